From an optimization exercise on the open Yosys and OpenROAD flow, aimed at small area, a short achievable clock period and few clock cycles; shortcuts taken in it are not production practice. Where RTL was checked, it was by simulation tests only, not by an equivalence proof against the original. Runs are listed by start time; runs that overlapped did not see each other's results, and the first one shown may already differ from the original design. Not every run is shown, and edits may drop behaviour that the tests do not exercise. Only the layout flow was run in runs 1 to 5; the RTL was not checked for function there. No activity file was given, so power comes from the tool's default toggle rates.

[flow/config.mk]
export PLATFORM = sky130hd
export DESIGN_NAME = huff_codegen
export DESIGN_NICKNAME = huff_codegen
export VERILOG_FILES = /design/flow/design.v
export SDC_FILE = /design/flow/constraint.sdc
export NUM_CORES = 8
export LEC_CHECK = 0
export CAP_MARGIN = 40
export CORE_MARGIN = 2
export CORE_UTILIZATION = 40
export SLEW_MARGIN = 20
[flow/constraint.sdc]
create_clock -name core_clock -period 10.0 [get_ports {clk}]
set_input_delay 2.0000 -clock core_clock [delete_from_list [all_inputs] [get_ports {clk}]]
set_output_delay 2.0000 -clock core_clock [all_outputs]
set_load 0.01 [all_outputs]
[flow/design.v]
module huff_codegen (
    input  wire        clk,
    input  wire        rst,
    input  wire        start,
    input  wire [8:0]  src_len,
    input  wire        in_valid,
    output wire        in_ready,
    input  wire [7:0]  in_data,
    output wire        busy,
    output wire        out_valid,
    input  wire        out_ready,
    output wire [7:0]  out_value,
    output wire [7:0]  out_len,
    output wire [15:0] out_code
);
    localparam S_IDLE  = 3'd0;
    localparam S_LOAD  = 3'd1;
    localparam S_SCAN  = 3'd2;
    localparam S_MERGE = 3'd3;
    localparam S_WALK  = 3'd4;
    localparam S_EMIT  = 3'd5;
    localparam S_DONE  = 3'd6;
    reg [2:0] state;
    reg [8:0] freq    [0:255];
    reg       lalive  [0:255];
    reg [7:0] lparent [0:255];
    reg       lbit    [0:255];
    reg [8:0] iw      [0:254];
    reg       ialive  [0:254];
    reg [7:0] iparent [0:254];
    reg       ibit    [0:254];
    reg [8:0] n;           
    reg [8:0] m;           
    reg [7:0] c;           
    reg [8:0] sidx;        
    reg       second;      
    reg       bvalid;
    reg [8:0] bw;
    reg       bint;        
    reg [7:0] bidx;
    reg [8:0] aw;          
    reg       aint;
    reg [7:0] aidx;
    reg [7:0] v;
    reg       wint;        
    reg [7:0] widx;
    reg [7:0] clen;
    reg [15:0] code;
    integer j;
    wire       s_int   = sidx[8];
    wire [7:0] s_idx   = sidx[7:0];
    wire       s_alive = s_int ? ialive[s_idx] : lalive[s_idx];
    wire [8:0] s_w     = s_int ? iw[s_idx] : freq[s_idx];
    wire       s_last  = s_int ? (s_idx == c - 8'd1) : (c == 8'd0 && s_idx == 8'd255);
    wire       take    = s_alive && (!bvalid || s_w < bw);
    wire       w_root   = wint && (widx == c - 8'd1);
    wire       w_bit    = wint ? ibit[widx] : lbit[widx];
    wire [7:0] w_parent = wint ? iparent[widx] : lparent[widx];
    always @(posedge clk) begin
        if (rst) begin
            state <= S_IDLE;
        end else begin
            case (state)
                S_IDLE: begin
                    if (start) begin
                        for (j = 0; j < 256; j = j + 1) begin
                            freq[j]   <= 9'd0;
                            lalive[j] <= 1'b0;
                        end
                        for (j = 0; j < 255; j = j + 1)
                            ialive[j] <= 1'b0;
                        n     <= src_len;
                        m     <= 9'd0;
                        c     <= 8'd0;
                        state <= (src_len == 9'd0) ? S_DONE : S_LOAD;
                    end
                end
                S_LOAD: begin
                    if (in_valid) begin
                        freq[in_data]   <= freq[in_data] + 9'd1;
                        lalive[in_data] <= 1'b1;
                        if (freq[in_data] == 9'd0)
                            m <= m + 9'd1;
                        n <= n - 9'd1;
                        if (n == 9'd1) begin
                            sidx   <= 9'd0;
                            second <= 1'b0;
                            bvalid <= 1'b0;
                            v      <= 8'd0;
                            state  <= S_MERGE;    
                        end
                    end
                end
                S_SCAN: begin
                    if (take) begin
                        bvalid <= 1'b1;
                        bw     <= s_w;
                        bint   <= s_int;
                        bidx   <= s_idx;
                    end
                    if (s_last) begin
                        state <= S_MERGE;
                    end
                    sidx <= sidx + 9'd1;
                end
                S_MERGE: begin
                    if (!bvalid) begin
                        if (m <= 9'd1) begin
                            v     <= 8'd0;
                            state <= S_WALK;
                        end else begin
                            sidx  <= 9'd0;
                            state <= S_SCAN;
                        end
                    end else if (!second) begin
                        if (bint) ialive[bidx] <= 1'b0;
                        else      lalive[bidx] <= 1'b0;
                        aw     <= bw;
                        aint   <= bint;
                        aidx   <= bidx;
                        second <= 1'b1;
                        bvalid <= 1'b0;
                        sidx   <= 9'd0;
                        state  <= S_SCAN;
                    end else begin
                        if (aint) begin
                            iparent[aidx] <= c;
                            ibit[aidx]    <= 1'b0;
                        end else begin
                            lparent[aidx] <= c;
                            lbit[aidx]    <= 1'b0;
                        end
                        if (bint) begin
                            ialive[bidx]  <= 1'b0;
                            iparent[bidx] <= c;
                            ibit[bidx]    <= 1'b1;
                        end else begin
                            lalive[bidx]  <= 1'b0;
                            lparent[bidx] <= c;
                            lbit[bidx]    <= 1'b1;
                        end
                        iw[c]     <= aw + bw;
                        ialive[c] <= 1'b1;
                        c         <= c + 8'd1;
                        m         <= m - 9'd1;
                        second    <= 1'b0;
                        bvalid    <= 1'b0;
                        if (m == 9'd2) begin
                            v     <= 8'd0;
                            state <= S_WALK;
                        end else begin
                            sidx  <= 9'd0;
                            state <= S_SCAN;
                        end
                    end
                end
                S_WALK: begin
                    if (freq[v] != 9'd0) begin
                        wint  <= 1'b0;
                        widx  <= v;
                        clen  <= (c == 8'd0) ? 8'd1 : 8'd0;
                        code  <= 16'd0;
                        state <= S_EMIT;
                    end else if (v == 8'd255) begin
                        state <= S_DONE;
                    end else begin
                        v <= v + 8'd1;
                    end
                end
                S_EMIT: begin
                    if (c == 8'd0) begin
                        if (out_ready) begin
                            if (v == 8'd255) state <= S_DONE;
                            else begin
                                v     <= v + 8'd1;
                                state <= S_WALK;
                            end
                        end
                    end else if (!w_root) begin
                        code <= code | ({15'd0, w_bit} << clen);
                        clen <= clen + 8'd1;
                        wint <= 1'b1;
                        widx <= w_parent;
                    end else if (out_ready) begin
                        if (v == 8'd255) state <= S_DONE;
                        else begin
                            v     <= v + 8'd1;
                            state <= S_WALK;
                        end
                    end
                end
                S_DONE: begin
                    state <= S_IDLE;
                end
                default: state <= S_IDLE;
            endcase
        end
    end
    assign busy      = (state != S_IDLE);
    assign in_ready  = (state == S_LOAD);
    assign out_valid = (state == S_EMIT) && (c == 8'd0 || w_root);
    assign out_value = v;
    assign out_len   = clen;
    assign out_code  = code;
endmodule
[flow/run.sh]
#!/bin/bash
# synth_recipe.tcl (not shown) runs the flow's synth.tcl, then flattens the netlist and writes it again
# the make line also repeats each setting of config.mk as NAME=value (left out here)
make -C /OpenROAD-flow-scripts/flow DESIGN_CONFIG=/design/flow/config.mk WORK_HOME=/design/flow/orfs CLKGATE_MAP_FILE= SYNTH_SCRIPT=/design/flow/synth_recipe.tcl finish
==> results of run 1 <==
==> cell usage after synthesis, types with 11 or more instances <==
cell / instances / share of area [%]
buf_1: 301 / 0.26
clkbuf_1: 1406 / 1.2
nor2_1: 3283 / 2.9
xor2_1: 36 / 0.073
buf_2: 366 / 0.43
or3_1: 32 / 0.047
o21ai_0: 1636 / 1.9
nor2b_1: 52 / 0.076
nand2_1: 842 / 0.74
a2111oi_0: 38 / 0.077
nand4_1: 27 / 0.039
buf_4: 43 / 0.075
a21oi_1: 263 / 0.31
buf_6: 40 / 0.10
o211ai_1: 276 / 0.48
nor4b_1: 14 / 0.029
xnor2_1: 34 / 0.069
mux4_2: 4029 / 21
nor4_1: 115 / 0.17
a211oi_1: 184 / 0.32
o311ai_0: 22 / 0.045
nor3_1: 419 / 0.49
a21o_1: 11 / 0.019
nand2b_1: 30 / 0.044
a211o_1: 13 / 0.027
o41ai_1: 18 / 0.037
a221oi_1: 22 / 0.045
and3_1: 17 / 0.025
inv_1: 49 / 0.043
a22o_1: 12 / 0.024
ha_1: 32 / 0.093
mux2_2: 49 / 0.13
mux2i_1: 115 / 0.27
or4_1: 15 / 0.026
dfxtp_1: 794 / 3.7
or2_2: 14 / 0.020
o22ai_1: 533 / 0.78
o31ai_1: 12 / 0.021
a22oi_1: 62 / 0.11
edfxtp_1: 9057 / 63
a31oi_1: 15 / 0.022
nand3_1: 101 / 0.12
==> flip-flops by register name, indices dropped and copies added (netlist names), 9 cells and up, named ones only <==
register,cells
freq,2304
iw,2295
lparent,2048
iparent,2040
ialive,256
lalive,256
lbit,256
ibit,255
code,16
aw,9
bw,9
m,9
n,9
sidx,9
==> cell families after synthesis <==
logic type                 count (synthesis)  share of synthesized area, %
AOI/OAI and AO/OA                       3186                         4.360
and+or+nand+nor                         4989                         4.733
DFF                                     9851                         67.00
muxes                                   4193                         21.52
adders and majority gates                 33                       0.09784
buffers and inverters                   2211                         2.146
xor gates and xnor gates                  72                        0.1503
==> where the power goes <==
group          internal [mW]  switching [mW]  total (mW)  leakage [nW]
logic                   8.52            15.1        23.6          48.0
registers               47.1            1.24        48.3          89.4
clock network           23.6            16.6        40.2          17.2
total                   79.2            32.9         112           155
==> cells in the final DEF (no fill, tap or decap), drive strengths merged, types with 52 or more instances in the layout <==
master  count
edfxtp   9057
mux4     4029
nor2     3285
o21ai    1640
buf      1514
clkbuf   1434
nand2     842
dfxtp     794
o22ai     533
nor3      421
clkinv    371
o211ai    276
a21oi     263
a211oi    184
mux2i     115
nor4      115
diode     108
nand3     102
bufinv     85
inv        78
a22oi      62
nor2b      52
==> layer usage <==
metal | wire length (um) | vias to the layer above
li1 | - | 101200
met1 | 519100 | 135500
met2 | 629000 | 16760
met3 | 165200 | 3411
met4 | 79380 | 60
met5 | 505 | -
==> stage by stage <==
| step | setup WS (ps) | cell area, sq um | setup TNS, ps | total power, mW |
|---|---|---|---|---|
| final | 2605 | 490300 | 0 | 112.1 |
| after global routing | 2537 | 490200 | 0 | 114.5 |
| after floorplan | -851.0 | 429700 | -933.2 | 62.27 |
| after detailed placement | 1800 | 453600 | 0 | 72.09 |
| after global placement | 1689 | 446700 | 0 | 71.65 |
| after CTS | 2189 | 488700 | 0 | 111.9 |
==> cell type report <==
| cell class | count | area, sq um | area share [%] |
|---|---|---|---|
| clock inverters | 509 | 4792 | 0.9773 |
| flip-flops and latches | 9851 | 287900 | 58.72 |
| clock buffers | 1410 | 30310 | 6.182 |
| multi-input cells | 12470 | 133800 | 27.28 |
| well taps | 14330 | 17920 | 3.655 |
| repair buffers | 1590 | 15090 | 3.078 |
| inverters | 55 | 231.5 | 0.04721 |
| diodes | 108 | 270.3 | 0.05512 |
==> worst max path at each step <==
stage / to / cells past startpoint / start
global route: bw[1] / 16 / flip-flop
finish: bw[1] / 16 / flip-flop
detailed placement: freq[215][4] / 16 / in_data[0]
global placement: freq[193][4] / 15 / in_data[0]
floorplan: out_valid / 8 / c[2]
CTS: bw[1] / 16 / flip-flop
==> flow_summary.yaml, run 1 <==
route:
  vias_per_cell: 6.372
  dr.first_iter.drc_count: 38810
  drc: 0
  post_drt_wl_per_cell_um: 34.55
  ant_nets: 0
  dr.pass1.iters: 8
  routed_wl_um: 1393000
  num_vias: 256900
floorplan:
  die_height_um: 1040
  initial_core_util_pct: 40.13
  core_area_sq_um: 1071000
  pin_count: 57
  dieArea_sq_um: 1082000
  fp-row-count: 380
  die_w_um: 1040
synthesis:
  ys_seq_area_share_pct: 67.00
  synth_flop_cell: "edfxtp_1"
  yosysUniqueCellTypes: 79
  synthArstFlopShare_pct: 0
  ys_seq_elements: 9851
  synth_warnings: 1
  synth_cells: 24540
  synth_area_sq_um: 429700
  syn_avg_cell_area_sq_um: 17.51
  synth_edf_count: 9057
grt:
  first_global_vias: 249000
  grtUsageMet1_pct: 33.69
  grtUsageTotal_pct: 25.10
  antenna_found_initial: 142
  gr-usage-met3_pct: 6.940
  met2_usage_pct: 37.96
  top_usage_layer: "met2"
  grt_max_degree: 256
  grt_pass1_wl_um: 1944000
  gr-total-overflow: 0
worst_setup_path:
  cpLargestDelayFamily: "multiplexers"
  startpoint_type: "flip-flop"
  cpMostUsedCell: "mux4_2"
  worstPathArrival_ps: 8270
  path_cells: "buf_12, buf_12, mux4_2, mux4_2, mux4_2, mux4_2, mux2_2, ha_1, a21o_1, a21o_1, a21oi_1, o21ai_0, a32oi_1, o311ai_0, nor3_2, buf_4"
  path_buf_inv: 3
  crit_fanout: 40
  r2r_cells: 16
  path_class: "flip-flop to flip-flop"
  critPathSlowestCell: "dfxtp_4"
  cp.required_ps: 10880
  critical-path-max-stage-delay_ps: 880
  r2r-end: "bw[1]"
  ff2ff_setup_slack_ps: 2600
  end_kind: "flip-flop"
sta:
  slew_viol_final: 0
  finalHoldViolations: 0
  fin_crit_ps: 7395
  finalSetupViolations: 0
  rsz0062_at_grt: "no"
  fin_hold_ws_ps: 424.3
  max_freq_ghz: 0.1352
  fin_crit_sh_pct: 73.95
  fin_skew_ps: 143.4
  tightest_slew_ps: 1214
  slew_headroom_pct: 19.09
placed_design:
  globalplace.congestion: 0.9570
  place_inst: 38190
  hpwl_um: 894900
  io_buffers: 56
clocking:
  cts.repair.resized: 0
  h-tree-depth: 7
  cts_buffers: 1136
  clock_path_buffers: 6
  ctsRootBufferMaster: "clkbuf_16"
  postCtsHoldBufs: 0
  cts_setup_buffers: 0
  clock_latency_ps: 1310
  clock_sinks: 9851
  clk_pin_slew_ps: 60
  cts_tree: "built"
layout:
  finalNonFillerCells: 40320
  utilization_pct: 45.79
  drive_gt1_share_pct: 28.55
  nFillCells: 90730
  nets: 25160
  areaGrowthSynthToFinish_pct: 14.12
hold_path:
  hp-class: "flip-flop to flip-flop"
  min_to: "aw[1]"
  min_path_cells: 0
  hold_start: "bw[1]"
power_and_ir_drop:
  static-leakage-power_nw: 154.5
  peakVddDrop_mv: 0.2729
  p_per_area_nw_per_um2: 228.7
status:
  status: "complete, no violations"
flow_run:
  maxCapViolations: 0
==> inputs of run 2 (changes only) <==
==> flow/design.v (replaced) <==
module huff_codegen (
    input  wire        clk,
    input  wire        rst,
    input  wire        start,
    input  wire [8:0]  src_len,
    input  wire        in_valid,
    output wire        in_ready,
    input  wire [7:0]  in_data,
    output wire        busy,
    output wire        out_valid,
    input  wire        out_ready,
    output wire [7:0]  out_value,
    output wire [7:0]  out_len,
    output wire [15:0] out_code
);
    localparam ST_IDLE  = 3'd0;
    localparam ST_LOAD  = 3'd1;
    localparam ST_MERGE = 3'd2;
    localparam ST_TDI   = 3'd3;
    localparam ST_TD    = 3'd4;
    localparam ST_OUT   = 3'd5;
    reg [2:0] state;
    wire s_load  = (state == ST_LOAD);
    wire s_merge = (state == ST_MERGE);
    wire s_td    = (state == ST_TD);
    wire s_out   = (state == ST_OUT);
    integer i;
    reg  [8:0] n;           
    reg        rdy_r;       
    reg  [8:0] m;           
    reg  [7:0] vfirst;      
    reg        iv1;         
    reg  [7:0] ca;          
    reg        v2;          
    reg  [7:0] wa;
    reg  [8:0] rcnt;        
    reg        fwd;         
    reg  [7:0] wlast;       
    reg  [7:0] L;
    reg  [7:0] lp1, ln8;    
    reg        hi_r;        
    reg  [255:0] cur;       
    reg        ma_r;        
    reg  [8:0] lleft;       
    reg  [7:0] j;           
    reg        ph;          
    reg  [8:0] aw;          
    reg        at;          
    reg  [7:0] qn;          
    reg  [1:0] bc;          
    reg        rf;          
    reg  [8:0] q0, q1;      
    reg  [7:0] ra;          
    reg  [7:0] tj, tip, tipm1;
    reg        troot;
    reg        byp;
    reg  [9:0] bypc;
    reg        o1v, o1l;
    reg        o2v, o2l, o2b;
    reg  [7:0] o2val;
    reg        o2r, o3r;
    reg  [7:0] mroot;       
    reg        o3v, o3l, o3b;
    reg  [7:0] o3val;
    reg        ov, olast;
    reg  [7:0] oval;
    reg  [3:0] olen;
    reg  [9:0] ocode;
    reg        skv, sklast;
    reg  [7:0] skval;
    reg  [3:0] sklen;
    reg  [9:0] skcode;
    wire adv = ~skv;
    wire [7:0]   cdw [0:255];
    wire [255:0] cs1, cs0;
    wire [255:0] eqv, hiv;
    wire [9:0] icw [0:254];
    wire [1:0] itw [0:254];
    reg  [11:0] rd;         
    wire [7:0] lnew = hi_r ? lp1 : ln8;
    wire       have_int = (qn != 8'd0);
    wire       f_ok = (bc != 2'd0) | rf;
    wire [8:0] f0 = (bc != 2'd0) ? q0 : rd[8:0];
    wire [8:0] f1 = (bc == 2'd2) ? q1 : rd[8:0];
    wire       le_f = ({1'b0, L} <= f0);
    wire       ge_f = (f0 <= {1'b0, L});
    wire       lzero = (lleft == 9'd0);
    wire       take_leaf = s_merge & ma_r & (~have_int | (f_ok & le_f));
    wire       take_int  = s_merge & ~take_leaf & f_ok & (lzero | ge_f);
    wire       ext  = take_leaf | take_int;
    wire       step = s_merge & ~ma_r & ~lzero;
    wire       create = ext & ph;
    wire [8:0] sum_l = aw + {1'b0, L};
    wire [8:0] sum_f = aw + f0;
    wire [8:0] wnew = take_leaf ? sum_l : sum_f;
    wire [8:0] xw = take_leaf ? {1'b0, L} : f0;
    reg  [255:0] oh;
    reg  [15:0]  cga, cgp;
    reg          cmore;
    always @* begin
        for (i = 0; i < 16; i = i + 1) cga[i] = |cur[16*i +: 16];
        cgp[0] = 1'b0;
        for (i = 1; i < 16; i = i + 1) cgp[i] = cgp[i-1] | cga[i-1];
        for (i = 0; i < 256; i = i + 1)
            oh[i] = cur[i] & ~cgp[i/16] & ((i % 16 == 0) ? 1'b1 : ~(|(cur[i - (i % 16) +: 16] & ((16'd1 << (i % 16)) - 16'd1))));
        cmore = |(cur & ~oh);
    end
    reg  [255:0] pk;
    reg  [15:0]  pga, pgp;
    reg  [7:0]   pv;
    reg          pany, pmore;
    always @* begin
        for (i = 0; i < 16; i = i + 1) pga[i] = |cs1[16*i +: 16];
        pgp[0] = 1'b0;
        for (i = 1; i < 16; i = i + 1) pgp[i] = pgp[i-1] | pga[i-1];
        for (i = 0; i < 256; i = i + 1)
            pk[i] = cs1[i] & ~pgp[i/16] & ((i % 16 == 0) ? 1'b1 : ~(|(cs1[i - (i % 16) +: 16] & ((16'd1 << (i % 16)) - 16'd1))));
        pv = 8'd0;
        for (i = 0; i < 256; i = i + 1)
            if (pk[i]) pv = pv | i[7:0];
        pany = |pga;
        pmore = |(cs1 & ~pk);
    end
    wire issue = s_out & adv & pany;
    wire [7:0] lbase = fwd ? wlast : rcnt[7:0];
    wire       lnewv = v2 & ~fwd & (rcnt == 9'd0);
    wire [7:0] lcnt = lbase + 8'd1;
    wire [7:0] cbus = s_load ? lcnt : j;
    wire       cstart = (state == ST_IDLE) & start;
    genvar g;
    generate
        for (g = 0; g < 256; g = g + 1) begin : gcell
            reg [7:0] d;
            reg       f1r, f0r;
            wire we_l = s_load & v2 & (wa == g);
            wire we_m = take_leaf & oh[g];
            always @(posedge clk) begin
                if (we_l | we_m) d <= cbus;
                if (cstart) begin
                    f1r <= 1'b0;
                    f0r <= 1'b0;
                end else begin
                    if (we_l) f0r <= 1'b1;
                    else if (we_m) f0r <= ph;
                    if (we_m) f1r <= 1'b1;
                    else if (issue & pk[g]) f1r <= 1'b0;
                end
            end
            assign cdw[g] = d;
            assign cs1[g] = f1r;
            assign cs0[g] = f0r;
            assign eqv[g] = (d == lnew);
            assign hiv[g] = (d[7:3] == lnew[7:3]) & (d[2:0] > lnew[2:0]);
        end
    endgenerate
    wire [255:0] cand = cs0 & ~cs1;
    wire [255:0] ncur = eqv & cand;
    wire [9:0] tdc  = troot ? 10'd1 : (byp ? bypc : rd[9:0]);
    wire       tt1  = rd[11];
    wire       tt0  = rd[10];
    wire       tdw  = s_td & (tt1 | tt0);
    wire       tdw2 = s_td & tt1 & tt0;
    generate
        for (g = 0; g < 255; g = g + 1) begin : gnode
            reg [9:0] c;
            reg [1:0] t;
            wire we_c = create & (j == g);
            wire w0 = tdw & (tip == g);
            wire w1 = tdw2 & (tipm1 == g);
            always @(posedge clk) begin
                if (we_c) begin
                    c <= {1'b0, wnew};
                    t <= {take_int, at};
                end else if (w0 | w1) begin
                    c <= {tdc[8:0], w0 & tt1};
                end
            end
            assign icw[g] = c;
            assign itw[g] = t;
        end
    endgenerate
    wire [10:0] full = {(o3r ? 10'd1 : rd[9:0]), o3b};
    reg  [3:0]  flen;
    reg  [9:0]  fcode;
    always @* begin
        flen = 4'd0;
        for (i = 1; i < 11; i = i + 1)
            if (full[i]) flen = i[3:0];
        fcode = full[9:0] & ~(10'd1 << flen);
    end
    wire [8:0] m_next = m + {8'd0, lnewv};
    wire       load_end = s_load & (n == 9'd0) & ~iv1;
    always @(posedge clk) begin
        if (~s_out | adv)
            rd <= {itw[ra], icw[ra]};
        if (rst) begin
            state <= ST_IDLE;
            rdy_r <= 1'b0;
            iv1   <= 1'b0;
            v2    <= 1'b0;
            o1v   <= 1'b0;
            o2v   <= 1'b0;
            o3v   <= 1'b0;
            ov    <= 1'b0;
            skv   <= 1'b0;
        end else begin
            iv1 <= in_valid & rdy_r;
            if (in_valid & rdy_r) begin
                n <= n - 9'd1;
                if (n == 9'd1) rdy_r <= 1'b0;
            end
            if (s_load) ca <= in_data;
            v2 <= iv1;
            if (iv1) begin
                wa   <= ca;
                rcnt <= (cs0[ca] & ~cs1[ca]) ? {1'b0, cdw[ca]} : 9'd0;
                fwd  <= v2 & (wa == ca);
            end
            if (v2) begin
                wlast <= lcnt;
                if (lnewv) begin
                    m <= m + 9'd1;
                    vfirst <= wa;
                end
            end
            case (state)
                ST_IDLE: begin
                    if (start) begin
                        n     <= src_len;
                        rdy_r <= (src_len != 9'd0);
                        m     <= 9'd0;
                        state <= ST_LOAD;
                    end
                end
                ST_LOAD: begin
                    if (load_end) begin
                        L     <= 8'd0;
                        lp1   <= 8'd1;
                        ln8   <= 8'd8;
                        hi_r  <= 1'b1;
                        cur   <= 256'd0;
                        ma_r  <= 1'b0;
                        lleft <= m_next;
                        j     <= 8'd0;
                        ph    <= 1'b0;
                        qn    <= 8'd0;
                        bc    <= 2'd0;
                        rf    <= 1'b0;
                        ra    <= 8'd0;
                        if (m_next == 9'd0) begin
                            state <= ST_IDLE;
                        end else if (m_next == 9'd1) begin
                            state <= ST_OUT;
                            ov    <= 1'b1;
                            olast <= 1'b1;
                            oval  <= (lnewv ? wa : vfirst);
                            olen  <= 4'd1;
                            ocode <= 10'd0;
                        end else begin
                            state <= ST_MERGE;
                        end
                    end
                end
                ST_MERGE: begin
                    if (step) begin
                        L    <= lnew;
                        lp1  <= lnew + 8'd1;
                        ln8  <= {lnew[7:3] + 5'd1, 3'd0};
                        hi_r <= |(hiv & cand);
                        cur  <= ncur;
                        ma_r <= |ncur;
                    end else if (take_leaf) begin
                        cur  <= cur & ~oh;
                        ma_r <= cmore;
                    end
                    if (take_leaf) lleft <= lleft - 9'd1;
                    if (ext) begin
                        ph <= ~ph;
                        if (~ph) begin
                            aw <= xw;
                            at <= take_int;
                        end else begin
                            j <= j + 8'd1;
                        end
                    end
                    qn <= qn + {7'd0, create} - {7'd0, take_int};
                    begin : win
                        reg [1:0] ws, rem;
                        reg [8:0] r0, r1;
                        reg       byp_n, iss;
                        ws  = bc + {1'b0, rf};
                        rem = ws - {1'b0, take_int};
                        r0  = take_int ? f1 : f0;
                        r1  = f1;
                        iss   = (ra != j) & (ws < 2'd2);
                        byp_n = create & (ra == j) & (rem < 2'd2);
                        rf <= iss;
                        if (iss | byp_n) ra <= ra + 8'd1;
                        bc <= rem + {1'b0, byp_n};
                        q0 <= (rem == 2'd0) ? wnew : r0;
                        q1 <= (rem == 2'd1) ? wnew : r1;
                    end
                    if (create & (j == m[7:0] - 8'd2)) begin
                        state <= ST_TDI;
                        ra    <= j;
                    end
                end
                ST_TDI: begin
                    mroot <= ra;
                    tj    <= ra;
                    tip   <= ra - 8'd1;
                    tipm1 <= ra - 8'd2;
                    ra    <= ra - 8'd1;
                    troot <= 1'b1;
                    byp   <= 1'b0;
                    state <= ST_TD;
                end
                ST_TD: begin
                    troot <= 1'b0;
                    byp   <= (tdw & (tip == ra)) | (tdw2 & (tipm1 == ra));
                    bypc  <= {tdc[8:0], (tip == ra) & tt1};
                    tip   <= tip - {7'd0, tt1} - {7'd0, tt0};
                    tipm1 <= tipm1 - {7'd0, tt1} - {7'd0, tt0};
                    tj    <= tj - 8'd1;
                    ra    <= ra - 8'd1;
                    if (tj == 8'd0) begin
                        state <= ST_OUT;
                        o1v <= 1'b0;
                        o2v <= 1'b0;
                        o3v <= 1'b0;
                    end
                end
                ST_OUT: begin
                    if (adv) begin
                        o1v <= pany;
                        o1l <= ~pmore;
                        if (pany) ca <= pv;
                        o2v   <= o1v;
                        o2l   <= o1l;
                        o2b   <= cs0[ca];
                        o2val <= ca;
                        ra    <= cdw[ca];
                        o2r   <= (cdw[ca] == mroot);
                        o3r   <= o2r;
                        o3v   <= o2v;
                        o3l   <= o2l;
                        o3b   <= o2b;
                        o3val <= o2val;
                    end
                    if (~ov | out_ready) begin
                        if (skv) begin
                            ov    <= 1'b1;
                            olast <= sklast;
                            oval  <= skval;
                            olen  <= sklen;
                            ocode <= skcode;
                            skv   <= 1'b0;
                        end else begin
                            ov    <= o3v;
                            olast <= o3l;
                            oval  <= o3val;
                            olen  <= flen;
                            ocode <= fcode;
                        end
                    end else if (o3v & adv) begin
                        skv    <= 1'b1;
                        sklast <= o3l;
                        skval  <= o3val;
                        sklen  <= flen;
                        skcode <= fcode;
                    end
                    if (ov & out_ready & olast) begin
                        state <= ST_IDLE;
                        ov    <= 1'b0;
                        o1v   <= 1'b0;
                        o2v   <= 1'b0;
                        o3v   <= 1'b0;
                    end
                end
                default: state <= ST_IDLE;
            endcase
        end
    end
    assign busy      = (state != ST_IDLE);
    assign in_ready  = rdy_r;
    assign out_valid = ov;
    assign out_value = oval;
    assign out_len   = {4'd0, olen};
    assign out_code  = {6'd0, ocode};
endmodule
==> flow_summary.yaml, run 2 <==
clocking:
  h-tree-depth: 6
  ctsRootBufferMaster: "clkbuf_16"
  cts_buffers: 719
  clock_sinks: 6158
  cts_setup_buffers: 0
  clock_path_buffers: 4
  postCtsHoldBufs: 0
  cts.repair.resized: 0
synthesis:
  synth_most_common_cell: "edfxtp_1"
  synth_top_area_share_pct: 51.40
  synth_cells: 28760
  synth_top_area_cell: "edfxtp_1"
  ys_seq_area_share_pct: 56.36
  yosysUniqueCellTypes: 99
  synth_warnings: 1
  synth_area_sq_um: 314300
  synth.area.top_cells: "edfxtp_1 (51%), dfxtp_1 (5.0%), o21ai_0 (3.8%), nand2_1 (3.6%), ha_1 (3.3%)"
  synth_simple_gate_area_share_pct: 13.68
  yosys-mux-area-fraction_pct: 3.124
  synth-xor-area-share_pct: 4.002
  synth_fa_ha_area_share_pct: 3.428
  syn_avg_cell_area_sq_um: 10.93
  ys_seq_elements: 6158
  synthArstFlopShare_pct: 0
  netlist_top_cells_count: "edfxtp_1 (5380), nand2_1 (2983), o21ai_0 (2362)"
  synth_edf_count: 5380
  synth-compound-area-share_pct: 15.88
  synth_comb_area_leader: "compound AO/OA/AOI/OAI gates"
  synth_flop_cell: "edfxtp_1"
floorplan:
  pin_count: 57
  die_height_um: 890.4
  fp-row-count: 325
  initial_core_util_pct: 40.13
  die_w_um: 890.4
placed_design:
  hpwl_um: 2535000
  post-place-ws_ps: 2598
  globalplace.congestion: 1.563
  place_inst: 39670
  post_dp_cell_area_sq_um: 350700
  io_buffers: 46
grt:
  first_global_vias: 393100
  grtUsageTotal_pct: 94.14
  gr-total-overflow: 43070
  grt_pass1_wl_um: 5080000
  grt_max_degree: 134
status:
  status: "stopped before the end"
  haltStage: "global routing (5_1_grt)"
  error: "[ERROR GRT-0116] Global routing finished with congestion. Check the congestion regions in the DRC Viewer."
run 2: cell types whose count changed after synthesis, moves of 691 or more:
cell,before,now
nor2_1,3283,2129
a21oi_1,263,1353
nand2_1,842,2983
edfxtp_1,9057,5380
a22oi_1,62,1311
xnor2_1,34,1173
nand4_1,27,718
mux4_2,4029,162
o21ai_0,1636,2362
ha_1,32,830
run 2: stage by stage:
step                TNS (ps)  power, mW  hold slack (ps)
detailed placement         0      51.87            404.5
floorplan           -1562790      39.38            400.3
CTS                        0      78.62            418.1
global placement           0      51.27            402.5
run 2: cells by family after synthesis:
logic type,after synthesis
other,1
XOR/XNOR,1436
multiplexers,777
adder cells (fa/ha/maj),865
AND/OR/NAND/NOR,8913
flip-flops,6158
buffers and inverters,2904
AO/OA/AOI/OAI,7708
run 2: worst max path at each step:
stage	slack, ps	from	to
4_1_cts	2590	hi_r	hi_r
3_5_place_dp	2600	hi_r	hi_r
3_3_place_gp	810	hi_r	ma_r
2_1_floorplan	-3050	state[2]	gcell[0].d[1]
run 2: power groups by stage:
stage	registers (mW)	logic (mW)	clock network [mW]
floorplan	31.1	8.24	0
global placement	30.9	20.4	0
detailed placement	30.9	21.0	0
CTS	30.3	21.0	27.3
run 2: per-layer routing:
layer  global-route usage (%)  overflow
met5                    64.32       195
met4                    94.08      9481
met3                    81.87      1939
met2                    110.7     29130
met1                    90.59      2334
==> inputs of run 3 (changes only) <==
--- a/flow/design.v
+++ b/flow/design.v
@@ -25,42 +25,95 @@
     wire s_td    = (state == ST_TD);
     wire s_out   = (state == ST_OUT);
     integer i;
-    reg  [8:0] n;           
-    reg        rdy_r;       
-    reg  [8:0] m;           
-    reg  [7:0] vfirst;      
-    reg        iv1;         
-    reg  [7:0] ca;          
-    reg        v2;          
+    function [255:0] dec8;
+        input [7:0] x;
+        reg [15:0] h, l;
+        integer k;
+        begin
+            h = 16'd1 << x[7:4];
+            l = 16'd1 << x[3:0];
+            for (k = 0; k < 256; k = k + 1)
+                dec8[k] = h[k / 16] & l[k % 16];
+        end
+    endfunction
+    function [513:0] low2;
+        input [255:0] x;
+        reg [255:0] ia, it;         
+        reg [15:0]  ga, gt;         
+        reg         ea, et, pa, pt, ba, bt;
+        integer g, k, s, q;
+        begin
+            ia = x;
+            it = 256'd0;
+            for (s = 1; s < 16; s = s * 2)
+                for (g = 0; g < 16; g = g + 1)
+                    for (k = 15; k >= 0; k = k - 1)
+                        if ((k & s) != 0) begin
+                            q = (k & ~(s - 1)) - 1;
+                            it[16*g + k] = it[16*g + k] | it[16*g + q] | (ia[16*g + k] & ia[16*g + q]);
+                            ia[16*g + k] = ia[16*g + k] | ia[16*g + q];
+                        end
+            for (g = 0; g < 16; g = g + 1) begin
+                ga[g] = ia[16*g + 15];
+                gt[g] = it[16*g + 15];
+            end
+            for (s = 1; s < 16; s = s * 2)
+                for (k = 15; k >= 0; k = k - 1)
+                    if ((k & s) != 0) begin
+                        q = (k & ~(s - 1)) - 1;
+                        gt[k] = gt[k] | gt[q] | (ga[k] & ga[q]);
+                        ga[k] = ga[k] | ga[q];
+                    end
+            for (g = 0; g < 16; g = g + 1) begin
+                pa = (g == 0) ? 1'b0 : ga[g - 1];
+                pt = (g == 0) ? 1'b0 : gt[g - 1];
+                for (k = 0; k < 16; k = k + 1) begin
+                    ea = (k == 0) ? 1'b0 : ia[16*g + k - 1];
+                    et = (k == 0) ? 1'b0 : it[16*g + k - 1];
+                    ba = pa | ea;
+                    bt = pt | et | (pa & ea);
+                    low2[16*g + k]       = x[16*g + k] & ~ba;
+                    low2[256 + 16*g + k] = x[16*g + k] & ba & ~bt;
+                end
+            end
+            low2[512] = ga[15];
+            low2[513] = gt[15];
+        end
+    endfunction
+    reg  [8:0] n;
+    reg        rdy_r;
+    reg  [8:0] m;
+    reg  [7:0] vfirst;
+    reg        iv1;
+    reg  [7:0] ca;
+    reg        v2;
     reg  [7:0] wa;
-    reg  [8:0] rcnt;        
-    reg        fwd;         
-    reg  [7:0] wlast;       
-    reg  [7:0] L;
-    reg  [7:0] lp1, ln8;    
-    reg        hi_r;        
-    reg  [255:0] cur;       
-    reg        ma_r;        
-    reg  [8:0] lleft;       
-    reg  [7:0] j;           
-    reg        ph;          
-    reg  [8:0] aw;          
-    reg        at;          
-    reg  [7:0] qn;          
-    reg  [1:0] bc;          
-    reg        rf;          
-    reg  [8:0] q0, q1;      
-    reg  [7:0] ra;          
-    reg  [7:0] tj, tip, tipm1;
+    reg  [8:0] rcnt;
+    reg        fwd;
+    reg  [7:0] wlast;
+    reg        ldw;         
+    reg  [7:0] L, LN;
+    reg  [255:0] cur;
+    reg  [8:0] lleft;
+    reg  [7:0] j;
+    reg        ph;
+    reg  [8:0] aw;
+    reg        at;
+    reg  [7:0] qn;
+    reg  [1:0] bc;
+    reg        rf;
+    reg  [8:0] q0, q1;
+    reg  [7:0] ra;
+    reg  [7:0] tip, tipm1;
     reg        troot;
+    reg        nv;          
     reg        byp;
     reg  [9:0] bypc;
+    reg  [7:0] mroot;
     reg        o1v, o1l;
-    reg        o2v, o2l, o2b;
+    reg        o2v, o2l, o2b, o2r;
     reg  [7:0] o2val;
-    reg        o2r, o3r;
-    reg  [7:0] mroot;       
-    reg        o3v, o3l, o3b;
+    reg        o3v, o3l, o3b, o3r;
     reg  [7:0] o3val;
     reg        ov, olast;
     reg  [7:0] oval;
@@ -71,13 +124,34 @@
     reg  [3:0] sklen;
     reg  [9:0] skcode;
     wire adv = ~skv;
+    function [7:0] enc8;
+        input [255:0] x;
+        integer k;
+        begin
+            enc8 = 8'd0;
+            for (k = 0; k < 256; k = k + 1)
+                if (x[k]) enc8 = enc8 | k[7:0];
+        end
+    endfunction
+    function [255:0] rev256;
+        input [255:0] x;
+        integer k;
+        begin
+            for (k = 0; k < 256; k = k + 1) rev256[k] = x[255 - k];
+        end
+    endfunction
     wire [7:0]   cdw [0:255];
     wire [255:0] cs1, cs0;
     wire [255:0] eqv, hiv;
-    wire [9:0] icw [0:254];
-    wire [1:0] itw [0:254];
-    reg  [11:0] rd;         
-    wire [7:0] lnew = hi_r ? lp1 : ln8;
+    wire [9:0]   icw [0:255];
+    wire [1:0]   itw [0:255];
+    wire [255:0] hasi;
+    reg  [11:0]  rd;
+    wire [513:0] lw = low2(cur);
+    wire [255:0] oh1 = lw[255:0];
+    wire [255:0] oh2 = lw[511:256];
+    wire       ma  = lw[512];
+    wire       two = lw[513];
     wire       have_int = (qn != 8'd0);
     wire       f_ok = (bc != 2'd0) | rf;
     wire [8:0] f0 = (bc != 2'd0) ? q0 : rd[8:0];
@@ -85,100 +159,96 @@
     wire       le_f = ({1'b0, L} <= f0);
     wire       ge_f = (f0 <= {1'b0, L});
     wire       lzero = (lleft == 9'd0);
-    wire       take_leaf = s_merge & ma_r & (~have_int | (f_ok & le_f));
+    wire       take_leaf = s_merge & ma & (~have_int | (f_ok & le_f));
+    wire       dbl = take_leaf & ~ph & two;
     wire       take_int  = s_merge & ~take_leaf & f_ok & (lzero | ge_f);
     wire       ext  = take_leaf | take_int;
-    wire       step = s_merge & ~ma_r & ~lzero;
-    wire       create = ext & ph;
+    wire       step = s_merge & ~ma & ~lzero;
+    wire       create = (ext & ph) | dbl;
     wire [8:0] sum_l = aw + {1'b0, L};
     wire [8:0] sum_f = aw + f0;
-    wire [8:0] wnew = take_leaf ? sum_l : sum_f;
+    wire [8:0] wnew = dbl ? {L, 1'b0} : (take_leaf ? sum_l : sum_f);
+    wire [1:0] tnew = {take_int & ~dbl, at & ~dbl};
     wire [8:0] xw = take_leaf ? {1'b0, L} : f0;
-    reg  [255:0] oh;
-    reg  [15:0]  cga, cgp;
-    reg          cmore;
-    always @* begin
-        for (i = 0; i < 16; i = i + 1) cga[i] = |cur[16*i +: 16];
-        cgp[0] = 1'b0;
-        for (i = 1; i < 16; i = i + 1) cgp[i] = cgp[i-1] | cga[i-1];
-        for (i = 0; i < 256; i = i + 1)
-            oh[i] = cur[i] & ~cgp[i/16] & ((i % 16 == 0) ? 1'b1 : ~(|(cur[i - (i % 16) +: 16] & ((16'd1 << (i % 16)) - 16'd1))));
-        cmore = |(cur & ~oh);
-    end
-    reg  [255:0] pk;
-    reg  [15:0]  pga, pgp;
-    reg  [7:0]   pv;
-    reg          pany, pmore;
-    always @* begin
-        for (i = 0; i < 16; i = i + 1) pga[i] = |cs1[16*i +: 16];
-        pgp[0] = 1'b0;
-        for (i = 1; i < 16; i = i + 1) pgp[i] = pgp[i-1] | pga[i-1];
-        for (i = 0; i < 256; i = i + 1)
-            pk[i] = cs1[i] & ~pgp[i/16] & ((i % 16 == 0) ? 1'b1 : ~(|(cs1[i - (i % 16) +: 16] & ((16'd1 << (i % 16)) - 16'd1))));
-        pv = 8'd0;
-        for (i = 0; i < 256; i = i + 1)
-            if (pk[i]) pv = pv | i[7:0];
-        pany = |pga;
-        pmore = |(cs1 & ~pk);
-    end
-    wire issue = s_out & adv & pany;
+    wire       hiN = |(hiv & cand);
+    wire [255:0] cand;
+    wire [255:0] ncur = eqv & cand;
+    wire [513:0] pw = low2(cs1);
+    wire [255:0] pk = pw[255:0];
+    wire         pany = pw[512];
+    wire         pmore = pw[513];
+    wire [7:0]   pv = enc8(pk);
+    wire         issue = s_out & adv & pany;
     wire [7:0] lbase = fwd ? wlast : rcnt[7:0];
     wire       lnewv = v2 & ~fwd & (rcnt == 9'd0);
     wire [7:0] lcnt = lbase + 8'd1;
-    wire [7:0] cbus = s_load ? lcnt : j;
-    wire       cstart = (state == ST_IDLE) & start;
+    wire [7:0]   cbus = s_load ? lcnt : j;
+    wire         cstart = (state == ST_IDLE) & start;
+    wire [255:0] dwa = dec8(wa);
+    wire         ldwe = s_load & v2;
     genvar g;
     generate
         for (g = 0; g < 256; g = g + 1) begin : gcell
             reg [7:0] d;
             reg       f1r, f0r;
-            wire we_l = s_load & v2 & (wa == g);
-            wire we_m = take_leaf & oh[g];
+            wire we_l = ldwe & dwa[g];
+            wire we_1 = take_leaf & oh1[g];
+            wire we_2 = dbl & oh2[g];
             always @(posedge clk) begin
-                if (we_l | we_m) d <= cbus;
+                if (we_l | we_1 | we_2) d <= cbus;
                 if (cstart) begin
                     f1r <= 1'b0;
                     f0r <= 1'b0;
                 end else begin
                     if (we_l) f0r <= 1'b1;
-                    else if (we_m) f0r <= ph;
-                    if (we_m) f1r <= 1'b1;
+                    else if (we_1 | we_2) f0r <= ph | we_2;
+                    if (we_1 | we_2) f1r <= 1'b1;
                     else if (issue & pk[g]) f1r <= 1'b0;
                 end
             end
             assign cdw[g] = d;
             assign cs1[g] = f1r;
             assign cs0[g] = f0r;
-            assign eqv[g] = (d == lnew);
-            assign hiv[g] = (d[7:3] == lnew[7:3]) & (d[2:0] > lnew[2:0]);
+            assign eqv[g] = (d == LN);
+            assign hiv[g] = (d[7:3] == LN[7:3]) & (d[2:0] > LN[2:0]);
         end
     endgenerate
-    wire [255:0] cand = cs0 & ~cs1;
-    wire [255:0] ncur = eqv & cand;
+    assign cand = cs0 & ~cs1;
     wire [9:0] tdc  = troot ? 10'd1 : (byp ? bypc : rd[9:0]);
     wire       tt1  = rd[11];
     wire       tt0  = rd[10];
     wire       tdw  = s_td & (tt1 | tt0);
     wire       tdw2 = s_td & tt1 & tt0;
+    wire [8:0] iabus = s_td ? tdc[8:0] : {1'b0, wnew[8:1]};
+    wire [255:0] dj  = dec8(j);
+    wire [255:0] dt0 = dec8(tip);
+    wire [255:0] dt1 = dec8(tipm1);
     generate
         for (g = 0; g < 255; g = g + 1) begin : gnode
             reg [9:0] c;
             reg [1:0] t;
-            wire we_c = create & (j == g);
-            wire w0 = tdw & (tip == g);
-            wire w1 = tdw2 & (tipm1 == g);
+            wire we_c = create & dj[g];
+            wire w0 = tdw & dt0[g];
+            wire w1 = tdw2 & dt1[g];
             always @(posedge clk) begin
-                if (we_c) begin
-                    c <= {1'b0, wnew};
-                    t <= {take_int, at};
-                end else if (w0 | w1) begin
-                    c <= {tdc[8:0], w0 & tt1};
-                end
+                if (we_c | w0 | w1)
+                    c <= {iabus, s_td ? (w0 & tt1) : wnew[0]};
+                if (we_c)
+                    t <= tnew;
             end
             assign icw[g] = c;
             assign itw[g] = t;
+            assign hasi[g] = t[1] | t[0];
         end
     endgenerate
+    assign icw[255] = 10'd0;
+    assign itw[255] = 2'd0;
+    assign hasi[255] = 1'b0;
+    wire [255:0] below_ra = ~(256'd0) >> (9'd256 - {1'b0, ra});
+    wire [513:0] tw = low2(rev256(hasi & below_ra));
+    wire [255:0] tnx = rev256(tw[255:0]);
+    wire         tany = tw[512];
+    wire [7:0]   tnext = enc8(tnx);
     wire [10:0] full = {(o3r ? 10'd1 : rd[9:0]), o3b};
     reg  [3:0]  flen;
     reg  [9:0]  fcode;
@@ -235,11 +305,8 @@
                 ST_LOAD: begin
                     if (load_end) begin
                         L     <= 8'd0;
-                        lp1   <= 8'd1;
-                        ln8   <= 8'd8;
-                        hi_r  <= 1'b1;
+                        LN    <= 8'd1;
                         cur   <= 256'd0;
-                        ma_r  <= 1'b0;
                         lleft <= m_next;
                         j     <= 8'd0;
                         ph    <= 1'b0;
@@ -247,6 +314,9 @@
                         bc    <= 2'd0;
                         rf    <= 1'b0;
                         ra    <= 8'd0;
+                        o1v   <= 1'b0;
+                        o2v   <= 1'b0;
+                        o3v   <= 1'b0;
                         if (m_next == 9'd0) begin
                             state <= ST_IDLE;
                         end else if (m_next == 9'd1) begin
@@ -263,18 +333,16 @@
                 end
                 ST_MERGE: begin
                     if (step) begin
-                        L    <= lnew;
-                        lp1  <= lnew + 8'd1;
-                        ln8  <= {lnew[7:3] + 5'd1, 3'd0};
-                        hi_r <= |(hiv & cand);
-                        cur  <= ncur;
-                        ma_r <= |ncur;
+                        L   <= LN;
+                        LN  <= hiN ? LN + 8'd1 : {LN[7:3] + 5'd1, 3'd0};
+                        cur <= ncur;
                     end else if (take_leaf) begin
-                        cur  <= cur & ~oh;
-                        ma_r <= cmore;
+                        cur <= cur & ~oh1 & ~(dbl ? oh2 : 256'd0);
                     end
-                    if (take_leaf) lleft <= lleft - 9'd1;
-                    if (ext) begin
+                    lleft <= lleft - {8'd0, take_leaf} - {8'd0, dbl};
+                    if (dbl) begin
+                        j <= j + 8'd1;
+                    end else if (ext) begin
                         ph <= ~ph;
                         if (~ph) begin
                             aw <= xw;
@@ -307,13 +375,14 @@
                 end
                 ST_TDI: begin
                     mroot <= ra;
-                    tj    <= ra;
                     tip   <= ra - 8'd1;
                     tipm1 <= ra - 8'd2;
-                    ra    <= ra - 8'd1;
+                    ra    <= tnext;
+                    nv    <= tany;
                     troot <= 1'b1;
                     byp   <= 1'b0;
                     state <= ST_TD;
+                    if (ra == 8'd0) state <= ST_OUT;    
                 end
                 ST_TD: begin
                     troot <= 1'b0;
@@ -321,14 +390,9 @@
                     bypc  <= {tdc[8:0], (tip == ra) & tt1};
                     tip   <= tip - {7'd0, tt1} - {7'd0, tt0};
                     tipm1 <= tipm1 - {7'd0, tt1} - {7'd0, tt0};
-                    tj    <= tj - 8'd1;
-                    ra    <= ra - 8'd1;
-                    if (tj == 8'd0) begin
-                        state <= ST_OUT;
-                        o1v <= 1'b0;
-                        o2v <= 1'b0;
-                        o3v <= 1'b0;
-                    end
+                    ra    <= tnext;
+                    if (~nv) state <= ST_OUT;
+                    nv    <= tany;
                 end
                 ST_OUT: begin
                     if (adv) begin
@@ -341,10 +405,10 @@
                         o2val <= ca;
                         ra    <= cdw[ca];
                         o2r   <= (cdw[ca] == mroot);
-                        o3r   <= o2r;
                         o3v   <= o2v;
                         o3l   <= o2l;
                         o3b   <= o2b;
+                        o3r   <= o2r;
                         o3val <= o2val;
                     end
                     if (~ov | out_ready) begin
--- a/flow/config.mk
+++ b/flow/config.mk
@@ -7,5 +7,5 @@
 export LEC_CHECK = 0
 export CAP_MARGIN = 40
 export CORE_MARGIN = 2
-export CORE_UTILIZATION = 40
+export CORE_UTILIZATION = 25
 export SLEW_MARGIN = 20
==> flow_summary.yaml, run 3 <==
clocking:
  clock_sinks: 6144
  ctsRootBufferMaster: "clkbuf_16"
  h-tree-depth: 6
  cts_buffers: 669
  cts_setup_buffers: 0
  cts.repair.resized: 0
  postCtsHoldBufs: 0
  clock_path_buffers: 5
synthesis:
  synth_most_common_cell: "edfxtp_1"
  synth_top_area_share_pct: 54.88
  syn_avg_cell_area_sq_um: 11.79
  netlist_top_cells_count: "edfxtp_1 (5621), nor2_1 (1922), nand2_1 (1848)"
  synthArstFlopShare_pct: 0
  synth_warnings: 1
  ys_seq_area_share_pct: 58.28
  synth_cells: 26090
  synth_area_sq_um: 307600
  yosysUniqueCellTypes: 121
  synth_top_area_cell: "edfxtp_1"
  synth_edf_count: 5621
  synth.area.top_cells: "edfxtp_1 (55%), dfxtp_1 (3.4%), ha_1 (3.4%), a22oi_1 (3.2%), xnor2_1 (2.7%)"
  synth_flop_cell: "edfxtp_1"
  ys_seq_elements: 6144
floorplan:
  fp-row-count: 407
  die_height_um: 1113
  pin_count: 57
  die_w_um: 1113
  initial_core_util_pct: 25.06
grt:
  first_global_vias: 402800
  gr-total-overflow: 14290
  grtUsageTotal_pct: 60.34
  grt_max_degree: 116
  grt_pass1_wl_um: 5081000
placed_design:
  hpwl_um: 2227000
  io_buffers: 46
  post-place-ws_ps: 335.1
  globalplace.congestion: 1.712
  place_inst: 45780
status:
  error: "[ERROR GRT-0116] Global routing finished with congestion. Check the congestion regions in the DRC Viewer."
  haltStage: "global routing (5_1_grt)"
  status: "stopped before the end"
==> run 3: cell types whose count changed after synthesis, moves of 268 or more <==
| cell | before | now |
|---|---|---|
| o221ai_1 | 10 | 318 |
| o22ai_1 | 575 | 304 |
| nand2_1 | 2983 | 1848 |
| or2_2 | 424 | 75 |
| clkbuf_1 | 2062 | 1293 |
| o21ai_0 | 2362 | 1181 |
| mux2i_1 | 604 | 108 |
| xor2_1 | 263 | 531 |
==> run 3: layer usage <==
metal | track usage [%] | GRT overflow
met3 | 54.07 | 1346
met4 | 56.07 | 3832
met1 | 61.31 | 1390
met2 | 68.22 | 7600
met5 | 38.19 | 121
==> run 3: metrics by stage <==
step | total power, mW | hold slack, ps | instance area (sq um)
3_5_place_dp | 42.53 | 404.5 | 373000
4_1_cts | 68.20 | 404.3 | 395300
3_3_place_gp | 42.14 | 401.8 | 366200
2_1_floorplan | 35.42 | 400.3 | 307700
==> run 3: cells by family after synthesis <==
family                     after synthesis  synth area share (%)
AOI/OAI and AO/OA                     7238                 16.68
xor gates and xnor gates              1483                 4.223
adders and majority gates              933                 3.733
muxes                                  295                 1.647
and+or+nand+nor                       7633                 12.47
DFF                                   6144                 58.28
other                                    1              0.001219
buffers and inverters                 2358                 2.964
==> run 3: worst max path at each step <==
stage	start	end	slack (ps)	cells after the start
after floorplan	bc[1]	gnode[0].c[5]	-3530	24
after global placement	cur[187]	gnode[4].c[8]	-410	42
after detailed placement	cur[187]	gnode[114].c[8]	340	42
after CTS	cur[187]	gnode[114].c[8]	230	42
==> run 3: power groups by stage <==
stage | Combinational, mW | Sequential [mW] | Clock, mW
after floorplan | 4.27 | 31.2 | 0
after global placement | 11.5 | 30.7 | 0
after detailed placement | 11.9 | 30.6 | 0
after CTS | 11.9 | 30.1 | 26.2
==> inputs of run 4 (changes only) <==
==> flow/design.v (replaced) <==
module huff_codegen (
    input  wire        clk,
    input  wire        rst,
    input  wire        start,
    input  wire [8:0]  src_len,
    input  wire        in_valid,
    output wire        in_ready,
    input  wire [7:0]  in_data,
    output wire        busy,
    output wire        out_valid,
    input  wire        out_ready,
    output wire [7:0]  out_value,
    output wire [7:0]  out_len,
    output wire [15:0] out_code
);
    localparam ST_IDLE  = 3'd0;
    localparam ST_LOAD  = 3'd1;
    localparam ST_MERGE = 3'd2;
    localparam ST_TDI   = 3'd3;
    localparam ST_TD    = 3'd4;
    localparam ST_OUT   = 3'd5;
    reg [2:0] state;
    wire s_load  = (state == ST_LOAD);
    wire s_merge = (state == ST_MERGE);
    wire s_td    = (state == ST_TD);
    wire s_out   = (state == ST_OUT);
    integer i;
    function [3:0] tadd;
        input [3:0] a, b;
        begin
            tadd[0] = a[0] | b[0];
            tadd[1] = a[1] | b[1] | (a[0] & b[0]);
            tadd[2] = a[2] | b[2] | (a[1] & b[0]) | (a[0] & b[1]);
            tadd[3] = a[3] | b[3] | (a[2] & b[0]) | (a[1] & b[1]) | (a[0] & b[2]);
        end
    endfunction
    function [3:0] tsum16;
        input [63:0] x;
        reg [3:0] a [0:15];
        integer k, s;
        begin
            for (k = 0; k < 16; k = k + 1) a[k] = x[4*k +: 4];
            for (s = 1; s < 16; s = s * 2)
                for (k = 0; k < 16; k = k + 2 * s)
                    a[k] = tadd(a[k], a[k + s]);
            tsum16 = a[0];
        end
    endfunction
    reg        clr;         
    reg  [8:0] n;           
    reg        rdy_r;
    reg  [8:0] m;           
    reg  [7:0] vfirst;
    reg        iv1;         
    reg  [7:0] ca;          
    reg        v2;          
    reg  [7:0] wa;
    reg  [8:0] rcnt;
    reg        fwd;
    reg  [7:0] wlast;
    reg  [7:0] L;           
    reg  [7:0] lsel;        
    reg  [3:0] pt;          
    reg  [8:0] lleft;
    reg  [7:0] j;
    reg        ph;
    reg  [8:0] aw;
    reg        at;
    reg  [7:0] qn;
    reg  [1:0] bc;
    reg        rf;
    reg  [8:0] q0, q1;
    reg  [7:0] ra;
    reg        wbv;         
    reg  [7:0] wbj;
    reg  [8:0] wbw;
    reg  [1:0] wbt;
    reg  [1:0] rtypes;      
    reg  [7:0] tip, tipm1;
    reg        troot;
    reg        nv;
    reg        byp;
    reg  [9:0] bypc;
    reg  [7:0] mroot;
    reg  [8:0] oc;          
    reg        o1v, o1l;
    reg        o2v, o2l, o2b, o2r;
    reg  [7:0] o2val;
    reg        o3v, o3l, o3b, o3r;
    reg  [7:0] o3val;
    reg        ov, olast;
    reg  [7:0] oval;
    reg  [3:0] olen;
    reg  [9:0] ocode;
    reg        skv, sklast;
    reg  [7:0] skval;
    reg  [3:0] sklen;
    reg  [9:0] skcode;
    wire adv = ~skv;
    wire       ma  = pt[0];
    wire       two = pt[1];
    wire       lzero = (lleft == 9'd0);
    wire       have_int = (qn != 8'd0);
    wire [11:0] rd;
    wire       f_ok = (bc != 2'd0) | rf;
    wire [8:0] f0 = (bc != 2'd0) ? q0 : rd[8:0];
    wire [8:0] f1 = (bc == 2'd2) ? q1 : rd[8:0];
    wire       le_f = ({1'b0, L} <= f0);
    wire       ge_f = (f0 <= {1'b0, L});
    wire       mrg = s_merge & ~lzero;
    wire       tkl = mrg & (~have_int | (f_ok & le_f));    
    wire       take_leaf = tkl & ma;
    wire       dbl = take_leaf & ~ph & two;
    wire       take_int = mrg & ~take_leaf & f_ok & ge_f;
    wire       ext = take_leaf | take_int;
    wire       step = mrg & ~ma;
    wire       create = (ext & ph) | dbl;
    wire [8:0] sum_l = aw + {1'b0, L};
    wire [8:0] sum_q = aw + q0;
    wire [8:0] sum_r = aw + rd[8:0];
    wire [8:0] sum_f = (bc != 2'd0) ? sum_q : sum_r;
    wire [8:0] wnew = dbl ? {L, 1'b0} : (take_leaf ? sum_l : sum_f);
    wire [1:0] tnew = {take_int, at & ~dbl};
    wire [8:0] xw = take_leaf ? {1'b0, L} : f0;
    wire [1:0] ntk = {1'b0, take_leaf} + {1'b0, dbl};
    wire       clps = s_merge & lzero;
    wire       tk2 = tkl & ~ph;
    wire [7:0] lcbase = fwd ? wlast : rcnt[7:0];
    wire       lnewv = v2 & ~fwd & (rcnt == 9'd0);
    wire [7:0] lcnt = lcbase + 8'd1;
    wire [7:0] cbus = s_load ? lcnt : j;
    wire       ldwe = s_load & v2;
    wire [15:0] c_ga, c_gt, c_hany, c_pany;
    wire [63:0] c_ccnt, c_ncnt;
    wire [9:0]  c_rd [0:15];
    wire [3:0]  c_pidx [0:15];
    reg  [15:0] c_pa, c_pt, p_first, sa, st;
    integer s, q;
    reg  [3:0]  p_gi;
    always @* begin
        sa = c_ga;
        st = c_gt;
        for (s = 1; s < 16; s = s * 2)
            for (i = 15; i >= 0; i = i - 1)
                if ((i & s) != 0) begin
                    q = (i & ~(s - 1)) - 1;
                    st[i] = st[i] | st[q] | (sa[i] & sa[q]);
                    sa[i] = sa[i] | sa[q];
                end
        c_pa[0] = 1'b0;
        c_pt[0] = 1'b0;
        for (i = 1; i < 16; i = i + 1) begin
            c_pa[i] = sa[i-1];
            c_pt[i] = st[i-1];
        end
        p_gi = 4'd0;
        for (i = 0; i < 16; i = i + 1) begin
            p_first[i] = c_pany[i] & ~(|(c_pany & ((16'd1 << i) - 16'd1)));
            if (p_first[i]) p_gi = p_gi | i[3:0];
        end
    end
    wire       pany = |c_pany;
    wire [7:0] pv = {p_gi, c_pidx[p_gi]};
    wire       issue = s_out & adv & pany;
    genvar g;
    generate
        for (g = 0; g < 16; g = g + 1) begin : gc
            hc_cgrp u (
                .clk(clk), .clr(clr),
                .ld_we(ldwe & (wa[7:4] == g)), .ld_lo(wa[3:0]),
                .cbus(cbus), .lsel(lsel),
                .tkl(tkl), .tk2(tk2), .ph(ph), .step(step), .s_merge(s_merge),
                .pa(c_pa[g]), .pt(c_pt[g]),
                .ra_lo(ca[3:0]),
                .pick(issue & p_first[g]),
                .rdata(c_rd[g]),
                .ga(c_ga[g]), .gt(c_gt[g]),
                .ccnt(c_ccnt[4*g +: 4]), .ncnt(c_ncnt[4*g +: 4]),
                .hany(c_hany[g]),
                .pany(c_pany[g]), .pidx(c_pidx[g])
            );
        end
    endgenerate
    wire [9:0] crd = c_rd[ca[7:4]];
    wire [3:0] pall = tsum16(c_ccnt);
    wire [3:0] pnew = tsum16(c_ncnt);
    wire [3:0] pnext = ntk[1] ? {2'b00, pall[3:2]} : (ntk[0] ? {1'b0, pall[3:1]} : pall);
    wire [9:0] tdc  = troot ? 10'd1 : (byp ? bypc : rd[9:0]);
    wire       tt1  = troot ? rtypes[1] : rd[11];
    wire       tt0  = troot ? rtypes[0] : rd[10];
    wire       tdw  = s_td & (tt1 | tt0);
    wire       tdw2 = s_td & tt1 & tt0;
    wire [11:0] n_rd [0:15];
    wire [15:0] n_hany;
    wire [3:0]  n_hidx [0:15];
    reg  [15:0] h_first;
    reg  [3:0]  h_gi;
    always @* begin
        h_gi = 4'd0;
        for (i = 0; i < 16; i = i + 1) begin
            h_first[i] = n_hany[i] & ~(|(n_hany & ~((16'd2 << i) - 16'd1)));
            if (h_first[i]) h_gi = h_gi | i[3:0];
        end
    end
    wire       tany  = |n_hany;
    wire [7:0] tnext = {h_gi, n_hidx[h_gi]};
    generate
        for (g = 0; g < 16; g = g + 1) begin : gn
            hc_ngrp u (
                .clk(clk),
                .wb_we(wbv & (wbj[7:4] == g)), .wb_lo(wbj[3:0]), .wbw(wbw), .wbt(wbt),
                .cl_all(clps & (j[7:4] < g)), .cl_part(clps & (j[7:4] == g)), .j_lo(j[3:0]),
                .ph(ph), .at(at),
                .s_td(s_td),
                .w0_we(tdw & (tip[7:4] == g)), .w0_lo(tip[3:0]),
                .w1_we(tdw2 & (tipm1[7:4] == g)), .w1_lo(tipm1[3:0]),
                .tbus(tdc[8:0]), .tt1(tt1),
                .ra_lo(ra[3:0]),
                .h_all(ra[7:4] > g), .h_part(ra[7:4] == g), .h_lim(ra[3:0]),
                .rdata(n_rd[g]),
                .h_any(n_hany[g]), .h_idx(n_hidx[g])
            );
        end
    endgenerate
    reg [11:0] rdr;         
    assign rd = rdr;
    wire [10:0] full = {(o3r ? 10'd1 : rd[9:0]), o3b};
    reg  [3:0]  flen;
    reg  [9:0]  fcode;
    always @* begin
        flen = 4'd0;
        for (i = 1; i < 11; i = i + 1)
            if (full[i]) flen = i[3:0];
        fcode = full[9:0] & ~(10'd1 << flen);
    end
    wire [8:0] m_next = m + {8'd0, lnewv};
    wire       load_end = s_load & ~clr & (n == 9'd0) & ~iv1;
    always @(posedge clk) begin
        if (~s_out | adv)
            rdr <= n_rd[ra[7:4]];
        if (rst) begin
            state <= ST_IDLE;
            clr   <= 1'b0;
            rdy_r <= 1'b0;
            iv1   <= 1'b0;
            v2    <= 1'b0;
            wbv   <= 1'b0;
            o1v   <= 1'b0;
            o2v   <= 1'b0;
            o3v   <= 1'b0;
            ov    <= 1'b0;
            skv   <= 1'b0;
        end else begin
            clr <= 1'b0;
            wbv <= 1'b0;
            iv1 <= in_valid & rdy_r;
            if (in_valid & rdy_r) begin
                n <= n - 9'd1;
                if (n == 9'd1) rdy_r <= 1'b0;
            end
            if (s_load) ca <= in_data;
            v2 <= iv1;
            if (iv1) begin
                wa   <= ca;
                rcnt <= (crd[8] & ~crd[9]) ? {1'b0, crd[7:0]} : 9'd0;
                fwd  <= v2 & (wa == ca);
            end
            if (v2) begin
                wlast <= lcnt;
                if (lnewv) begin
                    m <= m + 9'd1;
                    vfirst <= wa;
                end
            end
            case (state)
                ST_IDLE: begin
                    if (start) begin
                        n     <= src_len;
                        rdy_r <= (src_len != 9'd0);
                        m     <= 9'd0;
                        clr   <= 1'b1;
                        state <= ST_LOAD;
                    end
                end
                ST_LOAD: begin
                    if (load_end) begin
                        L     <= 8'd0;
                        lsel  <= 8'd1;
                        pt    <= 4'd0;
                        lleft <= m_next;
                        j     <= 8'd0;
                        ph    <= 1'b0;
                        qn    <= 8'd0;
                        bc    <= 2'd0;
                        rf    <= 1'b0;
                        ra    <= 8'd0;
                        oc    <= 9'd0;
                        o1v   <= 1'b0;
                        o2v   <= 1'b0;
                        o3v   <= 1'b0;
                        if (m_next == 9'd0) begin
                            state <= ST_IDLE;
                        end else if (m_next == 9'd1) begin
                            state <= ST_OUT;
                            ov    <= 1'b1;
                            olast <= 1'b1;
                            oval  <= (lnewv ? wa : vfirst);
                            olen  <= 4'd1;
                            ocode <= 10'd0;
                        end else begin
                            state <= ST_MERGE;
                        end
                    end
                end
                ST_MERGE: begin
                    if (step) begin
                        L    <= lsel;
                        lsel <= (|c_hany) ? lsel + 8'd1 : {lsel[7:3] + 5'd1, 3'd0};
                        pt   <= pnew;
                    end else begin
                        pt   <= pnext;
                    end
                    lleft <= lleft - {7'd0, ntk};
                    if (dbl) begin
                        j <= j + 8'd1;
                    end else if (ext) begin
                        ph <= ~ph;
                        if (~ph) begin
                            aw <= xw;
                            at <= take_int;
                        end else begin
                            j <= j + 8'd1;
                        end
                    end
                    if (create) begin
                        wbv <= 1'b1;
                        wbj <= j;
                        wbw <= wnew;
                        wbt <= tnew;
                    end
                    qn <= qn + {7'd0, create} - {7'd0, take_int};
                    begin : win
                        reg [1:0] ws, rem;
                        reg [8:0] r0, r1;
                        reg       byp_n, iss;
                        ws  = bc + {1'b0, rf};
                        rem = ws - {1'b0, take_int};
                        r0  = take_int ? f1 : f0;
                        r1  = f1;
                        iss   = (ra != j) & (ws < 2'd2) & ~(wbv & (wbj == ra));
                        byp_n = create & (ra == j) & (rem < 2'd2);
                        rf <= iss;
                        if (iss | byp_n) ra <= ra + 8'd1;
                        bc <= rem + {1'b0, byp_n};
                        q0 <= (rem == 2'd0) ? wnew : r0;
                        q1 <= (rem == 2'd1) ? wnew : r1;
                    end
                    if (create & (j == m[7:0] - 8'd2)) begin
                        state  <= ST_TDI;
                        ra     <= j;
                        rtypes <= tnew;
                    end
                    if (clps) begin
                        state  <= ST_TDI;
                        ra     <= m[7:0] - 8'd2;
                        rtypes <= {1'b1, ~((j == m[7:0] - 8'd2) & ph) | at};
                    end
                end
                ST_TDI: begin
                    mroot <= ra;
                    tip   <= ra - 8'd1;
                    tipm1 <= ra - 8'd2;
                    ra    <= tnext;
                    nv    <= tany;
                    troot <= 1'b1;
                    byp   <= 1'b0;
                    state <= ST_TD;
                    if (ra == 8'd0) state <= ST_OUT;    
                end
                ST_TD: begin
                    troot <= 1'b0;
                    byp   <= (tdw & (tip == ra)) | (tdw2 & (tipm1 == ra));
                    bypc  <= {tdc[8:0], (tip == ra) & tt1};
                    tip   <= tip - {7'd0, tt1} - {7'd0, tt0};
                    tipm1 <= tipm1 - {7'd0, tt1} - {7'd0, tt0};
                    ra    <= tnext;
                    if (~nv) state <= ST_OUT;
                    nv    <= tany;
                end
                ST_OUT: begin
                    if (adv) begin
                        o1v <= pany;
                        o1l <= (oc == m - 9'd1);
                        if (pany) begin
                            ca <= pv;
                            oc <= oc + 9'd1;
                        end
                        o2v   <= o1v;
                        o2l   <= o1l;
                        o2b   <= crd[8];
                        o2val <= ca;
                        ra    <= crd[7:0];
                        o2r   <= (crd[7:0] == mroot);
                        o3v   <= o2v;
                        o3l   <= o2l;
                        o3b   <= o2b;
                        o3r   <= o2r;
                        o3val <= o2val;
                    end
                    if (~ov | out_ready) begin
                        if (skv) begin
                            ov    <= 1'b1;
                            olast <= sklast;
                            oval  <= skval;
                            olen  <= sklen;
                            ocode <= skcode;
                            skv   <= 1'b0;
                        end else begin
                            ov    <= o3v;
                            olast <= o3l;
                            oval  <= o3val;
                            olen  <= flen;
                            ocode <= fcode;
                        end
                    end else if (o3v & adv) begin
                        skv    <= 1'b1;
                        sklast <= o3l;
                        skval  <= o3val;
                        sklen  <= flen;
                        skcode <= fcode;
                    end
                    if (ov & out_ready & olast) begin
                        state <= ST_IDLE;
                        ov    <= 1'b0;
                        o1v   <= 1'b0;
                        o2v   <= 1'b0;
                        o3v   <= 1'b0;
                    end
                end
                default: state <= ST_IDLE;
            endcase
        end
    end
    assign busy      = (state != ST_IDLE);
    assign in_ready  = rdy_r;
    assign out_valid = ov;
    assign out_value = oval;
    assign out_len   = {4'd0, olen};
    assign out_code  = {6'd0, ocode};
endmodule
module hc_cgrp (
    input  wire       clk,
    input  wire       clr,
    input  wire       ld_we,
    input  wire [3:0] ld_lo,
    input  wire [7:0] cbus,
    input  wire [7:0] lsel,
    input  wire       tkl,
    input  wire       tk2,
    input  wire       ph,
    input  wire       step,
    input  wire       s_merge,
    input  wire       pa,         
    input  wire       pt,         
    input  wire [3:0] ra_lo,
    input  wire       pick,       
    output wire [9:0] rdata,
    output wire       ga,
    output wire       gt,
    output wire [3:0] ccnt,
    output wire [3:0] ncnt,
    output wire       hany,
    output wire       pany,
    output reg  [3:0] pidx
);
    reg [7:0]  d  [0:15];
    reg [15:0] f1, f0, cu;
    wire [15:0] cand = f0 & ~f1;
    reg  [15:0] ncv, hcv, oh1, oh2, pk;
    reg  [15:0] ia, it;         
    reg  [15:0] pp;             
    reg         ba, bt;
    integer k, s, q;
    function [3:0] tadd;
        input [3:0] a, b;
        begin
            tadd[0] = a[0] | b[0];
            tadd[1] = a[1] | b[1] | (a[0] & b[0]);
            tadd[2] = a[2] | b[2] | (a[1] & b[0]) | (a[0] & b[1]);
            tadd[3] = a[3] | b[3] | (a[2] & b[0]) | (a[1] & b[1]) | (a[0] & b[2]);
        end
    endfunction
    function [3:0] therm16;
        input [15:0] x;
        reg [3:0] a [0:15];
        integer b, w;
        begin
            for (b = 0; b < 16; b = b + 1) a[b] = {3'b000, x[b]};
            for (w = 1; w < 16; w = w * 2)
                for (b = 0; b < 16; b = b + 2 * w)
                    a[b] = tadd(a[b], a[b + w]);
            therm16 = a[0];
        end
    endfunction
    always @* begin
        for (k = 0; k < 16; k = k + 1) begin
            ncv[k] = cand[k] & (d[k] == lsel);
            hcv[k] = cand[k] & (d[k][7:3] == lsel[7:3]) & (d[k][2:0] != lsel[2:0]);
        end
        ia = cu;
        it = 16'd0;
        pp = f1;
        for (s = 1; s < 16; s = s * 2)
            for (k = 15; k >= 0; k = k - 1)
                if ((k & s) != 0) begin
                    q = (k & ~(s - 1)) - 1;
                    it[k] = it[k] | it[q] | (ia[k] & ia[q]);
                    ia[k] = ia[k] | ia[q];
                    pp[k] = pp[k] | pp[q];
                end
        pidx = 4'd0;
        for (k = 0; k < 16; k = k + 1) begin
            ba = pa | ((k == 0) ? 1'b0 : ia[k-1]);
            bt = pt | ((k == 0) ? 1'b0 : it[k-1]) | (pa & ((k == 0) ? 1'b0 : ia[k-1]));
            oh1[k] = cu[k] & ~ba;
            oh2[k] = cu[k] & ba & ~bt;
            pk[k]  = f1[k] & ((k == 0) ? 1'b1 : ~pp[k-1]);
            if (pk[k]) pidx = pidx | k[3:0];
        end
    end
    assign ga   = ia[15];
    assign gt   = it[15];
    assign pany = pp[15];
    assign hany = |hcv;
    assign ccnt = therm16(cu);
    assign ncnt = therm16(ncv);
    assign rdata = {f1[ra_lo], f0[ra_lo], d[ra_lo]};
    always @(posedge clk) begin
        for (k = 0; k < 16; k = k + 1) begin
            if ((ld_we & (ld_lo == k)) | (tkl & oh1[k]) | (tk2 & oh2[k]))
                d[k] <= cbus;
            if (clr) begin
                f1[k] <= 1'b0;
                f0[k] <= 1'b0;
            end else begin
                if (ld_we & (ld_lo == k)) f0[k] <= 1'b1;
                else if ((tkl & oh1[k]) | (tk2 & oh2[k])) f0[k] <= ph | (tk2 & oh2[k]);
                if ((tkl & oh1[k]) | (tk2 & oh2[k])) f1[k] <= 1'b1;
                else if (pick & pk[k]) f1[k] <= 1'b0;
            end
            if (step) cu[k] <= ncv[k];
            else if ((tkl & oh1[k]) | (tk2 & oh2[k]) | ~s_merge) cu[k] <= 1'b0;
        end
    end
endmodule
module hc_ngrp (
    input  wire        clk,
    input  wire        wb_we,
    input  wire [3:0]  wb_lo,
    input  wire [8:0]  wbw,
    input  wire [1:0]  wbt,
    input  wire        cl_all,    
    input  wire        cl_part,   
    input  wire [3:0]  j_lo,
    input  wire        ph,
    input  wire        at,
    input  wire        s_td,
    input  wire        w0_we,
    input  wire [3:0]  w0_lo,
    input  wire        w1_we,
    input  wire [3:0]  w1_lo,
    input  wire [8:0]  tbus,
    input  wire        tt1,
    input  wire [3:0]  ra_lo,
    input  wire        h_all,     
    input  wire        h_part,    
    input  wire [3:0]  h_lim,
    output wire [11:0] rdata,
    output wire        h_any,
    output reg  [3:0]  h_idx
);
    reg [9:0] c [0:15];
    reg [1:0] t [0:15];
    reg [15:0] hs;
    integer k;
    always @* begin
        h_idx = 4'd0;
        for (k = 0; k < 16; k = k + 1) begin
            hs[k] = (t[k] != 2'd0) & (h_all | (h_part & (k < h_lim)));
            if (hs[k]) h_idx = k[3:0];
        end
    end
    assign h_any = |hs;
    assign rdata = {t[ra_lo], c[ra_lo]};
    always @(posedge clk) begin
        for (k = 0; k < 16; k = k + 1) begin
            if ((wb_we & (wb_lo == k)) | (w0_we & (w0_lo == k)) | (w1_we & (w1_lo == k)))
                c[k] <= s_td ? {tbus, w0_we & (w0_lo == k) & tt1} : {1'b0, wbw};
            if (wb_we & (wb_lo == k))
                t[k] <= wbt;
            else if (cl_all | (cl_part & (k >= j_lo)))
                t[k] <= {1'b1, ~(cl_part & (k == j_lo) & ph) | at};
        end
    end
endmodule
--- a/flow/config.mk
+++ b/flow/config.mk
@@ -5,7 +5,11 @@
 export SDC_FILE = /design/flow/constraint.sdc
 export NUM_CORES = 8
 export LEC_CHECK = 0
+export ABC_CLOCK_PERIOD_IN_PS = 5000
 export CAP_MARGIN = 40
 export CORE_MARGIN = 2
-export CORE_UTILIZATION = 25
+export CORE_UTILIZATION = 40
+export SETUP_SLACK_MARGIN = 3
 export SLEW_MARGIN = 20
+export SYNTH_HIERARCHICAL = 1
+export SYNTH_MINIMUM_KEEP_SIZE = 0
==> flow_summary.yaml, run 4 <==
route:
  routed_wl_um: 1496000
  vias_per_cell: 6.558
  num_vias: 292900
  ant_nets: 0
  dr.first_iter.drc_count: 44010
  post_drt_wl_per_cell_um: 33.48
  drc: 0
  dr.pass1.iters: 10
placed_design:
  hpwl_um: 1051000
  globalplace.congestion: 1.008
  io_buffers: 46
sta:
  max_freq_ghz: 0.1482
  slew_viol_final: 0
  fin_skew_ps: 187.3
  fin_crit_ps: 6747
  fin_crit_sh_pct: 67.47
  tightest_slew_ps: 1256
  finalHoldViolations: 0
  fin_hold_ws_ps: 408.6
  finalSetupViolations: 0
  setup_tns_ps: 0
  rsz0062_at_grt: "no"
  slew_headroom_pct: 16.25
flow_run:
  maxCapViolations: 0
power_and_ir_drop:
  peakVddDrop_mv: 0.3254
  clkPwrFrac_pct: 27.0
  p_per_area_nw_per_um2: 257.1
  pwr-share-seq_pct: 32.8
  p_sw_mw: 42.15
  p_int_mw: 57.29
  static-leakage-power_nw: 131.3
  power.share.switching_pct: 42.39
  finalPower_mw: 99.44
  combPwrFrac_pct: 40.2
grt:
  antenna_found_initial: 107
  grt_max_degree: 189
  grt_pass1_wl_um: 2077000
  grtUsageTotal_pct: 32.52
  first_global_vias: 271200
  gr-total-overflow: 0
synthesis:
  synth_cells: 32840
  syn_avg_cell_area_sq_um: 10.57
  synth_area_sq_um: 347100
  synth_warnings: 18
floorplan:
  fp-row-count: 342
  pin_count: 57
  die_w_um: 935.5
  initial_core_util_pct: 40.07
  die_height_um: 935.5
  dieArea_sq_um: 875100
  core_area_sq_um: 866100
worst_setup_path:
  ff2ff_setup_slack_ps: 3250
  cpLargestDelayFamily: "simple AND/OR/NAND/NOR gates"
  worstPathArrival_ps: 7550
  r2r-start: "gc[0].u.cu[3]"
  crit_fanout: 10
  end_kind: "flip-flop"
  critical-path-max-stage-delay_ps: 620
  cpMostUsedCell: "buf_4"
  cp.required_ps: 10800
  startpoint_type: "flip-flop"
  worstSetupStartpoint: "gc[0].u.cu[3]"
  path_buf_inv: 4
  path_cells: "or4_4, maj3_2, o31a_4, nor2_2, o211ai_1, buf_4, buf_4, or3_1, a2111oi_4, buf_4, nand3b_4, nor4_4, buf_4, nand3_4, a21o_2, nor2b_2, nand2b_1, nor2_8, and2_1, o21ai_0, nand2_1, nand2_1, nand2_1"
  critPathSlowestCell: "or4_4"
  path_class: "flip-flop to flip-flop"
layout:
  regMostFlops: "gn.u.c"
  utilization_pct: 44.65
  reg_top3: "gn.u.c (2560), gc.u.d (2048), gn.u.t (512)"
  final_common_cell: "edfxtp_1"
  areaGrowthSynthToFinish_pct: 11.42
  largest_reg_flops: 2560
  final_cell_mix: "edfxtp_1 (5665), nand2_1 (3156), nor2_1 (2659)"
  nets: 32500
  drive_gt1_share_pct: 11.25
clocking:
  clock_latency_ps: 1240
  cts_tree: "built"
  cts_buffers: 695
  clk_pin_slew_ps: 60
  h-tree-depth: 6
  ctsRootBufferMaster: "clkbuf_16"
  clock_sinks: 6190
  clock_path_buffers: 4
hold_path:
  hp-class: "flip-flop to flip-flop"
  hold_start: "o2val[2]"
status:
  status: "complete, no violations"
## run 4: metal layers
layer	global-route usage (%)	up-vias	routed length (um)
li1	-	123800	-
met1	42.23	145500	564100
met2	49.94	19750	660100
met3	6.264	3734	157600
met4	20.82	44	113400
met5	0.04358	-	352
## run 4: worst register-to-register path, stage by stage (launching register included)
cell and delay (ps):
edfxtp_1 410, or4_4 620, maj3_2 360, o31a_4 350, nor2_2 170, o211ai_1 130, buf_4 200, buf_4 190
or3_1 450, a2111oi_4 190, buf_4 190, nand3b_4 100, nor4_4 280, buf_4 190, nand3_4 140, a21o_2 260
nor2b_2 460, nand2b_1 490, nor2_8 270, and2_1 190, o21ai_0 110, nand2_1 80, nand2_1 100, nand2_1 410
## run 4: power by group through the flow
stage	Clock (mW)	Sequential (mW)	Combinational, mW
2_1_floorplan	0	32.4	23.0
3_3_place_gp	0	33.1	37.3
3_5_place_dp	0	33.1	38.1
4_1_cts	27.0	32.5	38.3
5_1_grt	27.9	32.7	41.2
6_report	26.9	32.6	40.0
## run 4: repair_timing
item	in CTS	in global routing
gates cloned	0	0
pin swaps	3	7
setup buffers	11	55
endpoints found under the setup margin	824	768
hold buffers	0	0
resized for setup	34	14
## run 4: path summary, 6_finish.rpt
check	endpoint	cells after the start
min reg2reg	o3val[2]	0
min	o3val[2]	0
max reg2reg	gc[12].u.d[14][1]	23
max	gc[12].u.d[14][1]	23
## run 4: final cells by class
class                      count  area [sq um]
inverter                     644          2435
timing repair buffer        1103         10400
multi-input combinational  23780        154800
fill                       80840        479400
tap                        11520         14420
clock inverter               433          5204
sequential                  6190        180600
clock buffer                 853         18420
antenna                      138         345.3
## run 4: per-stage QoR
step	cell area [sq um]	worst slack, ps	cells
global route	386500	2989	44570
floorplan	347100	916.3	32850
detailed placement	361200	1573	43110
finish	386700	3253	44660
global placement	358600	1309	42880
CTS	385000	3003	44400
==> inputs of run 5 (changes only) <==
--- a/flow/design.v
+++ b/flow/design.v
@@ -20,6 +20,7 @@
     localparam ST_TD    = 3'd4;
     localparam ST_OUT   = 3'd5;
     reg [2:0] state;
+    reg       bz;           
     wire s_load  = (state == ST_LOAD);
     wire s_merge = (state == ST_MERGE);
     wire s_td    = (state == ST_TD);
@@ -61,6 +62,7 @@
     reg  [7:0] L;           
     reg  [7:0] lsel;        
     reg  [3:0] pt;          
+    reg        pvok;        
     reg  [8:0] lleft;
     reg  [7:0] j;
     reg        ph;
@@ -113,7 +115,7 @@
     wire       dbl = take_leaf & ~ph & two;
     wire       take_int = mrg & ~take_leaf & f_ok & ge_f;
     wire       ext = take_leaf | take_int;
-    wire       step = mrg & ~ma;
+    wire       step = mrg & ~ma & pvok;
     wire       create = (ext & ph) | dbl;
     wire [8:0] sum_l = aw + {1'b0, L};
     wire [8:0] sum_q = aw + q0;
@@ -162,13 +164,22 @@
     wire       pany = |c_pany;
     wire [7:0] pv = {p_gi, c_pidx[p_gi]};
     wire       issue = s_out & adv & pany;
+    wire       lsel_we = step | (s_load & load_end);
+    wire [7:0] lsel_we_v = s_load ? 8'd1 : lsel_nx;
+    wire [15:0] ld_oh = 16'd1 << wa[3:0];
+    wire [15:0] wb_oh = 16'd1 << wbj[3:0];
+    wire [15:0] w0_oh = 16'd1 << tip[3:0];
+    wire [15:0] w1_oh = 16'd1 << tipm1[3:0];
+    wire [15:0] j_oh  = 16'd1 << j[3:0];
+    wire [15:0] j_ge  = 16'hffff << j[3:0];
+    wire [15:0] h_lt  = ~(16'hffff << ra[3:0]);
     genvar g;
     generate
         for (g = 0; g < 16; g = g + 1) begin : gc
             hc_cgrp u (
                 .clk(clk), .clr(clr),
-                .ld_we(ldwe & (wa[7:4] == g)), .ld_lo(wa[3:0]),
-                .cbus(cbus), .lsel(lsel),
+                .ld_we(ldwe & (wa[7:4] == g)), .ld_oh(ld_oh),
+                .cbus(cbus), .lsel_we(lsel_we), .lsel_nx(lsel_we_v),
                 .tkl(tkl), .tk2(tk2), .ph(ph), .step(step), .s_merge(s_merge),
                 .pa(c_pa[g]), .pt(c_pt[g]),
                 .ra_lo(ca[3:0]),
@@ -184,6 +195,7 @@
     wire [9:0] crd = c_rd[ca[7:4]];
     wire [3:0] pall = tsum16(c_ccnt);
     wire [3:0] pnew = tsum16(c_ncnt);
+    wire [7:0] lsel_nx = (|c_hany) ? lsel + 8'd1 : {lsel[7:3] + 5'd1, 3'd0};
     wire [3:0] pnext = ntk[1] ? {2'b00, pall[3:2]} : (ntk[0] ? {1'b0, pall[3:1]} : pall);
     wire [9:0] tdc  = troot ? 10'd1 : (byp ? bypc : rd[9:0]);
     wire       tt1  = troot ? rtypes[1] : rd[11];
@@ -208,15 +220,15 @@
         for (g = 0; g < 16; g = g + 1) begin : gn
             hc_ngrp u (
                 .clk(clk),
-                .wb_we(wbv & (wbj[7:4] == g)), .wb_lo(wbj[3:0]), .wbw(wbw), .wbt(wbt),
-                .cl_all(clps & (j[7:4] < g)), .cl_part(clps & (j[7:4] == g)), .j_lo(j[3:0]),
+                .wb_we(wbv & (wbj[7:4] == g)), .wb_oh(wb_oh), .wbw(wbw), .wbt(wbt),
+                .cl_all(clps & (j[7:4] < g)), .cl_part(clps & (j[7:4] == g)), .j_ge(j_ge), .j_oh(j_oh),
                 .ph(ph), .at(at),
                 .s_td(s_td),
-                .w0_we(tdw & (tip[7:4] == g)), .w0_lo(tip[3:0]),
-                .w1_we(tdw2 & (tipm1[7:4] == g)), .w1_lo(tipm1[3:0]),
+                .w0_we(tdw & (tip[7:4] == g)), .w0_oh(w0_oh),
+                .w1_we(tdw2 & (tipm1[7:4] == g)), .w1_oh(w1_oh),
                 .tbus(tdc[8:0]), .tt1(tt1),
                 .ra_lo(ra[3:0]),
-                .h_all(ra[7:4] > g), .h_part(ra[7:4] == g), .h_lim(ra[3:0]),
+                .h_all(ra[7:4] > g), .h_part(ra[7:4] == g), .h_lt(h_lt),
                 .rdata(n_rd[g]),
                 .h_any(n_hany[g]), .h_idx(n_hidx[g])
             );
@@ -240,6 +252,7 @@
             rdr <= n_rd[ra[7:4]];
         if (rst) begin
             state <= ST_IDLE;
+            bz    <= 1'b0;
             clr   <= 1'b0;
             rdy_r <= 1'b0;
             iv1   <= 1'b0;
@@ -280,6 +293,7 @@
                         m     <= 9'd0;
                         clr   <= 1'b1;
                         state <= ST_LOAD;
+                        bz    <= 1'b1;
                     end
                 end
                 ST_LOAD: begin
@@ -287,6 +301,7 @@
                         L     <= 8'd0;
                         lsel  <= 8'd1;
                         pt    <= 4'd0;
+                        pvok  <= 1'b0;
                         lleft <= m_next;
                         j     <= 8'd0;
                         ph    <= 1'b0;
@@ -300,6 +315,7 @@
                         o3v   <= 1'b0;
                         if (m_next == 9'd0) begin
                             state <= ST_IDLE;
+                            bz    <= 1'b0;
                         end else if (m_next == 9'd1) begin
                             state <= ST_OUT;
                             ov    <= 1'b1;
@@ -313,9 +329,10 @@
                     end
                 end
                 ST_MERGE: begin
+                    pvok <= ~step;
                     if (step) begin
                         L    <= lsel;
-                        lsel <= (|c_hany) ? lsel + 8'd1 : {lsel[7:3] + 5'd1, 3'd0};
+                        lsel <= lsel_nx;
                         pt   <= pnew;
                     end else begin
                         pt   <= pnext;
@@ -431,17 +448,21 @@
                     end
                     if (ov & out_ready & olast) begin
                         state <= ST_IDLE;
+                        bz    <= 1'b0;
                         ov    <= 1'b0;
                         o1v   <= 1'b0;
                         o2v   <= 1'b0;
                         o3v   <= 1'b0;
                     end
                 end
-                default: state <= ST_IDLE;
+                default: begin
+                    state <= ST_IDLE;
+                    bz    <= 1'b0;
+                end
             endcase
         end
     end
-    assign busy      = (state != ST_IDLE);
+    assign busy      = bz;
     assign in_ready  = rdy_r;
     assign out_valid = ov;
     assign out_value = oval;
@@ -452,9 +473,10 @@
     input  wire       clk,
     input  wire       clr,
     input  wire       ld_we,
-    input  wire [3:0] ld_lo,
+    input  wire [15:0] ld_oh,
     input  wire [7:0] cbus,
-    input  wire [7:0] lsel,
+    input  wire       lsel_we,    
+    input  wire [7:0] lsel_nx,
     input  wire       tkl,
     input  wire       tk2,
     input  wire       ph,
@@ -468,13 +490,14 @@
     output wire       ga,
     output wire       gt,
     output wire [3:0] ccnt,
-    output wire [3:0] ncnt,
-    output wire       hany,
+    output reg  [3:0] ncnt,       
+    output reg        hany,       
     output wire       pany,
     output reg  [3:0] pidx
 );
     reg [7:0]  d  [0:15];
     reg [15:0] f1, f0, cu;
+    reg [7:0]  lsel;
     wire [15:0] cand = f0 & ~f1;
     reg  [15:0] ncv, hcv, oh1, oh2, pk;
     reg  [15:0] ia, it;         
@@ -531,19 +554,20 @@
     assign ga   = ia[15];
     assign gt   = it[15];
     assign pany = pp[15];
-    assign hany = |hcv;
     assign ccnt = therm16(cu);
-    assign ncnt = therm16(ncv);
     assign rdata = {f1[ra_lo], f0[ra_lo], d[ra_lo]};
     always @(posedge clk) begin
+        if (lsel_we) lsel <= lsel_nx;
+        ncnt <= therm16(ncv);
+        hany <= |hcv;
         for (k = 0; k < 16; k = k + 1) begin
-            if ((ld_we & (ld_lo == k)) | (tkl & oh1[k]) | (tk2 & oh2[k]))
+            if ((ld_we & ld_oh[k]) | (tkl & oh1[k]) | (tk2 & oh2[k]))
                 d[k] <= cbus;
             if (clr) begin
                 f1[k] <= 1'b0;
                 f0[k] <= 1'b0;
             end else begin
-                if (ld_we & (ld_lo == k)) f0[k] <= 1'b1;
+                if (ld_we & ld_oh[k]) f0[k] <= 1'b1;
                 else if ((tkl & oh1[k]) | (tk2 & oh2[k])) f0[k] <= ph | (tk2 & oh2[k]);
                 if ((tkl & oh1[k]) | (tk2 & oh2[k])) f1[k] <= 1'b1;
                 else if (pick & pk[k]) f1[k] <= 1'b0;
@@ -556,25 +580,26 @@
 module hc_ngrp (
     input  wire        clk,
     input  wire        wb_we,
-    input  wire [3:0]  wb_lo,
+    input  wire [15:0] wb_oh,
     input  wire [8:0]  wbw,
     input  wire [1:0]  wbt,
     input  wire        cl_all,    
     input  wire        cl_part,   
-    input  wire [3:0]  j_lo,
+    input  wire [15:0] j_ge,      
+    input  wire [15:0] j_oh,
     input  wire        ph,
     input  wire        at,
     input  wire        s_td,
     input  wire        w0_we,
-    input  wire [3:0]  w0_lo,
+    input  wire [15:0] w0_oh,
     input  wire        w1_we,
-    input  wire [3:0]  w1_lo,
+    input  wire [15:0] w1_oh,
     input  wire [8:0]  tbus,
     input  wire        tt1,
     input  wire [3:0]  ra_lo,
     input  wire        h_all,     
     input  wire        h_part,    
-    input  wire [3:0]  h_lim,
+    input  wire [15:0] h_lt,
     output wire [11:0] rdata,
     output wire        h_any,
     output reg  [3:0]  h_idx
@@ -586,7 +611,7 @@
     always @* begin
         h_idx = 4'd0;
         for (k = 0; k < 16; k = k + 1) begin
-            hs[k] = (t[k] != 2'd0) & (h_all | (h_part & (k < h_lim)));
+            hs[k] = (t[k] != 2'd0) & (h_all | (h_part & h_lt[k]));
             if (hs[k]) h_idx = k[3:0];
         end
     end
@@ -594,12 +619,12 @@
     assign rdata = {t[ra_lo], c[ra_lo]};
     always @(posedge clk) begin
         for (k = 0; k < 16; k = k + 1) begin
-            if ((wb_we & (wb_lo == k)) | (w0_we & (w0_lo == k)) | (w1_we & (w1_lo == k)))
-                c[k] <= s_td ? {tbus, w0_we & (w0_lo == k) & tt1} : {1'b0, wbw};
-            if (wb_we & (wb_lo == k))
+            if ((wb_we & wb_oh[k]) | (w0_we & w0_oh[k]) | (w1_we & w1_oh[k]))
+                c[k] <= s_td ? {tbus, w0_we & w0_oh[k] & tt1} : {1'b0, wbw};
+            if (wb_we & wb_oh[k])
                 t[k] <= wbt;
-            else if (cl_all | (cl_part & (k >= j_lo)))
-                t[k] <= {1'b1, ~(cl_part & (k == j_lo) & ph) | at};
+            else if (cl_all | (cl_part & j_ge[k]))
+                t[k] <= {1'b1, ~(cl_part & j_oh[k] & ph) | at};
         end
     end
 endmodule
--- a/flow/config.mk
+++ b/flow/config.mk
@@ -5,11 +5,11 @@
 export SDC_FILE = /design/flow/constraint.sdc
 export NUM_CORES = 8
 export LEC_CHECK = 0
-export ABC_CLOCK_PERIOD_IN_PS = 5000
+export ABC_CLOCK_PERIOD_IN_PS = 4000
 export CAP_MARGIN = 40
 export CORE_MARGIN = 2
 export CORE_UTILIZATION = 40
-export SETUP_SLACK_MARGIN = 3
+export SETUP_SLACK_MARGIN = 5
 export SLEW_MARGIN = 20
 export SYNTH_HIERARCHICAL = 1
 export SYNTH_MINIMUM_KEEP_SIZE = 0
==> flow_summary.yaml, run 5 <==
floorplan:
  die_height_um: 933.6
  die_w_um: 933.6
  pin_count: 57
  fp-row-count: 341
  initial_core_util_pct: 40.10
  dieArea_sq_um: 871500
  core_area_sq_um: 861900
placed_design:
  io_buffers: 46
  hpwl_um: 1051000
  post_dp_cell_area_sq_um: 361300
  globalplace.congestion: 1.038
flow_run:
  maxCapViolations: 0
layout:
  nFillCells: 78550
  largest_reg_flops: 2560
  regMostFlops: "gn.u.c"
  areaGrowthSynthToFinish_pct: 15.91
  reg_top3: "gn.u.c (2560), gc.u.d (2048), gn.u.t (512)"
  nets: 32490
  final_common_cell: "edfxtp_1"
  design_area_sq_um: 400600
  drive_gt1_share_pct: 17.60
  final_cell_mix: "edfxtp_1 (5794), nand2_1 (3056), nor2_1 (2343)"
synthesis:
  synth_cells: 31970
  synth_warnings: 18
  synth_area_sq_um: 345600
  syn_avg_cell_area_sq_um: 10.81
power_and_ir_drop:
  peakVddDrop_mv: 0.2136
  static-leakage-power_nw: 137.3
  power.share.switching_pct: 34.48
  clkPwrFrac_pct: 34.9
  combPwrFrac_pct: 25.5
  p_sw_mw: 26.55
  p_int_mw: 50.45
  pwr-share-seq_pct: 39.5
  p_per_area_nw_per_um2: 192.2
sta:
  fin_crit_ps: 6178
  max_freq_ghz: 0.1619
  setup_tns_ps: 0
  finalSetupViolations: 0
  rsz0062_at_grt: "yes"
  finalHoldViolations: 0
  fin_crit_sh_pct: 61.78
  slew_viol_final: 0
  fin_skew_ps: 109.2
  slew_headroom_pct: 15.86
  tightest_slew_ps: 1262
hold_path:
  hold_start: "o2val[1]"
  min_to: "o3val[1]"
  min_path_cells: 0
  hp-class: "flip-flop to flip-flop"
grt:
  first_global_vias: 268200
  antenna_found_initial: 142
  gr-total-overflow: 0
  grt_pass1_wl_um: 2098000
  grtUsageTotal_pct: 33.39
  grt_max_degree: 177
worst_setup_path:
  r2r-start: "gc[1].u.cu[2]"
  worstPathArrival_ps: 7080
  ff2ff_setup_slack_ps: 3820
  end_kind: "flip-flop"
  r2r_cells: 21
  path_class: "flip-flop to flip-flop"
  crit_fanout: 8
  startpoint_type: "flip-flop"
  worstSetupStartpoint: "gc[1].u.cu[2]"
  r2r-end: "gc[15].u.d[9][6]"
  cp.required_ps: 10900
clocking:
  cts_buffers: 708
  ctsRootBufferMaster: "clkbuf_16"
  cts_tree: "built"
  h-tree-depth: 6
  clock_sinks: 6368
  clock_latency_ps: 1250
  clock_path_buffers: 4
  postCtsHoldBufs: 0
  clk_pin_slew_ps: 60
route:
  ant_nets: 0
  vias_per_cell: 6.525
  drc: 0
  post_drt_wl_per_cell_um: 34.49
  routed_wl_um: 1540000
  num_vias: 291400
  dr.pass1.iters: 9
  dr.first_iter.drc_count: 45090
status:
  status: "complete, no violations"
## run 5: worst max-delay path by stage
stage / endpoint / cells after the start / slack, ps
2_1_floorplan: gc[0].u.d[0][2] / 5 / 4410
3_3_place_gp: gc[13].u.d[2][6] / 18 / 1650
3_5_place_dp: gc[13].u.d[13][1] / 17 / 1690
4_1_cts: gc[14].u.d[5][4] / 23 / 3920
5_1_grt: gc[15].u.d[5][4] / 23 / 3720
6_report: gc[15].u.d[9][6] / 21 / 3820
## run 5: repair_timing
action                                  4_1_cts  5_1_grt
endpoints found under the setup margin     3061     2425
setup buffers                               461      226
pin swaps                                   363      374
cloned                                       14       10
gates resized for setup                    1168      740
## run 5: power groups by stage
stage	clock, mW	combinational, mW	sequential [mW]
5_1_grt	27.9	20.0	30.5
3_5_place_dp	0	17.3	31.1
6_report	26.9	19.6	30.5
4_1_cts	26.9	18.3	30.4
3_3_place_gp	0	16.8	31.1
2_1_floorplan	0	10.1	30.8
## run 5: layer usage
layer	share of wire [%]	track usage, %	routed length [um]
met5	0.036	0	553
met4	9.3	25.52	143600
met3	12	8.096	180900
met2	43	49.30	655700
met1	36	42.33	559200
## run 5: critical path, cell delays in order, from the launching register on
cell and delay, ps:
edfxtp_1 490, or4_4 570, maj3_2 330, a21o_1 190, o22ai_2 130, nand4_1 150
buf_6 190, or4_4 520, a211o_1 250, or3_4 430, or4_4 560, or2_4 270
nor4_4 190, buf_12 190, nand3_4 120, nand2b_4 220, nor2_4 220, nand2_4 110
buf_4 160, nor4b_4 250, o31ai_4 130, nand2_4 200
## run 5: cell type report
class,count,area (sq um),area share (%)
antenna,166,415.4,0.1037
tap,11490,14380,3.588
timing repair buffer,1906,19610,4.894
clock inverter,415,4533,1.132
multi-input combinational,22890,155200,38.74
sequential,6368,185500,46.30
inverter,525,2093,0.5225
clock buffer,898,18920,4.723
## run 5: metrics by stage
step / hold slack, ps / power (mW) / instances / utilization, % / setup WS, ps
after floorplan: 400.3 / 40.92 / 32020 / - / 4408
after global placement: 402.5 / 47.91 / 42050 / 41.41 / 1647
after detailed placement: 404.5 / 48.37 / 42380 / 41.92 / 1689
after CTS: 419.2 / 75.68 / 44170 / 45.71 / 3919
after global routing: 424.2 / 78.45 / 44510 / 46.44 / 3718
final: 419.1 / 77.00 / 44650 / 46.48 / 3822
==> inputs of run 6 (changes only) <==
--- a/flow/design.v
+++ b/flow/design.v
@@ -61,8 +61,6 @@
     reg  [7:0] wlast;
     reg  [7:0] L;           
     reg  [7:0] lsel;        
-    reg  [3:0] pt;          
-    reg        pvok;        
     reg  [8:0] lleft;
     reg  [7:0] j;
     reg        ph;
@@ -99,8 +97,30 @@
     reg  [3:0] sklen;
     reg  [9:0] skcode;
     wire adv = ~skv;
-    wire       ma  = pt[0];
-    wire       two = pt[1];
+    wire [15:0] c_ga, c_gt;
+    reg  [15:0] c_first, c_second;
+    integer q;
+    reg  [15:0] c_b1, c_b2;     
+    reg         c_two;
+    always @* begin
+        c_b1[0] = 1'b0;
+        c_b2[0] = 1'b0;
+        for (i = 1; i < 16; i = i + 1) begin
+            c_b1[i] = |(c_ga & ((16'd1 << i) - 16'd1));
+            c_b2[i] = 1'b0;
+            for (q = 0; q < i; q = q + 1)
+                c_b2[i] = c_b2[i] | (c_ga[q] & c_b1[q]);
+        end
+        for (i = 0; i < 16; i = i + 1) begin
+            c_first[i]  = c_ga[i] & ~c_b1[i];
+            c_second[i] = c_ga[i] & c_b1[i] & ~c_b2[i];
+        end
+        c_two = 1'b0;
+        for (i = 1; i < 16; i = i + 1) c_two = c_two | (c_ga[i] & c_b1[i]);
+    end
+    wire       a_one = ~(|(c_gt & c_first));
+    wire       ma  = |c_ga;
+    wire       two = (|c_gt) | c_two;
     wire       lzero = (lleft == 9'd0);
     wire       have_int = (qn != 8'd0);
     wire [11:0] rd;
@@ -115,7 +135,12 @@
     wire       dbl = take_leaf & ~ph & two;
     wire       take_int = mrg & ~take_leaf & f_ok & ge_f;
     wire       ext = take_leaf | take_int;
-    wire       step = mrg & ~ma & pvok;
+    wire [8:0] lleft_m1 = lleft - 9'd1;
+    wire [8:0] lleft_m2 = lleft - 9'd2;
+    wire [7:0] qn_p1 = qn + 8'd1;
+    wire [7:0] qn_m1 = qn - 8'd1;
+    wire [7:0] ra_p1 = ra + 8'd1;
+    wire       step = mrg & ~ma;
     wire       create = (ext & ph) | dbl;
     wire [8:0] sum_l = aw + {1'b0, L};
     wire [8:0] sum_q = aw + q0;
@@ -132,29 +157,12 @@
     wire [7:0] lcnt = lcbase + 8'd1;
     wire [7:0] cbus = s_load ? lcnt : j;
     wire       ldwe = s_load & v2;
-    wire [15:0] c_ga, c_gt, c_hany, c_pany;
-    wire [63:0] c_ccnt, c_ncnt;
+    wire [15:0] c_hany, c_pany;
     wire [9:0]  c_rd [0:15];
     wire [3:0]  c_pidx [0:15];
-    reg  [15:0] c_pa, c_pt, p_first, sa, st;
-    integer s, q;
+    reg  [15:0] p_first;
     reg  [3:0]  p_gi;
     always @* begin
-        sa = c_ga;
-        st = c_gt;
-        for (s = 1; s < 16; s = s * 2)
-            for (i = 15; i >= 0; i = i - 1)
-                if ((i & s) != 0) begin
-                    q = (i & ~(s - 1)) - 1;
-                    st[i] = st[i] | st[q] | (sa[i] & sa[q]);
-                    sa[i] = sa[i] | sa[q];
-                end
-        c_pa[0] = 1'b0;
-        c_pt[0] = 1'b0;
-        for (i = 1; i < 16; i = i + 1) begin
-            c_pa[i] = sa[i-1];
-            c_pt[i] = st[i-1];
-        end
         p_gi = 4'd0;
         for (i = 0; i < 16; i = i + 1) begin
             p_first[i] = c_pany[i] & ~(|(c_pany & ((16'd1 << i) - 16'd1)));
@@ -181,22 +189,18 @@
                 .ld_we(ldwe & (wa[7:4] == g)), .ld_oh(ld_oh),
                 .cbus(cbus), .lsel_we(lsel_we), .lsel_nx(lsel_we_v),
                 .tkl(tkl), .tk2(tk2), .ph(ph), .step(step), .s_merge(s_merge),
-                .pa(c_pa[g]), .pt(c_pt[g]),
+                .first(c_first[g]), .second(c_second[g]), .a_one(a_one),
                 .ra_lo(ca[3:0]),
                 .pick(issue & p_first[g]),
                 .rdata(c_rd[g]),
-                .ga(c_ga[g]), .gt(c_gt[g]),
-                .ccnt(c_ccnt[4*g +: 4]), .ncnt(c_ncnt[4*g +: 4]),
+                .gaR(c_ga[g]), .gtR(c_gt[g]),
                 .hany(c_hany[g]),
-                .pany(c_pany[g]), .pidx(c_pidx[g])
+                .paR(c_pany[g]), .pidx(c_pidx[g])
             );
         end
     endgenerate
     wire [9:0] crd = c_rd[ca[7:4]];
-    wire [3:0] pall = tsum16(c_ccnt);
-    wire [3:0] pnew = tsum16(c_ncnt);
     wire [7:0] lsel_nx = (|c_hany) ? lsel + 8'd1 : {lsel[7:3] + 5'd1, 3'd0};
-    wire [3:0] pnext = ntk[1] ? {2'b00, pall[3:2]} : (ntk[0] ? {1'b0, pall[3:1]} : pall);
     wire [9:0] tdc  = troot ? 10'd1 : (byp ? bypc : rd[9:0]);
     wire       tt1  = troot ? rtypes[1] : rd[11];
     wire       tt0  = troot ? rtypes[0] : rd[10];
@@ -300,8 +304,6 @@
                     if (load_end) begin
                         L     <= 8'd0;
                         lsel  <= 8'd1;
-                        pt    <= 4'd0;
-                        pvok  <= 1'b0;
                         lleft <= m_next;
                         j     <= 8'd0;
                         ph    <= 1'b0;
@@ -329,15 +331,12 @@
                     end
                 end
                 ST_MERGE: begin
-                    pvok <= ~step;
                     if (step) begin
                         L    <= lsel;
                         lsel <= lsel_nx;
-                        pt   <= pnew;
-                    end else begin
-                        pt   <= pnext;
                     end
-                    lleft <= lleft - {7'd0, ntk};
+                    if (dbl) lleft <= lleft_m2;
+                    else if (take_leaf) lleft <= lleft_m1;
                     if (dbl) begin
                         j <= j + 8'd1;
                     end else if (ext) begin
@@ -355,7 +354,8 @@
                         wbw <= wnew;
                         wbt <= tnew;
                     end
-                    qn <= qn + {7'd0, create} - {7'd0, take_int};
+                    if (create & ~take_int) qn <= qn_p1;
+                    else if (~create & take_int) qn <= qn_m1;
                     begin : win
                         reg [1:0] ws, rem;
                         reg [8:0] r0, r1;
@@ -367,7 +367,7 @@
                         iss   = (ra != j) & (ws < 2'd2) & ~(wbv & (wbj == ra));
                         byp_n = create & (ra == j) & (rem < 2'd2);
                         rf <= iss;
-                        if (iss | byp_n) ra <= ra + 8'd1;
+                        if (iss | byp_n) ra <= ra_p1;
                         bc <= rem + {1'b0, byp_n};
                         q0 <= (rem == 2'd0) ? wnew : r0;
                         q1 <= (rem == 2'd1) ? wnew : r1;
@@ -470,39 +470,41 @@
     assign out_code  = {6'd0, ocode};
 endmodule
 module hc_cgrp (
-    input  wire       clk,
-    input  wire       clr,
-    input  wire       ld_we,
+    input  wire        clk,
+    input  wire        clr,
+    input  wire        ld_we,
     input  wire [15:0] ld_oh,
-    input  wire [7:0] cbus,
-    input  wire       lsel_we,    
-    input  wire [7:0] lsel_nx,
-    input  wire       tkl,
-    input  wire       tk2,
-    input  wire       ph,
-    input  wire       step,
-    input  wire       s_merge,
-    input  wire       pa,         
-    input  wire       pt,         
-    input  wire [3:0] ra_lo,
-    input  wire       pick,       
-    output wire [9:0] rdata,
-    output wire       ga,
-    output wire       gt,
-    output wire [3:0] ccnt,
-    output reg  [3:0] ncnt,       
-    output reg        hany,       
-    output wire       pany,
-    output reg  [3:0] pidx
+    input  wire [7:0]  cbus,
+    input  wire        lsel_we,    
+    input  wire [7:0]  lsel_nx,
+    input  wire        tkl,
+    input  wire        tk2,
+    input  wire        ph,
+    input  wire        step,
+    input  wire        s_merge,
+    input  wire        first,      
+    input  wire        second,     
+    input  wire        a_one,      
+    input  wire [3:0]  ra_lo,
+    input  wire        pick,       
+    output wire [9:0]  rdata,
+    output reg         gaR,        
+    output reg         gtR,        
+    output wire        hany,       
+    output reg         paR,        
+    output reg  [3:0]  pidx        
 );
     reg [7:0]  d  [0:15];
     reg [15:0] f1, f0, cu;
     reg [7:0]  lsel;
     wire [15:0] cand = f0 & ~f1;
-    reg  [15:0] ncv, hcv, oh1, oh2, pk;
+    reg  [15:0] ncv, hcv, oh1, oh2, pk, we1, we2, f1n;
     reg  [15:0] ia, it;         
     reg  [15:0] pp;             
-    reg         ba, bt;
+    reg  [15:0] na, nt;         
+    reg         ea, et;
+    reg  [3:0]  ct;             
+    reg  [1:0]  r;              
     integer k, s, q;
     function [3:0] tadd;
         input [3:0] a, b;
@@ -533,6 +535,8 @@
         ia = cu;
         it = 16'd0;
         pp = f1;
+        na = ncv;
+        nt = 16'd0;
         for (s = 1; s < 16; s = s * 2)
             for (k = 15; k >= 0; k = k - 1)
                 if ((k & s) != 0) begin
@@ -540,40 +544,56 @@
                     it[k] = it[k] | it[q] | (ia[k] & ia[q]);
                     ia[k] = ia[k] | ia[q];
                     pp[k] = pp[k] | pp[q];
+                    nt[k] = nt[k] | nt[q] | (na[k] & na[q]);
+                    na[k] = na[k] | na[q];
                 end
         pidx = 4'd0;
         for (k = 0; k < 16; k = k + 1) begin
-            ba = pa | ((k == 0) ? 1'b0 : ia[k-1]);
-            bt = pt | ((k == 0) ? 1'b0 : it[k-1]) | (pa & ((k == 0) ? 1'b0 : ia[k-1]));
-            oh1[k] = cu[k] & ~ba;
-            oh2[k] = cu[k] & ba & ~bt;
+            ea = (k == 0) ? 1'b0 : ia[k-1];
+            et = (k == 0) ? 1'b0 : it[k-1];
+            oh1[k] = cu[k] & first & ~ea;
+            oh2[k] = cu[k] & (first ? (ea & ~et) : (second & a_one & ~ea));
+            we1[k] = tkl & oh1[k];
+            we2[k] = tk2 & oh2[k];
             pk[k]  = f1[k] & ((k == 0) ? 1'b1 : ~pp[k-1]);
             if (pk[k]) pidx = pidx | k[3:0];
+            if (clr)
+                f1n[k] = 1'b0;
+            else if (we1[k] | we2[k])
+                f1n[k] = 1'b1;
+            else
+                f1n[k] = f1[k] & ~(pick & pk[k]);
         end
+        ct = therm16(cu);
+        r  = {1'b0, |we1} + {1'b0, |we2};
     end
-    assign ga   = ia[15];
-    assign gt   = it[15];
-    assign pany = pp[15];
-    assign ccnt = therm16(cu);
+    assign hany  = |hcv;
     assign rdata = {f1[ra_lo], f0[ra_lo], d[ra_lo]};
     always @(posedge clk) begin
         if (lsel_we) lsel <= lsel_nx;
-        ncnt <= therm16(ncv);
-        hany <= |hcv;
+        f1  <= f1n;
+        paR <= |f1n;
+        if (step) begin
+            gaR <= na[15];
+            gtR <= nt[15];
+        end else if (~s_merge) begin
+            gaR <= 1'b0;
+            gtR <= 1'b0;
+        end else begin
+            gaR <= ct[r];
+            gtR <= (r == 2'd2) ? ct[3] : ct[r + 2'd1];
+        end
         for (k = 0; k < 16; k = k + 1) begin
-            if ((ld_we & ld_oh[k]) | (tkl & oh1[k]) | (tk2 & oh2[k]))
+            if ((ld_we & ld_oh[k]) | we1[k] | we2[k])
                 d[k] <= cbus;
-            if (clr) begin
-                f1[k] <= 1'b0;
+            if (clr)
                 f0[k] <= 1'b0;
-            end else begin
-                if (ld_we & ld_oh[k]) f0[k] <= 1'b1;
-                else if ((tkl & oh1[k]) | (tk2 & oh2[k])) f0[k] <= ph | (tk2 & oh2[k]);
-                if ((tkl & oh1[k]) | (tk2 & oh2[k])) f1[k] <= 1'b1;
-                else if (pick & pk[k]) f1[k] <= 1'b0;
-            end
+            else if (ld_we & ld_oh[k])
+                f0[k] <= 1'b1;
+            else if (we1[k] | we2[k])
+                f0[k] <= ph | we2[k];
             if (step) cu[k] <= ncv[k];
-            else if ((tkl & oh1[k]) | (tk2 & oh2[k]) | ~s_merge) cu[k] <= 1'b0;
+            else if (we1[k] | we2[k] | ~s_merge) cu[k] <= 1'b0;
         end
     end
 endmodule
==> flow_summary.yaml, run 6 <==
layout:
  final_common_cell: "edfxtp_1"
  reg_top3: "gn.u.c (2560), gc.u.d (2048), gn.u.t (512)"
  regMostFlops: "gn.u.c"
  drive_gt1_share_pct: 16.02
  nets: 34370
  areaGrowthSynthToFinish_pct: 15.47
  largest_reg_flops: 2560
  final_cell_mix: "edfxtp_1 (5791), nand2_1 (3673), nor2_1 (2493)"
  design_area_sq_um: 410900
sta:
  slew_headroom_pct: 17.98
  fin_skew_ps: 155.9
  slew_viol_final: 0
  fin_hold_ws_ps: 421.5
  fin_crit_sh_pct: 60.03
  finalSetupViolations: 0
  fin_crit_ps: 6003
  finalHoldViolations: 0
  setup_ws_ps: 3997
  tightest_slew_ps: 1230
  max_freq_ghz: 0.1666
  setup_tns_ps: 0
  rsz0062_at_grt: "yes"
clocking:
  clock_sinks: 6365
  clock_latency_ps: 1270
  clk_pin_slew_ps: 60
  cts_tree: "built"
  cts_buffers: 717
  clock_path_buffers: 4
  ctsRootBufferMaster: "clkbuf_16"
  h-tree-depth: 6
  postCtsHoldBufs: 0
floorplan:
  fp-row-count: 346
  dieArea_sq_um: 897100
  pin_count: 57
  core_area_sq_um: 887000
  initial_core_util_pct: 40.11
  die_height_um: 947.1
  die_w_um: 947.1
synthesis:
  synthArstFlopShare_pct: 0
  synth_flop_cell: "edfxtp_1"
  syn_avg_cell_area_sq_um: 10.51
  synth_most_common_cell: "edfxtp_1"
  synth_cells: 33840
  ys_seq_area_share_pct: 52.10
  ys_seq_elements: 6365
  synth_edf_count: 5791
  synth_top_area_share_pct: 48.87
  netlist_top_cells_count: "edfxtp_1 (5791), nand2_1 (3844), nor2_1 (2674)"
  synth.area.top_cells: "edfxtp_1 (49%), nand2_1 (4.1%), dfxtp_1 (3.2%), nor2_1 (2.8%), xor2_1 (2.8%)"
  synth_area_sq_um: 355800
  synth_warnings: 13
  yosysUniqueCellTypes: 126
  synth_top_area_cell: "edfxtp_1"
grt:
  grt_pass1_wl_um: 2354000
  gr-total-overflow: 0
  first_global_vias: 290100
  antenna_found_initial: 219
  grt_max_degree: 172
  grtUsageTotal_pct: 36.60
placed_design:
  globalplace.congestion: 1.073
  hpwl_um: 1202000
  io_buffers: 46
  post-place-ws_ps: 3059
  post_dp_cell_area_sq_um: 373200
worst_setup_path:
  path_cells: "nor2_4, buf_6, mux2i_4, inv_2, ha_4, o211ai_1, a21oi_2, o311a_1, o31ai_4, nor2_4, buf_12, buf_16, buf_16, and3b_2, o21ai_4, nor2_2, o21ai_2, nand4_1, nor4bb_2, and4_1, nand4_1, ha_4, nand2_1, o211ai_1"
  startpoint_type: "flip-flop"
  critPathSlowestCell: "o211ai_1"
  crit_fanout: 7
  cp.required_ps: 10970
  worstPathArrival_ps: 6980
  cpLargestDelayFamily: "compound AO/OA/AOI/OAI gates"
  path_class: "flip-flop to flip-flop"
  end_kind: "flip-flop"
  critical-path-max-stage-delay_ps: 780
  path_buf_inv: 5
route:
  post_drt_wl_per_cell_um: 37.10
  drc: 0
  num_vias: 318800
  vias_per_cell: 6.792
  ant_nets: 0
  dr.first_iter.drc_count: 56240
  routed_wl_um: 1741000
  dr.pass1.iters: 13
flow_run:
  maxCapViolations: 0
power_and_ir_drop:
  peakVddDrop_mv: 0.2387
  p_per_area_nw_per_um2: 168.9
  static-leakage-power_nw: 141.5
hold_path:
  hp-class: "flip-flop to flip-flop"
status:
  status: "complete, no violations"
run 6: cell count changes in the layout (fill, tap and decap cells not counted), moves of 158 or more:
cell,previous run,this run
inv_1,462,792
o22ai_1,345,598
nor2b_1,465,782
diode_2,166,324
a2111oi_0,34,229
xor2_1,868,1129
a222oi_1,19,247
buf_6,398,221
nand2_1,3056,3673
xnor2_1,1375,394
run 6: per-stage QoR:
step	utilization (%)	power (mW)	instances
2_1_floorplan	-	36.20	33890
3_3_place_gp	41.55	40.82	44290
3_5_place_dp	42.07	41.00	44650
4_1_cts	45.64	68.38	46350
5_1_grt	46.25	70.55	46710
6_report	46.32	69.37	46940
run 6: worst paths after layout:
path                            startpoint     endpoint  slack, ps  cells after the start
worst min-delay path              o2val[4]     o3val[4]        420                      0
worst max-delay path                 bc[1]  gc[6].u.gaR       4000                     24
worst max register to register       bc[1]  gc[6].u.gaR       4000                     24
worst min register to register    o2val[4]     o3val[4]        420                      0
run 6: power breakdown:
group          internal (mW)  switching, mW
logic                   3.37           8.77
registers               29.4          0.502
clock network           15.5           11.9
total                   48.2           21.2
run 6: kinds of logic (layout without fill, tap and decap cells):
group / after synthesis / after routing / synth area share [%]
and+or+nand+nor: 12290 / 12290 / 17.17
AOI/OAI and AO/OA: 8723 / 8723 / 16.93
DFF: 6365 / 6365 / 52.10
buffers and inverters: 3201 / 4096 / 4.060
xor gates and xnor gates: 1533 / 1533 / 3.785
muxes: 1478 / 1478 / 5.120
adders and majority gates: 249 / 249 / 0.8267
other: 2 / 371 / 0.002111
run 6: area by class of cell:
cell class | instances | area (sq um)
clock buffer | 899 | 19130
sequential | 6365 | 185400
tap | 11830 | 14800
timing repair inverter | 3 | 66.31
inverter | 901 | 3538
fill | 81530 | 476200
antenna | 324 | 810.8
multi-input combinational | 24320 | 162300
timing repair buffer | 1874 | 20210
clock inverter | 419 | 4592
run 6: modules after synthesis, one instance, submodules excluded:
module | times used | area (sq um) | flip-flops and latches
hc_cgrp | 16 | 11840 | 187
hc_ngrp | 16 | 8944 | 192
huff_codegen | 1 | 23230 | 301
run 6: repair_timing:
| action | in CTS | in global routing |
|---|---|---|
| cloned | 43 | 22 |
| endpoints found under the setup margin | 2805 | 1154 |
| resized for setup | 976 | 587 |
| setup buffers | 343 | 151 |
| pin swaps | 282 | 213 |
run 6: layer usage:
metal	up-vias	wire (um)	GRT usage, %
met3	5305	248400	12.61
li1	129900	-	-
met5	-	1656	0.4867
met1	157400	650300	48.19
met4	130	126700	22.30
met2	26060	714300	51.70
Testbench counts for the RTL of run 6, summed over its fixed seeds: cycles 15,951.
==> inputs of run 7 (changes only) <==
--- a/flow/config.mk
+++ b/flow/config.mk
@@ -8,7 +8,8 @@
 export ABC_CLOCK_PERIOD_IN_PS = 4000
 export CAP_MARGIN = 40
 export CORE_MARGIN = 2
-export CORE_UTILIZATION = 40
+export CORE_UTILIZATION = 50
+export PLACE_DENSITY = 0.7
 export SETUP_SLACK_MARGIN = 5
 export SLEW_MARGIN = 20
 export SYNTH_HIERARCHICAL = 1
==> flow_summary.yaml, run 7 <==
layout:
  regMostFlops: "gn.u.c"
  final_common_cell: "edfxtp_1"
  areaGrowthSynthToFinish_pct: 14.10
  final_cell_mix: "edfxtp_1 (5791), nand2_1 (3645), nor2_1 (2487)"
  finalNonFillerCells: 44540
  reg_top3: "gn.u.c (2560), gc.u.d (2048), gn.u.t (512)"
  drive_gt1_share_pct: 15.79
  largest_reg_flops: 2560
  utilization_pct: 57.29
  nets: 34320
power_and_ir_drop:
  combPwrFrac_pct: 17.1
  p_int_mw: 47.50
  p_per_area_nw_per_um2: 168.2
  pwr-share-seq_pct: 43.7
  power.share.switching_pct: 30.45
  p_sw_mw: 20.80
  static-leakage-power_nw: 140.3
  clkPwrFrac_pct: 39.1
  peakVddDrop_mv: 0.1941
worst_setup_path:
  r2r_cells: 31
  cpMostUsedCell: "buf_12"
  ff2ff_setup_slack_ps: 3970
  worstSetupStartpoint: "bc[1]"
  critPathSlowestCell: "edfxtp_1"
  crit_fanout: 14
  cp.required_ps: 11090
  end_kind: "flip-flop"
  r2r-start: "bc[1]"
  critical-path-max-stage-delay_ps: 430
  path_class: "flip-flop to flip-flop"
  startpoint_type: "flip-flop"
  r2r-end: "gc[11].u.gtR"
  worstPathArrival_ps: 7110
route:
  ant_nets: 0
  dr_wl_met2_um: 707400
  wl_met3_um: 238000
  dr.first_iter.drc_count: 56590
  num_vias: 320600
  post_drt_wl_per_cell_um: 38.35
  top_layer: "met5"
  drc: 0
  vias_per_cell: 7.198
  drt-met1-wl_um: 593900
  dr.pass1.iters: 10
  routed_wl_um: 1708000
grt:
  gr-total-overflow: 0
  grt_max_degree: 178
  first_global_vias: 290900
  grt_pass1_wl_um: 2307000
  grtUsageTotal_pct: 45.12
  antenna_found_initial: 201
placed_design:
  place_inst: 42190
  globalplace.congestion: 1.075
  hpwl_um: 1164000
  io_buffers: 46
  post-place-ws_ps: 2681
synthesis:
  synth_flop_cell: "edfxtp_1"
  synth_warnings: 13
  ys_seq_area_share_pct: 52.10
  synth_edf_count: 5791
  synth_cells: 33840
  synth_top_area_share_pct: 48.87
  ys_seq_elements: 6365
  synth.area.top_cells: "edfxtp_1 (49%), nand2_1 (4.1%), dfxtp_1 (3.2%), nor2_1 (2.8%), xor2_1 (2.8%)"
  synthArstFlopShare_pct: 0
  netlist_top_cells_count: "edfxtp_1 (5791), nand2_1 (3844), nor2_1 (2674)"
  synth_top_area_cell: "edfxtp_1"
  syn_avg_cell_area_sq_um: 10.51
  synth_most_common_cell: "edfxtp_1"
  synth_area_sq_um: 355800
  yosysUniqueCellTypes: 126
floorplan:
  die_height_um: 847.6
  fp-row-count: 309
  pin_count: 57
  initial_core_util_pct: 50.21
  core_area_sq_um: 708700
  dieArea_sq_um: 718400
  die_w_um: 847.6
hold_path:
  min_path_cells: 0
  min_to: "o3val[2]"
  hp-class: "flip-flop to flip-flop"
  hold_start: "o2val[2]"
clocking:
  clk_pin_slew_ps: 60
  postCtsHoldBufs: 0
  clock_path_buffers: 4
  clock_sinks: 6365
  h-tree-depth: 6
  clock_latency_ps: 1260
  cts_buffers: 696
  cts_tree: "built"
  ctsRootBufferMaster: "clkbuf_16"
sta:
  fin_crit_sh_pct: 60.26
  fin_skew_ps: 136.5
  slew_viol_final: 0
  rsz0062_at_grt: "yes"
  slew_headroom_pct: 9.953
  finalHoldViolations: 0
  tightest_slew_ps: 1351
  max_freq_ghz: 0.1659
  setup_tns_ps: 0
  setup_ws_ps: 3974
  fin_crit_ps: 6026
  finalSetupViolations: 0
status:
  status: "complete, no violations"
flow_run:
  maxCapViolations: 0
==> run 7: worst max path at each step <==
stage | endpoint | slack (ps) | depth (start not counted)
after CTS | gc[1].u.gaR | 4180 | 26
after detailed placement | gc[1].u.gaR | 2680 | 23
final | gc[11].u.gtR | 3970 | 31
after global routing | gc[2].u.gtR | 3870 | 31
after global placement | gc[1].u.gaR | 2790 | 22
after floorplan | gc[10].u.gtR | 4450 | 22
==> run 7: cell families after synthesis <==
logic type / Yosys count / synth area share, %
multiplexers: 1478 / 5.120
adder cells (fa/ha/maj): 249 / 0.8267
other: 2 / 0.002111
AND/OR/NAND/NOR: 12290 / 17.17
flip-flops: 6365 / 52.10
buffers and inverters: 3201 / 4.060
AO/OA/AOI/OAI: 8723 / 16.93
XOR/XNOR: 1533 / 3.785
==> run 7: layer usage <==
metal / track usage [%] / vias up
met5: 0.3835 / -
met4: 36.77 / 82
met3: 15.08 / 6780
met2: 63.87 / 27860
met1: 56.08 / 156200
li1: - / 129800
==> run 7: cell type report <==
class	instances	area, sq um
Inverter	901	3530
Timing Repair Buffer	1838	18850
Clock buffer	866	18470
Tap cell	9485	11870
Sequential cell	6365	185400
Timing Repair inverter	1	5.005
Multi-Input combinational cell	24330	162400
Antenna cell	350	875.8
Clock inverter	413	4636
Fill cell	59660	302700
==> run 7: power groups by stage <==
| stage | combinational (mW) | clock (mW) | sequential, mW |
|---|---|---|---|
| 6_report | 11.7 | 26.7 | 29.9 |
| 5_1_grt | 11.8 | 27.6 | 29.9 |
| 4_1_cts | 10.8 | 26.6 | 29.9 |
| 3_5_place_dp | 10.4 | 0 | 30.4 |
| 3_3_place_gp | 10.2 | 0 | 30.5 |
| 2_1_floorplan | 6.06 | 0 | 30.1 |
==> run 7: Yosys stat by module, one instance, submodules excluded <==
module        flops+latches  area (sq um)
huff_codegen            301         23230
hc_ngrp                 192          8944
hc_cgrp                 187         11840
==> run 7: critical path: cells and delay by family (launching register included) <==
| family | cells | cell delay, ps |
|---|---|---|
| AOI/OAI and AO/OA | 9 | 1860 |
| adders and majority gates | 2 | 550 |
| buffers and inverters | 10 | 1250 |
| DFF | 1 | 430 |
| muxes | 1 | 270 |
| and+or+nand+nor | 9 | 1450 |
==> run 7: what timing repair did <==
| item | in CTS | in global routing |
|---|---|---|
| setup endpoints to repair | 2913 | 1456 |
| gates resized for setup | 848 | 693 |
| cloned | 29 | 26 |
| setup buffers | 369 | 203 |
| pin swaps | 260 | 244 |
==> run 7: stage by stage <==
| stage | hold WS, ps | power [mW] | cell area [sq um] |
|---|---|---|---|
| 2_1_floorplan | 400.3 | 36.20 | 356100 |
| 3_3_place_gp | 402.6 | 40.68 | 365500 |
| 3_5_place_dp | 404.5 | 40.86 | 368900 |
| 4_1_cts | 413.6 | 67.21 | 399100 |
| 5_1_grt | 425.8 | 69.26 | 405400 |
| 6_report | 421.7 | 68.30 | 406000 |
==> inputs of run 8 (changes only) <==
--- a/flow/design.v
+++ b/flow/design.v
@@ -127,8 +127,12 @@
     wire       f_ok = (bc != 2'd0) | rf;
     wire [8:0] f0 = (bc != 2'd0) ? q0 : rd[8:0];
     wire [8:0] f1 = (bc == 2'd2) ? q1 : rd[8:0];
-    wire       le_f = ({1'b0, L} <= f0);
-    wire       ge_f = (f0 <= {1'b0, L});
+    wire       le_q = ({1'b0, L} <= q0);
+    wire       le_r = ({1'b0, L} <= rd[8:0]);
+    wire       ge_q = (q0 <= {1'b0, L});
+    wire       ge_r = (rd[8:0] <= {1'b0, L});
+    wire       le_f = (bc != 2'd0) ? le_q : le_r;
+    wire       ge_f = (bc != 2'd0) ? ge_q : ge_r;
     wire       mrg = s_merge & ~lzero;
     wire       tkl = mrg & (~have_int | (f_ok & le_f));    
     wire       take_leaf = tkl & ma;
@@ -504,7 +508,7 @@
     reg  [15:0] na, nt;         
     reg         ea, et;
     reg  [3:0]  ct;             
-    reg  [1:0]  r;              
+    reg         t1, t2;         
     integer k, s, q;
     function [3:0] tadd;
         input [3:0] a, b;
@@ -565,7 +569,8 @@
                 f1n[k] = f1[k] & ~(pick & pk[k]);
         end
         ct = therm16(cu);
-        r  = {1'b0, |we1} + {1'b0, |we2};
+        t1 = tkl & first;
+        t2 = tk2 & (first ? gtR : (second & a_one));
     end
     assign hany  = |hcv;
     assign rdata = {f1[ra_lo], f0[ra_lo], d[ra_lo]};
@@ -580,8 +585,8 @@
             gaR <= 1'b0;
             gtR <= 1'b0;
         end else begin
-            gaR <= ct[r];
-            gtR <= (r == 2'd2) ? ct[3] : ct[r + 2'd1];
+            gaR <= (t1 & t2) ? ct[2] : ((t1 | t2) ? ct[1] : ct[0]);
+            gtR <= (t1 & t2) ? ct[3] : ((t1 | t2) ? ct[2] : ct[1]);
         end
         for (k = 0; k < 16; k = k + 1) begin
             if ((ld_we & ld_oh[k]) | we1[k] | we2[k])
--- a/flow/config.mk
+++ b/flow/config.mk
@@ -8,8 +8,7 @@
 export ABC_CLOCK_PERIOD_IN_PS = 4000
 export CAP_MARGIN = 40
 export CORE_MARGIN = 2
-export CORE_UTILIZATION = 50
-export PLACE_DENSITY = 0.7
+export CORE_UTILIZATION = 40
 export SETUP_SLACK_MARGIN = 5
 export SLEW_MARGIN = 20
 export SYNTH_HIERARCHICAL = 1
==> flow_summary.yaml, run 8 <==
power_and_ir_drop:
  p_per_area_nw_per_um2: 201.6
  p_int_mw: 51.81
  p_sw_mw: 28.45
  static-leakage-power_nw: 133.1
  peakVddDrop_mv: 0.2204
  pwr-share-seq_pct: 39.1
  power.share.switching_pct: 35.44
  combPwrFrac_pct: 27.1
  clkPwrFrac_pct: 33.7
  finalPower_mw: 80.25
floorplan:
  die_height_um: 937.8
  die_w_um: 937.8
  pin_count: 57
  dieArea_sq_um: 879400
  initial_core_util_pct: 40.05
  core_area_sq_um: 870800
  fp-row-count: 343
synthesis:
  synth_area_sq_um: 348800
  ys_seq_elements: 6365
  ys_seq_area_share_pct: 53.16
  synthArstFlopShare_pct: 0
  yosysUniqueCellTypes: 118
  synth_top_area_cell: "edfxtp_1"
  synth_most_common_cell: "edfxtp_1"
  synth.area.top_cells: "edfxtp_1 (50%), nand2_1 (3.7%), xnor2_1 (3.5%), dfxtp_1 (3.3%), mux2i_1 (2.7%)"
  synth_edf_count: 5791
  netlist_top_cells_count: "edfxtp_1 (5791), nand2_1 (3469), nor2_1 (2520)"
  synth_warnings: 13
  synth_flop_cell: "edfxtp_1"
  syn_avg_cell_area_sq_um: 10.66
  synth_cells: 32710
  synth_top_area_share_pct: 49.86
sta:
  fin_skew_ps: 101.9
  fin_crit_sh_pct: 52.05
  tightest_slew_ps: 1231
  fin_crit_ps: 5205
  slew_headroom_pct: 17.94
  finalSetupViolations: 0
  slew_viol_final: 0
  finalHoldViolations: 0
  rsz0062_at_grt: "yes"
  max_freq_ghz: 0.1921
  setup_tns_ps: 0
route:
  num_vias: 300800
  dr.pass1.iters: 14
  vias_per_cell: 6.638
  routed_wl_um: 1632000
  drc: 0
  ant_nets: 0
  post_drt_wl_per_cell_um: 36.02
  dr.first_iter.drc_count: 47240
clocking:
  clock_path_buffers: 4
  clock_sinks: 6365
  h-tree-depth: 6
  ctsRootBufferMaster: "clkbuf_16"
  clock_latency_ps: 1230
  cts_tree: "built"
  postCtsHoldBufs: 0
  cts_buffers: 711
  clk_pin_slew_ps: 60
worst_setup_path:
  critical-path-max-stage-delay_ps: 740
  ff2ff_setup_slack_ps: 4800
  worstPathArrival_ps: 6180
  cp.required_ps: 10970
  crit_fanout: 54
  end_kind: "flip-flop"
  startpoint_type: "flip-flop"
  critPathSlowestCell: "nand4_1"
  r2r_cells: 12
  path_cells: "clkbuf_16, buf_12, buf_6, nor2b_1, buf_4, a22o_1, a221oi_2, a31oi_1, o32a_1, a22oi_1, nand4_1, o22a_1"
  path_class: "flip-flop to flip-flop"
status:
  status: "complete, no violations"
placed_design:
  post_dp_cell_area_sq_um: 366300
  hpwl_um: 1126000
  io_buffers: 46
  globalplace.congestion: 1.018
flow_run:
  maxCapViolations: 0
layout:
  drive_gt1_share_pct: 13.48
  areaGrowthSynthToFinish_pct: 14.14
  nets: 32980
  design_area_sq_um: 398100
  final_common_cell: "edfxtp_1"
  final_cell_mix: "edfxtp_1 (5791), nand2_1 (3399), nor2_1 (2377)"
  reg_top3: "gn.u.c (2560), gc.u.d (2048), gn.u.t (512)"
  largest_reg_flops: 2560
  regMostFlops: "gn.u.c"
  nFillCells: 80110
grt:
  antenna_found_initial: 170
  grt_pass1_wl_um: 2213000
  grt_max_degree: 161
  grtUsageTotal_pct: 35.25
  first_global_vias: 276000
  gr-total-overflow: 0
hold_path:
  min_path_cells: 0
  hp-class: "flip-flop to flip-flop"
## run 8: cell types whose count changed in the layout (fill, tap and decap cells not counted), moves of 201 or more
cell,change
a222oi_1,-238
buf_4,-280
inv_1,-279
nand2_1,-246
nor2b_1,-259
o22ai_1,-201
xnor2_1,+981
xor2_1,-601
## run 8: final cells by class
type	instances	area, sq um	area share, %
multi-input cells	23640	154800	38.89
inverters	592	2394	0.6013
well taps	11560	14460	3.633
diodes	325	813.3	0.2043
clock inverters	395	4431	1.113
repair buffers	1521	16640	4.181
flip-flops and latches	6365	185400	46.58
clock buffers	917	19110	4.802
## run 8: through the flow
stage	utilization [%]	hold WS (ps)	std cells	setup WS, ps
floorplan	-	400.3	32760	4190
global placement	41.48	402.1	42940	2117
detailed placement	42.07	404.5	43290	3281
CTS	45.24	408.6	44820	4806
global route	45.64	419.8	45070	4780
finish	45.71	413.7	45310	4795
## run 8: critical path: cells and delay by family (launching register included)
kind	cells	cell delay [ps]
buf+inv	4	1360
flops	1	470
compound gates	6	2070
simple gates	2	950
## run 8: path summary, 6_finish.rpt
path                                 end      from
worst max-delay path              rdr[4]     ra[3]
worst min register to register  skval[5]  o3val[5]
worst min-delay path            skval[5]  o3val[5]
worst max register to register    rdr[4]     ra[3]
## run 8: modules after synthesis (local to each module, per instance)
module        copies in the design  area (sq um)  cells inside  flops+latches
hc_ngrp                         16          8944           729            192
huff_codegen                     1         23530          2680            301
hc_cgrp                         16         11380          1148            187
## run 8: routing by layer
metal | wire, um | track usage [%] | vias up
met5 | 551 | 0 | -
li1 | - | - | 125100
met2 | 699700 | 51.74 | 21680
met3 | 187300 | 9.418 | 4829
met4 | 142000 | 26.51 | 66
met1 | 602400 | 44.56 | 149100
## run 8: cells by family (layout without fill, tap and decap cells)
| kind of cell | after synthesis | count (layout) | share of synthesized area [%] |
|---|---|---|---|
| simple gates | 11630 | 11640 | 16.42 |
| fa+ha+maj | 209 | 209 | 0.6996 |
| flops | 6365 | 6365 | 53.16 |
| other cells | 2 | 374 | 0.002153 |
| buf+inv | 2761 | 3425 | 3.580 |
| compound gates | 8236 | 8236 | 15.78 |
| xor+xnor | 1911 | 1911 | 4.799 |
| mux | 1599 | 1599 | 5.562 |
## run 8: power by group through the flow
stage                     Combinational [mW]  Clock [mW]  Sequential, mW
after floorplan                         12.0           0            31.3
after global placement                  19.1           0            32.1
after detailed placement                19.8           0            32.0
after CTS                               20.5        27.1            31.4
after global routing                    22.4        28.1            31.5
final                                   21.8        27.1            31.4
## run 8: what timing repair did
| action | 4_1_cts | 5_1_grt |
|---|---|---|
| hold endpoints to repair | 0 | 0 |
| setup endpoints to repair | 2269 | 581 |
| cloned | 31 | 11 |
| gates resized for setup | 445 | 408 |
| setup buffers | 187 | 77 |
| pin swaps | 63 | 75 |
Testbench counts for the RTL of run 8, summed over its fixed seeds: cycles 15,951.
==> inputs of run 9 (changes only) <==
==> flow/flow/run.sh (new file) <==
#!/bin/bash
set -euo pipefail
bash standard.sh finish SETUP_SLACK_MARGIN=6.5 > standard_flow.log 2>&1
==> flow/standard.sh (new file) <==
#!/bin/bash
# synth_recipe.tcl (not shown) runs the flow's synth.tcl, then flattens the netlist and writes it again
# the make line also repeats each setting of config.mk as NAME=value (left out here)
make -C /OpenROAD-flow-scripts/flow DESIGN_CONFIG=/design/flow/config.mk WORK_HOME=/design/flow/orfs CLKGATE_MAP_FILE= SYNTH_SCRIPT=/design/flow/synth_recipe.tcl "${@:-finish}"
--- a/flow/config.mk
+++ b/flow/config.mk
@@ -9,7 +9,6 @@
 export CAP_MARGIN = 40
 export CORE_MARGIN = 2
 export CORE_UTILIZATION = 40
-export SETUP_SLACK_MARGIN = 5
 export SLEW_MARGIN = 20
 export SYNTH_HIERARCHICAL = 1
 export SYNTH_MINIMUM_KEEP_SIZE = 0
removed: flow/run.sh
==> flow_summary.yaml, run 9 <==
status:
  status: "complete, no violations"
route:
  drc: 0
  num_vias: 319300
  ant_nets: 0
  post_drt_wl_per_cell_um: 37.67
  vias_per_cell: 6.773
  dr.first_iter.drc_count: 51510
  dr.pass1.iters: 14
  routed_wl_um: 1776000
synthesis:
  synthArstFlopShare_pct: 0
  synth_top_area_cell: "edfxtp_1"
  synth_most_common_cell: "edfxtp_1"
  synth_edf_count: 5791
  syn_avg_cell_area_sq_um: 10.66
  synth_area_sq_um: 348800
  synth_cells: 32710
  ys_seq_elements: 6365
  netlist_top_cells_count: "edfxtp_1 (5791), nand2_1 (3469), nor2_1 (2520)"
  synth_warnings: 13
  yosysUniqueCellTypes: 118
  ys_seq_area_share_pct: 53.16
  synth_top_area_share_pct: 49.86
  synth_flop_cell: "edfxtp_1"
  synth.area.top_cells: "edfxtp_1 (50%), nand2_1 (3.7%), xnor2_1 (3.5%), dfxtp_1 (3.3%), mux2i_1 (2.7%)"
layout:
  regMostFlops: "gn.u.c"
  final_common_cell: "edfxtp_1"
  largest_reg_flops: 2560
  reg_top3: "gn.u.c (2560), gc.u.d (2048), gn.u.t (512)"
  nets: 34810
  final_cell_mix: "edfxtp_1 (5791), nand2_1 (2971), nor2_1 (2165)"
  drive_gt1_share_pct: 25.34
  areaGrowthSynthToFinish_pct: 26.48
  nFillCells: 75700
  finalNonFillerCells: 47150
  design_area_sq_um: 441100
worst_setup_path:
  startpoint_type: "flip-flop"
  end_kind: "flip-flop"
  ff2ff_setup_slack_ps: 4800
  path_class: "flip-flop to flip-flop"
  worstSetupStartpoint: "state[2]"
  cp.required_ps: 11070
  critPathSlowestCell: "or4_4"
  r2r_cells: 14
  worstPathArrival_ps: 6260
  crit_fanout: 27
  critical-path-max-stage-delay_ps: 580
  path_cells: "buf_4, and3_1, buf_6, nand2b_2, a21oi_1, buf_4, and3_2, nand4_1, o21ai_1, a31oi_1, or4_4, or3_1, or4_4, or4_4"
  cpMostUsedCell: "or4_4"
  r2r-start: "state[2]"
  r2r-end: "gc[4].u.paR"
sta:
  fin_hold_ws_ps: 420.6
  fin_crit_sh_pct: 51.96
  rsz0062_at_grt: "yes"
  finalHoldViolations: 0
  slew_headroom_pct: 16.11
  finalSetupViolations: 0
  tightest_slew_ps: 1258
  slew_viol_final: 0
  fin_skew_ps: 83.16
  max_freq_ghz: 0.1925
  setup_tns_ps: 0
  fin_crit_ps: 5196
hold_path:
  min_to: "o3val[1]"
  hold_start: "o2val[1]"
  min_path_cells: 0
  hp-class: "flip-flop to flip-flop"
clocking:
  cts_buffers: 714
  postCtsHoldBufs: 0
  clock_latency_ps: 1230
  h-tree-depth: 6
  ctsRootBufferMaster: "clkbuf_16"
  cts_tree: "built"
  clk_pin_slew_ps: 70
  clock_sinks: 6365
  clock_path_buffers: 4
floorplan:
  dieArea_sq_um: 879400
  die_w_um: 937.8
  core_area_sq_um: 870800
  pin_count: 57
  fp-row-count: 343
  initial_core_util_pct: 40.05
  die_height_um: 937.8
grt:
  antenna_found_initial: 205
  grt_pass1_wl_um: 2344000
  grtUsageTotal_pct: 37.57
  gr-total-overflow: 0
  grt_max_degree: 156
  first_global_vias: 286800
placed_design:
  io_buffers: 46
  place_inst: 43300
  globalplace.congestion: 1.040
  post_dp_cell_area_sq_um: 366000
  hpwl_um: 1129000
flow_run:
  maxCapViolations: 0
power_and_ir_drop:
  peakVddDrop_mv: 0.2264
  p_per_area_nw_per_um2: 197.5
  finalPower_mw: 87.10
  static-leakage-power_nw: 152.9
-- run 9: changes by cell type in the layout (fill, tap and decap cells not counted), moves of 212 or more --
| cell | change |
|---|---|
| buf_4 | +811 |
| nand3_1 | -303 |
| nand3_2 | +265 |
| nand2_1 | -428 |
| a21oi_2 | +222 |
| nor2_1 | -212 |
| a21oi_1 | -284 |
| buf_6 | +496 |
-- run 9: modules after synthesis, one instance, submodules excluded --
module,area (sq um),times used
huff_codegen,23530,1
hc_ngrp,8944,16
hc_cgrp,11380,16
-- run 9: report_power, final --
group	switching, mW	leakage, nW	internal [mW]
sequential	1.26	58.5	30.3
clock	12.1	11.6	15.4
combinational	18.6	82.9	9.37
total	32.0	153	55.1
-- run 9: per-stage QoR --
step	setup slack [ps]	util (%)
2_1_floorplan	4631	-
3_3_place_gp	2897	41.51
3_5_place_dp	3194	42.03
4_1_cts	4986	48.11
5_1_grt	4778	50.59
6_report	4804	50.66
-- run 9: cell families (layout without fill, tap and decap cells) --
| kind of cell | count (synthesis) | count (layout) | share of synthesized area, % |
|---|---|---|---|
| simple gates | 11630 | 11650 | 16.42 |
| other cells | 2 | 369 | 0.002153 |
| compound gates | 8236 | 8236 | 15.78 |
| fa+ha+maj | 209 | 209 | 0.6996 |
| xor+xnor | 1911 | 1911 | 4.799 |
| buf+inv | 2761 | 5257 | 3.580 |
| mux | 1599 | 1599 | 5.562 |
| flops | 6365 | 6365 | 53.16 |
-- run 9: area by class of cell --
type                       instances  area, sq um  share of cell area, %
timing repair inverter             1        7.507               0.001702
tap                            11560        14460                  3.278
antenna                          320        800.8                 0.1815
multi-input combinational      23650       172800                  39.17
inverter                         592         2693                 0.6104
clock inverter                   452         5165                  1.171
clock buffer                     871        18830                  4.268
timing repair buffer            3341        40950                  9.284
sequential                      6365       185400                  42.04
-- run 9: per-layer routing --
| layer | up-vias | GRT usage [%] | part of all wire (%) |
|---|---|---|---|
| met5 | - | 0 | 0.029 |
| met2 | 26200 | 54.37 | 42 |
| li1 | 129000 | - | - |
| met4 | 72 | 29.68 | 9.9 |
| met1 | 157500 | 47.53 | 35 |
| met3 | 6550 | 10.12 | 13 |
-- run 9: worst max-delay path by stage --
stage,to
finish,gc[4].u.paR
global route,gc[0].u.paR
CTS,gc[0].u.paR
detailed placement,gc[7].u.lsel[7]
global placement,gc[7].u.lsel[7]
floorplan,gc[0].u.paR
-- run 9: what timing repair did --
item / in CTS / in global routing
setup buffers: 991 / 882
resized for setup: 3595 / 2634
pin swaps: 585 / 1163
gates cloned: 196 / 90
hold endpoints to repair: 0 / 0
endpoints found under the setup margin: 8134 / 5184
-- run 9: worst max-delay path: cells and delay by family, from the launching register on --
kind                   cells  cell delay, ps
flip-flops                 1             340
buffers and inverters      3             870
AND/OR/NAND/NOR            8            3050
AO/OA/AOI/OAI              3             730
==> inputs of run 10 (changes only) <==
==> flow/run.sh (new file) <==
#!/bin/bash
# synth_recipe.tcl (not shown) runs the flow's synth.tcl, then flattens the netlist and writes it again
# the make line also repeats each setting of config.mk as NAME=value (left out here)
make -C /OpenROAD-flow-scripts/flow DESIGN_CONFIG=/design/flow/config.mk WORK_HOME=/design/flow/orfs CLKGATE_MAP_FILE= SYNTH_SCRIPT=/design/flow/synth_recipe.tcl finish
--- a/flow/config.mk
+++ b/flow/config.mk
@@ -5,10 +5,11 @@
 export SDC_FILE = /design/flow/constraint.sdc
 export NUM_CORES = 8
 export LEC_CHECK = 0
-export ABC_CLOCK_PERIOD_IN_PS = 4000
+export ABC_AREA = 1
 export CAP_MARGIN = 40
 export CORE_MARGIN = 2
 export CORE_UTILIZATION = 40
+export SETUP_SLACK_MARGIN = 5
 export SLEW_MARGIN = 20
 export SYNTH_HIERARCHICAL = 1
 export SYNTH_MINIMUM_KEEP_SIZE = 0
removed: flow/flow/run.sh
removed: flow/standard.sh
==> flow_summary.yaml, run 10 <==
status:
  status: "complete, no violations"
layout:
  areaGrowthSynthToFinish_pct: 13.47
  finalNonFillerCells: 52400
  reg_top3: "gn.u.c (2560), gc.u.d (2048), gn.u.t (512)"
  drive_gt1_share_pct: 9.264
  final_cell_mix: "nand2_1 (12.97k), edfxtp_1 (5791), nor2_1 (3876)"
  final_common_cell: "nand2_1"
  nets: 40320
  largest_reg_flops: 2560
  regMostFlops: "gn.u.c"
clocking:
  clock_path_buffers: 4
  clk_pin_slew_ps: 60
  clock_latency_ps: 1220
  postCtsHoldBufs: 0
  cts_buffers: 708
  cts_tree: "built"
  ctsRootBufferMaster: "clkbuf_16"
  clock_sinks: 6365
  h-tree-depth: 6
sta:
  slew_viol_final: 0
  fin_crit_sh_pct: 51.87
  finalHoldViolations: 0
  max_freq_ghz: 0.1928
  setup_ws_ps: 4813
  tightest_slew_ps: 1136
  slew_headroom_pct: 24.25
  fin_skew_ps: 151.7
  finalSetupViolations: 0
  fin_hold_ws_ps: 387.9
  fin_crit_ps: 5187
  rsz0062_at_grt: "yes"
  setup_tns_ps: 0
grt:
  grt_pass1_wl_um: 2065000
  grt_max_degree: 132
  grtUsageTotal_pct: 32.88
  first_global_vias: 279200
  gr-total-overflow: 0
  antenna_found_initial: 144
synthesis:
  synthArstFlopShare_pct: 0
  netlist_top_cells_count: "nand2_1 (13.11k), edfxtp_1 (5791), nor2_1 (4052)"
  synth_area_sq_um: 343800
  synth.area.top_cells: "edfxtp_1 (51%), nand2_1 (14%), nor2_1 (4.4%), nand3_1 (4.2%), inv_1 (3.6%)"
  synth_edf_count: 5791
  ys_seq_area_share_pct: 53.92
  synth_top_area_cell: "edfxtp_1"
  synth_cells: 39400
  yosysUniqueCellTypes: 79
  syn_avg_cell_area_sq_um: 8.727
  synth_warnings: 13
  synth_flop_cell: "edfxtp_1"
  ys_seq_elements: 6365
  synth_top_area_share_pct: 50.58
  synth_most_common_cell: "nand2_1"
floorplan:
  fp-row-count: 340
  die_w_um: 931.1
  pin_count: 57
  dieArea_sq_um: 867000
  core_area_sq_um: 856800
  initial_core_util_pct: 40.13
  die_height_um: 931.1
route:
  routed_wl_um: 1490000
  vias_per_cell: 5.851
  ant_nets: 0
  num_vias: 306600
  dr.first_iter.drc_count: 44660
  dr.pass1.iters: 10
  drc: 0
  post_drt_wl_per_cell_um: 28.43
power_and_ir_drop:
  static-leakage-power_nw: 153.4
  finalPower_mw: 93.28
  p_per_area_nw_per_um2: 239.1
  peakVddDrop_mv: 0.2747
placed_design:
  io_buffers: 46
  post-place-ws_ps: 3165
  hpwl_um: 1087000
  place_inst: 50720
  globalplace.congestion: 1.040
worst_setup_path:
  startpoint_type: "flip-flop"
  critPathSlowestCell: "nand4_1"
  worstPathArrival_ps: 6080
  critical-path-max-stage-delay_ps: 790
  end_kind: "flip-flop"
  path_cells: "buf_4, nor2_2, inv_1, nor2_1, buf_4, nand2_1, nand2_1, a221oi_1, a31oi_2, a22o_1, a221oi_2, nand4_1, a211o_4"
  path_buf_inv: 3
  path_class: "flip-flop to flip-flop"
  crit_fanout: 30
  cp.required_ps: 10890
  cpLargestDelayFamily: "compound AO/OA/AOI/OAI gates"
hold_path:
  hp-class: "flip-flop to flip-flop"
flow_run:
  maxCapViolations: 0
-- run 10: power breakdown --
| group | internal, mW | switching [mW] | total [mW] |
|---|---|---|---|
| Sequential | 31.7 | 1.09 | 32.8 |
| Clock | 15.5 | 12.0 | 27.4 |
| Combinational | 7.87 | 25.2 | 33.1 |
-- run 10: per-layer routing --
metal	global-route usage [%]	wire length (um)
met1	45.61	603300
met5	0	1641
met2	47.59	614900
met4	14.66	80270
met3	9.676	189700
-- run 10: final timing paths --
check / startpoint / end / slack (ps) / cells after the start
worst min-delay path: o2val[7] / o3val[7] / 390 / 0
worst max register to register: ra[0] / rdr[9] / 4810 / 13
worst min register to register: o2val[7] / o3val[7] / 390 / 0
worst max-delay path: ra[0] / rdr[9] / 4810 / 13
-- run 10: logic make-up after synthesis --
family                   Yosys count  share of synthesized area (%)
buffers and inverters           4708                          5.998
XOR/XNOR                        1579                          4.022
AND/OR/NAND/NOR                22490                          27.68
AO/OA/AOI/OAI                   4121                          7.891
flip-flops                      6365                          53.92
other                              2                       0.002184
multiplexers                       6                        0.01820
adder cells (fa/ha/maj)          127                         0.4709
-- run 10: metrics by stage --
stage | instance area (sq um) | utilization (%)
final | 390100 | 45.54
after global routing | 389800 | 45.50
after CTS | 387400 | 45.21
after detailed placement | 361700 | 42.21
after global placement | 358600 | 41.85
after floorplan | 344100 | -
-- run 10: timing repair --
action	CTS	global route
gates resized for setup	285	273
pin swaps	34	57
setup buffers	61	84
endpoints found under the setup margin	2428	1728
gates cloned	4	3
-- run 10: modules after synthesis (local to each module, per instance) --
module | cell area (sq um) | copies in the design | flip-flops and latches
huff_codegen | 22810 | 1 | 301
hc_cgrp | 11580 | 16 | 187
hc_ngrp | 8487 | 16 | 192
-- run 10: final cells by class --
class / count / area (sq um)
Sequential cell: 6365 / 185400
Tap cell: 11460 / 14340
Multi-Input combinational cell: 28370 / 141000
Inverter: 3548 / 13500
Timing Repair inverter: 1 / 7.507
Clock inverter: 449 / 5414
Timing Repair Buffer: 1179 / 11490
Antenna cell: 156 / 390.4
Clock buffer: 871 / 18600
Fill cell: 81940 / 466600
==> inputs of run 11 (changes only) <==
--- a/flow/design.v
+++ b/flow/design.v
@@ -84,7 +84,7 @@
     reg  [7:0] mroot;
     reg  [8:0] oc;          
     reg        o1v, o1l;
-    reg        o2v, o2l, o2b, o2r;
+    reg        o2v, o2l, o2b;
     reg  [7:0] o2val;
     reg        o3v, o3l, o3b, o3r;
     reg  [7:0] o3val;
@@ -176,8 +176,7 @@
     wire       pany = |c_pany;
     wire [7:0] pv = {p_gi, c_pidx[p_gi]};
     wire       issue = s_out & adv & pany;
-    wire       lsel_we = step | (s_load & load_end);
-    wire [7:0] lsel_we_v = s_load ? 8'd1 : lsel_nx;
+    wire       lvinit = s_load & load_end;
     wire [15:0] ld_oh = 16'd1 << wa[3:0];
     wire [15:0] wb_oh = 16'd1 << wbj[3:0];
     wire [15:0] w0_oh = 16'd1 << tip[3:0];
@@ -191,7 +190,7 @@
             hc_cgrp u (
                 .clk(clk), .clr(clr),
                 .ld_we(ldwe & (wa[7:4] == g)), .ld_oh(ld_oh),
-                .cbus(cbus), .lsel_we(lsel_we), .lsel_nx(lsel_we_v),
+                .cbus(cbus), .lvinit(lvinit), .skp(skp),
                 .tkl(tkl), .tk2(tk2), .ph(ph), .step(step), .s_merge(s_merge),
                 .first(c_first[g]), .second(c_second[g]), .a_one(a_one),
                 .ra_lo(ca[3:0]),
@@ -204,7 +203,8 @@
         end
     endgenerate
     wire [9:0] crd = c_rd[ca[7:4]];
-    wire [7:0] lsel_nx = (|c_hany) ? lsel + 8'd1 : {lsel[7:3] + 5'd1, 3'd0};
+    wire       skp = ~(|c_hany);
+    wire [7:0] lvl = (skp & (lsel[2:0] != 3'd0)) ? {lsel[7:3] + 5'd1, 3'd0} : lsel;
     wire [9:0] tdc  = troot ? 10'd1 : (byp ? bypc : rd[9:0]);
     wire       tt1  = troot ? rtypes[1] : rd[11];
     wire       tt0  = troot ? rtypes[0] : rd[10];
@@ -336,8 +336,8 @@
                 end
                 ST_MERGE: begin
                     if (step) begin
-                        L    <= lsel;
-                        lsel <= lsel_nx;
+                        L    <= lvl;
+                        lsel <= lvl + 8'd1;
                     end
                     if (dbl) lleft <= lleft_m2;
                     else if (take_leaf) lleft <= lleft_m1;
@@ -421,11 +421,10 @@
                         o2b   <= crd[8];
                         o2val <= ca;
                         ra    <= crd[7:0];
-                        o2r   <= (crd[7:0] == mroot);
                         o3v   <= o2v;
                         o3l   <= o2l;
                         o3b   <= o2b;
-                        o3r   <= o2r;
+                        o3r   <= (ra == mroot);
                         o3val <= o2val;
                     end
                     if (~ov | out_ready) begin
@@ -479,8 +478,8 @@
     input  wire        ld_we,
     input  wire [15:0] ld_oh,
     input  wire [7:0]  cbus,
-    input  wire        lsel_we,    
-    input  wire [7:0]  lsel_nx,
+    input  wire        lvinit,     
+    input  wire        skp,        
     input  wire        tkl,
     input  wire        tk2,
     input  wire        ph,
@@ -494,17 +493,18 @@
     output wire [9:0]  rdata,
     output reg         gaR,        
     output reg         gtR,        
-    output wire        hany,       
+    output reg         hany,       
     output reg         paR,        
     output reg  [3:0]  pidx        
 );
     reg [7:0]  d  [0:15];
     reg [15:0] f1, f0, cu;
-    reg [7:0]  lsel;
+    reg [7:0]  lsel;               
+    wire [7:0] lvl = (skp & (lsel[2:0] != 3'd0)) ? {lsel[7:3] + 5'd1, 3'd0} : lsel;
     wire [15:0] cand = f0 & ~f1;
     reg  [15:0] ncv, hcv, oh1, oh2, pk, we1, we2, f1n;
     reg  [15:0] ia, it;         
-    reg  [15:0] pp;             
+    reg  [15:0] pp, ptw;        
     reg  [15:0] na, nt;         
     reg         ea, et;
     reg  [3:0]  ct;             
@@ -533,12 +533,13 @@
     endfunction
     always @* begin
         for (k = 0; k < 16; k = k + 1) begin
-            ncv[k] = cand[k] & (d[k] == lsel);
-            hcv[k] = cand[k] & (d[k][7:3] == lsel[7:3]) & (d[k][2:0] != lsel[2:0]);
+            ncv[k] = cand[k] & (d[k] == lvl);
+            hcv[k] = cand[k] & (d[k][7:3] == lvl[7:3]) & (d[k][2:0] != lvl[2:0]);
         end
         ia = cu;
         it = 16'd0;
         pp = f1;
+        ptw = 16'd0;
         na = ncv;
         nt = 16'd0;
         for (s = 1; s < 16; s = s * 2)
@@ -547,6 +548,7 @@
                     q = (k & ~(s - 1)) - 1;
                     it[k] = it[k] | it[q] | (ia[k] & ia[q]);
                     ia[k] = ia[k] | ia[q];
+                    ptw[k] = ptw[k] | ptw[q] | (pp[k] & pp[q]);
                     pp[k] = pp[k] | pp[q];
                     nt[k] = nt[k] | nt[q] | (na[k] & na[q]);
                     na[k] = na[k] | na[q];
@@ -572,12 +574,17 @@
         t1 = tkl & first;
         t2 = tk2 & (first ? gtR : (second & a_one));
     end
-    assign hany  = |hcv;
     assign rdata = {f1[ra_lo], f0[ra_lo], d[ra_lo]};
     always @(posedge clk) begin
-        if (lsel_we) lsel <= lsel_nx;
+        if (lvinit) begin
+            lsel <= 8'd1;
+            hany <= 1'b1;
+        end else if (step) begin
+            lsel <= lvl + 8'd1;
+            hany <= |hcv;
+        end
         f1  <= f1n;
-        paR <= |f1n;
+        paR <= pick ? ptw[15] : (|f1);
         if (step) begin
             gaR <= na[15];
             gtR <= nt[15];
--- a/flow/config.mk
+++ b/flow/config.mk
@@ -5,7 +5,7 @@
 export SDC_FILE = /design/flow/constraint.sdc
 export NUM_CORES = 8
 export LEC_CHECK = 0
-export ABC_AREA = 1
+export ABC_CLOCK_PERIOD_IN_PS = 4000
 export CAP_MARGIN = 40
 export CORE_MARGIN = 2
 export CORE_UTILIZATION = 40
==> flow_summary.yaml, run 11 <==
floorplan:
  dieArea_sq_um: 925100
  die_w_um: 961.8
  die_height_um: 961.8
  core_area_sq_um: 913900
  pin_count: 57
  initial_core_util_pct: 40.15
  fp-row-count: 351
sta:
  finalSetupViolations: 0
  slew_headroom_pct: 16.66
  slew_viol_final: 0
  setup_tns_ps: 0
  tightest_slew_ps: 1250
  fin_skew_ps: 150.5
  finalHoldViolations: 0
  setup_ws_ps: 4802
  fin_crit_ps: 5198
  fin_crit_sh_pct: 51.98
  rsz0062_at_grt: "yes"
  max_freq_ghz: 0.1924
route:
  vias_per_cell: 6.650
  routed_wl_um: 1691000
  drc: 0
  ant_nets: 0
  post_drt_wl_per_cell_um: 35.84
  num_vias: 313800
  dr.pass1.iters: 9
  dr.first_iter.drc_count: 48080
synthesis:
  synth_area_sq_um: 367000
  synth_flop_cell: "edfxtp_1"
  syn_avg_cell_area_sq_um: 10.71
  netlist_top_cells_count: "edfxtp_1 (5662), nand2_1 (3750), nor2_1 (2986)"
  synth.area.top_cells: "edfxtp_1 (46%), dfxtp_1 (3.9%), nand2_1 (3.8%), nor2_1 (3.1%), xnor3_1 (3.0%)"
  synth_top_area_cell: "edfxtp_1"
  yosysUniqueCellTypes: 122
  synth_edf_count: 5662
  synth_warnings: 13
  yosys-mux-area-fraction_pct: 5.535
  synth_cells: 34260
  synth-xor-area-share_pct: 7.578
  ys_seq_area_share_pct: 50.25
  synth_top_area_share_pct: 46.33
  ys_seq_elements: 6380
  synth_fa_ha_area_share_pct: 0.9925
  synth_comb_area_leader: "simple AND/OR/NAND/NOR gates"
  synth_most_common_cell: "edfxtp_1"
  synthArstFlopShare_pct: 0
  synth-compound-area-share_pct: 15.41
  synth_simple_gate_area_share_pct: 16.49
worst_setup_path:
  path_class: "flip-flop to flip-flop"
  startpoint_type: "flip-flop"
  ff2ff_setup_slack_ps: 4800
  crit_fanout: 43
  end_kind: "flip-flop"
  worstPathArrival_ps: 6050
  cp.required_ps: 10850
status:
  status: "complete, no violations"
layout:
  regMostFlops: "gn.u.c"
  nFillCells: 84190
  drive_gt1_share_pct: 13.89
  areaGrowthSynthToFinish_pct: 13.10
  nets: 34320
  final_common_cell: "edfxtp_1"
  largest_reg_flops: 2560
  utilization_pct: 45.41
  final_cell_mix: "edfxtp_1 (5662), nand2_1 (3681), nor2_1 (2814)"
  reg_top3: "gn.u.c (2560), gc.u.d (2048), gn.u.t (512)"
placed_design:
  globalplace.congestion: 1.045
  io_buffers: 46
  hpwl_um: 1180000
  post-place-ws_ps: 3203
clocking:
  clk_pin_slew_ps: 60
  clock_path_buffers: 5
  clock_latency_ps: 1140
  postCtsHoldBufs: 0
  cts_tree: "built"
  cts_buffers: 736
  h-tree-depth: 6
  ctsRootBufferMaster: "clkbuf_16"
  clock_sinks: 6380
grt:
  first_global_vias: 287600
  grt_max_degree: 135
  antenna_found_initial: 181
  grtUsageTotal_pct: 34.73
  grt_pass1_wl_um: 2302000
  gr-total-overflow: 0
power_and_ir_drop:
  p_per_area_nw_per_um2: 203.9
  static-leakage-power_nw: 143.6
  peakVddDrop_mv: 0.1786
hold_path:
  hp-class: "flip-flop to flip-flop"
flow_run:
  maxCapViolations: 0
-- run 11: layer usage --
metal	vias to the layer above	share of wire [%]	GRT usage, %
met5	-	0.061	0.1902
met4	100	8.1	24.09
met3	5189	12	9.435
met2	23190	43	51.21
met1	155400	37	44.41
li1	129900	-	-
-- run 11: through the flow --
stage                     instances  power, mW  hold WS, ps  cell area, sq um
after global placement        44970      54.44        401.0            379300
after CTS                     46740      83.08        415.8            410600
after global routing          46970      86.41        423.5            414500
after floorplan               34300      45.68        400.3            367200
after detailed placement      45260      55.06        404.5            383100
final                         47190      84.63        418.7            415100
-- run 11: timing repair --
| item | 4_1_cts | 5_1_grt |
|---|---|---|
| pin swaps | 34 | 44 |
| cloned | 31 | 22 |
| setup buffers | 105 | 92 |
| endpoints found under the setup margin | 2610 | 980 |
| resized for setup | 422 | 363 |
-- run 11: kinds of logic after synthesis --
logic type	count (synthesis)
compound gates	8287
mux	1554
xor+xnor	2382
simple gates	12410
buf+inv	2922
other cells	2
fa+ha+maj	321
flops	6380
-- run 11: critical path, stage by stage (launching register included) --
cell,delay [ps]
edfxtp_1,470
buf_12,240
buf_8,250
buf_16,270
mux4_2,590
a211oi_2,320
a31oi_1,120
o22a_1,350
mux2_2,350
a22oi_2,320
o221ai_1,180
o21ai_0,140
nand2_2,240
o21ai_2,180
buf_4,240
o221ai_1,160
a311o_1,370
-- run 11: final cells by class --
cell class / count / area (sq um) / share of cell area (%)
clock buffer: 938 / 19770 / 4.762
antenna: 253 / 633.1 / 0.1525
timing repair buffer: 1460 / 15680 / 3.779
multi-input combinational: 25010 / 172600 / 41.59
clock inverter: 405 / 4330 / 1.043
timing repair inverter: 3 / 41.29 / 0.009948
sequential: 6380 / 184400 / 44.43
inverter: 567 / 2300 / 0.5541
tap: 12180 / 15240 / 3.671
-- run 11: power breakdown --
part | leakage [nW] | internal, mW | switching (mW)
registers | 59.6 | 30.2 | 1.40
logic | 72.3 | 8.08 | 17.2
clock network | 11.7 | 15.7 | 12.1
-- run 11: Yosys stat by module (local to each module, per instance) --
module / cells / copies in the design / area, sq um / flip-flops and latches
hc_ngrp: 729 / 16 / 8944 / 192
hc_cgrp: 1240 / 16 / 12510 / 188
huff_codegen: 2756 / 1 / 23700 / 300
-- run 11: final timing paths --
| kind | depth (start not counted) | endpoint | from |
|---|---|---|---|
| max reg2reg | 16 | ra[3] | ca[0] |
| min | 0 | o3val[3] | o2val[3] |
| min reg2reg | 0 | o3val[3] | o2val[3] |
| max | 16 | ra[3] | ca[0] |
Testbench counts for the RTL of run 11, summed over its fixed seeds: cycles 15,951.
==> inputs of run 12 (changes only) <==
--- a/flow/design.v
+++ b/flow/design.v
@@ -175,8 +175,9 @@
     end
     wire       pany = |c_pany;
     wire [7:0] pv = {p_gi, c_pidx[p_gi]};
-    wire       issue = s_out & adv & pany;
-    wire       lvinit = s_load & load_end;
+    wire       issue = (s_out | (s_td & ~nv)) & adv & pany;
+    wire       lsel_we = step | (s_load & load_end);
+    wire [7:0] lsel_we_v = s_load ? 8'd1 : lsel_nx;
     wire [15:0] ld_oh = 16'd1 << wa[3:0];
     wire [15:0] wb_oh = 16'd1 << wbj[3:0];
     wire [15:0] w0_oh = 16'd1 << tip[3:0];
@@ -190,7 +191,7 @@
             hc_cgrp u (
                 .clk(clk), .clr(clr),
                 .ld_we(ldwe & (wa[7:4] == g)), .ld_oh(ld_oh),
-                .cbus(cbus), .lvinit(lvinit), .skp(skp),
+                .cbus(cbus), .lsel_we(lsel_we), .lsel_nx(lsel_we_v),
                 .tkl(tkl), .tk2(tk2), .ph(ph), .step(step), .s_merge(s_merge),
                 .first(c_first[g]), .second(c_second[g]), .a_one(a_one),
                 .ra_lo(ca[3:0]),
@@ -203,8 +204,7 @@
         end
     endgenerate
     wire [9:0] crd = c_rd[ca[7:4]];
-    wire       skp = ~(|c_hany);
-    wire [7:0] lvl = (skp & (lsel[2:0] != 3'd0)) ? {lsel[7:3] + 5'd1, 3'd0} : lsel;
+    wire [7:0] lsel_nx = (|c_hany) ? lsel + 8'd1 : {lsel[7:3] + 5'd1, 3'd0};
     wire [9:0] tdc  = troot ? 10'd1 : (byp ? bypc : rd[9:0]);
     wire       tt1  = troot ? rtypes[1] : rd[11];
     wire       tt0  = troot ? rtypes[0] : rd[10];
@@ -336,8 +336,8 @@
                 end
                 ST_MERGE: begin
                     if (step) begin
-                        L    <= lvl;
-                        lsel <= lvl + 8'd1;
+                        L    <= lsel;
+                        lsel <= lsel_nx;
                     end
                     if (dbl) lleft <= lleft_m2;
                     else if (take_leaf) lleft <= lleft_m1;
@@ -405,8 +405,16 @@
                     tip   <= tip - {7'd0, tt1} - {7'd0, tt0};
                     tipm1 <= tipm1 - {7'd0, tt1} - {7'd0, tt0};
                     ra    <= tnext;
-                    if (~nv) state <= ST_OUT;
                     nv    <= tany;
+                    if (~nv) begin
+                        state <= ST_OUT;
+                        o1v   <= pany;
+                        o1l   <= (oc == m - 9'd1);
+                        if (pany) begin
+                            ca <= pv;
+                            oc <= oc + 9'd1;
+                        end
+                    end
                 end
                 ST_OUT: begin
                     if (adv) begin
@@ -478,8 +486,8 @@
     input  wire        ld_we,
     input  wire [15:0] ld_oh,
     input  wire [7:0]  cbus,
-    input  wire        lvinit,     
-    input  wire        skp,        
+    input  wire        lsel_we,    
+    input  wire [7:0]  lsel_nx,
     input  wire        tkl,
     input  wire        tk2,
     input  wire        ph,
@@ -493,18 +501,17 @@
     output wire [9:0]  rdata,
     output reg         gaR,        
     output reg         gtR,        
-    output reg         hany,       
+    output wire        hany,       
     output reg         paR,        
     output reg  [3:0]  pidx        
 );
     reg [7:0]  d  [0:15];
     reg [15:0] f1, f0, cu;
-    reg [7:0]  lsel;               
-    wire [7:0] lvl = (skp & (lsel[2:0] != 3'd0)) ? {lsel[7:3] + 5'd1, 3'd0} : lsel;
+    reg [7:0]  lsel;
     wire [15:0] cand = f0 & ~f1;
     reg  [15:0] ncv, hcv, oh1, oh2, pk, we1, we2, f1n;
     reg  [15:0] ia, it;         
-    reg  [15:0] pp, ptw;        
+    reg  [15:0] pp;             
     reg  [15:0] na, nt;         
     reg         ea, et;
     reg  [3:0]  ct;             
@@ -533,13 +540,12 @@
     endfunction
     always @* begin
         for (k = 0; k < 16; k = k + 1) begin
-            ncv[k] = cand[k] & (d[k] == lvl);
-            hcv[k] = cand[k] & (d[k][7:3] == lvl[7:3]) & (d[k][2:0] != lvl[2:0]);
+            ncv[k] = cand[k] & (d[k] == lsel);
+            hcv[k] = cand[k] & (d[k][7:3] == lsel[7:3]) & (d[k][2:0] != lsel[2:0]);
         end
         ia = cu;
         it = 16'd0;
         pp = f1;
-        ptw = 16'd0;
         na = ncv;
         nt = 16'd0;
         for (s = 1; s < 16; s = s * 2)
@@ -548,7 +554,6 @@
                     q = (k & ~(s - 1)) - 1;
                     it[k] = it[k] | it[q] | (ia[k] & ia[q]);
                     ia[k] = ia[k] | ia[q];
-                    ptw[k] = ptw[k] | ptw[q] | (pp[k] & pp[q]);
                     pp[k] = pp[k] | pp[q];
                     nt[k] = nt[k] | nt[q] | (na[k] & na[q]);
                     na[k] = na[k] | na[q];
@@ -574,17 +579,12 @@
         t1 = tkl & first;
         t2 = tk2 & (first ? gtR : (second & a_one));
     end
+    assign hany  = |hcv;
     assign rdata = {f1[ra_lo], f0[ra_lo], d[ra_lo]};
     always @(posedge clk) begin
-        if (lvinit) begin
-            lsel <= 8'd1;
-            hany <= 1'b1;
-        end else if (step) begin
-            lsel <= lvl + 8'd1;
-            hany <= |hcv;
-        end
+        if (lsel_we) lsel <= lsel_nx;
         f1  <= f1n;
-        paR <= pick ? ptw[15] : (|f1);
+        paR <= |f1n;
         if (step) begin
             gaR <= na[15];
             gtR <= nt[15];
--- a/flow/config.mk
+++ b/flow/config.mk
@@ -5,7 +5,7 @@
 export SDC_FILE = /design/flow/constraint.sdc
 export NUM_CORES = 8
 export LEC_CHECK = 0
-export ABC_CLOCK_PERIOD_IN_PS = 4000
+export ABC_AREA = 1
 export CAP_MARGIN = 40
 export CORE_MARGIN = 2
 export CORE_UTILIZATION = 40
==> flow_summary.yaml, run 12 <==
status:
  status: "complete, no violations"
sta:
  finalSetupViolations: 0
  fin_crit_sh_pct: 55.22
  rsz0062_at_grt: "yes"
  tightest_slew_ps: 1285
  fin_skew_ps: 141.9
  slew_headroom_pct: 14.32
  max_freq_ghz: 0.1811
  setup_tns_ps: 0
  finalHoldViolations: 0
  slew_viol_final: 0
  fin_crit_ps: 5522
floorplan:
  die_height_um: 931.2
  dieArea_sq_um: 867100
  die_w_um: 931.2
  pin_count: 57
  fp-row-count: 340
  initial_core_util_pct: 40.14
  core_area_sq_um: 856800
layout:
  reg_top3: "gn.u.c (2560), gc.u.d (2048), gn.u.t (512)"
  nFillCells: 82380
  final_common_cell: "nand2_1"
  nets: 40440
  multi_input_area_sq_um: 141300
  seqCellArea_sq_um: 185400
  final_cell_mix: "nand2_1 (13.02k), edfxtp_1 (5790), nor2_1 (3890)"
  drive_gt1_share_pct: 9.562
  design_area_sq_um: 391000
  largest_reg_flops: 2560
  regMostFlops: "gn.u.c"
  utilization_pct: 45.64
  areaGrowthSynthToFinish_pct: 13.72
clocking:
  cts_tree: "built"
  clk_pin_slew_ps: 70
  clock_path_buffers: 4
  cts_buffers: 711
  ctsRootBufferMaster: "clkbuf_16"
  clock_sinks: 6364
  h-tree-depth: 6
  postCtsHoldBufs: 0
  clock_latency_ps: 1230
synthesis:
  synth_top_area_cell: "edfxtp_1"
  synth.area.top_cells: "edfxtp_1 (51%), nand2_1 (14%), nor2_1 (4.5%), nand3_1 (4.2%), inv_1 (3.6%)"
  netlist_top_cells_count: "nand2_1 (13.12k), edfxtp_1 (5790), nor2_1 (4084)"
  syn_avg_cell_area_sq_um: 8.722
  synth_cells: 39430
  ys_seq_elements: 6364
  synth_edf_count: 5790
  synthArstFlopShare_pct: 0
  synth_flop_cell: "edfxtp_1"
  synth_area_sq_um: 343900
  synth_top_area_share_pct: 50.56
  synth_warnings: 13
  yosysUniqueCellTypes: 69
  synth_most_common_cell: "nand2_1"
  ys_seq_area_share_pct: 53.90
placed_design:
  hpwl_um: 1133000
  globalplace.congestion: 1.064
  io_buffers: 46
  post_dp_cell_area_sq_um: 361500
route:
  dr.pass1.iters: 10
  post_drt_wl_per_cell_um: 29.70
  num_vias: 307600
  vias_per_cell: 5.861
  drc: 0
  ant_nets: 0
  dr.first_iter.drc_count: 43210
  routed_wl_um: 1559000
power_and_ir_drop:
  p_per_area_nw_per_um2: 239.0
  finalPower_mw: 93.48
  peakVddDrop_mv: 0.2134
  static-leakage-power_nw: 154.3
worst_setup_path:
  r2r_cells: 19
  worstPathArrival_ps: 6450
  crit_fanout: 8
  cp.required_ps: 10930
  r2r-end: "ra[6]"
  startpoint_type: "flip-flop"
  r2r-start: "ca[0]"
  ff2ff_setup_slack_ps: 4480
  end_kind: "flip-flop"
  path_class: "flip-flop to flip-flop"
hold_path:
  hp-class: "flip-flop to flip-flop"
  hold_start: "o2val[2]"
  min_to: "o3val[2]"
  min_path_cells: 0
grt:
  grtUsageTotal_pct: 34.49
  gr-total-overflow: 0
  first_global_vias: 283900
  grt_max_degree: 143
  antenna_found_initial: 140
  grt_pass1_wl_um: 2150000
flow_run:
  maxCapViolations: 0
==> run 12: worst max-delay path, cell delays in order (launching register included) <==
cell        delay (ps)
edfxtp_1           450
buf_6              170
buf_16             190
nand2_4            150
inv_1              170
nand2_2            180
clkinvlp_4         200
a211oi_4           380
nand4_1            250
nand2_1            140
nand4_1            630
nor2_2             450
buf_6              200
nand4_1            690
o22ai_4            330
buf_6              180
o22ai_4             60
buf_6              180
a21oi_4            130
a21oi_2             80
==> run 12: cells by family after synthesis <==
logic type / synth area share [%]
AND/OR/NAND/NOR: 27.80
flip-flops: 53.90
buffers and inverters: 5.973
AO/OA/AOI/OAI: 7.822
XOR/XNOR: 4.009
adder cells (fa/ha/maj): 0.4745
multiplexers: 0.01492
other: 0.002184
==> run 12: metal layers <==
| layer | up-vias | global-route usage, % | routed length [um] |
|---|---|---|---|
| met2 | 19030 | 52.23 | 674300 |
| met4 | 78 | 23.73 | 128300 |
| met1 | 148700 | 43.65 | 585700 |
| met5 | - | 0.1035 | 874 |
| met3 | 4279 | 8.357 | 169700 |
| li1 | 135500 | - | - |
==> run 12: power by group <==
| group | switching, mW | leakage, nW | internal, mW |
|---|---|---|---|
| registers | 1.12 | 59.2 | 31.7 |
| clock network | 11.9 | 11.6 | 15.6 |
| logic | 25.3 | 83.5 | 7.86 |
| total | 38.3 | 154 | 55.2 |
==> run 12: per-module statistics from Yosys (local to each module, per instance) <==
module | cells inside | area (sq um) | flops+latches
huff_codegen | 3105 | 22860 | 300
hc_cgrp | 1501 | 11580 | 187
hc_ngrp | 769 | 8487 | 192
==> run 12: cell type report <==
cell class / count / share of cell area [%]
sequential: 6364 / 47.40
antenna: 138 / 0.08831
clock buffer: 878 / 4.828
multi-input combinational: 28420 / 36.14
timing repair buffer: 1258 / 3.121
inverter: 3526 / 3.445
clock inverter: 431 / 1.310
timing repair inverter: 1 / 0.001280
tap: 11460 / 3.666
==> run 12: timing repair <==
action	in CTS	in global routing
setup endpoints to repair	2605	757
setup buffers	129	98
cloned	13	3
gates resized for setup	377	207
pin swaps	58	64
==> run 12: worst max path at each step <==
stage | cells after the start | end | slack, ps | startpoint
after floorplan | 7 | gc[0].u.d[0][0] | 4390 | state[0]
after global placement | 16 | ra[3] | 1920 | ca[1]
after detailed placement | 20 | ra[6] | 3060 | ca[0]
after CTS | 22 | ra[6] | 4750 | ca[0]
after global routing | 21 | ra[6] | 4660 | ca[0]
final | 19 | ra[6] | 4480 | ca[0]
==> run 12: stage by stage <==
stage	setup slack, ps	instances	hold slack (ps)
floorplan	4389	39470	400.3
global placement	1925	50590	402.4
detailed placement	3060	50760	405.7
CTS	4748	52210	420.6
global route	4656	52360	426.3
finish	4478	52480	421.1
Testbench counts for the RTL of run 12, summed over its fixed seeds: cycles 15,906.
==> inputs of run 13 (changes only) <==
--- a/flow/config.mk
+++ b/flow/config.mk
@@ -6,10 +6,11 @@
 export NUM_CORES = 8
 export LEC_CHECK = 0
 export ABC_AREA = 1
-export CAP_MARGIN = 40
+export CAP_MARGIN = 20
 export CORE_MARGIN = 2
 export CORE_UTILIZATION = 40
 export SETUP_SLACK_MARGIN = 5
 export SLEW_MARGIN = 20
 export SYNTH_HIERARCHICAL = 1
 export SYNTH_MINIMUM_KEEP_SIZE = 0
+export TNS_END_PERCENT = 10
==> flow_summary.yaml, run 13 <==
status:
  status: "complete, no violations"
clocking:
  clock_latency_ps: 1290
  clock_path_buffers: 4
  cts_buffers: 712
  h-tree-depth: 6
  cts_tree: "built"
  ctsRootBufferMaster: "clkbuf_16"
  clock_sinks: 6364
  postCtsHoldBufs: 0
  clk_pin_slew_ps: 70
power_and_ir_drop:
  p_sw_mw: 38.29
  clkPwrFrac_pct: 29.2
  finalPower_mw: 92.48
  combPwrFrac_pct: 35.2
  peakVddDrop_mv: 0.2471
  p_int_mw: 54.19
  static-leakage-power_nw: 152.6
  pwr-share-seq_pct: 35.6
  p_per_area_nw_per_um2: 238.6
  power.share.switching_pct: 41.40
sta:
  fin_skew_ps: 200.3
  slew_viol_final: 0
  setup_ws_ps: 4375
  fin_crit_sh_pct: 56.25
  slew_headroom_pct: 5.613
  rsz0062_at_grt: "yes"
  setup_tns_ps: 0
  fin_crit_ps: 5625
  finalSetupViolations: 0
  max_freq_ghz: 0.1778
  tightest_slew_ps: 1413
  finalHoldViolations: 0
floorplan:
  fp-row-count: 340
  initial_core_util_pct: 40.14
  pin_count: 57
  dieArea_sq_um: 867100
  die_height_um: 931.2
  core_area_sq_um: 856800
  die_w_um: 931.2
placed_design:
  io_buffers: 46
  hpwl_um: 1121000
  post-place-ws_ps: 2127
  post_dp_cell_area_sq_um: 359200
  globalplace.congestion: 1.064
grt:
  grt_pass1_wl_um: 2144000
  antenna_found_initial: 136
  grtUsageTotal_pct: 34.39
  grt_max_degree: 143
  gr-total-overflow: 0
  first_global_vias: 282700
synthesis:
  ys_seq_area_share_pct: 53.90
  synth_warnings: 13
  synth_top_area_cell: "edfxtp_1"
  synth_top_area_share_pct: 50.56
  synthArstFlopShare_pct: 0
  synth_most_common_cell: "nand2_1"
  netlist_top_cells_count: "nand2_1 (13.12k), edfxtp_1 (5790), nor2_1 (4084)"
  synth_flop_cell: "edfxtp_1"
  synth_area_sq_um: 343900
  synth_edf_count: 5790
  ys_seq_elements: 6364
  synth_cells: 39430
  synth.area.top_cells: "edfxtp_1 (51%), nand2_1 (14%), nor2_1 (4.5%), nand3_1 (4.2%), inv_1 (3.6%)"
  yosysUniqueCellTypes: 69
  syn_avg_cell_area_sq_um: 8.722
route:
  post_drt_wl_per_cell_um: 29.80
  ant_nets: 0
  routed_wl_um: 1559000
  drc: 0
  dr.pass1.iters: 14
  dr.first_iter.drc_count: 42390
  num_vias: 306600
  vias_per_cell: 5.859
layout:
  drive_gt1_share_pct: 9.004
  nets: 40250
  final_common_cell: "nand2_1"
  reg_top3: "gn.u.c (2560), gc.u.d (2048), gn.u.t (512)"
  areaGrowthSynthToFinish_pct: 12.73
  design_area_sq_um: 387600
  largest_reg_flops: 2560
  final_cell_mix: "nand2_1 (13.05k), edfxtp_1 (5790), nor2_1 (3892)"
  regMostFlops: "gn.u.c"
worst_setup_path:
  path_class: "flip-flop to flip-flop"
  end_kind: "flip-flop"
  crit_fanout: 8
  cp.required_ps: 10960
  worstPathArrival_ps: 6580
  startpoint_type: "flip-flop"
hold_path:
  hp-class: "flip-flop to flip-flop"
flow_run:
  maxCapViolations: 0
run 13: cell types whose count changed in the layout (fill, tap and decap cells not counted), moves of 14 or more:
cell / previous run / this run
nand2_1: 13019 / 13047
nor4_1: 132 / 148
buf_8: 50 / 12
nor4_2: 47 / 33
clkbuf_8: 29 / 11
inv_1: 3222 / 3236
buf_4: 962 / 909
bufinv_16: 81 / 62
buf_12: 72 / 50
buf_16: 50 / 10
inv_6: 11 / 27
buf_6: 50 / 25
nand2_2: 441 / 416
diode_2: 138 / 184
run 13: cell type report:
type | count | area, sq um
multi-input cells | 28430 | 141100
clock buffers | 852 | 18570
clock inverters | 458 | 5015
well taps | 11460 | 14340
inverters | 3526 | 13410
fillers | 82560 | 469100
diodes | 184 | 460.4
repair buffers | 1065 | 9346
flip-flops and latches | 6364 | 185400
repair inverters | 1 | 5.005
run 13: timing repair:
action / 4_1_cts / 5_1_grt
setup buffers: 139 / 76
resized for setup: 303 / 190
pin swaps: 41 / 51
endpoints found under the setup margin: 2793 / 1543
cloned: 9 / 9
run 13: metrics by stage:
step | util [%] | std cells | hold slack, ps
after floorplan | - | 39470 | 400.3
after global placement | 41.89 | 50590 | 402.4
after detailed placement | 41.93 | 50600 | 405.7
after CTS | 45.01 | 52060 | 386.5
after global routing | 45.20 | 52190 | 382.2
final | 45.24 | 52330 | 382.0
run 13: final timing paths:
check | startpoint | endpoint | slack, ps | cells after the start
worst max register to register | ca[0] | ra[6] | 4380 | 18
worst min-delay path | o3l | sklast | 380 | 0
worst max-delay path | ca[0] | ra[6] | 4380 | 18
worst min register to register | o3l | sklast | 380 | 0
run 13: worst max-delay path, stage by stage, from the launching register on:
cell,delay [ps]
edfxtp_1,420
buf_6,160
buf_16,170
clkinvlp_4,170
nand2_8,150
nor2_4,80
nand2_1,80
nand4_1,200
a211oi_4,320
nand4_1,370
nand2_1,190
nand4_1,710
nor2_4,650
nand4_1,770
o22ai_4,330
buf_6,170
o22ai_4,140
a21oi_2,220
a21oi_2,80
run 13: power by group through the flow:
stage	logic (mW)	clock network [mW]	registers, mW
2_1_floorplan	17.1	0	33.2
3_3_place_gp	29.5	0	33.6
3_5_place_dp	29.8	0	33.6
4_1_cts	31.1	27.1	32.9
5_1_grt	34.0	28.1	33.0
6_report	32.6	27.0	32.9
run 13: routing by layer:
layer  GRT usage (%)  part of all wire [%]  vias to the layer above
met3           8.461                    11                     4257
met5               0                 0.031                        -
met4           23.81                   8.2                       46
li1                -                     -                   135200
met1           43.49                    38                   147700
met2           52.00                    43                    19440
run 13: per-module statistics from Yosys (local to each module, per instance):
module,times used,area [sq um],flops+latches
hc_cgrp,16,11580,187
hc_ngrp,16,8487,192
huff_codegen,1,22860,300
run 13: cell families after synthesis:
family	Yosys count	share of synthesized area, %
AOI/OAI and AO/OA	4093	7.822
xor gates and xnor gates	1574	4.009
adders and majority gates	128	0.4745
buffers and inverters	4683	5.973
DFF	6364	53.90
muxes	5	0.01492
other	2	0.002184
and+or+nand+nor	22580	27.80
==> inputs of run 14 (changes only) <==
--- a/flow/design.v
+++ b/flow/design.v
@@ -162,7 +162,7 @@
     wire [7:0] cbus = s_load ? lcnt : j;
     wire       ldwe = s_load & v2;
     wire [15:0] c_hany, c_pany;
-    wire [9:0]  c_rd [0:15];
+    wire [8:0]  c_rd [0:15];
     wire [3:0]  c_pidx [0:15];
     reg  [15:0] p_first;
     reg  [3:0]  p_gi;
@@ -203,7 +203,7 @@
             );
         end
     endgenerate
-    wire [9:0] crd = c_rd[ca[7:4]];
+    wire [8:0] crd = c_rd[ca[7:4]];
     wire [7:0] lsel_nx = (|c_hany) ? lsel + 8'd1 : {lsel[7:3] + 5'd1, 3'd0};
     wire [9:0] tdc  = troot ? 10'd1 : (byp ? bypc : rd[9:0]);
     wire       tt1  = troot ? rtypes[1] : rd[11];
@@ -283,7 +283,7 @@
             v2 <= iv1;
             if (iv1) begin
                 wa   <= ca;
-                rcnt <= (crd[8] & ~crd[9]) ? {1'b0, crd[7:0]} : 9'd0;
+                rcnt <= crd[8] ? {1'b0, crd[7:0]} : 9'd0;    
                 fwd  <= v2 & (wa == ca);
             end
             if (v2) begin
@@ -498,7 +498,7 @@
     input  wire        a_one,      
     input  wire [3:0]  ra_lo,
     input  wire        pick,       
-    output wire [9:0]  rdata,
+    output wire [8:0]  rdata,      
     output reg         gaR,        
     output reg         gtR,        
     output wire        hany,       
@@ -580,7 +580,7 @@
         t2 = tk2 & (first ? gtR : (second & a_one));
     end
     assign hany  = |hcv;
-    assign rdata = {f1[ra_lo], f0[ra_lo], d[ra_lo]};
+    assign rdata = {f0[ra_lo], d[ra_lo]};
     always @(posedge clk) begin
         if (lsel_we) lsel <= lsel_nx;
         f1  <= f1n;
--- a/flow/config.mk
+++ b/flow/config.mk
@@ -6,11 +6,10 @@
 export NUM_CORES = 8
 export LEC_CHECK = 0
 export ABC_AREA = 1
-export CAP_MARGIN = 20
+export CAP_MARGIN = 40
 export CORE_MARGIN = 2
 export CORE_UTILIZATION = 40
 export SETUP_SLACK_MARGIN = 5
 export SLEW_MARGIN = 20
 export SYNTH_HIERARCHICAL = 1
 export SYNTH_MINIMUM_KEEP_SIZE = 0
-export TNS_END_PERCENT = 10
==> flow_summary.yaml, run 14 <==
synthesis:
  ys_seq_elements: 6364
  synth_flop_cell: "edfxtp_1"
  synth_most_common_cell: "nand2_1"
  ys_seq_area_share_pct: 54.90
  synth_edf_count: 5790
  synth.area.top_cells: "edfxtp_1 (52%), nand2_1 (13%), nor2_1 (4.2%), nand3_1 (4.1%), dfxtp_1 (3.4%)"
  synth_top_area_share_pct: 51.50
  synth_area_sq_um: 337600
  yosysUniqueCellTypes: 75
  syn_avg_cell_area_sq_um: 8.990
  synthArstFlopShare_pct: 0
  synth_warnings: 13
  synth_cells: 37550
  netlist_top_cells_count: "nand2_1 (11.98k), edfxtp_1 (5790), nor2_1 (3770)"
  synth_top_area_cell: "edfxtp_1"
power_and_ir_drop:
  p_sw_mw: 35.85
  finalPower_mw: 90.73
  p_per_area_nw_per_um2: 236.0
  p_int_mw: 54.88
  clkPwrFrac_pct: 30.7
  pwr-share-seq_pct: 35.8
  power.share.switching_pct: 39.51
  peakVddDrop_mv: 0.2539
  combPwrFrac_pct: 33.5
  static-leakage-power_nw: 150.1
sta:
  fin_skew_ps: 142.5
  rsz0062_at_grt: "yes"
  setup_tns_ps: 0
  max_freq_ghz: 0.1921
  slew_viol_final: 0
  fin_crit_sh_pct: 52.05
  tightest_slew_ps: 1135
  slew_headroom_pct: 24.30
  fin_hold_ws_ps: 395.9
  fin_crit_ps: 5205
  finalSetupViolations: 0
  finalHoldViolations: 0
worst_setup_path:
  path_cells: "inv_1, nor2_4, buf_4, clkinv_1, buf_4, nor3_1, nand3_1, nor2_1, buf_4, nand2_1, nand3_1"
  cp.required_ps: 10830
  startpoint_type: "flip-flop"
  path_class: "flip-flop to flip-flop"
  worstPathArrival_ps: 6030
  r2r_cells: 11
  endpoint: "gn[2].u.c[3][7]"
  cpMostUsedCell: "buf_4"
  critical-path-max-stage-delay_ps: 810
  end_kind: "flip-flop"
  worstSetupStartpoint: "state[2]"
  ff2ff_setup_slack_ps: 4800
  crit_fanout: 26
  r2r-start: "state[2]"
  critPathSlowestCell: "nand3_1"
  r2r-end: "gn[2].u.c[3][7]"
placed_design:
  globalplace.congestion: 1.042
  hpwl_um: 1075000
  io_buffers: 46
  place_inst: 48610
clocking:
  clk_pin_slew_ps: 70
  postCtsHoldBufs: 0
  h-tree-depth: 6
  clock_sinks: 6364
  ctsRootBufferMaster: "clkbuf_16"
  clock_path_buffers: 4
  cts_tree: "built"
  cts_buffers: 713
  clock_latency_ps: 1260
floorplan:
  core_area_sq_um: 841600
  initial_core_util_pct: 40.11
  die_height_um: 922.7
  dieArea_sq_um: 851400
  die_w_um: 922.7
  fp-row-count: 337
  pin_count: 57
route:
  post_drt_wl_per_cell_um: 29.44
  vias_per_cell: 5.886
  dr.pass1.iters: 7
  num_vias: 295700
  ant_nets: 0
  drc: 0
  dr.first_iter.drc_count: 43630
  routed_wl_um: 1479000
layout:
  utilization_pct: 45.67
  areaGrowthSynthToFinish_pct: 13.86
  finalNonFillerCells: 50240
  final_cell_mix: "nand2_1 (11.92k), edfxtp_1 (5790), nor2_1 (3596)"
  largest_reg_flops: 2560
  drive_gt1_share_pct: 9.938
  nets: 38460
  regMostFlops: "gn.u.c"
  final_common_cell: "nand2_1"
  reg_top3: "gn.u.c (2560), gc.u.d (2048), gn.u.t (512)"
hold_path:
  hp-class: "flip-flop to flip-flop"
  min_path_cells: 0
grt:
  grt_pass1_wl_um: 2040000
  first_global_vias: 272200
  grt_max_degree: 111
  grtUsageTotal_pct: 33.26
  gr-total-overflow: 0
  antenna_found_initial: 142
flow_run:
  maxCapViolations: 0
status:
  status: "complete, no violations"
-- run 14: cell types whose count changed after synthesis, sizes merged, moves of 61 or more --
cell	before	now
o22ai	323	262
xor2	529	432
nor4	201	99
nand2	13513	12329
nor3	416	487
a22o	304	421
nor2	4375	3959
o21ai	1416	1227
inv	3447	3121
nand4	911	978
xnor2	1045	1273
-- run 14: area by class of cell --
type                    count  area [sq um]
clock inverters           463          5761
inverters                3206         12130
fillers                 80070        457200
flip-flops and latches   6364        185400
diodes                    139         347.8
clock buffers             855         18690
repair buffers           1153         11590
multi-input cells       26870        136500
well taps               11190         14000
-- run 14: power groups by stage --
| stage | logic, mW | registers (mW) | clock network (mW) |
|---|---|---|---|
| final | 30.4 | 32.5 | 27.8 |
| after global routing | 31.9 | 32.6 | 29.0 |
| after CTS | 29.1 | 32.5 | 28.0 |
| after detailed placement | 28.3 | 33.1 | 0 |
| after global placement | 27.2 | 33.4 | 0 |
| after floorplan | 16.9 | 32.7 | 0 |
-- run 14: worst min path at each step --
stage	from	endpoint	slack, ps
after floorplan	o1l	o2l	400
after global placement	o2val[0]	o3val[0]	400
after detailed placement	o2val[1]	o3val[1]	410
after CTS	o2l	o3l	390
after global routing	o2l	o3l	400
final	o2l	o3l	400
-- run 14: routing by layer --
| layer | routed length, um | global-route usage (%) | vias up |
|---|---|---|---|
| met1 | 587200 | 44.88 | 143800 |
| met2 | 624700 | 49.00 | 18190 |
| li1 | - | - | 130100 |
| met4 | 94800 | 18.35 | 60 |
| met3 | 171800 | 8.352 | 3549 |
| met5 | 381 | 0.04489 | - |
-- run 14: cells by family after synthesis --
family / count (synthesis) / share of synthesized area, %
XOR/XNOR: 1705 / 4.423
other: 2 / 0.002224
adder cells (fa/ha/maj): 128 / 0.4833
AO/OA/AOI/OAI: 4023 / 8.116
buffers and inverters: 4368 / 5.535
multiplexers: 4 / 0.01223
flip-flops: 6364 / 54.90
AND/OR/NAND/NOR: 20960 / 26.52
-- run 14: critical path, delay by kind of cell (launching register included) --
family / cells / cell delay (ps)
and+or+nand+nor: 6 / 2740
buffers and inverters: 5 / 1410
DFF: 1 / 610
-- run 14: modules after synthesis (local to each module, per instance) --
| module | area (sq um) | flip-flops and latches | cells |
|---|---|---|---|
| hc_cgrp | 11200 | 187 | 1389 |
| hc_ngrp | 8487 | 192 | 769 |
| huff_codegen | 22600 | 300 | 3026 |
-- run 14: what timing repair did --
action,CTS,global route
endpoints found under the setup margin,1231,1215
pin swaps,34,37
setup buffers,84,47
gates resized for setup,220,197
cloned,6,2
-- run 14: per-stage QoR --
| step | instance area (sq um) | setup slack, ps |
|---|---|---|
| 3_5_place_dp | 356000 | 3670 |
| 4_1_cts | 382300 | 4915 |
| 6_report | 384400 | 4795 |
| 2_1_floorplan | 337800 | 4181 |
| 3_3_place_gp | 352700 | 2558 |
| 5_1_grt | 384100 | 4783 |
Testbench counts for the RTL of run 14, summed over its fixed seeds: cycles 15,906.
==> inputs of run 15 (changes only) <==
--- a/flow/config.mk
+++ b/flow/config.mk
@@ -9,7 +9,7 @@
 export CAP_MARGIN = 40
 export CORE_MARGIN = 2
 export CORE_UTILIZATION = 40
-export SETUP_SLACK_MARGIN = 5
+export SETUP_SLACK_MARGIN = 4
 export SLEW_MARGIN = 20
 export SYNTH_HIERARCHICAL = 1
 export SYNTH_MINIMUM_KEEP_SIZE = 0
==> flow_summary.yaml, run 15 <==
status:
  status: "complete, no violations"
synthesis:
  ys_seq_area_share_pct: 54.90
  netlist_top_cells_count: "nand2_1 (11.98k), edfxtp_1 (5790), nor2_1 (3770)"
  synth_warnings: 13
  synth_flop_cell: "edfxtp_1"
  synth_cells: 37550
  synth_edf_count: 5790
  synth.area.top_cells: "edfxtp_1 (52%), nand2_1 (13%), nor2_1 (4.2%), nand3_1 (4.1%), dfxtp_1 (3.4%)"
  syn_avg_cell_area_sq_um: 8.990
  ys_seq_elements: 6364
  synth_top_area_share_pct: 51.50
  synth_top_area_cell: "edfxtp_1"
  synth_area_sq_um: 337600
  synth_most_common_cell: "nand2_1"
  yosysUniqueCellTypes: 75
  synthArstFlopShare_pct: 0
placed_design:
  hpwl_um: 1030000
  io_buffers: 46
  globalplace.congestion: 1.075
  post-place-ws_ps: 3686
power_and_ir_drop:
  finalPower_mw: 89.18
  static-leakage-power_nw: 148.5
  p_per_area_nw_per_um2: 234.2
  peakVddDrop_mv: 0.1985
layout:
  nFillCells: 79960
  regMostFlops: "gn.u.c"
  reg_top3: "gn.u.c (2560), gc.u.d (2048), gn.u.t (512)"
  utilization_pct: 45.25
  nets: 38280
  multi_input_area_sq_um: 135300
  areaGrowthSynthToFinish_pct: 12.80
  seqCellArea_sq_um: 185400
  drive_gt1_share_pct: 8.911
  final_common_cell: "nand2_1"
  final_cell_mix: "nand2_1 (11.98k), edfxtp_1 (5790), nor2_1 (3620)"
  largest_reg_flops: 2560
sta:
  setup_ws_ps: 3898
  max_freq_ghz: 0.1639
  slew_viol_final: 0
  fin_crit_sh_pct: 61.02
  rsz0062_at_grt: "no"
  fin_crit_ps: 6102
  slew_headroom_pct: 15.03
  setup_tns_ps: 0
  finalHoldViolations: 0
  fin_skew_ps: 160.7
  finalSetupViolations: 0
  tightest_slew_ps: 1275
grt:
  first_global_vias: 269600
  grt_max_degree: 157
  gr-total-overflow: 0
  grt_pass1_wl_um: 1983000
  grtUsageTotal_pct: 32.10
  antenna_found_initial: 101
worst_setup_path:
  r2r-start: "ca[0]"
  path_depth: 17
  cpLargestDelayFamily: "simple AND/OR/NAND/NOR gates"
  crit_fanout: 28
  ff2ff_setup_slack_ps: 3900
  critical-path-max-stage-delay_ps: 700
  worstPathArrival_ps: 7030
  critPathSlowestCell: "nand4_1"
  end_kind: "flip-flop"
  worstSetupStartpoint: "ca[0]"
  path_buf_inv: 5
  startpoint_type: "flip-flop"
  endpoint: "ra[6]"
  path_class: "flip-flop to flip-flop"
  path_cells: "buf_4, nand2_1, inv_1, nand3_1, inv_1, nand2_1, nand4_1, a2111oi_0, nand4_1, nand2_1, nand4_1, nor3_2, o2bb2ai_1, buf_4, o221ai_1, inv_1, a21oi_1"
  r2r-end: "ra[6]"
  r2r_cells: 17
  cp.required_ps: 10930
floorplan:
  die_w_um: 922.7
  fp-row-count: 337
  die_height_um: 922.7
  dieArea_sq_um: 851400
  pin_count: 57
  core_area_sq_um: 841600
  initial_core_util_pct: 40.11
clocking:
  clock_latency_ps: 1230
  ctsRootBufferMaster: "clkbuf_16"
  cts_buffers: 706
  cts_tree: "built"
  clk_pin_slew_ps: 70
  clock_sinks: 6364
  postCtsHoldBufs: 0
  clock_path_buffers: 4
  h-tree-depth: 6
route:
  ant_nets: 0
  dr_wl_met2_um: 607700
  vias_per_cell: 5.827
  wl_met3_um: 152500
  drt-met1-wl_um: 538600
  drc: 0
  num_vias: 291800
  post_drt_wl_per_cell_um: 28.42
  routed_wl_um: 1423000
  dr.pass1.iters: 8
  top_layer: "met5"
  dr.first_iter.drc_count: 39720
flow_run:
  maxCapViolations: 0
hold_path:
  hp-class: "flip-flop to flip-flop"
-- run 15: cell counts after synthesis --
No cell type changed its count.
-- run 15: logic make-up (layout without fill, tap and decap cells) --
kind of cell	count (synthesis)	after routing	share of synthesized area, %
and+or+nand+nor	20960	20960	26.52
DFF	6364	6364	54.90
buffers and inverters	4368	5508	5.535
AOI/OAI and AO/OA	4023	4023	8.116
xor gates and xnor gates	1705	1705	4.423
adders and majority gates	128	128	0.4833
muxes	4	4	0.01223
other	2	193	0.002224
-- run 15: timing repair --
item                                    in CTS  in global routing
endpoints found under the setup margin       7                 11
pin swaps                                    1                  1
gates resized for setup                      2                  9
setup buffers                                1                  0
-- run 15: final cells by class --
type / instances / area share (%)
antenna: 146 / 0.09593
clock buffer: 838 / 4.831
clock inverter: 478 / 1.554
inverter: 3206 / 3.160
multi-input combinational: 26870 / 35.51
sequential: 6364 / 48.67
tap: 11190 / 3.675
timing repair buffer: 986 / 2.496
-- run 15: metrics by stage --
| stage | hold WS (ps) | cells | cell area [sq um] |
|---|---|---|---|
| floorplan | 400.3 | 37600 | 337800 |
| global placement | 401.7 | 48360 | 352300 |
| detailed placement | 404.5 | 48570 | 355600 |
| CTS | 402.2 | 49890 | 380000 |
| global route | 413.0 | 49970 | 380600 |
| finish | 399.6 | 50070 | 380800 |
-- run 15: report_power, final --
part	switching (mW)	internal, mW
clock network	11.8	15.8
registers	1.37	31.2
logic	21.8	7.23
total	35.0	54.2
-- run 15: worst register-to-register path: stages, from the launching register on --
cell and delay [ps]:
edfxtp_1 380, buf_4 390, nand2_1 510, inv_1 220
nand3_1 320, inv_1 170, nand2_1 90, nand4_1 150
a2111oi_0 640, nand4_1 700, nand2_1 260, nand4_1 540
nor3_2 700, o2bb2ai_1 240, buf_4 250, o221ai_1 130
inv_1 90, a21oi_1 70
-- run 15: worst min-delay path by stage --
stage,endpoint,start,slack (ps),depth (start not counted)
floorplan,o2l,o1l,400,0
global placement,o3val[4],o2val[4],400,0
detailed placement,o3val[3],o2val[3],400,0
CTS,o3val[0],o2val[0],400,0
global route,o3val[3],o2val[3],410,0
finish,o3val[0],o2val[0],400,0
-- run 15: layer usage --
layer | global-route usage, % | vias up
met5 | 0 | -
li1 | - | 129700
met3 | 8.043 | 3883
met2 | 48.06 | 17410
met4 | 22.98 | 50
met1 | 40.57 | 140700
-- run 15: per-module statistics from Yosys (local to each module, per instance) --
module        cells  times used  area (sq um)  flops+latches
hc_cgrp        1389          16         11200            187
hc_ngrp         769          16          8487            192
huff_codegen   3026           1         22600            300
==> inputs of run 16 (changes only) <==
--- a/flow/config.mk
+++ b/flow/config.mk
@@ -6,10 +6,11 @@
 export NUM_CORES = 8
 export LEC_CHECK = 0
 export ABC_AREA = 1
-export CAP_MARGIN = 40
+export CAP_MARGIN = 20
 export CORE_MARGIN = 2
 export CORE_UTILIZATION = 40
-export SETUP_SLACK_MARGIN = 4
+export SETUP_SLACK_MARGIN = 5
 export SLEW_MARGIN = 20
 export SYNTH_HIERARCHICAL = 1
 export SYNTH_MINIMUM_KEEP_SIZE = 0
+export TNS_END_PERCENT = 10
==> flow_summary.yaml, run 16 <==
route:
  ant_nets: 0
  vias_per_cell: 5.895
  routed_wl_um: 1485000
  dr.pass1.iters: 9
  dr.first_iter.drc_count: 42970
  post_drt_wl_per_cell_um: 29.56
  num_vias: 296100
  drc: 0
worst_setup_path:
  ff2ff_setup_slack_ps: 4660
  r2r_cells: 10
  r2r-start: "state[2]"
  cp.required_ps: 10800
  r2r-end: "gn[1].u.c[15][2]"
  end_kind: "flip-flop"
  crit_fanout: 26
  startpoint_type: "flip-flop"
  path_class: "flip-flop to flip-flop"
  worstPathArrival_ps: 6130
layout:
  final_cell_mix: "nand2_1 (11.94k), edfxtp_1 (5790), nor2_1 (3587)"
  drive_gt1_share_pct: 9.801
  largest_reg_flops: 2560
  regMostFlops: "gn.u.c"
  utilization_pct: 45.49
  final_common_cell: "nand2_1"
  reg_top3: "gn.u.c (2560), gc.u.d (2048), gn.u.t (512)"
  areaGrowthSynthToFinish_pct: 13.41
  nets: 38430
power_and_ir_drop:
  p_per_area_nw_per_um2: 235.6
  static-leakage-power_nw: 149.3
  peakVddDrop_mv: 0.2244
sta:
  tightest_slew_ps: 1388
  fin_crit_ps: 5336
  finalSetupViolations: 0
  fin_skew_ps: 106.7
  slew_headroom_pct: 7.226
  finalHoldViolations: 0
  rsz0062_at_grt: "yes"
  setup_tns_ps: 0
  max_freq_ghz: 0.1874
  fin_crit_sh_pct: 53.36
  slew_viol_final: 0
synthesis:
  synthArstFlopShare_pct: 0
  synth_top_area_share_pct: 51.50
  ys_seq_area_share_pct: 54.90
  synth_cells: 37550
  synth_area_sq_um: 337600
  ys_seq_elements: 6364
  yosysUniqueCellTypes: 75
  synth_flop_cell: "edfxtp_1"
  synth_most_common_cell: "nand2_1"
  synth_warnings: 13
  synth_top_area_cell: "edfxtp_1"
  netlist_top_cells_count: "nand2_1 (11.98k), edfxtp_1 (5790), nor2_1 (3770)"
  syn_avg_cell_area_sq_um: 8.990
  synth_edf_count: 5790
  synth.area.top_cells: "edfxtp_1 (52%), nand2_1 (13%), nor2_1 (4.2%), nand3_1 (4.1%), dfxtp_1 (3.4%)"
hold_path:
  min_to: "o3l"
  hp-class: "flip-flop to flip-flop"
  hold_start: "o2l"
  min_path_cells: 0
floorplan:
  initial_core_util_pct: 40.11
  die_w_um: 922.7
  core_area_sq_um: 841600
  fp-row-count: 337
  die_height_um: 922.7
  dieArea_sq_um: 851400
  pin_count: 57
grt:
  gr-total-overflow: 0
  grtUsageTotal_pct: 33.36
  grt_pass1_wl_um: 2046000
  antenna_found_initial: 147
  first_global_vias: 272400
  grt_max_degree: 111
clocking:
  clk_pin_slew_ps: 60
  clock_path_buffers: 4
  clock_latency_ps: 1230
  ctsRootBufferMaster: "clkbuf_16"
  postCtsHoldBufs: 0
  h-tree-depth: 6
  cts_buffers: 714
  cts_tree: "built"
  clock_sinks: 6364
placed_design:
  io_buffers: 46
  globalplace.congestion: 1.042
  hpwl_um: 1061000
status:
  status: "complete, no violations"
flow_run:
  maxCapViolations: 0
-- run 16: cell counts after synthesis --
Identical to the previous run, type by type.
-- run 16: worst max-delay path by stage --
stage	start	endpoint	cells past startpoint
6_report	state[2]	gn[1].u.c[15][2]	10
3_3_place_gp	gc[0].u.lsel[2]	gc[3].u.lsel[6]	13
5_1_grt	gc[0].u.gaR	qn[7]	29
2_1_floorplan	state[0]	gc[0].u.d[0][0]	8
4_1_cts	state[2]	q0[1]	19
3_5_place_dp	gc[0].u.lsel[2]	gc[3].u.lsel[6]	14
-- run 16: per-module statistics from Yosys (local to each module, per instance) --
module	times used	flops+latches
huff_codegen	1	300
hc_ngrp	16	192
hc_cgrp	16	187
-- run 16: area by class of cell --
cell class | instances | area, sq um
Timing Repair Buffer | 1116 | 10250
Multi-Input combinational cell | 26880 | 136600
Sequential cell | 6364 | 185400
Tap cell | 11190 | 14000
Clock inverter | 446 | 5240
Fill cell | 80050 | 458700
Inverter | 3206 | 12130
Antenna cell | 149 | 372.9
Clock buffer | 878 | 18880
-- run 16: metrics by stage --
stage	worst slack, ps	hold slack (ps)	total power, mW	area, sq um	instances
after detailed placement	3616	404.5	60.93	353000	48410
after global routing	4746	416.4	92.89	382600	50110
after global placement	2558	401.9	60.67	352700	48400
after CTS	4633	413.4	88.99	381000	49990
final	4664	416.5	90.22	382900	50220
after floorplan	4181	400.3	49.60	337800	37600
-- run 16: repair_timing --
item / CTS / global route
hold endpoints to repair: 0 / 0
pin swaps: 51 / 51
setup buffers: 246 / 68
endpoints found under the setup margin: 2684 / 1951
resized for setup: 255 / 171
cloned: 9 / 5
-- run 16: cells by family (layout without fill, tap and decap cells) --
kind of cell	Yosys count	in the layout	share of synthesized area, %
xor+xnor	1705	1705	4.423
other cells	2	196	0.002224
flops	6364	6364	54.90
mux	4	4	0.01223
buf+inv	4368	5646	5.535
simple gates	20960	20970	26.52
fa+ha+maj	128	128	0.4833
compound gates	4023	4023	8.116
-- run 16: worst max-delay path, cell delays in order, from the launching register on --
cell and delay (ps):
dfxtp_1 600, inv_1 170, nor2_4 120, buf_4 400
clkinv_1 180, buf_4 300, nor2_1 360, nand3_1 760
nor2_2 1110, nand2_1 220, nand3_1 630
-- run 16: where the power goes --
group / internal, mW / switching (mW) / total, mW
combinational: 7.59 / 22.7 / 30.3
clock: 15.6 / 11.9 / 27.5
sequential: 31.2 / 1.29 / 32.5
total: 54.3 / 35.9 / 90.2
-- run 16: layer usage --
layer	wire [um]	share of wire, %	global-route usage [%]	up-vias
met4	95660	6.4	18.42	74
met5	562	0.038	0	-
met2	623700	42	48.97	18160
met1	593700	40	45.07	144200
met3	170900	12	8.548	3604
li1	-	-	-	130100

[separate check: timing with driven ports]
In the flow no input, the clock included, has a driving cell. The finished layouts below were timed again as built, in two steps.
Step 1, drivers: a clkbuf_16 drives clk and a buf_2 each remaining input, both assumed.
Step 2, shift: input delay + t, output delay - t, t = (earliest + latest rising clock arrival at the registers) / 2. This alone moves slack from input paths to output paths.
a / b / c = ideal / step 1 / step 2; a / b = the first two.
run | t, ns | slack for setup (ns) | latest minus earliest clock arrival (ns) | worst data-port slew with drivers (ns)
run 1 | 1.386 | 2.605 / 2.553 / 1.350 | 0.179 / 0.179 | 0.46
run 4 | 1.283 | 3.253 / 3.253 / 3.253 | 0.187 / 0.188 | 0.48
run 5 | 1.340 | 3.822 / 3.822 / 3.822 | 0.115 / 0.115 | 0.48
run 6 | 1.345 | 3.997 / 3.997 / 3.997 | 0.157 / 0.158 | 0.58
run 7 | 1.339 | 3.974 / 3.974 / 3.974 | 0.136 / 0.137 | 0.44
run 8 | 1.347 | 4.795 / 4.795 / 4.610 | 0.117 / 0.118 | 0.47
run 9 | 1.361 | 4.804 / 4.804 / 4.804 | 0.084 / 0.084 | 0.39
run 10 | 1.293 | 4.813 / 4.813 / 4.813 | 0.157 / 0.156 | 0.06
run 11 | 1.221 | 4.802 / 4.802 / 4.802 | 0.158 / 0.159 | 0.04
run 12 | 1.320 | 4.478 / 4.478 / 4.478 | 0.150 / 0.150 | 0.05
run 13 | 1.344 | 4.375 / 4.375 / 4.375 | 0.206 / 0.206 | 0.05
run 14 | 1.361 | 4.795 / 4.795 / 4.795 | 0.161 / 0.161 | 0.30
run 15 | 1.306 | 3.898 / 3.898 / 3.898 | 0.181 / 0.180 | 0.43
run 16 | 1.352 | 4.664 / 4.664 / 4.664 | 0.123 / 0.124 | 0.31
After both steps setup and hold are still met in every run listed. The setup slack of run 1, which loses most, moves by -0.052 ns with the drivers and by -1.255 ns with both steps.
